What follows belongs to an exercise in optimizing a design on an open flow for small area, a short achievable clock period and few clock cycles per item; a production flow would make more cautious choices. Only simulation tests tie the RTL to the original design; equivalence was not proved. Runs are listed by start time; runs that overlapped did not see each other's results, and the first one shown may already differ from the original design. Some runs may be left out. An edit can pass the tests and still lose a function that they never use. No activity file was given, so power comes from the tool's default toggle rates.

### design/flow/run.sh
#!/bin/bash
# synth_recipe.tcl (not shown) runs the flow's synth.tcl, then flattens the netlist and writes it again
# the make line also repeats each setting of config.mk as NAME=value (left out here)
make -C /OpenROAD-flow-scripts/flow DESIGN_CONFIG=/design/flow/config.mk WORK_HOME=/design/flow/orfs CLKGATE_MAP_FILE= SYNTH_SCRIPT=/design/flow/synth_recipe.tcl finish
### design/flow/config.mk
export PLATFORM = sky130hd
export DESIGN_NAME = iar_stream_codec
export DESIGN_NICKNAME = iar_stream_codec
export VERILOG_FILES = /design/flow/design.v
export SDC_FILE = /design/flow/constraint.sdc
export NUM_CORES = 4
export LEC_CHECK = 0
export CAP_MARGIN = 20
export CORE_MARGIN = 2
export CORE_UTILIZATION = 30
export PLACE_DENSITY = 0.4
export SLEW_MARGIN = 20
### design/flow/constraint.sdc
create_clock -name core_clock -period 40.0 [get_ports {clk}]
set_input_delay 8.0000 -clock core_clock [delete_from_list [all_inputs] [get_ports {clk}]]
set_output_delay 8.0000 -clock core_clock [all_outputs]
set_load 0.01 [all_outputs]
### design/flow/design.v
module fp_round_pack (
    input  wire              sign,
    input  wire signed [11:0] e,
    input  wire [23:0]       m,
    input  wire              g,
    input  wire              s,
    output reg  [31:0]       result
);
    wire        sub  = (e <= 12'sd0);
    wire [11:0] shw  = 12'd1 - e;
    wire [4:0]  sh   = !sub ? 5'd0 : ((shw > 12'd25) ? 5'd25 : shw[4:0]);
    wire [24:0] v    = {m, g};
    wire [24:0] vs   = v >> sh;
    wire        lost = |(v & ~({25{1'b1}} << sh));
    wire [7:0]  ef   = sub ? 8'd0 : e[7:0];
    wire        gg   = vs[0];
    wire        ss   = s | lost;
    wire [30:0] rnd  = {ef, vs[23:1]} + {30'd0, gg & (ss | vs[1])};
    always @* begin
        if (!sub && e >= 12'sd255)
            result = {sign, 8'hFF, 23'd0};
        else
            result = {sign, rnd};
    end
endmodule
module fp_i2f (
    input  wire [30:0] mag,
    output wire        zero,
    output wire [23:0] m,
    output wire [4:0]  e
);
    reg [4:0] lz;
    integer i;
    always @* begin
        lz = 5'd0;
        for (i = 0; i < 31; i = i + 1)
            if (mag[i]) lz = 5'd30 - i[4:0];
    end
    wire [30:0] mn  = mag << lz;
    wire [24:0] r   = {1'b0, mn[30:7]} + {24'd0, mn[6] & ((|mn[5:0]) | mn[7])};
    assign zero = (mag == 31'd0);
    assign m    = r[24] ? 24'h800000 : r[23:0];
    assign e    = (5'd30 - lz) + {4'd0, r[24]};
endmodule
module fp_mul (
    input  wire              sign,
    input  wire [23:0]       ma,
    input  wire signed [9:0] xa,
    input  wire [23:0]       mb,
    input  wire signed [9:0] xb,
    output wire [31:0]       y
);
    wire [47:0] p  = ma * mb;
    wire signed [11:0] e = {{2{xa[9]}}, xa} + {{2{xb[9]}}, xb} + 12'sd127 + {11'd0, p[47]};
    wire [23:0] m  = p[47] ? p[47:24] : p[46:23];
    wire        g  = p[47] ? p[23] : p[22];
    wire        s  = p[47] ? (|p[22:0]) : (|p[21:0]);
    fp_round_pack u_pack (.sign(sign), .e(e), .m(m), .g(g), .s(s), .result(y));
endmodule
module fp_add (
    input  wire [31:0] a,
    input  wire [31:0] b,
    output reg  [31:0] y
);
    wire a_nan = (&a[30:23]) && (|a[22:0]);
    wire b_nan = (&b[30:23]) && (|b[22:0]);
    wire a_inf = (&a[30:23]) && !(|a[22:0]);
    wire b_inf = (&b[30:23]) && !(|b[22:0]);
    wire        swap = b[30:0] > a[30:0];
    wire [31:0] l = swap ? b : a;
    wire [31:0] s = swap ? a : b;
    wire [23:0] ml = {|l[30:23], l[22:0]};
    wire [23:0] ms = {|s[30:23], s[22:0]};
    wire [7:0]  xl = (|l[30:23]) ? l[30:23] : 8'd1;
    wire [7:0]  xs = (|s[30:23]) ? s[30:23] : 8'd1;
    wire [7:0]  d  = xl - xs;
    wire        far = (d > 8'd26);
    wire [4:0]  dsh = far ? 5'd27 : d[4:0];
    wire [26:0] sfull = {ms, 3'b000};
    wire [26:0] sx = sfull >> dsh;
    wire [26:0] lostm = ~({27{1'b1}} << dsh);
    wire        lost = |(sfull & lostm);
    wire [26:0] ws = {sx[26:1], sx[0] | lost};
    wire        sub = l[31] ^ s[31];
    wire [27:0] sum = sub ? ({1'b0, ml, 3'b000} - {1'b0, ws}) : ({1'b0, ml, 3'b000} + {1'b0, ws});
    reg  [4:0]  lz;
    integer i;
    always @* begin
        lz = 5'd27;
        for (i = 0; i < 27; i = i + 1)
            if (sum[i]) lz = 5'd26 - i[4:0];
    end
    wire [7:0]  lim = xl - 8'd1;
    wire [7:0]  shl = ({3'd0, lz} > lim) ? lim : {3'd0, lz};
    wire [26:0] mn  = sum[26:0] << shl[4:0];
    wire [7:0]  en  = xl - shl;
    wire [23:0] sig  = sum[27] ? sum[27:4] : mn[26:3];
    wire        grd  = sum[27] ? sum[3] : mn[2];
    wire        stk  = sum[27] ? (|sum[2:0]) : (|mn[1:0]);
    wire [7:0]  ef   = sum[27] ? (xl + 8'd1) : (mn[26] ? en : 8'd0);
    wire [30:0] rnd  = {ef, sig[22:0]} + {30'd0, grd & (stk | sig[0])};
    always @* begin
        if (a_nan || b_nan || (a_inf && b_inf && (a[31] != b[31])))
            y = 32'h7FC00000;
        else if (a_inf)
            y = a;
        else if (b_inf)
            y = b;
        else if (sum == 28'd0)
            y = {a[31] & b[31], 31'd0};
        else if (sum[27] && xl == 8'd254)
            y = {l[31], 8'hFF, 23'd0};
        else
            y = {l[31], rnd};
    end
endmodule
module fp_div #(
    parameter R = 4
) (
    input  wire [24:0] rem_in,
    input  wire [23:0] div,
    output reg  [24:0] rem_out,
    output reg  [R-1:0] q
);
    integer i;
    reg [24:0] r;
    reg [25:0] df;
    always @* begin
        r = rem_in;
        for (i = R - 1; i >= 0; i = i - 1) begin
            df = {1'b0, r} - {2'b00, div};
            q[i] = !df[25];
            r = (df[25] ? r : df[24:0]) << 1;
        end
        rem_out = r;
    end
endmodule
module iar_stream_codec (
    input  wire        clk,
    input  wire        rst,
    input  wire        cmd_valid,
    output wire        cmd_ready,
    input  wire [31:0] cmd_word,
    input  wire [31:0] cmd_a0,
    input  wire [31:0] cmd_a1,
    input  wire [71:0] cmd_data,
    input  wire [3:0]  cmd_len,
    output reg         rsp_valid,
    output wire [7:0]  rsp_status,
    output reg  [31:0] rsp_r0,
    output wire [31:0] rsp_r1,
    output reg  [71:0] rsp_out,
    output reg  [3:0]  rsp_len
);
    localparam [3:0] ST_OK             = 4'd0;
    localparam [3:0] ST_CONFIG_ERR     = 4'd1;
    localparam [3:0] ST_MALFORMED      = 4'd3;
    localparam [3:0] ST_ALLOC_ERR      = 4'd4;
    localparam [3:0] ST_ILLEGAL        = 4'd5;
    localparam [3:0] ST_QRANGE_ERR     = 4'd8;
    localparam [3:0] ST_NOT_CONFIGURED = 4'd10;
    localparam [31:0] REF_SEED = 32'h40000000;
    localparam integer R  = 4;
    localparam integer NC = 7;
    localparam integer N  = R * NC;
    localparam [2:0] K_NOP = 3'd0, K_RST = 3'd1, K_ZZE = 3'd2, K_ZZD = 3'd3,
                     K_CFG = 3'd4, K_SC  = 3'd5, K_SD  = 3'd6, K_ILL = 3'd7;
    localparam [2:0] S_IDLE = 3'd0, S_EXEC = 3'd1, S_NORM = 3'd2, S_DIV = 3'd3,
                     S_RND  = 3'd4, S_MUL  = 3'd5, S_ADD  = 3'd6;
    reg [2:0] state;
    reg [2:0]  k_kind;
    reg [1:0]  k_ch;       
    reg [71:0] k_data;     
    reg [3:0]  k_len;
    reg        ch_cfg [0:3];
    reg [30:0] ch_t   [0:3];
    reg [31:0] ch_ref [0:3];
    reg [23:0] ma;         
    reg signed [9:0] xa;   
    reg [24:0] rem;        
    reg signed [10:0] xq;  
    reg        qsg;        
    reg        dz;         
    reg [N-1:0] quo;
    reg [2:0]  cnt;
    reg [31:0] qx;         
    reg        qfz;        
    reg [23:0] qfm;        
    reg [4:0]  qfe;        
    reg [31:0] pr;         
    wire [7:0] in_op = cmd_word[7:0];
    wire [3:0] in_ch = cmd_word[11:8];
    wire       in_hi = |cmd_word[31:12];
    wire       in_multi = (in_op == 8'h70) || (in_op == 8'h71) || (in_op == 8'h80) || (in_op == 8'h81);
    wire       in_ctl   = (in_op == 8'h00) || (in_op == 8'h01) || (in_op == 8'h40) || (in_op == 8'h41);
    wire       in_legal = !in_hi && ((in_multi && in_ch[3:1] == 3'd0) || (in_ctl && in_ch == 4'd0));
    reg  [2:0] in_kind;
    always @* begin
        case (in_op)
            8'h00: in_kind = K_NOP;
            8'h01: in_kind = K_RST;
            8'h40: in_kind = K_ZZE;
            8'h41: in_kind = K_ZZD;
            8'h70, 8'h80: in_kind = K_CFG;
            8'h71: in_kind = K_SC;
            8'h81: in_kind = K_SD;
            default: in_kind = K_ILL;
        endcase
        if (!in_legal) in_kind = K_ILL;
    end
    wire in_cfg = (in_op == 8'h70) || (in_op == 8'h80);
    wire c_cfg = ch_cfg[k_ch];
    wire [30:0] c_t   = ch_t[k_ch];
    wire [31:0] c_ref = ch_ref[k_ch];
    wire [31:0] k_a   = k_data[31:0];
    wire [31:0] zz_enc = {k_a[30:0], 1'b0} ^ {32{k_a[31]}};
    wire [31:0] zz_dec = {1'b0, k_a[31:1]} ^ {32{k_a[0]}};
    wire [31:0] add_b = (state == S_ADD) ? pr : {~c_ref[31], c_ref[30:0]};
    wire [31:0] add_a = (state == S_ADD) ? c_ref : k_a;
    wire [31:0] add_y;
    fp_add u_add (.a(add_a), .b(add_b), .y(add_y));
    reg  [71:0] fbits;
    reg  [4:0]  dn;
    reg         dfound;
    integer i;
    always @* begin
        for (i = 0; i < 72; i = i + 1)
            fbits[i] = k_data[i] && (i < 8 * k_len);
        dn = 5'd0;
        dfound = 1'b0;
        for (i = 35; i >= 4; i = i - 1)
            if (fbits[i]) begin
                dfound = 1'b1;
                dn = i - 4;
            end
    end
    wire [66:0] fsh  = fbits[71:5] >> dn;
    wire [31:0] dlow = {1'b0, fsh[30:0]} & ~(32'hFFFFFFFF << dn);
    wire [31:0] dx   = dlow | (32'd1 << dn);
    wire        qtop = quo[N-1];
    wire [23:0] xm   = qtop ? quo[N-1:N-24] : quo[N-2:N-25];
    wire        xg   = qtop ? quo[N-25] : quo[N-26];
    wire        xs   = (qtop ? (|quo[N-26:0]) : (|quo[N-27:0])) | (rem != 25'd0);
    wire [24:0] xr   = {1'b0, xm} + {24'd0, xg & (xs | xm[0])};
    wire signed [11:0] xe = {xq[10], xq} - {11'd0, !qtop} + {11'd0, xr[24]};
    wire [23:0] xm2  = xr[24] ? 24'h800000 : xr[23:0];
    wire        kovf = !dz && (xe >= 12'sd31);
    wire        ksmall = dz || (xe < -12'sd1);
    wire [4:0]  ksh1 = 5'd29 - xe[4:0];             
    wire [30:0] kM   = {xm2, 7'd0};
    wire [30:0] kpre = (xe == 12'sd30) ? 31'd0 : (kM >> ksh1);
    wire [31:0] kinc = {1'b0, kpre} + 32'd1;
    wire [30:0] kmag = ksmall ? 31'd0 : ((xe == 12'sd30) ? kM : kinc[31:1]);
    wire        kneg = qsg && (kmag != 31'd0);
    wire [30:0] i2f_mag = (state == S_RND) ? kmag : dx[31:1];
    wire        i2f_z;
    wire [23:0] i2f_m;
    wire [4:0]  i2f_e;
    fp_i2f u_i2f (.mag(i2f_mag), .zero(i2f_z), .m(i2f_m), .e(i2f_e));
    wire        is_cfg = (k_kind == K_CFG);
    wire [23:0] mb  = is_cfg ? 24'hFFBE77 : qfm;
    wire signed [9:0] xb = is_cfg ? -10'sd1 : {5'd0, qfe};
    wire        msg = !is_cfg && !qfx_pos;
    reg         qfx_pos;
    always @* qfx_pos = qx[0];        
    wire [31:0] mul_y;
    fp_mul u_mul (.sign(msg), .ma(ma), .xa(xa), .mb(mb), .xb(xb), .y(mul_y));
    wire [31:0] p_val = (!is_cfg && qfz) ? 32'd0 : mul_y;
    wire md_ok  = !k_a[31] && (k_a[30:23] != 8'hFF) && (k_a[30:0] != 31'd0);
    wire cfg_ok = (mul_y[30:0] != 31'd0) && (mul_y[30:23] < 8'hFE);
    wire [30:0] t_new = (mul_y[30:23] == 8'd0) ? {mul_y[29:0], 1'b0}
                                               : {mul_y[30:23] + 8'd1, mul_y[22:0]};
    reg [4:0] en;
    always @* begin
        en = 5'd0;
        for (i = 0; i < 32; i = i + 1)
            if (qx[i]) en = i;
    end
    wire [31:0] elow  = qx & ~(32'hFFFFFFFF << en);
    wire [71:0] frame = ({40'd0, elow} << (5 + en)) | (72'd1 << (4 + en));
    wire [6:0]  efb   = 7'd5 + {1'b0, en, 1'b0};
    wire [6:0]  efb7  = efb + 7'd7;
    wire simple = (k_kind == K_NOP) || (k_kind == K_RST) || (k_kind == K_ZZE) ||
                  (k_kind == K_ZZD) || (k_kind == K_ILL);
    assign cmd_ready = (state == S_IDLE) || (state == S_ADD) ||
                       (state == S_EXEC && simple) ||
                       (state == S_MUL && is_cfg);
    wire accept = cmd_valid && cmd_ready;
    wire d_nan_inf = &add_y[30:23];
    wire d_zero    = (add_y[30:0] == 31'd0);
    wire [R-1:0] dq;
    wire [24:0]  drem;
    fp_div #(.R(R)) u_div (.rem_in(rem), .div(ma), .rem_out(drem), .q(dq));
    reg        r_v;
    reg [3:0]  r_st;
    reg [31:0] r_r0;
    reg [6:0]  r_r1;
    reg [71:0] r_out;
    reg [3:0]  r_len;
    reg [6:0]  rsp_r1_q;
    reg [3:0]  rsp_st_q;
    assign rsp_status = {4'd0, rsp_st_q};
    assign rsp_r1     = {25'd0, rsp_r1_q};
    always @* begin
        r_v   = 1'b0;
        r_st  = ST_OK;
        r_r0  = 32'd0;
        r_r1  = 7'd0;
        r_out = 72'd0;
        r_len = 4'd0;
        case (state)
            S_EXEC: begin
                case (k_kind)
                    K_NOP, K_RST: r_v = 1'b1;
                    K_ZZE: begin r_v = 1'b1; r_r0 = zz_enc; end
                    K_ZZD: begin r_v = 1'b1; r_r0 = zz_dec; end
                    K_ILL: begin r_v = 1'b1; r_st = ST_ILLEGAL; end
                    K_CFG: if (!md_ok) begin r_v = 1'b1; r_st = ST_CONFIG_ERR; end
                    K_SC: begin
                        if (!c_cfg) begin r_v = 1'b1; r_st = ST_NOT_CONFIGURED; end
                        else if (d_nan_inf) begin r_v = 1'b1; r_st = ST_QRANGE_ERR; end
                    end
                    default: begin
                        if (!c_cfg) begin r_v = 1'b1; r_st = ST_NOT_CONFIGURED; end
                        else if (k_len > 4'd9) begin r_v = 1'b1; r_st = ST_ALLOC_ERR; end
                        else if (!dfound) begin r_v = 1'b1; r_st = ST_MALFORMED; end
                    end
                endcase
            end
            S_RND: if (kovf) begin r_v = 1'b1; r_st = ST_QRANGE_ERR; end
            S_MUL: if (is_cfg) begin
                r_v = 1'b1;
                if (cfg_ok) r_r0 = mul_y;
                else r_st = ST_CONFIG_ERR;
            end
            S_ADD: begin
                r_v  = 1'b1;
                r_r0 = add_y;
                r_r1 = efb;
                if (k_kind == K_SC) begin
                    r_out = frame;
                    r_len = efb7[6:3];
                end
            end
            default: ;
        endcase
    end
    integer j;
    always @(posedge clk) begin
        rsp_valid <= r_v && !rst;
        rsp_st_q  <= r_st;
        rsp_r0    <= r_r0;
        rsp_r1_q  <= r_r1;
        rsp_out   <= r_out;
        rsp_len   <= r_len;
        if (accept) begin
            k_kind <= in_kind;
            k_ch   <= {in_op[7], in_ch[0]};
            k_data <= {cmd_data[71:32], in_cfg ? cmd_a1 : ((in_op == 8'h81) ? cmd_data[31:0] : cmd_a0)};
            k_len  <= cmd_len;
        end
        if (rst) begin
            state <= S_IDLE;
            for (j = 0; j < 4; j = j + 1) begin
                ch_cfg[j] <= 1'b0;
                ch_ref[j] <= REF_SEED;
            end
        end else begin
            case (state)
                S_IDLE: ;
                S_EXEC: begin
                    case (k_kind)
                        K_RST: begin
                            for (j = 0; j < 4; j = j + 1) begin
                                ch_cfg[j] <= 1'b0;
                                ch_ref[j] <= REF_SEED;
                            end
                            state <= S_IDLE;
                        end
                        K_CFG: begin
                            ma    <= {|k_a[30:23], k_a[22:0]};
                            xa    <= (|k_a[30:23]) ? ({2'd0, k_a[30:23]} - 10'sd127) : -10'sd126;
                            state <= !md_ok ? S_IDLE : ((|k_a[30:23]) ? S_MUL : S_NORM);
                        end
                        K_SC: begin
                            ma    <= {|c_t[30:23], c_t[22:0]};
                            xa    <= (|c_t[30:23]) ? ({2'd0, c_t[30:23]} - 10'sd127) : -10'sd126;
                            rem   <= {1'b0, |add_y[30:23], add_y[22:0]};
                            xq    <= (|add_y[30:23]) ? ({3'd0, add_y[30:23]} - 11'sd127) : -11'sd126;
                            qsg   <= add_y[31];
                            dz    <= d_zero;
                            cnt   <= 3'd0;
                            quo   <= {N{1'b0}};
                            if (!c_cfg || d_nan_inf) state <= S_IDLE;
                            else if (d_zero) state <= S_RND;
                            else if (!(|c_t[30:23]) || !(|add_y[30:23])) state <= S_NORM;
                            else state <= S_DIV;
                        end
                        K_SD: begin
                            ma    <= {|c_t[30:23], c_t[22:0]};
                            xa    <= (|c_t[30:23]) ? ({2'd0, c_t[30:23]} - 10'sd127) : -10'sd126;
                            qx    <= dx;
                            qfz   <= i2f_z;
                            qfm   <= i2f_m;
                            qfe   <= i2f_e;
                            if (!c_cfg || k_len > 4'd9 || !dfound) state <= S_IDLE;
                            else if (!(|c_t[30:23])) state <= S_NORM;
                            else state <= S_MUL;
                        end
                        default: state <= S_IDLE;
                    endcase
                end
                S_NORM: begin
                    if (!ma[23]) begin
                        ma <= ma << 1;
                        xa <= xa - 10'sd1;
                    end
                    if (k_kind == K_SC && !rem[23]) begin
                        rem <= rem << 1;
                        xq  <= xq - 11'sd1;
                    end
                    if ((ma[23] || ma[22]) && (k_kind != K_SC || rem[23] || rem[22]))
                        state <= (k_kind == K_SC) ? S_DIV : S_MUL;
                end
                S_DIV: begin
                    if (cnt == 3'd0) xq <= xq - {xa[9], xa};
                    rem <= drem;
                    quo <= {quo[N-R-1:0], dq[R-1:0]};
                    cnt <= cnt + 3'd1;
                    if (cnt == NC - 1) state <= S_RND;
                end
                S_RND: begin
                    qx  <= {kmag, !kneg};
                    qfz <= i2f_z;
                    qfm <= i2f_m;
                    qfe <= i2f_e;
                    state <= kovf ? S_IDLE : S_MUL;
                end
                S_MUL: begin
                    pr <= p_val;
                    if (is_cfg) begin
                        state <= S_IDLE;
                        if (cfg_ok) begin
                            ch_cfg[k_ch] <= 1'b1;
                            ch_t[k_ch]   <= t_new;
                            ch_ref[k_ch] <= REF_SEED;
                        end
                    end else
                        state <= S_ADD;
                end
                S_ADD: begin
                    ch_ref[k_ch] <= add_y;
                    state <= S_IDLE;
                end
                default: state <= S_IDLE;
            endcase
            if (accept) state <= S_EXEC;
        end
    end
endmodule
==> impl_metrics.tcl, run 1 <==
set metrics [dict create \
    period_needed_ns 24.55 \
    cts_setup_buffers 0 \
    vias 78600 \
    reg2regPathDepth 78 \
    rrSetupSlack_ns 15.45 \
    nets 11200 \
    grt_pass1_wl_um 540000 \
    regToRegEndpoint "rsp_st_q[3]" \
    hold_viol_final 0 \
    core_area_um2 273000 \
    p_per_area_nw_per_um2 32.1 \
    slew_viol_final 0 \
    drive_above_1_share_pct 8.03 \
    place.gp.congestion 0.935 \
    die_w_um 528 \
    vias_per_cell 5.72 \
    required_ns 40.58 \
    synth_area_um2 82400 \
    dp_hpwl_um 290000 \
    async_flop_share_pct 0 \
    worstSetupPathType "reg2reg" \
    worstSetupEndpointType "flop" \
    cts.repair.resized 0 \
    finClkSkew_ns 0.0560 \
    power_mw 2.96 \
    synth_edf_count 525 \
    num_io_pins 325 \
    grt_pass1_vias 76200 \
    maxCapViolCount 0 \
    met2_usage_pct 40.7 \
    synthMostInstantiatedCell "nand2_1" \
    grtUsageMet1_pct 36.9 \
    cts.sink_count 654 \
    status "no timing/DRC/antenna violations" \
    synthFlopType "edfxtp_1" \
    yosysWarnings 5 \
    drt_iter0_drc 7543 \
    first_pass_iters 8 \
    routed_wl_um 374000 \
    drtAntennaViolNets 0 \
    post-route-period-util_pct 61.4 \
    track_usage_pct 26.0 \
    crit_arrival_ns 25.13 \
    ir_worst_vdd_uv 35.2 \
    p_leak_nw 37.1 \
    wl_per_cell_um 27.3 \
    antenna_found_initial 44 \
    synth_cell_types 139 \
    hold_path_class "reg2reg" \
    worstPathMaxFanout 66 \
    netlist.area_leader.share_pct 19.1 \
    grtUsageMet3_pct 4.08 \
    crit_slowest_cell "dfxtp_1" \
    initial_utilization_pct 30.1 \
    syn_inst 10000 \
    ys_seq_area_share_pct 22.3 \
    area_growth_syn_to_layout_pct 12.0 \
    grt-busiest-layer "met2" \
    clk_latency_ns 0.71 \
    overflow 0 \
    finalSetupTns_ns 0 \
    yosysTopAreaCell "edfxtp_1" \
    critPathMaxStageDelay_ns 0.88 \
    synth_seq_cells 654 \
    cts_tree "done" \
    yosys-top-cells-area "edfxtp_1 19%, fa_1 12%, ha_1 6.9%, nand2_1 5.4%, nor2_1 4.9%" \
    cts_buffers 75 \
    dieArea_um2 279000 \
    hold_buffers 0 \
    reg2reg_from "state[2]" \
    rsz0062_at_grt "false" \
    finalSetupViolCount 0 \
    fp.dieH_um 528 \
    cts_root_buf "clkbuf_16" \
    cts_max_level 3 \
    endpoint "rsp_st_q[3]" \
    max_freq_mhz 40.7 \
    drc 0 \
    relSlewSlack_pct 21.2 \
    synth_top_cells_by_count "1181 x nand2_1, 1081 x nor2_1, 799 x inv_1" \
    path_clk_slew_ns 0.07 \
    rows 192 \
    syn_avg_cell_area_um2 8.21 \
    worstMarginPinSlew_ns 1.18 \
    grt_max_degree 74 \
    io_buffer_count 290 \
    start_kind "flop" \
    clockBufferDepth 3 \
    critPathLaunch "state[2]" \
]
## where the power goes
group | switching [mW] | internal, mW
Sequential | 0.00840 | 0.753
Clock | 0.329 | 0.428
Combinational | 1.02 | 0.427
## layout by cell type, fill, tap and decap left out, types with 107 or more instances in the layout
cell type / n
a21o_1: 123
a21oi_1: 549
and2_1: 132
buf_4: 246
clkdlybuf4s50_1: 290
dfxtp_1: 126
edfxtp_1: 525
fa_1: 490
ha_1: 452
inv_1: 798
mux2i_1: 340
nand2_1: 1179
nand3_1: 267
nand4_1: 107
nor2_1: 1058
nor3_1: 225
o211ai_1: 109
o21ai_0: 604
o22ai_1: 122
xnor2_1: 249
## registers in the layout, indices dropped and copies added, names as in the netlist, 5 cells and up, named ones only
name      flops
ch_ref      128
ch_t        124
k_data       67
ma           24
pr           32
qfe           5
qfm          24
quo          28
qx           32
rem          25
rsp_out      72
rsp_r0       32
rsp_r1_q      7
xa           10
xq           11
## metal layers
metal / wire length [um] / vias up
li1: - / 35800
met1: 170000 / 39200
met2: 167000 / 3047
met3: 26200 / 456
met4: 10900 / 24
met5: 166 / -
## layout make-up
cell class                      instances  area (um^2)
Clock buffer                           91         2040
Multi-Input combinational cell       7962        58900
Timing Repair Buffer                  541         4820
Inverter                              820         3090
Clock inverter                         48          579
Antenna cell                           18         45.0
Tap cell                             3589         4490
Fill cell                           28800       181000
Sequential cell                       654        18400
## worst max-delay path: cells and delay by family, from the launching register on
kind | cells | cell delay (ns)
AO/OA/AOI/OAI | 37 | 10.45
adder cells (fa/ha/maj) | 6 | 1.80
buffers and inverters | 9 | 2.91
flip-flops | 1 | 0.88
AND/OR/NAND/NOR | 25 | 7.77
multiplexers | 1 | 0.55
## worst min path at each step
stage          startpoint         to  slack (ns)  cells after the start
5_1_grt         ch_cfg[0]  ch_cfg[0]        0.47                      1
3_5_place_dp    ch_cfg[2]  ch_cfg[2]        0.44                      1
3_3_place_gp    ch_cfg[0]  ch_cfg[0]        0.43                      1
4_1_cts         ch_cfg[2]  ch_cfg[2]        0.45                      1
2_1_floorplan   ch_cfg[2]  ch_cfg[2]        0.42                      1
6_report        ch_cfg[2]  ch_cfg[2]        0.45                      1
## kinds of logic (layout without fill, tap and decap cells)
| logic type | after synthesis | after routing | synth area share [%] |
|---|---|---|---|
| and+or+nand+nor | 3612 | 3612 | 20.4 |
| AOI/OAI and AO/OA | 2529 | 2529 | 20.3 |
| buffers and inverters | 1448 | 1500 | 6.96 |
| adders and majority gates | 943 | 943 | 18.8 |
| DFF | 654 | 654 | 22.3 |
| muxes | 516 | 516 | 7.75 |
| xor gates and xnor gates | 331 | 331 | 3.54 |
| other | 2 | 49 | 0.00912 |
## through the flow
stage / cell area [um^2] / worst slack, ns / hold slack, ns / cells / util [%]
floorplan: 82500 / 21.27 / 0.421 / 10100 / -
global placement: 89500 / 15.32 / 0.429 / 13600 / 32.8
detailed placement: 89500 / 15.43 / 0.438 / 13600 / 32.8
CTS: 92200 / 15.37 / 0.453 / 13700 / 33.7
global route: 92300 / 13.57 / 0.474 / 13700 / 33.8
finish: 92300 / 15.45 / 0.452 / 13700 / 33.8
Testbench counts, summed over its fixed seeds: cycles 26,953, items 3,872.
==> run 2, diff against run 1 <==
--- a/design/flow/design.v
+++ b/design/flow/design.v
@@ -45,15 +45,8 @@
 module fp_mul (
-    input  wire              sign,
-    input  wire [23:0]       ma,
-    input  wire signed [9:0] xa,
-    input  wire [23:0]       mb,
-    input  wire signed [9:0] xb,
-    output wire [31:0]       y
+    input  wire [24:0] acc,
+    input  wire [23:0] a,
+    input  wire [7:0]  b,
+    output wire [32:0] s
 );
-    wire [47:0] p  = ma * mb;
-    wire signed [11:0] e = {{2{xa[9]}}, xa} + {{2{xb[9]}}, xb} + 12'sd127 + {11'd0, p[47]};
-    wire [23:0] m  = p[47] ? p[47:24] : p[46:23];
-    wire        g  = p[47] ? p[23] : p[22];
-    wire        s  = p[47] ? (|p[22:0]) : (|p[21:0]);
-    fp_round_pack u_pack (.sign(sign), .e(e), .m(m), .g(g), .s(s), .result(y));
+    assign s = {8'd0, acc} + a * b;
 endmodule
@@ -119,18 +112,18 @@
 ) (
-    input  wire [24:0] rem_in,
-    input  wire [23:0] div,
-    output reg  [24:0] rem_out,
-    output reg  [R-1:0] q
+    input  wire [27:0]     rem_in,
+    input  wire [26:0]     div,
+    output reg  [28*R-1:0] rem_k,
+    output reg  [R-1:0]    q
 );
     integer i;
-    reg [24:0] r;
-    reg [25:0] df;
+    reg [27:0] r;
+    reg [28:0] df;
     always @* begin
         r = rem_in;
-        for (i = R - 1; i >= 0; i = i - 1) begin
+        for (i = 0; i < R; i = i + 1) begin
             df = {1'b0, r} - {2'b00, div};
-            q[i] = !df[25];
-            r = (df[25] ? r : df[24:0]) << 1;
+            q[R-1-i] = !df[28];
+            r = (df[28] ? r : df[27:0]) << 1;
+            rem_k[28*i +: 28] = r;
         end
-        rem_out = r;
     end
@@ -151,4 +144,4 @@
     output wire [31:0] rsp_r1,
-    output reg  [71:0] rsp_out,
-    output reg  [3:0]  rsp_len
+    output wire [71:0] rsp_out,
+    output wire [3:0]  rsp_len
 );
@@ -162,5 +155,3 @@
     localparam [31:0] REF_SEED = 32'h40000000;
-    localparam integer R  = 4;
-    localparam integer NC = 7;
-    localparam integer N  = R * NC;
+    localparam integer R = 4;             
     localparam [2:0] K_NOP = 3'd0, K_RST = 3'd1, K_ZZE = 3'd2, K_ZZD = 3'd3,
@@ -179,3 +170,3 @@
     reg signed [9:0] xa;   
-    reg [24:0] rem;        
+    reg [27:0] rem;        
     reg signed [10:0] xq;  
@@ -183,6 +174,8 @@
     reg        dz;         
-    reg [N-1:0] quo;
-    reg [2:0]  cnt;
+    reg        first;      
+    reg        b1;         
+    reg [2:0]  cnt;        
+    reg        st;         
+    reg [1:0]  ci;         
     reg [31:0] qx;         
-    reg        qfz;        
     reg [23:0] qfm;        
@@ -190,2 +183,4 @@
     reg [31:0] pr;         
+    reg [3:0]  rsp_st;
+    reg [1:0]  rmode;
     wire [7:0] in_op = cmd_word[7:0];
@@ -211,3 +206,3 @@
     wire in_cfg = (in_op == 8'h70) || (in_op == 8'h80);
-    wire c_cfg = ch_cfg[k_ch];
+    wire        c_cfg = ch_cfg[k_ch];
     wire [30:0] c_t   = ch_t[k_ch];
@@ -215,8 +210,15 @@
     wire [31:0] k_a   = k_data[31:0];
+    wire        t_sub = !(|c_t[30:23]);
+    wire [23:0] t_m   = {!t_sub, c_t[22:0]};
+    wire signed [9:0] t_x = t_sub ? -10'sd126 : ({2'd0, c_t[30:23]} - 10'sd127);
     wire [31:0] zz_enc = {k_a[30:0], 1'b0} ^ {32{k_a[31]}};
     wire [31:0] zz_dec = {1'b0, k_a[31:1]} ^ {32{k_a[0]}};
-    wire [31:0] add_b = (state == S_ADD) ? pr : {~c_ref[31], c_ref[30:0]};
-    wire [31:0] add_a = (state == S_ADD) ? c_ref : k_a;
+    wire        in_add = (state == S_ADD);
+    wire [31:0] add_a = in_add ? c_ref : k_a;
+    wire [31:0] add_b = in_add ? pr : {~c_ref[31], c_ref[30:0]};
     wire [31:0] add_y;
     fp_add u_add (.a(add_a), .b(add_b), .y(add_y));
+    wire        d_sub = !(|add_y[30:23]);
+    wire        d_nan_inf = &add_y[30:23];
+    wire        d_zero = (add_y[30:0] == 31'd0);
     reg  [71:0] fbits;
@@ -239,6 +241,14 @@
     wire [31:0] dx   = dlow | (32'd1 << dn);
-    wire        qtop = quo[N-1];
-    wire [23:0] xm   = qtop ? quo[N-1:N-24] : quo[N-2:N-25];
-    wire        xg   = qtop ? quo[N-25] : quo[N-26];
-    wire        xs   = (qtop ? (|quo[N-26:0]) : (|quo[N-27:0])) | (rem != 25'd0);
+    wire        full = (xq >= 11'sd22);                
+    wire signed [10:0] dtot = full ? 11'sd28 : (xq + 11'sd2);    
+    wire [1:0]  zpre = 2'd0 - dtot[1:0];                        
+    wire [2:0]  ncyc = dtot[4:2] + {2'd0, |dtot[1:0]};
+    wire [27:0] div_in = first ? (rem >> zpre) : rem;
+    wire [28*R-1:0] div_rk;
+    wire [R-1:0]    div_q;
+    fp_div #(.R(R)) u_div (.rem_in(div_in), .div({ma, 3'b000}), .rem_k(div_rk), .q(div_q));
+    wire        qtop = qx[27];
+    wire [23:0] xm   = qtop ? qx[27:4] : qx[26:3];
+    wire        xg   = qtop ? qx[3] : qx[2];
+    wire        xs   = (qtop ? (|qx[2:0]) : (|qx[1:0])) | (rem != 28'd0);
     wire [24:0] xr   = {1'b0, xm} + {24'd0, xg & (xs | xm[0])};
@@ -246,4 +256,3 @@
     wire [23:0] xm2  = xr[24] ? 24'h800000 : xr[23:0];
-    wire        kovf = !dz && (xe >= 12'sd31);
-    wire        ksmall = dz || (xe < -12'sd1);
+    wire        kovf = !dz && full && (xe >= 12'sd31);
     wire [4:0]  ksh1 = 5'd29 - xe[4:0];             
@@ -252,3 +261,10 @@
     wire [31:0] kinc = {1'b0, kpre} + 32'd1;
-    wire [30:0] kmag = ksmall ? 31'd0 : ((xe == 12'sd30) ? kM : kinc[31:1]);
+    wire [30:0] kful = (xe == 12'sd30) ? kM : kinc[31:1];
+    wire [4:0]  es   = 5'd22 - xq[4:0] + {4'd0, !b1};   
+    wire [26:0] mt8  = {ma, 3'b000};
+    wire [27:0] gap  = {mt8, 1'b0} - rem;               
+    wire [26:0] tol  = mt8 >> es;
+    wire        kup  = qx[0] || (gap <= {1'b0, tol});
+    wire [31:0] kear = {1'b0, qx[31:1]} + {31'd0, kup};
+    wire [30:0] kmag = (dz || xq < -11'sd2) ? 31'd0 : (full ? kful : kear[30:0]);
     wire        kneg = qsg && (kmag != 31'd0);
@@ -259,11 +275,21 @@
     fp_i2f u_i2f (.mag(i2f_mag), .zero(i2f_z), .m(i2f_m), .e(i2f_e));
+    wire [1:0]  i2f_ci = (i2f_m[15:0] == 16'd0) ? 2'd2 : ((i2f_m[7:0] == 8'd0) ? 2'd1 : 2'd0);
     wire        is_cfg = (k_kind == K_CFG);
-    wire [23:0] mb  = is_cfg ? 24'hFFBE77 : qfm;
-    wire signed [9:0] xb = is_cfg ? -10'sd1 : {5'd0, qfe};
-    wire        msg = !is_cfg && !qfx_pos;
-    reg         qfx_pos;
-    always @* qfx_pos = qx[0];        
+    reg  [7:0]  mdig;
+    always @* begin
+        case (ci)
+            2'd0: mdig = qfm[7:0];
+            2'd1: mdig = qfm[15:8];
+            default: mdig = qfm[23:16];
+        endcase
+    end
+    wire [32:0] ms;
+    fp_mul u_mul (.acc(rem[24:0]), .a(ma), .b(mdig), .s(ms));
+    wire        mlast = (ci == 2'd2);
+    wire signed [11:0] me = {{2{xa[9]}}, xa} + (is_cfg ? -12'sd1 : {7'd0, qfe}) + 12'sd127 + {11'd0, ms[31]};
+    wire [23:0] mm  = ms[31] ? ms[31:8] : ms[30:7];
+    wire        mg  = ms[31] ? ms[7] : ms[6];
+    wire        mst = st | (ms[31] ? (|ms[6:0]) : (|ms[5:0]));
     wire [31:0] mul_y;
-    fp_mul u_mul (.sign(msg), .ma(ma), .xa(xa), .mb(mb), .xb(xb), .y(mul_y));
-    wire [31:0] p_val = (!is_cfg && qfz) ? 32'd0 : mul_y;
+    fp_round_pack u_pack (.sign(!is_cfg && !qx[0]), .e(me), .m(mm), .g(mg), .s(mst), .result(mul_y));
     wire md_ok  = !k_a[31] && (k_a[30:23] != 8'hFF) && (k_a[30:0] != 31'd0);
@@ -282,2 +308,6 @@
     wire [6:0]  efb7  = efb + 7'd7;
+    assign rsp_status = {4'd0, rsp_st};
+    assign rsp_r1  = (rmode != 2'd0) ? {25'd0, efb} : 32'd0;
+    assign rsp_out = rmode[1] ? frame : 72'd0;
+    assign rsp_len = rmode[1] ? efb7[6:3] : 4'd0;
     wire simple = (k_kind == K_NOP) || (k_kind == K_RST) || (k_kind == K_ZZE) ||
@@ -286,9 +316,4 @@
                        (state == S_EXEC && simple) ||
-                       (state == S_MUL && is_cfg);
+                       (state == S_MUL && is_cfg && mlast);
     wire accept = cmd_valid && cmd_ready;
-    wire d_nan_inf = &add_y[30:23];
-    wire d_zero    = (add_y[30:0] == 31'd0);
-    wire [R-1:0] dq;
-    wire [24:0]  drem;
-    fp_div #(.R(R)) u_div (.rem_in(rem), .div(ma), .rem_out(drem), .q(dq));
     reg        r_v;
@@ -296,16 +321,8 @@
     reg [31:0] r_r0;
-    reg [6:0]  r_r1;
-    reg [71:0] r_out;
-    reg [3:0]  r_len;
-    reg [6:0]  rsp_r1_q;
-    reg [3:0]  rsp_st_q;
-    assign rsp_status = {4'd0, rsp_st_q};
-    assign rsp_r1     = {25'd0, rsp_r1_q};
+    reg [1:0]  r_mode;
     always @* begin
-        r_v   = 1'b0;
-        r_st  = ST_OK;
-        r_r0  = 32'd0;
-        r_r1  = 7'd0;
-        r_out = 72'd0;
-        r_len = 4'd0;
+        r_v    = 1'b0;
+        r_st   = ST_OK;
+        r_r0   = 32'd0;
+        r_mode = 2'd0;
         case (state)
@@ -330,3 +347,3 @@
             S_RND: if (kovf) begin r_v = 1'b1; r_st = ST_QRANGE_ERR; end
-            S_MUL: if (is_cfg) begin
+            S_MUL: if (is_cfg && mlast) begin
                 r_v = 1'b1;
@@ -336,9 +353,5 @@
             S_ADD: begin
-                r_v  = 1'b1;
-                r_r0 = add_y;
-                r_r1 = efb;
-                if (k_kind == K_SC) begin
-                    r_out = frame;
-                    r_len = efb7[6:3];
-                end
+                r_v    = 1'b1;
+                r_r0   = add_y;
+                r_mode = (k_kind == K_SC) ? 2'd2 : 2'd1;
             end
@@ -350,7 +363,5 @@
         rsp_valid <= r_v && !rst;
-        rsp_st_q  <= r_st;
+        rsp_st    <= r_st;
         rsp_r0    <= r_r0;
-        rsp_r1_q  <= r_r1;
-        rsp_out   <= r_out;
-        rsp_len   <= r_len;
+        rmode     <= r_mode;
         if (accept) begin
@@ -371,2 +382,4 @@
                 S_EXEC: begin
+                    st    <= 1'b0;
+                    first <= 1'b1;
                     case (k_kind)
@@ -382,2 +395,5 @@
                             xa    <= (|k_a[30:23]) ? ({2'd0, k_a[30:23]} - 10'sd127) : -10'sd126;
+                            rem   <= 28'd0;
+                            qfm   <= 24'hFFBE77;
+                            ci    <= 2'd0;
                             state <= !md_ok ? S_IDLE : ((|k_a[30:23]) ? S_MUL : S_NORM);
@@ -385,13 +401,12 @@
                         K_SC: begin
-                            ma    <= {|c_t[30:23], c_t[22:0]};
-                            xa    <= (|c_t[30:23]) ? ({2'd0, c_t[30:23]} - 10'sd127) : -10'sd126;
-                            rem   <= {1'b0, |add_y[30:23], add_y[22:0]};
-                            xq    <= (|add_y[30:23]) ? ({3'd0, add_y[30:23]} - 11'sd127) : -11'sd126;
+                            ma    <= t_m;
+                            xa    <= t_x;
+                            rem   <= {1'b0, !d_sub, add_y[22:0], 3'b000};
+                            xq    <= (d_sub ? -11'sd126 : ({3'd0, add_y[30:23]} - 11'sd127)) - {t_x[9], t_x};
                             qsg   <= add_y[31];
                             dz    <= d_zero;
-                            cnt   <= 3'd0;
-                            quo   <= {N{1'b0}};
+                            qx    <= 32'd0;
                             if (!c_cfg || d_nan_inf) state <= S_IDLE;
                             else if (d_zero) state <= S_RND;
-                            else if (!(|c_t[30:23]) || !(|add_y[30:23])) state <= S_NORM;
+                            else if (t_sub || d_sub) state <= S_NORM;
                             else state <= S_DIV;
@@ -399,10 +414,13 @@
                         K_SD: begin
-                            ma    <= {|c_t[30:23], c_t[22:0]};
-                            xa    <= (|c_t[30:23]) ? ({2'd0, c_t[30:23]} - 10'sd127) : -10'sd126;
+                            ma    <= t_m;
+                            xa    <= t_x;
+                            rem   <= 28'd0;
                             qx    <= dx;
-                            qfz   <= i2f_z;
                             qfm   <= i2f_m;
                             qfe   <= i2f_e;
+                            ci    <= i2f_ci;
+                            pr    <= 32'd0;
                             if (!c_cfg || k_len > 4'd9 || !dfound) state <= S_IDLE;
-                            else if (!(|c_t[30:23])) state <= S_NORM;
+                            else if (i2f_z) state <= S_ADD;
+                            else if (t_sub) state <= S_NORM;
                             else state <= S_MUL;
@@ -416,8 +434,9 @@
                         xa <= xa - 10'sd1;
+                        if (k_kind == K_SC) xq <= xq + 11'sd1;
                     end
-                    if (k_kind == K_SC && !rem[23]) begin
+                    if (k_kind == K_SC && !rem[26]) begin
                         rem <= rem << 1;
-                        xq  <= xq - 11'sd1;
+                        xq  <= xq - 11'sd1 + (ma[23] ? 11'sd0 : 11'sd1);
                     end
-                    if ((ma[23] || ma[22]) && (k_kind != K_SC || rem[23] || rem[22]))
+                    if ((ma[23] || ma[22]) && (k_kind != K_SC || rem[26] || rem[25]))
                         state <= (k_kind == K_SC) ? S_DIV : S_MUL;
@@ -425,7 +444,12 @@
                 S_DIV: begin
-                    if (cnt == 3'd0) xq <= xq - {xa[9], xa};
-                    rem <= drem;
-                    quo <= {quo[N-R-1:0], dq[R-1:0]};
-                    cnt <= cnt + 3'd1;
-                    if (cnt == NC - 1) state <= S_RND;
+                    first <= 1'b0;
+                    if (first && xq <= -11'sd2) begin
+                        state <= S_RND;
+                    end else begin
+                        if (first) b1 <= (rem[26:3] >= ma);
+                        rem <= div_rk[28*(R-1) +: 28];
+                        qx  <= {qx[31-R:0], div_q};
+                        cnt <= first ? (ncyc - 3'd1) : (cnt - 3'd1);
+                        if (first ? (ncyc == 3'd1) : (cnt == 3'd1)) state <= S_RND;
+                    end
                 end
@@ -433,18 +457,25 @@
                     qx  <= {kmag, !kneg};
-                    qfz <= i2f_z;
                     qfm <= i2f_m;
                     qfe <= i2f_e;
-                    state <= kovf ? S_IDLE : S_MUL;
+                    ci  <= i2f_ci;
+                    rem <= 28'd0;
+                    pr  <= 32'd0;
+                    state <= kovf ? S_IDLE : (i2f_z ? S_ADD : S_MUL);
                 end
                 S_MUL: begin
-                    pr <= p_val;
-                    if (is_cfg) begin
-                        state <= S_IDLE;
-                        if (cfg_ok) begin
-                            ch_cfg[k_ch] <= 1'b1;
-                            ch_t[k_ch]   <= t_new;
-                            ch_ref[k_ch] <= REF_SEED;
-                        end
-                    end else
-                        state <= S_ADD;
+                    rem <= {3'd0, ms[32:8]};
+                    st  <= st | (|ms[7:0]);
+                    ci  <= ci + 2'd1;
+                    pr  <= mul_y;
+                    if (mlast) begin
+                        if (is_cfg) begin
+                            state <= S_IDLE;
+                            if (cfg_ok) begin
+                                ch_cfg[k_ch] <= 1'b1;
+                                ch_t[k_ch]   <= t_new;
+                                ch_ref[k_ch] <= REF_SEED;
+                            end
+                        end else
+                            state <= S_ADD;
+                    end
                 end
--- a/design/flow/config.mk
+++ b/design/flow/config.mk
@@ -7,2 +7,3 @@
 export LEC_CHECK = 0
+export ABC_AREA = 1
 export CAP_MARGIN = 20
==> run 2 against run 1 <==
  * Still clean on timing, DRC and antenna
  * Setup slack improved by 1.7 ns
  * Clock skew rose by 0.0037 ns
  * Register-to-register slack improved by 1.7 ns
  * Count of clock-buffer cells in the layout fell by 3
  * Clock power fell by 4.5%
  * Sequential share of layout area rose by 0.23 points
  * Critical endpoint is now xq[9]
==> impl_metrics.tcl, run 2 <==
set metrics [dict create \
    status "no timing/DRC/antenna violations" \
    ir_worst_vdd_uv 65.6 \
    synth_seq_cells 552 \
    vias_per_cell 5.40 \
    synthMostInstantiatedCell "nand2_1" \
    layout_common_cells "2966 x nand2_1, 1270 x inv_1, 1145 x nor2_1" \
    drc 0 \
    fillCellCount 26300 \
    place.gp.congestion 0.947 \
    met2WireLength_um 146000 \
    crit_arrival_ns 23.26 \
    synth_cell_types 90 \
    yosys-top-cells-area "edfxtp_1 21%, nand2_1 16%, ha_1 8.1%, o21ai_0 7.0%, inv_1 6.7%" \
    hold_buffers 0 \
    top_register "ch_ref" \
    p_per_area_nw_per_um2 70.7 \
    io_buffer_count 290 \
    slew_viol_final 0 \
    cts_setup_buffers 0 \
    finalSetupTns_ns 0 \
    routed_wl_um 343000 \
    async_flop_share_pct 0 \
    cts_tree "done" \
    wl_met1_um 166000 \
    cts_buffers 73 \
    ys_seq_area_share_pct 22.6 \
    dieArea_um2 242000 \
    nets 11900 \
    cts.repair.resized 0 \
    fp.dieH_um 492 \
    p_leak_nw 35.2 \
    vias 77500 \
    hold_path_class "reg2reg" \
    synth_area_um2 71300 \
    hold_viol_final 0 \
    dp_hpwl_um 273000 \
    cts_root_buf "clkbuf_16" \
    period_needed_ns 22.83 \
    syn_avg_cell_area_um2 6.43 \
    rows 179 \
    final_common_cell "nand2_1" \
    critPathMaxStageDelay_ns 0.83 \
    antenna_found_initial 26 \
    drive_above_1_share_pct 5.09 \
    worstSetupEndpointType "flop" \
    largest_reg_flops 128 \
    overflow 0 \
    worstMarginPinSlew_ns 1.28 \
    place_worst_setup_slack_ns 17.53 \
    drtAntennaViolNets 0 \
    netlist.area_leader.share_pct 21.2 \
    track_usage_pct 27.3 \
    clockBufferDepth 3 \
    syn_inst 11100 \
    num_io_pins 325 \
    cts.sink_count 552 \
    grt_pass1_vias 72200 \
    top_regs "ch_ref (128), ch_t (124), k_data (67)" \
    rsz0062_at_grt "false" \
    wl_per_cell_um 23.9 \
    core_area_um2 237000 \
    grt_max_degree 88 \
    highest_layer "met5" \
    grt_pass1_wl_um 496000 \
    finClkSkew_ns 0.0597 \
    crit_buf_inv 12 \
    worstSetupPathType "reg2reg" \
    fin_util_pct 33.7 \
    yosysTopAreaCell "edfxtp_1" \
    clk_latency_ns 0.71 \
    path_clk_slew_ns 0.06 \
    area_growth_syn_to_layout_pct 12.2 \
    worst_slack_ns 17.17 \
    yosysWarnings 5 \
    drt_iter0_drc 8525 \
    max_freq_mhz 43.8 \
    maxCapViolCount 0 \
    cts_max_level 3 \
    crit_top_cell "nand2_1" \
    synth_top_cells_by_count "2968 x nand2_1, 1272 x inv_1, 1163 x nor2_1" \
    finalSetupViolCount 0 \
    worstPathMaxFanout 87 \
    crit_slowest_cell "buf_4" \
    wl_met3_um 21700 \
    synth_edf_count 504 \
    required_ns 40.43 \
    start_kind "flop" \
    first_pass_iters 8 \
    synthFlopType "edfxtp_1" \
    relSlewSlack_pct 14.0 \
    die_w_um 492 \
    post-route-period-util_pct 57.1 \
    initial_utilization_pct 30.1 \
    rrSetupSlack_ns 17.17 \
    cp_top_family "simple AND/OR/NAND/NOR gates" \
]
## run 2: logic make-up after synthesis
kind of cell	after synthesis	share of synthesized area, %
and+or+nand+nor	5445	32.1
AOI/OAI and AO/OA	2282	18.6
buffers and inverters	1882	10.5
adders and majority gates	607	12.1
DFF	552	22.6
xor gates and xnor gates	296	3.69
muxes	30	0.421
other	2	0.0105
## run 2: metrics by stage
step           total power [mW]  instance area [um^2]  hold slack [ns]  cells
6_report                   5.66                 80000            0.463  14400
5_1_grt                    6.08                 80000            0.500  14400
4_1_cts                    5.58                 80000            0.462  14300
3_5_place_dp               4.83                 77400            0.451  14200
3_3_place_gp               4.83                 77400            0.452  14200
2_1_floorplan              3.45                 71400            0.435  11100
## run 2: worst paths after layout
path,startpoint,end,depth (start not counted)
worst max-delay path,flop,xq[9],111
worst min-delay path,ch_cfg[3],ch_cfg[3],2
worst max register to register,flop,xq[9],111
worst min register to register,ch_cfg[3],ch_cfg[3],2
## run 2: tightest hold or removal path: stages (launching register included)
cell     delay (ns)
dfxtp_1        0.31
nand2_1        0.06
o21ai_1        0.05
## run 2: cell type report
| cell class | count | area, um^2 | area share [%] |
|---|---|---|---|
| repair buffers | 449 | 4120 | 5.14 |
| multi-input cells | 8690 | 48100 | 60.1 |
| inverters | 1357 | 5110 | 6.38 |
| flip-flops and latches | 552 | 16100 | 20.1 |
| diodes | 10 | 25.0 | 0.0313 |
| well taps | 3167 | 3960 | 4.95 |
| clock buffers | 88 | 1950 | 2.44 |
| clock inverters | 46 | 636 | 0.794 |
## run 2: per-layer routing
metal / vias to the layer above / GRT usage (%)
met2: 2604 / 41.3
met3: 348 / 3.12
li1: 37100 / -
met5: - / 0
met4: 14 / 6.81
met1: 37400 / 40.8
## run 2: power by group
part,switching [mW],internal (mW),total [mW]
combinational,3.01,1.20,4.21
sequential,0.0335,0.694,0.728
clock,0.303,0.420,0.722
total,3.34,2.31,5.66
Testbench counts for the RTL of run 2, summed over its fixed seeds: cycles 15,477, items 3,872.
==> run 3, diff against run 2 <==
--- a/design/flow/design.v
+++ b/design/flow/design.v
@@ -27,3 +27,3 @@
     input  wire [30:0] mag,
-    output wire        zero,
+    input  wire [4:0]  lz,
     output wire [23:0] m,
@@ -31,12 +31,4 @@
 );
-    reg [4:0] lz;
-    integer i;
-    always @* begin
-        lz = 5'd0;
-        for (i = 0; i < 31; i = i + 1)
-            if (mag[i]) lz = 5'd30 - i[4:0];
-    end
     wire [30:0] mn  = mag << lz;
     wire [24:0] r   = {1'b0, mn[30:7]} + {24'd0, mn[6] & ((|mn[5:0]) | mn[7])};
-    assign zero = (mag == 31'd0);
     assign m    = r[24] ? 24'h800000 : r[23:0];
@@ -112,5 +104,5 @@
 ) (
-    input  wire [27:0]     rem_in,
-    input  wire [26:0]     div,
-    output reg  [28*R-1:0] rem_k,
+    input  wire [24:0]     rem_in,
+    input  wire [23:0]     div,
+    output reg  [25*R-1:0] rem_k,
     output reg  [R-1:0]    q
@@ -118,4 +110,4 @@
     integer i;
-    reg [27:0] r;
-    reg [28:0] df;
+    reg [24:0] r;
+    reg [25:0] df;
     always @* begin
@@ -124,5 +116,5 @@
             df = {1'b0, r} - {2'b00, div};
-            q[R-1-i] = !df[28];
-            r = (df[28] ? r : df[27:0]) << 1;
-            rem_k[28*i +: 28] = r;
+            q[R-1-i] = !df[25];
+            r = (df[25] ? r : df[24:0]) << 1;
+            rem_k[25*i +: 25] = r;
         end
@@ -159,3 +151,3 @@
     localparam [2:0] S_IDLE = 3'd0, S_EXEC = 3'd1, S_NORM = 3'd2, S_DIV = 3'd3,
-                     S_RND  = 3'd4, S_MUL  = 3'd5, S_ADD  = 3'd6;
+                     S_RND  = 3'd4, S_MUL  = 3'd5, S_ADD  = 3'd6, S_ERR = 3'd7;
     reg [2:0] state;
@@ -163,4 +155,3 @@
     reg [1:0]  k_ch;       
-    reg [71:0] k_data;     
-    reg [3:0]  k_len;
+    reg [31:0] k_a;        
     reg        ch_cfg [0:3];
@@ -170,3 +161,3 @@
     reg signed [9:0] xa;   
-    reg [27:0] rem;        
+    reg [24:0] rem;        
     reg signed [10:0] xq;  
@@ -175,2 +166,3 @@
     reg        first;      
+    reg [1:0]  nl;         
     reg        b1;         
@@ -180,2 +172,5 @@
     reg [31:0] qx;         
+    reg        msg;        
+    reg [4:0]  sd_n;       
+    reg [3:0]  e_st;       
     reg [23:0] qfm;        
@@ -185,2 +180,3 @@
     reg [1:0]  rmode;
+    reg [6:0]  rsp_r1_q;
     wire [7:0] in_op = cmd_word[7:0];
@@ -209,3 +205,2 @@
     wire [31:0] c_ref = ch_ref[k_ch];
-    wire [31:0] k_a   = k_data[31:0];
     wire        t_sub = !(|c_t[30:23]);
@@ -229,3 +224,3 @@
         for (i = 0; i < 72; i = i + 1)
-            fbits[i] = k_data[i] && (i < 8 * k_len);
+            fbits[i] = cmd_data[i] && (i < 8 * cmd_len);
         dn = 5'd0;
@@ -241,10 +236,32 @@
     wire [31:0] dx   = dlow | (32'd1 << dn);
-    wire        full = (xq >= 11'sd22);                
+    wire [1:0]  in_chi = {in_op[7], in_ch[0]};
+    wire        in_cfgd = ch_cfg[in_chi];
+    wire [30:0] in_t  = ch_t[in_chi];
+    wire        in_tsub = !(|in_t[30:23]);
+    wire [3:0]  in_est = !in_cfgd ? ST_NOT_CONFIGURED :
+                         (cmd_len > 4'd9) ? ST_ALLOC_ERR :
+                         !dfound ? ST_MALFORMED : ST_OK;
+    wire        full = (xq >= 11'sd23);                
     wire signed [10:0] dtot = full ? 11'sd28 : (xq + 11'sd2);    
-    wire [1:0]  zpre = 2'd0 - dtot[1:0];                        
     wire [2:0]  ncyc = dtot[4:2] + {2'd0, |dtot[1:0]};
-    wire [27:0] div_in = first ? (rem >> zpre) : rem;
-    wire [28*R-1:0] div_rk;
+    wire [1:0]  nl_f = dtot[1:0] - 2'd1;
+    wire [1:0]  nl_c = first ? nl_f : nl;
+    wire        dlast = first ? (ncyc == 3'd1) : (cnt == 3'd1);
+    wire [25*R-1:0] div_rk;
     wire [R-1:0]    div_q;
-    fp_div #(.R(R)) u_div (.rem_in(div_in), .div({ma, 3'b000}), .rem_k(div_rk), .q(div_q));
+    fp_div #(.R(R)) u_div (.rem_in(rem), .div(ma), .rem_k(div_rk), .q(div_q));
+    reg  [24:0] div_rem;
+    reg  [31:0] div_qx;
+    always @* begin
+        div_rem = div_rk[25*(R-1) +: 25];
+        div_qx  = {qx[31-R:0], div_q};
+        if (dlast) begin
+            case (nl_c)
+                2'd0: begin div_rem = div_rk[0 +: 25];  div_qx = {qx[30:0], div_q[3]};   end
+                2'd1: begin div_rem = div_rk[25 +: 25]; div_qx = {qx[29:0], div_q[3:2]}; end
+                2'd2: begin div_rem = div_rk[50 +: 25]; div_qx = {qx[28:0], div_q[3:1]}; end
+                default: ;
+            endcase
+        end
+    end
     wire        qtop = qx[27];
@@ -252,3 +269,3 @@
     wire        xg   = qtop ? qx[3] : qx[2];
-    wire        xs   = (qtop ? (|qx[2:0]) : (|qx[1:0])) | (rem != 28'd0);
+    wire        xs   = (qtop ? (|qx[2:0]) : (|qx[1:0])) | (rem != 25'd0);
     wire [24:0] xr   = {1'b0, xm} + {24'd0, xg & (xs | xm[0])};
@@ -257,12 +274,8 @@
     wire        kovf = !dz && full && (xe >= 12'sd31);
-    wire [4:0]  ksh1 = 5'd29 - xe[4:0];             
-    wire [30:0] kM   = {xm2, 7'd0};
-    wire [30:0] kpre = (xe == 12'sd30) ? 31'd0 : (kM >> ksh1);
-    wire [31:0] kinc = {1'b0, kpre} + 32'd1;
-    wire [30:0] kful = (xe == 12'sd30) ? kM : kinc[31:1];
+    wire [24:0] xh   = {1'b0, xm2} + 25'd1;
+    wire [30:0] kful = (xe == 12'sd22) ? {7'd0, xh[24:1]} : ({7'd0, xm2} << xe[2:0] + 3'd1);
     wire [4:0]  es   = 5'd22 - xq[4:0] + {4'd0, !b1};   
-    wire [26:0] mt8  = {ma, 3'b000};
-    wire [27:0] gap  = {mt8, 1'b0} - rem;               
-    wire [26:0] tol  = mt8 >> es;
-    wire        kup  = qx[0] || (gap <= {1'b0, tol});
+    wire [25:0] gap  = {ma, 1'b0} - {1'b0, rem};        
+    wire [23:0] tol  = ma >> es;
+    wire        kup  = qx[0] || (gap < {2'b0, tol}) || (gap == {2'b0, tol} && es != 5'd0);
     wire [31:0] kear = {1'b0, qx[31:1]} + {31'd0, kup};
@@ -270,7 +283,15 @@
     wire        kneg = qsg && (kmag != 31'd0);
-    wire [30:0] i2f_mag = (state == S_RND) ? kmag : dx[31:1];
-    wire        i2f_z;
+    reg  [4:0]  klz;
+    always @* begin
+        klz = 5'd0;
+        for (i = 0; i < 31; i = i + 1)
+            if (kmag[i]) klz = 5'd30 - i;
+    end
+    wire        in_rnd  = (state == S_RND);
+    wire [30:0] i2f_mag = in_rnd ? kmag : dx[31:1];
+    wire [4:0]  i2f_lz  = in_rnd ? klz : (5'd31 - dn);
+    wire        i2f_z   = in_rnd ? (kmag == 31'd0) : (dn == 5'd0);
     wire [23:0] i2f_m;
     wire [4:0]  i2f_e;
-    fp_i2f u_i2f (.mag(i2f_mag), .zero(i2f_z), .m(i2f_m), .e(i2f_e));
+    fp_i2f u_i2f (.mag(i2f_mag), .lz(i2f_lz), .m(i2f_m), .e(i2f_e));
     wire [1:0]  i2f_ci = (i2f_m[15:0] == 16'd0) ? 2'd2 : ((i2f_m[7:0] == 8'd0) ? 2'd1 : 2'd0);
@@ -293,3 +314,3 @@
     wire [31:0] mul_y;
-    fp_round_pack u_pack (.sign(!is_cfg && !qx[0]), .e(me), .m(mm), .g(mg), .s(mst), .result(mul_y));
+    fp_round_pack u_pack (.sign(!is_cfg && msg), .e(me), .m(mm), .g(mg), .s(mst), .result(mul_y));
     wire md_ok  = !k_a[31] && (k_a[30:23] != 8'hFF) && (k_a[30:0] != 31'd0);
@@ -309,3 +330,3 @@
     assign rsp_status = {4'd0, rsp_st};
-    assign rsp_r1  = (rmode != 2'd0) ? {25'd0, efb} : 32'd0;
+    assign rsp_r1  = {25'd0, rsp_r1_q};
     assign rsp_out = rmode[1] ? frame : 72'd0;
@@ -314,5 +335,4 @@
                   (k_kind == K_ZZD) || (k_kind == K_ILL);
-    assign cmd_ready = (state == S_IDLE) || (state == S_ADD) ||
-                       (state == S_EXEC && simple) ||
-                       (state == S_MUL && is_cfg && mlast);
+    assign cmd_ready = (state == S_IDLE) || (state == S_ADD) || (state == S_ERR) ||
+                       (state == S_EXEC && simple && k_kind != K_RST);
     wire accept = cmd_valid && cmd_ready;
@@ -322,2 +342,3 @@
     reg [1:0]  r_mode;
+    reg [6:0]  r_r1;
     always @* begin
@@ -327,2 +348,3 @@
         r_mode = 2'd0;
+        r_r1   = 7'd0;
         case (state)
@@ -339,7 +361,3 @@
                     end
-                    default: begin
-                        if (!c_cfg) begin r_v = 1'b1; r_st = ST_NOT_CONFIGURED; end
-                        else if (k_len > 4'd9) begin r_v = 1'b1; r_st = ST_ALLOC_ERR; end
-                        else if (!dfound) begin r_v = 1'b1; r_st = ST_MALFORMED; end
-                    end
+                    default: ;
                 endcase
@@ -356,2 +374,7 @@
                 r_mode = (k_kind == K_SC) ? 2'd2 : 2'd1;
+                r_r1   = (k_kind == K_SC) ? efb : (7'd5 + {1'b0, sd_n, 1'b0});
+            end
+            S_ERR: begin
+                r_v  = 1'b1;
+                r_st = e_st;
             end
@@ -366,7 +389,7 @@
         rmode     <= r_mode;
+        rsp_r1_q  <= r_r1;
         if (accept) begin
             k_kind <= in_kind;
-            k_ch   <= {in_op[7], in_ch[0]};
-            k_data <= {cmd_data[71:32], in_cfg ? cmd_a1 : ((in_op == 8'h81) ? cmd_data[31:0] : cmd_a0)};
-            k_len  <= cmd_len;
+            k_ch   <= in_chi;
+            k_a    <= in_cfg ? cmd_a1 : cmd_a0;
         end
@@ -395,3 +418,3 @@
                             xa    <= (|k_a[30:23]) ? ({2'd0, k_a[30:23]} - 10'sd127) : -10'sd126;
-                            rem   <= 28'd0;
+                            rem   <= 25'd0;
                             qfm   <= 24'hFFBE77;
@@ -403,3 +426,3 @@
                             xa    <= t_x;
-                            rem   <= {1'b0, !d_sub, add_y[22:0], 3'b000};
+                            rem   <= {1'b0, !d_sub, add_y[22:0]};
                             xq    <= (d_sub ? -11'sd126 : ({3'd0, add_y[30:23]} - 11'sd127)) - {t_x[9], t_x};
@@ -413,16 +436,2 @@
                         end
-                        K_SD: begin
-                            ma    <= t_m;
-                            xa    <= t_x;
-                            rem   <= 28'd0;
-                            qx    <= dx;
-                            qfm   <= i2f_m;
-                            qfe   <= i2f_e;
-                            ci    <= i2f_ci;
-                            pr    <= 32'd0;
-                            if (!c_cfg || k_len > 4'd9 || !dfound) state <= S_IDLE;
-                            else if (i2f_z) state <= S_ADD;
-                            else if (t_sub) state <= S_NORM;
-                            else state <= S_MUL;
-                        end
                         default: state <= S_IDLE;
@@ -436,3 +445,3 @@
                     end
-                    if (k_kind == K_SC && !rem[26]) begin
+                    if (k_kind == K_SC && !rem[23]) begin
                         rem <= rem << 1;
@@ -440,3 +449,3 @@
                     end
-                    if ((ma[23] || ma[22]) && (k_kind != K_SC || rem[26] || rem[25]))
+                    if ((ma[23] || ma[22]) && (k_kind != K_SC || rem[23] || rem[22]))
                         state <= (k_kind == K_SC) ? S_DIV : S_MUL;
@@ -448,7 +457,10 @@
                     end else begin
-                        if (first) b1 <= (rem[26:3] >= ma);
-                        rem <= div_rk[28*(R-1) +: 28];
-                        qx  <= {qx[31-R:0], div_q};
+                        if (first) begin
+                            b1 <= div_q[R-1];
+                            nl <= nl_f;
+                        end
+                        rem <= div_rem;
+                        qx  <= div_qx;
                         cnt <= first ? (ncyc - 3'd1) : (cnt - 3'd1);
-                        if (first ? (ncyc == 3'd1) : (cnt == 3'd1)) state <= S_RND;
+                        if (dlast) state <= S_RND;
                     end
@@ -457,2 +469,3 @@
                     qx  <= {kmag, !kneg};
+                    msg <= kneg;
                     qfm <= i2f_m;
@@ -460,3 +473,3 @@
                     ci  <= i2f_ci;
-                    rem <= 28'd0;
+                    rem <= 25'd0;
                     pr  <= 32'd0;
@@ -465,3 +478,3 @@
                 S_MUL: begin
-                    rem <= {3'd0, ms[32:8]};
+                    rem <= ms[32:8];
                     st  <= st | (|ms[7:0]);
@@ -485,5 +498,25 @@
                 end
+                S_ERR: state <= S_IDLE;
                 default: state <= S_IDLE;
             endcase
-            if (accept) state <= S_EXEC;
+            if (accept) begin
+                if (in_kind == K_SD) begin
+                    ma    <= {!in_tsub, in_t[22:0]};
+                    xa    <= in_tsub ? -10'sd126 : ({2'd0, in_t[30:23]} - 10'sd127);
+                    rem   <= 25'd0;
+                    st    <= 1'b0;
+                    qfm   <= i2f_m;
+                    qfe   <= i2f_e;
+                    ci    <= i2f_ci;
+                    msg   <= !dx[0];
+                    sd_n  <= dn;
+                    pr    <= 32'd0;
+                    e_st  <= in_est;
+                    if (in_est != ST_OK) state <= S_ERR;
+                    else if (i2f_z) state <= S_ADD;
+                    else if (in_tsub) state <= S_NORM;
+                    else state <= S_MUL;
+                end else
+                    state <= S_EXEC;
+            end
         end
==> run 3 against run 2 <==
  * Sequential cell count shrank 24
  * Non-clock buffer count is 10 higher
  * Final area is 0.42% lower
  * Largest cell class unchanged
  * First-iteration DRC count is 11% lower
  * Synthesized cell count is 0.92% higher
  * Final cell count up 0.45%
  * Critical path depth grew 1
  * Still clean on timing, DRC and antenna
  * Hold slack improved by 0.034 ns
  * Setup slack better by 0.41 ns
  * Routed wire length grew 3.3%
  * Synthesized area is 0.15% lower
  * Die area decreased by 0.15%
==> impl_metrics.tcl, run 3 <==
set metrics [dict create \
    cts.sink_count 528 \
    hold_viol_final 0 \
    num_io_pins 325 \
    clk_latency_ns 0.70 \
    cp_top_family "simple AND/OR/NAND/NOR gates" \
    nets 12000 \
    drc 0 \
    worstSetupPathType "reg2reg" \
    multi_input_area_um2 48700 \
    vias_per_cell 5.44 \
    antenna_found_initial 23 \
    track_usage_pct 28.2 \
    synth_seq_cells 528 \
    crit_buf_inv 20 \
    synth_edf_count 470 \
    maxCapViolCount 0 \
    cts_setup_buffers 0 \
    async_flop_share_pct 0 \
    routed_wl_um 354000 \
    dp_hpwl_um 282000 \
    area_growth_syn_to_layout_pct 11.9 \
    initial_utilization_pct 30.2 \
    worstMarginPinSlew_ns 1.16 \
    cts_buffers 73 \
    largest_reg_flops 128 \
    overflow 0 \
    io_buffer_count 286 \
    relSlewSlack_pct 21.9 \
    syn_inst 11200 \
    finalSetupTns_ns 0 \
    status "no timing/DRC/antenna violations" \
    path_clk_slew_ns 0.06 \
    cts_tree "done" \
    crit_slowest_cell "clkinv_2" \
    slew_viol_final 0 \
    worstSetupEndpointType "flop" \
    final_common_cell "nand2_1" \
    synth_area_um2 71200 \
    first_pass_iters 6 \
    hold_slack_ns 0.497 \
    ys_seq_area_share_pct 21.4 \
    synth_top_cells_by_count "2973 x nand2_1, 1308 x inv_1, 1221 x o21ai_0" \
    start_kind "flop" \
    syn_avg_cell_area_um2 6.36 \
    regArea_um2 15300 \
    worstPathMaxFanout 68 \
    grt_pass1_wl_um 510000 \
    grt_max_degree 102 \
    top_register "ch_ref" \
    yosysWarnings 4 \
    vias 78400 \
    synthFlopType "edfxtp_1" \
    period_needed_ns 22.42 \
    netlist.area_leader.share_pct 19.8 \
    drtAntennaViolNets 0 \
    top_regs "ch_ref (128), ch_t (124)" \
    cts_max_level 3 \
    hold_path_class "reg2reg" \
    yosys-top-cells-area "edfxtp_1 20%, nand2_1 16%, o21ai_0 8.6%, ha_1 7.3%, inv_1 6.9%" \
    layout_common_cells "2969 x nand2_1, 1303 x inv_1, 1221 x o21ai_0" \
    die_w_um 491 \
    synthMostInstantiatedCell "nand2_1" \
    hold_buffers 0 \
    required_ns 40.44 \
    drive_above_1_share_pct 4.95 \
    fp.dieH_um 491 \
    cts.repair.resized 0 \
    synth_cell_types 90 \
    rows 178 \
    cts_root_buf "clkbuf_16" \
    place.gp.congestion 0.959 \
    dieArea_um2 241000 \
    core_area_um2 236000 \
    rsz0062_at_grt "false" \
    max_freq_mhz 44.6 \
    yosysTopAreaCell "edfxtp_1" \
    drt_iter0_drc 7579 \
    critPathMaxStageDelay_ns 0.73 \
    fillCellCount 26200 \
    crit_arrival_ns 22.86 \
    crit_top_cell "nand2_1" \
    grt_pass1_vias 73100 \
    post-route-period-util_pct 56.1 \
    finalSetupViolCount 0 \
    clockBufferDepth 3 \
    finClkSkew_ns 0.0295 \
    wl_per_cell_um 24.6 \
]
run 3: worst min-delay path, delay by kind of cell, from the launching register on:
family	cells	cell delay, ns
flip-flops	1	0.31
AND/OR/NAND/NOR	1	0.10
AO/OA/AOI/OAI	1	0.04
run 3: final cells by class:
| cell class | instances | area share (%) |
|---|---|---|
| repair buffers | 459 | 5.23 |
| inverters | 1374 | 6.49 |
| diodes | 14 | 0.0440 |
| well taps | 3150 | 4.95 |
| clock inverters | 30 | 0.383 |
| multi-input cells | 8764 | 61.1 |
| flip-flops and latches | 528 | 19.2 |
| clock buffers | 105 | 2.63 |
run 3: logic make-up (layout without fill, tap and decap cells):
| group | after synthesis | count (layout) | synth area share (%) |
|---|---|---|---|
| AO/OA/AOI/OAI | 2614 | 2614 | 21.2 |
| XOR/XNOR | 256 | 256 | 3.24 |
| adder cells (fa/ha/maj) | 581 | 581 | 12.0 |
| buffers and inverters | 1934 | 1968 | 10.6 |
| flip-flops | 528 | 528 | 21.4 |
| multiplexers | 69 | 69 | 1.03 |
| other | 2 | 44 | 0.0105 |
| AND/OR/NAND/NOR | 5214 | 5214 | 30.5 |
run 3: routing by layer:
metal / track usage [%] / up-vias / routed length [um]
met2: 46.0 / 2762 / 161000
met3: 3.04 / 428 / 20300
met5: 0 / - / 27
met4: 11.1 / 4 / 15800
li1: - / 37500 / -
met1: 38.0 / 37700 / 157000
run 3: final timing paths:
kind	cells past startpoint	end	from	slack (ns)
max	112	xq[7]	flop	17.58
min	2	ch_ref[1][30]	ch_ref[1][30]	0.50
max reg2reg	112	xq[7]	flop	17.58
min reg2reg	2	ch_ref[1][30]	ch_ref[1][30]	0.50
run 3: per-stage QoR:
step	setup WS, ns	instance area, um^2	util (%)	cells
CTS	17.73	79600	33.8	14400
global route	15.67	79700	33.8	14400
global placement	17.81	77200	32.8	14300
detailed placement	17.78	77200	32.8	14300
floorplan	24.46	71300	-	11200
finish	17.58	79700	33.8	14400
Testbench counts for the RTL of run 3, summed over its fixed seeds: cycles 13,589, items 3,872.
Power of run 3 is left out: the tool's default activity adds up to more than one toggle a clock period on the data nets, which glitch-free logic cannot reach.
==> run 4, diff against run 3 <==
==> design/flow/design.v (replaced) <==
module fp_round_pack (
    input  wire              sign,
    input  wire signed [11:0] e,
    input  wire [23:0]       m,
    input  wire              g,
    input  wire              s,
    output reg  [31:0]       result
);
    wire        sub  = (e <= 12'sd0);
    wire [11:0] shw  = 12'd1 - e;
    wire [4:0]  sh   = !sub ? 5'd0 : ((shw > 12'd25) ? 5'd25 : shw[4:0]);
    wire [24:0] v    = {m, g};
    wire [24:0] vs   = v >> sh;
    wire        lost = |(v & ~({25{1'b1}} << sh));
    wire [7:0]  ef   = sub ? 8'd0 : e[7:0];
    wire        gg   = vs[0];
    wire        ss   = s | lost;
    wire [30:0] rnd  = {ef, vs[23:1]} + {30'd0, gg & (ss | vs[1])};
    always @* begin
        if (!sub && e >= 12'sd255)
            result = {sign, 8'hFF, 23'd0};
        else
            result = {sign, rnd};
    end
endmodule
module fp_i2f (
    input  wire [30:0] mag,
    input  wire [4:0]  lz,
    output wire [23:0] m,
    output wire [4:0]  e
);
    wire [30:0] mn  = mag << lz;
    wire [24:0] r   = {1'b0, mn[30:7]} + {24'd0, mn[6] & ((|mn[5:0]) | mn[7])};
    assign m    = r[24] ? 24'h800000 : r[23:0];
    assign e    = (5'd30 - lz) + {4'd0, r[24]};
endmodule
module fp_mul (
    input  wire [24:0] acc,
    input  wire [23:0] a,
    input  wire [7:0]  b,
    output wire [32:0] s
);
    assign s = {8'd0, acc} + a * b;
endmodule
module fp_add (
    input  wire [31:0] a,
    input  wire [31:0] b,
    output reg  [31:0] y
);
    wire a_nan = (&a[30:23]) && (|a[22:0]);
    wire b_nan = (&b[30:23]) && (|b[22:0]);
    wire a_inf = (&a[30:23]) && !(|a[22:0]);
    wire b_inf = (&b[30:23]) && !(|b[22:0]);
    wire        swap = b[30:0] > a[30:0];
    wire [31:0] l = swap ? b : a;
    wire [31:0] s = swap ? a : b;
    wire [23:0] ml = {|l[30:23], l[22:0]};
    wire [23:0] ms = {|s[30:23], s[22:0]};
    wire [7:0]  xl = (|l[30:23]) ? l[30:23] : 8'd1;
    wire [7:0]  xs = (|s[30:23]) ? s[30:23] : 8'd1;
    wire [7:0]  d  = xl - xs;
    wire        far = (d > 8'd26);
    wire [4:0]  dsh = far ? 5'd27 : d[4:0];
    wire [26:0] sfull = {ms, 3'b000};
    wire [26:0] sx = sfull >> dsh;
    wire [26:0] lostm = ~({27{1'b1}} << dsh);
    wire        lost = |(sfull & lostm);
    wire [26:0] ws = {sx[26:1], sx[0] | lost};
    wire        sub = l[31] ^ s[31];
    wire [27:0] sum = sub ? ({1'b0, ml, 3'b000} - {1'b0, ws}) : ({1'b0, ml, 3'b000} + {1'b0, ws});
    reg  [4:0]  lz;
    integer i;
    always @* begin
        lz = 5'd27;
        for (i = 0; i < 27; i = i + 1)
            if (sum[i]) lz = 5'd26 - i[4:0];
    end
    wire [7:0]  lim = xl - 8'd1;
    wire [7:0]  shl = ({3'd0, lz} > lim) ? lim : {3'd0, lz};
    wire [26:0] mn  = sum[26:0] << shl[4:0];
    wire [7:0]  en  = xl - shl;
    wire [23:0] sig  = sum[27] ? sum[27:4] : mn[26:3];
    wire        grd  = sum[27] ? sum[3] : mn[2];
    wire        stk  = sum[27] ? (|sum[2:0]) : (|mn[1:0]);
    wire [7:0]  ef   = sum[27] ? (xl + 8'd1) : (mn[26] ? en : 8'd0);
    wire [30:0] rnd  = {ef, sig[22:0]} + {30'd0, grd & (stk | sig[0])};
    always @* begin
        if (a_nan || b_nan || (a_inf && b_inf && (a[31] != b[31])))
            y = 32'h7FC00000;
        else if (a_inf)
            y = a;
        else if (b_inf)
            y = b;
        else if (sum == 28'd0)
            y = {a[31] & b[31], 31'd0};
        else if (sum[27] && xl == 8'd254)
            y = {l[31], 8'hFF, 23'd0};
        else
            y = {l[31], rnd};
    end
endmodule
module fp_div #(
    parameter R = 4
) (
    input  wire [24:0]     rem_in,
    input  wire [23:0]     div,
    output reg  [25*R-1:0] rem_k,
    output reg  [R-1:0]    q
);
    integer i;
    reg [24:0] r;
    reg [25:0] df;
    always @* begin
        r = rem_in;
        for (i = 0; i < R; i = i + 1) begin
            df = {1'b0, r} - {2'b00, div};
            q[R-1-i] = !df[25];
            r = (df[25] ? r : df[24:0]) << 1;
            rem_k[25*i +: 25] = r;
        end
    end
endmodule
module iar_stream_codec (
    input  wire        clk,
    input  wire        rst,
    input  wire        cmd_valid,
    output wire        cmd_ready,
    input  wire [31:0] cmd_word,
    input  wire [31:0] cmd_a0,
    input  wire [31:0] cmd_a1,
    input  wire [71:0] cmd_data,
    input  wire [3:0]  cmd_len,
    output reg         rsp_valid,
    output wire [7:0]  rsp_status,
    output reg  [31:0] rsp_r0,
    output wire [31:0] rsp_r1,
    output wire [71:0] rsp_out,
    output wire [3:0]  rsp_len
);
    localparam [3:0] ST_OK             = 4'd0;
    localparam [3:0] ST_CONFIG_ERR     = 4'd1;
    localparam [3:0] ST_MALFORMED      = 4'd3;
    localparam [3:0] ST_ALLOC_ERR      = 4'd4;
    localparam [3:0] ST_ILLEGAL        = 4'd5;
    localparam [3:0] ST_QRANGE_ERR     = 4'd8;
    localparam [3:0] ST_NOT_CONFIGURED = 4'd10;
    localparam [31:0] REF_SEED = 32'h40000000;
    localparam integer R = 4;             
    localparam [2:0] K_NOP = 3'd0, K_RST = 3'd1, K_ZZE = 3'd2, K_ZZD = 3'd3,
                     K_CFG = 3'd4, K_SC  = 3'd5, K_SD  = 3'd6, K_ILL = 3'd7;
    localparam [2:0] F_IDLE = 3'd0, F_EXEC = 3'd1, F_NORM = 3'd2, F_DIV = 3'd3,
                     F_RND  = 3'd4, F_ERR  = 3'd5;
    localparam [2:0] B_IDLE = 3'd0, B_NORM = 3'd1, B_MUL = 3'd2, B_ADD = 3'd3,
                     B_RSP  = 3'd4, B_CFGW = 3'd5;
    localparam [1:0] J_RSP = 2'd0, J_SC = 2'd1, J_SD = 2'd2, J_CFG = 2'd3;
    reg [2:0] f_state;
    reg [2:0] b_state;
    reg [2:0]  k_kind;
    reg [1:0]  k_ch;       
    reg [71:0] k_data;     
    reg [3:0]  k_len;
    reg [23:0] dm;         
    reg [24:0] rem;        
    reg signed [10:0] xq;  
    reg signed [9:0] dxa;  
    reg        qsg;        
    reg        dz;         
    reg        first;      
    reg        b1;         
    reg [1:0]  nl;         
    reg [2:0]  cnt;        
    reg [31:0] fq;         
    reg [3:0]  e_st;       
    reg        j_v;
    reg [1:0]  j_kind;
    reg [1:0]  j_ch;
    reg [3:0]  j_st;
    reg [31:0] j_x;        
    reg [1:0]  b_kind;
    reg [1:0]  b_ch;
    reg [3:0]  b_st;
    reg [31:0] bx;         
    reg [23:0] ma;         
    reg signed [9:0] xa;   
    reg [23:0] qfm;        
    reg [4:0]  qfe;        
    reg [1:0]  ci;         
    reg        msg;        
    reg [24:0] acc;        
    reg        st;         
    reg [31:0] pr;         
    reg        ch_cfg [0:3];
    reg [30:0] ch_t   [0:3];
    reg [31:0] ch_ref [0:3];
    reg [3:0]  rsp_st;
    reg [1:0]  rmode;
    reg [31:0] rx;
    integer i;
    wire [7:0] in_op = cmd_word[7:0];
    wire [3:0] in_ch = cmd_word[11:8];
    wire       in_hi = |cmd_word[31:12];
    wire       in_multi = (in_op == 8'h70) || (in_op == 8'h71) || (in_op == 8'h80) || (in_op == 8'h81);
    wire       in_ctl   = (in_op == 8'h00) || (in_op == 8'h01) || (in_op == 8'h40) || (in_op == 8'h41);
    wire       in_legal = !in_hi && ((in_multi && in_ch[3:1] == 3'd0) || (in_ctl && in_ch == 4'd0));
    reg  [2:0] in_kind;
    always @* begin
        case (in_op)
            8'h00: in_kind = K_NOP;
            8'h01: in_kind = K_RST;
            8'h40: in_kind = K_ZZE;
            8'h41: in_kind = K_ZZD;
            8'h70, 8'h80: in_kind = K_CFG;
            8'h71: in_kind = K_SC;
            8'h81: in_kind = K_SD;
            default: in_kind = K_ILL;
        endcase
        if (!in_legal) in_kind = K_ILL;
    end
    wire in_cfg = (in_op == 8'h70) || (in_op == 8'h80);
    wire [31:0] k_a   = k_data[31:0];
    wire        c_cfg = ch_cfg[k_ch];
    wire [30:0] c_t   = ch_t[k_ch];
    wire [31:0] f_ref = ch_ref[k_ch];
    wire [31:0] b_ref = ch_ref[b_ch];
    wire [30:0] j_t   = ch_t[j_ch];
    wire        jt_sub = !(|j_t[30:23]);
    wire        t_sub = !(|c_t[30:23]);
    wire [23:0] t_m   = {!t_sub, c_t[22:0]};
    wire signed [9:0] t_x = t_sub ? -10'sd126 : ({2'd0, c_t[30:23]} - 10'sd127);
    wire [31:0] zz_enc = {k_a[30:0], 1'b0} ^ {32{k_a[31]}};
    wire [31:0] zz_dec = {1'b0, k_a[31:1]} ^ {32{k_a[0]}};
    wire        be_add = (b_state == B_ADD);
    wire [31:0] add_a = be_add ? b_ref : k_a;
    wire [31:0] add_b = be_add ? pr : {~f_ref[31], f_ref[30:0]};
    wire [31:0] add_y;
    fp_add u_add (.a(add_a), .b(add_b), .y(add_y));
    wire        d_sub = !(|add_y[30:23]);
    wire        d_nan_inf = &add_y[30:23];
    wire        d_zero = (add_y[30:0] == 31'd0);
    reg  [71:0] fbits;
    reg  [4:0]  dn;
    reg         dfound;
    always @* begin
        for (i = 0; i < 72; i = i + 1)
            fbits[i] = k_data[i] && (k_len > i / 8);
        dn = 5'd0;
        dfound = 1'b0;
        for (i = 35; i >= 4; i = i - 1)
            if (fbits[i]) begin
                dfound = 1'b1;
                dn = i - 4;
            end
    end
    wire [66:0] fsh  = fbits[71:5] >> dn;
    reg  [31:0] dlow;
    always @* begin
        for (i = 0; i < 32; i = i + 1)
            dlow[i] = (i < 31) && fsh[i] && (i < dn);
    end
    wire [31:0] dx   = dlow | (32'd1 << dn);
    wire [3:0]  sd_st = !c_cfg ? ST_NOT_CONFIGURED :
                        (k_len > 4'd9) ? ST_ALLOC_ERR :
                        !dfound ? ST_MALFORMED : ST_OK;
    wire signed [10:0] xd   = first ? (xq - {dxa[9], dxa}) : xq;    
    wire        full = (xd >= 11'sd23);                
    wire signed [10:0] dtot = full ? 11'sd28 : (xd + 11'sd2);    
    wire [2:0]  ncyc = dtot[4:2] + {2'd0, |dtot[1:0]};
    wire [1:0]  nl_f = dtot[1:0] - 2'd1;
    wire [1:0]  nl_c = first ? nl_f : nl;
    wire        dlast = first ? (ncyc == 3'd1) : (cnt == 3'd1);
    wire [25*R-1:0] div_rk;
    wire [R-1:0]    div_q;
    fp_div #(.R(R)) u_div (.rem_in(rem), .div(dm), .rem_k(div_rk), .q(div_q));
    reg  [24:0] div_rem;
    reg  [31:0] div_fq;
    always @* begin
        div_rem = div_rk[25*(R-1) +: 25];
        div_fq  = {fq[31-R:0], div_q};
        if (dlast) begin
            case (nl_c)
                2'd0: begin div_rem = div_rk[0 +: 25];  div_fq = {fq[30:0], div_q[3]};   end
                2'd1: begin div_rem = div_rk[25 +: 25]; div_fq = {fq[29:0], div_q[3:2]}; end
                2'd2: begin div_rem = div_rk[50 +: 25]; div_fq = {fq[28:0], div_q[3:1]}; end
                default: ;
            endcase
        end
    end
    wire        qtop = fq[27];
    wire [23:0] xm   = qtop ? fq[27:4] : fq[26:3];
    wire        xg   = qtop ? fq[3] : fq[2];
    wire        xs   = (qtop ? (|fq[2:0]) : (|fq[1:0])) | (rem != 25'd0);
    wire [24:0] xr   = {1'b0, xm} + {24'd0, xg & (xs | xm[0])};
    wire signed [11:0] xe = {xq[10], xq} - {11'd0, !qtop} + {11'd0, xr[24]};
    wire [23:0] xm2  = xr[24] ? 24'h800000 : xr[23:0];
    wire        kovf = !dz && full && (xe >= 12'sd31);
    wire [24:0] xh   = {1'b0, xm2} + 25'd1;
    wire [30:0] kful = (xe == 12'sd22) ? {7'd0, xh[24:1]} : ({7'd0, xm2} << xe[2:0] + 3'd1);
    wire [4:0]  es   = 5'd22 - xq[4:0] + {4'd0, !b1};   
    wire [25:0] gap  = {dm, 1'b0} - {1'b0, rem};        
    wire [23:0] tol  = dm >> es;
    wire        kup  = fq[0] || (gap < {2'b0, tol}) || (gap == {2'b0, tol} && es != 5'd0);
    wire [31:0] kear = {1'b0, fq[31:1]} + {31'd0, kup};
    wire [30:0] kmag = (dz || xq < -11'sd2) ? 31'd0 : (full ? kful : kear[30:0]);
    wire        kneg = qsg && (kmag != 31'd0);
    wire [30:0] i2f_mag = j_x[31:1];                   
    reg  [4:0]  klz;
    always @* begin
        klz = 5'd0;
        for (i = 0; i < 31; i = i + 1)
            if (i2f_mag[i]) klz = 5'd30 - i;
    end
    wire        i2f_z = (i2f_mag == 31'd0);
    wire [23:0] i2f_m;
    wire [4:0]  i2f_e;
    fp_i2f u_i2f (.mag(i2f_mag), .lz(klz), .m(i2f_m), .e(i2f_e));
    wire [1:0]  i2f_ci = (i2f_m[15:0] == 16'd0) ? 2'd2 : ((i2f_m[7:0] == 8'd0) ? 2'd1 : 2'd0);
    wire        b_cfg = (b_kind == J_CFG);
    reg  [7:0]  mdig;
    always @* begin
        case (ci)
            2'd0: mdig = qfm[7:0];
            2'd1: mdig = qfm[15:8];
            default: mdig = qfm[23:16];
        endcase
    end
    wire [32:0] ms;
    fp_mul u_mul (.acc(acc), .a(ma), .b(mdig), .s(ms));
    wire        mlast = (ci == 2'd2);
    wire signed [11:0] me = {{2{xa[9]}}, xa} + (b_cfg ? -12'sd1 : {7'd0, qfe}) + 12'sd127 + {11'd0, ms[31]};
    wire [23:0] mm  = ms[31] ? ms[31:8] : ms[30:7];
    wire        mg  = ms[31] ? ms[7] : ms[6];
    wire        mst = st | (ms[31] ? (|ms[6:0]) : (|ms[5:0]));
    wire [31:0] mul_y;
    fp_round_pack u_pack (.sign(!b_cfg && msg), .e(me), .m(mm), .g(mg), .s(mst), .result(mul_y));
    wire md_ok  = !k_a[31] && (k_a[30:23] != 8'hFF) && (k_a[30:0] != 31'd0);
    wire cfg_ok = (pr[30:0] != 31'd0) && (pr[30:23] < 8'hFE);
    wire [30:0] t_new = (pr[30:23] == 8'd0) ? {pr[29:0], 1'b0}
                                            : {pr[30:23] + 8'd1, pr[22:0]};
    reg [4:0] en;
    always @* begin
        en = 5'd0;
        for (i = 0; i < 32; i = i + 1)
            if (rx[i]) en = i;
    end
    reg  [31:0] elow;
    always @* begin
        for (i = 0; i < 32; i = i + 1)
            elow[i] = rx[i] && (i < en);
    end
    wire [71:0] frame = {35'd0, elow, 1'b1, 4'd0} << en;
    wire [6:0]  efb   = 7'd5 + {1'b0, en, 1'b0};
    wire [6:0]  efb7  = efb + 7'd7;
    assign rsp_status = {4'd0, rsp_st};
    assign rsp_r1  = (rmode != 2'd0) ? {25'd0, efb} : 32'd0;
    assign rsp_out = rmode[1] ? frame : 72'd0;
    assign rsp_len = rmode[1] ? efb7[6:3] : 4'd0;
    wire be_free = (b_state == B_IDLE) || (b_state == B_ADD) || (b_state == B_RSP);
    wire be_take = j_v && be_free;
    wire j_free  = !j_v || be_take;
    wire cfg_pend = ((b_state != B_IDLE) && b_cfg) || (j_v && j_kind == J_CFG);
    wire fe_final = (f_state == F_EXEC && k_kind != K_SC) || (f_state == F_RND) ||
                    (f_state == F_ERR);
    wire fe_hand  = fe_final &&
                    ((k_kind == K_RST) ? (b_state == B_IDLE && !j_v) :
                     (k_kind == K_SD)  ? (j_free && !cfg_pend) : j_free);
    wire sc_wait  = be_add || cfg_pend ||
                    ((b_state != B_IDLE) && (b_kind == J_SC) && (b_ch == k_ch)) ||
                    (j_v && (j_kind == J_SC) && (j_ch == k_ch));
    assign cmd_ready = (f_state == F_IDLE) || fe_hand;
    wire accept = cmd_valid && cmd_ready;
    reg        h_rsp;      
    reg [3:0]  h_st;
    reg [31:0] h_r0;
    always @* begin
        h_rsp = 1'b1;
        h_st  = ST_OK;
        h_r0  = 32'd0;
        case (f_state)
            F_EXEC: begin
                case (k_kind)
                    K_ZZE: h_r0 = zz_enc;
                    K_ZZD: h_r0 = zz_dec;
                    K_ILL: h_st = ST_ILLEGAL;
                    K_CFG: h_rsp = 1'b0;
                    K_SD: begin
                        h_st  = sd_st;
                        h_rsp = (sd_st != ST_OK);
                    end
                    default: ;
                endcase
            end
            F_RND: if (kovf) h_st = ST_QRANGE_ERR; else h_rsp = 1'b0;
            default: h_st = e_st;
        endcase
    end
    integer j;
    always @(posedge clk) begin
        rsp_valid <= 1'b0;
        if (accept) begin
            k_kind <= in_kind;
            k_ch   <= {in_op[7], in_ch[0]};
            k_data <= {cmd_data[71:32], in_cfg ? cmd_a1 : ((in_op == 8'h81) ? cmd_data[31:0] : cmd_a0)};
            k_len  <= cmd_len;
        end
        if (rst) begin
            f_state <= F_IDLE;
            b_state <= B_IDLE;
            j_v     <= 1'b0;
            for (j = 0; j < 4; j = j + 1) begin
                ch_cfg[j] <= 1'b0;
                ch_ref[j] <= REF_SEED;
            end
        end else begin
            case (b_state)
                B_RSP: begin
                    rsp_valid <= 1'b1;
                    rsp_st    <= b_st;
                    rsp_r0    <= bx;
                    rmode     <= 2'd0;
                    b_state   <= B_IDLE;
                end
                B_NORM: begin
                    ma <= ma << 1;
                    xa <= xa - 10'sd1;
                    if (ma[22]) b_state <= B_MUL;
                end
                B_MUL: begin
                    acc <= ms[32:8];
                    st  <= st | (|ms[7:0]);
                    ci  <= ci + 2'd1;
                    pr  <= mul_y;
                    if (mlast) b_state <= b_cfg ? B_CFGW : B_ADD;
                end
                B_CFGW: begin
                    b_state   <= B_IDLE;
                    rsp_valid <= 1'b1;
                    rsp_st    <= cfg_ok ? ST_OK : ST_CONFIG_ERR;
                    rsp_r0    <= cfg_ok ? pr : 32'd0;
                    rmode     <= 2'd0;
                    if (cfg_ok) begin
                        ch_cfg[b_ch] <= 1'b1;
                        ch_t[b_ch]   <= t_new;
                        ch_ref[b_ch] <= REF_SEED;
                    end
                end
                B_ADD: begin
                    ch_ref[b_ch] <= add_y;
                    rsp_valid <= 1'b1;
                    rsp_st    <= ST_OK;
                    rsp_r0    <= add_y;
                    rmode     <= (b_kind == J_SC) ? 2'd2 : 2'd1;
                    rx        <= bx;
                    b_state   <= B_IDLE;
                end
                default: ;
            endcase
            case (f_state)
                F_EXEC: begin
                    if (k_kind == K_SC) begin
                        if (!sc_wait) begin
                            dm    <= t_m;
                            rem   <= {1'b0, !d_sub, add_y[22:0]};
                            xq    <= d_sub ? -11'sd126 : ({3'd0, add_y[30:23]} - 11'sd127);
                            dxa   <= t_x;
                            qsg   <= add_y[31];
                            dz    <= d_zero;
                            fq    <= 32'd0;
                            first <= 1'b1;
                            if (!c_cfg) begin
                                e_st    <= ST_NOT_CONFIGURED;
                                f_state <= F_ERR;
                            end else if (d_nan_inf) begin
                                e_st    <= ST_QRANGE_ERR;
                                f_state <= F_ERR;
                            end else if (d_zero) f_state <= F_RND;
                            else if (t_sub || d_sub) f_state <= F_NORM;
                            else f_state <= F_DIV;
                        end
                    end
                end
                F_NORM: begin
                    if (!dm[23]) begin
                        dm  <= dm << 1;
                        dxa <= dxa - 10'sd1;
                    end
                    if (!rem[23]) begin
                        rem <= rem << 1;
                        xq  <= xq - 11'sd1;
                    end
                    if ((dm[23] || dm[22]) && (rem[23] || rem[22]))
                        f_state <= F_DIV;
                end
                F_DIV: begin
                    first <= 1'b0;
                    xq    <= xd;
                    if (first && xd <= -11'sd2) begin
                        f_state <= F_RND;
                    end else begin
                        if (first) begin
                            b1 <= div_q[R-1];
                            nl <= nl_f;
                        end
                        rem <= div_rem;
                        fq  <= div_fq;
                        cnt <= first ? (ncyc - 3'd1) : (cnt - 3'd1);
                        if (dlast) f_state <= F_RND;
                    end
                end
                default: ;
            endcase
            if (be_take) begin
                j_v     <= 1'b0;
                b_kind  <= j_kind;
                b_ch    <= j_ch;
                b_st    <= j_st;
                bx      <= j_x;
                acc     <= 25'd0;
                st      <= 1'b0;
                pr      <= 32'd0;
                ci      <= i2f_ci;
                qfm     <= i2f_m;
                qfe     <= i2f_e;
                msg     <= !j_x[0];
                ma      <= {!jt_sub, j_t[22:0]};
                xa      <= jt_sub ? -10'sd126 : ({2'd0, j_t[30:23]} - 10'sd127);
                case (j_kind)
                    J_RSP: b_state <= B_RSP;
                    J_CFG: begin
                        ma      <= {|j_x[30:23], j_x[22:0]};
                        xa      <= (|j_x[30:23]) ? ({2'd0, j_x[30:23]} - 10'sd127) : -10'sd126;
                        qfm     <= 24'hFFBE77;
                        ci      <= 2'd0;
                        b_state <= (|j_x[30:23]) ? B_MUL : B_NORM;
                    end
                    default: b_state <= i2f_z ? B_ADD : (jt_sub ? B_NORM : B_MUL);
                endcase
            end
            if (fe_hand) begin
                f_state <= F_IDLE;
                j_v     <= 1'b1;
                j_ch    <= k_ch;
                j_st    <= h_st;
                j_x     <= h_r0;
                if (h_rsp) begin
                    j_kind <= J_RSP;
                    if (k_kind == K_RST && f_state == F_EXEC) begin
                        for (j = 0; j < 4; j = j + 1) begin
                            ch_cfg[j] <= 1'b0;
                            ch_ref[j] <= REF_SEED;
                        end
                    end
                end else if (k_kind == K_CFG) begin
                    j_x     <= k_a;
                    if (!md_ok) begin
                        j_kind <= J_RSP;
                        j_st   <= ST_CONFIG_ERR;
                        j_x    <= 32'd0;
                    end else
                        j_kind <= J_CFG;
                end else begin
                    j_kind <= (k_kind == K_SC) ? J_SC : J_SD;
                    j_x    <= (k_kind == K_SC) ? {kmag, !kneg} : dx;
                end
            end
            if (accept) f_state <= F_EXEC;
        end
    end
endmodule
==> run 4 against run 3 <==
  * Still clean on timing, DRC and antenna
  * Global-route usage shrank 2.0 points
  * Register-to-register slack lost 0.82 ns
  * Final cell count grew 2.6%
  * Fmax shrank 3.5%
  * Sequential cell count grew 204
  * Sequential share of layout area grew 6.0 points
  * Non-clock buffer count shrank 19
  * Routed wire length grew 0.58%
  * Critical endpoint is now xq[2]
  * Highest routed layer unchanged
==> impl_metrics.tcl, run 4 <==
set metrics [dict create \
    netlist.area_leader.share_pct 27.7 \
    cts_buffers 93 \
    io_buffer_count 281 \
    path_clk_slew_ns 0.06 \
    status "no timing/DRC/antenna violations" \
    drtAntennaViolNets 0 \
    synth_seq_cells 732 \
    die_w_um 512 \
    cts_root_buf "clkbuf_16" \
    routed_wl_um 356000 \
    place.gp.congestion 0.958 \
    grtUsageMet3_pct 3.79 \
    dieArea_um2 262000 \
    yosys-top-cells-area "edfxtp_1 28%, nand2_1 12%, o21ai_0 8.8%, inv_1 6.9%, ha_1 6.8%" \
    finalSetupTns_ns 0 \
    start_kind "flop" \
    rows 186 \
    maxCapViolCount 0 \
    first_pass_iters 8 \
    grt_max_degree 72 \
    multi_input_area_um2 47900 \
    regArea_um2 21800 \
    cts_tree "done" \
    grt_pass1_vias 74700 \
    met2_usage_pct 41.6 \
    hold_buffers 0 \
    cts_max_level 3 \
    syn_avg_cell_area_um2 6.85 \
    vias_per_cell 5.38 \
    core_area_um2 257000 \
    clockBufferDepth 3 \
    grt_pass1_wl_um 515000 \
    wl_per_cell_um 24.1 \
    worst_slack_ns 16.75 \
    synthFlopType "edfxtp_1" \
    worstSetupEndpointType "flop" \
    worstPathMaxFanout 69 \
    worstMarginPinSlew_ns 1.28 \
    fp.dieH_um 512 \
    initial_utilization_pct 30.2 \
    final_common_cell "nand2_1" \
    largest_reg_flops 128 \
    rsz0062_at_grt "false" \
    syn_inst 11300 \
    stdcell_area_um2 86700 \
    layout_common_cells "2521 x nand2_1, 1407 x inv_1, 1356 x o21ai_0" \
    post-route-period-util_pct 58.1 \
    synth_edf_count 714 \
    synth_top_cells_by_count "2523 x nand2_1, 1415 x inv_1, 1356 x o21ai_0" \
    hold_path_class "reg2reg" \
    hold_viol_final 0 \
    critPathMaxStageDelay_ns 1.04 \
    slew_viol_final 0 \
    placed_cells 14600 \
    cts.repair.resized 0 \
    placed_area_um2 83400 \
    cts.sink_count 732 \
    overflow 0 \
    top_regs "ch_ref (128), ch_t (124), k_data (67)" \
    synth_area_um2 77400 \
    finClkSkew_ns 0.0963 \
    max_freq_mhz 43.0 \
    worstSetupPathType "reg2reg" \
    num_io_pins 325 \
    drive_above_1_share_pct 4.72 \
    relSlewSlack_pct 14.3 \
    grtUsageMet1_pct 36.2 \
    async_flop_share_pct 0 \
    fillCellCount 28000 \
    place_worst_setup_slack_ns 17.23 \
    synthMostInstantiatedCell "nand2_1" \
    track_usage_pct 26.2 \
    yosysTopAreaCell "edfxtp_1" \
    dp_hpwl_um 281000 \
    ys_seq_area_share_pct 28.2 \
    crit_arrival_ns 23.62 \
    required_ns 40.38 \
    instances_no_fill 14800 \
    vias 79600 \
    crit_top_cell "nand2_1" \
    cts_setup_buffers 0 \
    area_growth_syn_to_layout_pct 12.0 \
    top_register "ch_ref" \
    drt_iter0_drc 8423 \
    grt-busiest-layer "met2" \
    period_needed_ns 23.25 \
    clk_latency_ns 0.80 \
    antenna_found_initial 25 \
    hp-start "j_st[3]" \
    yosysWarnings 4 \
    crit_slowest_cell "o31ai_1" \
    drc 0 \
    synth_cell_types 93 \
    nets 12100 \
    finalSetupViolCount 0 \
]
==> run 4: cell count changes after synthesis, moves of 72 or more <==
cell / delta
nor2_1: +84
o21ai_0: +135
xor2_1: +72
nand2_1: -450
inv_1: +107
edfxtp_1: +244
==> run 4: path summary, 6_finish.rpt <==
check                           depth (start not counted)  endpoint  slack, ns
worst min-delay path                                    0   b_st[3]       0.42
worst max-delay path                                  101     xq[2]      16.75
worst min register to register                          0   b_st[3]       0.42
worst max register to register                        101     xq[2]      16.75
==> run 4: routing by layer <==
| layer | vias up | share of wire (%) |
|---|---|---|
| met4 | 12 | 3.4 |
| met5 | - | 0.026 |
| li1 | 38200 | - |
| met3 | 435 | 6.7 |
| met2 | 2790 | 45 |
| met1 | 38100 | 45 |
==> run 4: kinds of logic (layout without fill, tap and decap cells) <==
kind of cell	Yosys count	after routing	synth area share, %
multiplexers	32	32	0.414
AND/OR/NAND/NOR	4859	4859	26.4
XOR/XNOR	304	304	3.49
AO/OA/AOI/OAI	2793	2793	20.6
buffers and inverters	2017	2074	10.4
adder cells (fa/ha/maj)	565	565	10.5
flip-flops	732	732	28.2
other	2	51	0.00970
==> run 4: worst max-delay path: cells and delay by family (launching register included) <==
| family | cells | cell delay [ns] |
|---|---|---|
| fa+ha+maj | 7 | 2.34 |
| buf+inv | 15 | 4.07 |
| compound gates | 26 | 7.02 |
| simple gates | 53 | 8.69 |
| flops | 1 | 0.52 |
==> run 4: area by class of cell <==
class                      count  share of cell area (%)
inverter                    1461                    6.34
multi-input combinational   8592                    55.2
clock inverter                66                   0.976
sequential                   732                    25.2
clock buffer                 107                    2.75
tap                         3384                    4.89
timing repair buffer         440                    4.62
antenna                       12                  0.0347
==> run 4: through the flow <==
step	utilization (%)	hold slack [ns]
3_3_place_gp	32.5	0.406
2_1_floorplan	-	0.400
4_1_cts	33.7	0.418
5_1_grt	33.7	0.430
3_5_place_dp	32.5	0.405
6_report	33.8	0.417
Testbench counts for the RTL of run 4, summed over its fixed seeds: cycles 9,570, items 3,872.
Power of run 4 is left out for the same reason.
==> run 5, diff against run 4 <==
--- a/design/flow/design.v
+++ b/design/flow/design.v
@@ -151,8 +151,9 @@
     localparam [2:0] F_IDLE = 3'd0, F_EXEC = 3'd1, F_NORM = 3'd2, F_DIV = 3'd3,
-                     F_RND  = 3'd4, F_ERR  = 3'd5;
-    localparam [2:0] B_IDLE = 3'd0, B_NORM = 3'd1, B_MUL = 3'd2, B_ADD = 3'd3,
-                     B_RSP  = 3'd4, B_CFGW = 3'd5;
+                     F_ERR  = 3'd5;
+    localparam [1:0] B_IDLE = 2'd0, B_NORM = 2'd1, B_MUL = 2'd2, B_PASS = 2'd3;
+    localparam [1:0] A_IDLE = 2'd0, A_ADD = 2'd1, A_RSP = 2'd2, A_CFGW = 2'd3;
     localparam [1:0] J_RSP = 2'd0, J_SC = 2'd1, J_SD = 2'd2, J_CFG = 2'd3;
     reg [2:0] f_state;
-    reg [2:0] b_state;
+    reg [1:0] b_state;
+    reg [1:0] a_state;
     reg [2:0]  k_kind;
@@ -178,2 +179,8 @@
     reg [31:0] j_x;        
+    reg [24:0] j_rem;      
+    reg signed [10:0] j_d;  
+    reg        j_b1;
+    reg        j_qsg;
+    reg        j_dz;
+    reg [23:0] j_dm;       
     reg [1:0]  b_kind;
@@ -190,2 +197,6 @@
     reg        st;         
+    reg [1:0]  a_kind;
+    reg [1:0]  a_ch;
+    reg [3:0]  a_st;
+    reg [31:0] a_x;
     reg [31:0] pr;         
@@ -223,3 +234,3 @@
     wire [31:0] f_ref = ch_ref[k_ch];
-    wire [31:0] b_ref = ch_ref[b_ch];
+    wire [31:0] a_ref = ch_ref[a_ch];
     wire [30:0] j_t   = ch_t[j_ch];
@@ -231,4 +242,5 @@
     wire [31:0] zz_dec = {1'b0, k_a[31:1]} ^ {32{k_a[0]}};
-    wire        be_add = (b_state == B_ADD);
-    wire [31:0] add_a = be_add ? b_ref : k_a;
+    wire        fe_add;
+    wire        be_add = (a_state == A_ADD) && !fe_add;
+    wire [31:0] add_a = be_add ? a_ref : k_a;
     wire [31:0] add_b = be_add ? pr : {~f_ref[31], f_ref[30:0]};
@@ -287,20 +299,23 @@
     end
-    wire        qtop = fq[27];
-    wire [23:0] xm   = qtop ? fq[27:4] : fq[26:3];
-    wire        xg   = qtop ? fq[3] : fq[2];
-    wire        xs   = (qtop ? (|fq[2:0]) : (|fq[1:0])) | (rem != 25'd0);
+    wire        jfull = (j_d >= 11'sd23);
+    wire        qtop = j_x[27];
+    wire [23:0] xm   = qtop ? j_x[27:4] : j_x[26:3];
+    wire        xg   = qtop ? j_x[3] : j_x[2];
+    wire        xs   = (qtop ? (|j_x[2:0]) : (|j_x[1:0])) | (j_rem != 25'd0);
     wire [24:0] xr   = {1'b0, xm} + {24'd0, xg & (xs | xm[0])};
-    wire signed [11:0] xe = {xq[10], xq} - {11'd0, !qtop} + {11'd0, xr[24]};
+    wire signed [11:0] xe = {j_d[10], j_d} - {11'd0, !qtop} + {11'd0, xr[24]};
     wire [23:0] xm2  = xr[24] ? 24'h800000 : xr[23:0];
-    wire        kovf = !dz && full && (xe >= 12'sd31);
+    wire        kovf = !j_dz && jfull && (xe >= 12'sd31);
     wire [24:0] xh   = {1'b0, xm2} + 25'd1;
     wire [30:0] kful = (xe == 12'sd22) ? {7'd0, xh[24:1]} : ({7'd0, xm2} << xe[2:0] + 3'd1);
-    wire [4:0]  es   = 5'd22 - xq[4:0] + {4'd0, !b1};   
-    wire [25:0] gap  = {dm, 1'b0} - {1'b0, rem};        
-    wire [23:0] tol  = dm >> es;
-    wire        kup  = fq[0] || (gap < {2'b0, tol}) || (gap == {2'b0, tol} && es != 5'd0);
-    wire [31:0] kear = {1'b0, fq[31:1]} + {31'd0, kup};
-    wire [30:0] kmag = (dz || xq < -11'sd2) ? 31'd0 : (full ? kful : kear[30:0]);
-    wire        kneg = qsg && (kmag != 31'd0);
-    wire [30:0] i2f_mag = j_x[31:1];                   
+    wire [4:0]  es   = 5'd22 - j_d[4:0] + {4'd0, !j_b1};   
+    wire [25:0] gap  = {j_dm, 1'b0} - {1'b0, j_rem};        
+    wire [23:0] tol  = j_dm >> es;
+    wire        kup  = j_x[0] || (gap < {2'b0, tol}) || (gap == {2'b0, tol} && es != 5'd0);
+    wire [31:0] kear = {1'b0, j_x[31:1]} + {31'd0, kup};
+    wire [30:0] kmag = (j_dz || j_d < -11'sd2) ? 31'd0 : (jfull ? kful : kear[30:0]);
+    wire        kneg = j_qsg && (kmag != 31'd0);
+    wire        j_sc    = (j_kind == J_SC);
+    wire [31:0] j_sym   = j_sc ? {kmag, !kneg} : j_x;  
+    wire [30:0] i2f_mag = j_sym[31:1];                 
     reg  [4:0]  klz;
@@ -356,14 +371,19 @@
     assign rsp_len = rmode[1] ? efb7[6:3] : 4'd0;
-    wire be_free = (b_state == B_IDLE) || (b_state == B_ADD) || (b_state == B_RSP);
-    wire be_take = j_v && be_free;
+    wire ba_free = (a_state == A_IDLE) || be_add || (a_state == A_RSP);
+    wire bm_move = ((b_state == B_PASS) || (b_state == B_MUL && mlast)) && ba_free;
+    wire be_take = j_v && ((b_state == B_IDLE) || bm_move);
     wire j_free  = !j_v || be_take;
-    wire cfg_pend = ((b_state != B_IDLE) && b_cfg) || (j_v && j_kind == J_CFG);
-    wire fe_final = (f_state == F_EXEC && k_kind != K_SC) || (f_state == F_RND) ||
-                    (f_state == F_ERR);
+    wire cfg_pend = ((b_state != B_IDLE) && b_cfg) || (j_v && j_kind == J_CFG) ||
+                    (a_state == A_CFGW);
+    wire div_skip = first && (dz || xd <= -11'sd2);    
+    wire fe_final = (f_state == F_EXEC && k_kind != K_SC) || (f_state == F_ERR) ||
+                    (f_state == F_DIV && (dlast || div_skip));
     wire fe_hand  = fe_final &&
-                    ((k_kind == K_RST) ? (b_state == B_IDLE && !j_v) :
+                    ((k_kind == K_RST) ? (b_state == B_IDLE && a_state == A_IDLE && !j_v) :
                      (k_kind == K_SD)  ? (j_free && !cfg_pend) : j_free);
-    wire sc_wait  = be_add || cfg_pend ||
+    wire sc_wait  = cfg_pend ||
                     ((b_state != B_IDLE) && (b_kind == J_SC) && (b_ch == k_ch)) ||
+                    ((a_state != A_IDLE) && (a_kind == J_SC) && (a_ch == k_ch)) ||
                     (j_v && (j_kind == J_SC) && (j_ch == k_ch));
+    assign fe_add    = (f_state == F_EXEC) && (k_kind == K_SC) && !sc_wait;
     assign cmd_ready = (f_state == F_IDLE) || fe_hand;
@@ -391,3 +411,3 @@
             end
-            F_RND: if (kovf) h_st = ST_QRANGE_ERR; else h_rsp = 1'b0;
+            F_DIV: h_rsp = 1'b0;
             default: h_st = e_st;
@@ -407,2 +427,3 @@
             b_state <= B_IDLE;
+            a_state <= A_IDLE;
             j_v     <= 1'b0;
@@ -413,24 +434,12 @@
         end else begin
-            case (b_state)
-                B_RSP: begin
+            case (a_state)
+                A_RSP: begin
                     rsp_valid <= 1'b1;
-                    rsp_st    <= b_st;
-                    rsp_r0    <= bx;
+                    rsp_st    <= a_st;
+                    rsp_r0    <= a_x;
                     rmode     <= 2'd0;
-                    b_state   <= B_IDLE;
-                end
-                B_NORM: begin
-                    ma <= ma << 1;
-                    xa <= xa - 10'sd1;
-                    if (ma[22]) b_state <= B_MUL;
+                    a_state   <= A_IDLE;
                 end
-                B_MUL: begin
-                    acc <= ms[32:8];
-                    st  <= st | (|ms[7:0]);
-                    ci  <= ci + 2'd1;
-                    pr  <= mul_y;
-                    if (mlast) b_state <= b_cfg ? B_CFGW : B_ADD;
-                end
-                B_CFGW: begin
-                    b_state   <= B_IDLE;
+                A_CFGW: begin
+                    a_state   <= A_IDLE;
                     rsp_valid <= 1'b1;
@@ -440,9 +449,9 @@
                     if (cfg_ok) begin
-                        ch_cfg[b_ch] <= 1'b1;
-                        ch_t[b_ch]   <= t_new;
-                        ch_ref[b_ch] <= REF_SEED;
+                        ch_cfg[a_ch] <= 1'b1;
+                        ch_t[a_ch]   <= t_new;
+                        ch_ref[a_ch] <= REF_SEED;
                     end
                 end
-                B_ADD: begin
-                    ch_ref[b_ch] <= add_y;
+                A_ADD: if (be_add) begin
+                    ch_ref[a_ch] <= add_y;
                     rsp_valid <= 1'b1;
@@ -450,5 +459,20 @@
                     rsp_r0    <= add_y;
-                    rmode     <= (b_kind == J_SC) ? 2'd2 : 2'd1;
-                    rx        <= bx;
-                    b_state   <= B_IDLE;
+                    rmode     <= (a_kind == J_SC) ? 2'd2 : 2'd1;
+                    rx        <= a_x;
+                    a_state   <= A_IDLE;
+                end
+                default: ;
+            endcase
+            case (b_state)
+                B_NORM: begin
+                    ma <= ma << 1;
+                    xa <= xa - 10'sd1;
+                    if (ma[22]) b_state <= B_MUL;
+                end
+                B_MUL: begin
+                    if (!mlast) begin
+                        acc <= ms[32:8];
+                        st  <= st | (|ms[7:0]);
+                        ci  <= ci + 2'd1;
+                    end
                 end
@@ -456,2 +480,11 @@
             endcase
+            if (bm_move) begin
+                b_state <= B_IDLE;
+                a_kind  <= b_kind;
+                a_ch    <= b_ch;
+                a_st    <= b_st;
+                a_x     <= bx;
+                pr      <= (b_state == B_MUL) ? mul_y : 32'd0;
+                a_state <= (b_kind == J_RSP) ? A_RSP : ((b_kind == J_CFG) ? A_CFGW : A_ADD);
+            end
             case (f_state)
@@ -474,3 +507,3 @@
                                 f_state <= F_ERR;
-                            end else if (d_zero) f_state <= F_RND;
+                            end else if (d_zero) f_state <= F_DIV;
                             else if (t_sub || d_sub) f_state <= F_NORM;
@@ -493,7 +526,5 @@
                 F_DIV: begin
-                    first <= 1'b0;
-                    xq    <= xd;
-                    if (first && xd <= -11'sd2) begin
-                        f_state <= F_RND;
-                    end else begin
+                    if (!(fe_final && !fe_hand)) begin
+                        first <= 1'b0;
+                        xq    <= xd;
                         if (first) begin
@@ -505,3 +536,2 @@
                         cnt <= first ? (ncyc - 3'd1) : (cnt - 3'd1);
-                        if (dlast) f_state <= F_RND;
                     end
@@ -515,6 +545,5 @@
                 b_st    <= j_st;
-                bx      <= j_x;
+                bx      <= j_sym;
                 acc     <= 25'd0;
                 st      <= 1'b0;
-                pr      <= 32'd0;
                 ci      <= i2f_ci;
@@ -522,3 +551,3 @@
                 qfe     <= i2f_e;
-                msg     <= !j_x[0];
+                msg     <= !j_sym[0];
                 ma      <= {!jt_sub, j_t[22:0]};
@@ -526,3 +555,3 @@
                 case (j_kind)
-                    J_RSP: b_state <= B_RSP;
+                    J_RSP: b_state <= B_PASS;
                     J_CFG: begin
@@ -534,3 +563,11 @@
                     end
-                    default: b_state <= i2f_z ? B_ADD : (jt_sub ? B_NORM : B_MUL);
+                    default: begin
+                        b_state <= i2f_z ? B_PASS : (jt_sub ? B_NORM : B_MUL);
+                        if (j_sc && kovf) begin
+                            b_kind  <= J_RSP;
+                            b_st    <= ST_QRANGE_ERR;
+                            bx      <= 32'd0;
+                            b_state <= B_PASS;
+                        end
+                    end
                 endcase
@@ -559,5 +596,14 @@
                         j_kind <= J_CFG;
+                end else if (k_kind == K_SC) begin
+                    j_kind <= J_SC;
+                    j_x    <= div_skip ? fq : div_fq;
+                    j_rem  <= div_skip ? rem : div_rem;
+                    j_d    <= xd;
+                    j_b1   <= first ? div_q[R-1] : b1;
+                    j_qsg  <= qsg;
+                    j_dz   <= dz;
+                    j_dm   <= dm;
                 end else begin
-                    j_kind <= (k_kind == K_SC) ? J_SC : J_SD;
-                    j_x    <= (k_kind == K_SC) ? {kmag, !kneg} : dx;
+                    j_kind <= J_SD;
+                    j_x    <= dx;
                 end
==> run 5 against run 4 <==
  * Non-clock buffer count is 5 higher
  * Count of clock-buffer cells in the layout is 32 higher
  * First-iteration DRC count is 13% lower
  * Sequential cell count is 104 higher
  * Fmax is 0.47% higher
  * Synthesized cell count is 4.0% higher
  * Final cell count is 4.5% higher
  * Critical path type unchanged
==> impl_metrics.tcl, run 5 <==
set metrics [dict create \
    clk_latency_ns 0.88 \
    max_freq_mhz 43.2 \
    crit_arrival_ns 23.70 \
    num_io_pins 325 \
    antenna_found_initial 17 \
    path_clk_slew_ns 0.06 \
    p_leak_nw 39.4 \
    pwr-share-comb_pct 69.8 \
    synth_top_cells_by_count "2704 x nand2_1, 1446 x inv_1, 1333 x o21ai_0" \
    netlist.area_leader.share_pct 30.0 \
    vias_per_cell 5.30 \
    p_sw_share_pct 56.1 \
    internal_power_mw 3.14 \
    overflow 0 \
    p_per_area_nw_per_um2 77.9 \
    hold_path_class "reg2reg" \
    rsz0062_at_grt "false" \
    required_ns 40.56 \
    maxCapViolCount 0 \
    cts.sink_count 836 \
    critPathMaxStageDelay_ns 0.94 \
    yosysWarnings 4 \
    dieArea_um2 277000 \
    place_worst_setup_slack_ns 17.07 \
    finalSetupTns_ns 0 \
    rrSetupSlack_ns 16.86 \
    io_buffer_count 281 \
    synth_area_um2 81700 \
    crit_top_cell "nand2_1" \
    vias 81900 \
    yosys-top-cells-area "edfxtp_1 30%, nand2_1 12%, o21ai_0 8.2%, inv_1 6.6%, ha_1 6.4%" \
    fp.dieH_um 526 \
    worstSetupPathType "reg2reg" \
    layout_common_cells "2702 x nand2_1, 1438 x inv_1, 1324 x o21ai_0" \
    synth_seq_cells 836 \
    rows 191 \
    first_pass_iters 6 \
    cts_root_buf "clkbuf_16" \
    largest_reg_flops 128 \
    grt_max_degree 88 \
    cts.repair.resized 0 \
    async_flop_share_pct 0 \
    ir_worst_vdd_uv 72.6 \
    routed_wl_um 367000 \
    core_area_um2 271000 \
    p_clk_share_pct 14.6 \
    period_needed_ns 23.14 \
    synth_cell_types 88 \
    grt_pass1_wl_um 532000 \
    finalSetupViolCount 0 \
    worstSetupEndpointType "flop" \
    hold_viol_final 0 \
    hold_buffers 0 \
    stdcell_area_um2 92000 \
    dp_hpwl_um 288000 \
    start_kind "flop" \
    synthMostInstantiatedCell "nand2_1" \
    status "no timing/DRC/antenna violations" \
    track_usage_pct 25.6 \
    wl_per_cell_um 23.7 \
    top_regs "ch_ref (128), ch_t (124), k_data (67)" \
    cts_buffers 111 \
    slew_viol_final 0 \
    synth_edf_count 817 \
    top_register "ch_ref" \
    post-route-period-util_pct 57.8 \
    nets 12500 \
    initial_utilization_pct 30.2 \
    drc 0 \
    drive_above_1_share_pct 5.17 \
    drtAntennaViolNets 0 \
    worst_slack_ns 16.86 \
    die_w_um 526 \
    power_frac_seq_pct 15.7 \
    syn_avg_cell_area_um2 6.95 \
    drt_iter0_drc 7300 \
    relSlewSlack_pct 10.1 \
    area_growth_syn_to_layout_pct 12.6 \
    grt_pass1_vias 77200 \
    finClkSkew_ns 0.0926 \
    cts_setup_buffers 0 \
    crit_slowest_cell "o21ai_0" \
    yosysTopAreaCell "edfxtp_1" \
    syn_inst 11800 \
    p_sw_mw 4.02 \
    worstPathMaxFanout 71 \
    synthFlopType "edfxtp_1" \
    place.gp.congestion 0.926 \
    cts_max_level 3 \
    power_mw 7.17 \
    ys_seq_area_share_pct 30.5 \
    placed_area_um2 88100 \
    clockBufferDepth 4 \
    cts_tree "done" \
    worstMarginPinSlew_ns 1.33 \
    final_common_cell "nand2_1" \
]
[run 5: routing by layer]
metal / share of wire [%] / global-route usage [%] / routed length, um
met2: 45 / 41.1 / 165000
met4: 4.4 / 9.78 / 16000
met3: 5.3 / 2.93 / 19500
met1: 45 / 35.1 / 167000
met5: 0.0035 / 0 / 13
[run 5: critical path, delay by kind of cell (launching register included)]
family	cells	cell delay (ns)
buffers and inverters	16	2.76
adder cells (fa/ha/maj)	7	2.35
flip-flops	1	0.58
AO/OA/AOI/OAI	23	5.51
XOR/XNOR	1	0.52
AND/OR/NAND/NOR	59	10.97
[run 5: power groups by stage]
stage,Sequential [mW],Clock [mW],Combinational (mW)
3_3_place_gp,1.14,0,4.94
5_1_grt,1.13,1.10,5.54
6_report,1.12,1.05,5.00
4_1_cts,1.12,1.07,4.98
2_1_floorplan,1.12,0,3.29
3_5_place_dp,1.14,0,4.96
[run 5: final cells by class]
| type | count | area, um^2 |
|---|---|---|
| fill | 29300 | 179000 |
| sequential | 836 | 24900 |
| tap | 3570 | 4470 |
| clock buffer | 139 | 3040 |
| multi-input combinational | 8871 | 49000 |
| timing repair buffer | 445 | 4100 |
| antenna | 18 | 45.0 |
| inverter | 1519 | 5710 |
| clock inverter | 62 | 666 |
[run 5: cells by family after synthesis]
| logic type | share of synthesized area (%) |
|---|---|
| buf+inv | 9.98 |
| simple gates | 26.4 |
| compound gates | 19.3 |
| xor+xnor | 3.36 |
| mux | 0.576 |
| flops | 30.5 |
| fa+ha+maj | 9.91 |
| other cells | 0.00919 |
[run 5: metrics by stage]
step                      cells  util (%)  hold WS (ns)
after global routing      15500      34.0         0.421
after CTS                 15400      33.9         0.414
after global placement    15200      32.5         0.410
after floorplan           11800         -         0.400
after detailed placement  15200      32.6         0.407
final                     15500      34.0         0.401
[run 5: path summary, 6_finish.rpt]
| kind | start | to | depth (start not counted) |
|---|---|---|---|
| setup / recovery | k_kind[2] | xq[1] | 106 |
| hold reg to reg | bx[0] | a_x[0] | 0 |
| setup reg to reg | k_kind[2] | xq[1] | 106 |
| hold / removal | bx[0] | a_x[0] | 0 |
Testbench counts for the RTL of run 5, summed over its fixed seeds: cycles 6,502, items 3,872.
==> run 6, diff against run 5 <==
==> design/flow/flow/run.sh (new file) <==
#!/bin/bash
# The standard layout (standard.sh: standard synthesis, floorplan,
# placement, CTS, routing, finish), with timing repair asked to leave this
# much setup slack at the design's clock period, so that it also works on
# paths that already meet the clock. Its full output goes to standard.log.
set -e
export SETUP_SLACK_MARGIN=20
bash standard.sh > standard.log 2>&1
==> design/flow/standard.sh (new file) <==
#!/bin/bash
# synth_recipe.tcl (not shown) runs the flow's synth.tcl, then flattens the netlist and writes it again
# the make line also repeats each setting of config.mk as NAME=value (left out here)
make -C /OpenROAD-flow-scripts/flow DESIGN_CONFIG=/design/flow/config.mk WORK_HOME=/design/flow/orfs CLKGATE_MAP_FILE= SYNTH_SCRIPT=/design/flow/synth_recipe.tcl "${@:-finish}"
removed: design/flow/run.sh
==> run 6 against run 5 <==
  * Combinational power grew 1%
  * First-iteration DRC count grew 4.1%
  * Global-route usage grew 0.11 points
  * Setup slack gained 4.3 ns
  * Critical path depth grew 1
  * Hold slack is essentially flat
  * Synthesized area is the same
  * Sequential cell count is the same
  * Synthesized cell count is the same
  * Largest power group unchanged
  * Highest routed layer unchanged
==> impl_metrics.tcl, run 6 <==
set metrics [dict create \
    cts.sink_count 836 \
    place_worst_setup_slack_ns 17.07 \
    hold_viol_final 0 \
    largest_reg_flops 128 \
    ys_seq_area_share_pct 30.5 \
    async_flop_share_pct 0 \
    grt_pass1_wl_um 534000 \
    cts_tree "done" \
    clk_latency_ns 0.88 \
    dieArea_um2 277000 \
    p_per_area_nw_per_um2 77.9 \
    synth_top_cells_by_count "2704 x nand2_1, 1446 x inv_1, 1333 x o21ai_0" \
    fp.dieH_um 526 \
    track_usage_pct 25.7 \
    synth_seq_cells 836 \
    finalSetupViolCount 0 \
    final_common_cell "nand2_1" \
    synth_cell_types 88 \
    maxCapViolCount 0 \
    slew_viol_final 0 \
    path_clk_slew_ns 0.06 \
    cts_root_buf "clkbuf_16" \
    finalSetupTns_ns 0 \
    io_buffer_count 281 \
    critPathMaxStageDelay_ns 0.66 \
    vias_per_cell 5.32 \
    routed_wl_um 370000 \
    p_leak_nw 39.6 \
    relSlewSlack_pct 10.7 \
    post-route-period-util_pct 47.1 \
    worstMarginPinSlew_ns 1.33 \
    synth_area_um2 81700 \
    instances_no_fill 15500 \
    rows 191 \
    clockBufferDepth 4 \
    worst_slack_ns 21.17 \
    crit_slowest_cell "fa_2" \
    synth_edf_count 817 \
    place.gp.congestion 0.926 \
    cts_max_level 3 \
    synthMostInstantiatedCell "nand2_1" \
    netlist.area_leader.share_pct 30.0 \
    first_pass_iters 8 \
    wl_per_cell_um 23.9 \
    num_io_pins 325 \
    period_needed_ns 18.83 \
    required_ns 40.53 \
    die_w_um 526 \
    max_freq_mhz 53.1 \
    worstPathMaxFanout 50 \
    drtAntennaViolNets 0 \
    synthFlopType "edfxtp_1" \
    hold_buffers 0 \
    layout_common_cells "2699 x nand2_1, 1436 x inv_1, 1301 x o21ai_0" \
    yosys-top-cells-area "edfxtp_1 30%, nand2_1 12%, o21ai_0 8.2%, inv_1 6.6%, ha_1 6.4%" \
    initial_utilization_pct 30.2 \
    grt_max_degree 88 \
    crit_top_cell "nand2_1" \
    area_growth_syn_to_layout_pct 13.4 \
    nets 12600 \
    antenna_found_initial 17 \
    worstSetupEndpointType "flop" \
    start_kind "flop" \
    hold_path_class "reg2reg" \
    crit_arrival_ns 19.36 \
    top_register "ch_ref" \
    drt_iter0_drc 7601 \
    vias 82400 \
    drive_above_1_share_pct 5.70 \
    drc 0 \
    syn_avg_cell_area_um2 6.95 \
    syn_inst 11800 \
    worstSetupPathType "reg2reg" \
    yosysWarnings 4 \
    placed_cells 15200 \
    rsz0062_at_grt "false" \
    yosysTopAreaCell "edfxtp_1" \
    grt_pass1_vias 77400 \
    ir_worst_vdd_uv 72.3 \
    cts_buffers 111 \
    status "no timing/DRC/antenna violations" \
    dp_hpwl_um 288000 \
    core_area_um2 271000 \
    finClkSkew_ns 0.0938 \
    top_regs "ch_ref (128), ch_t (124), k_data (67)" \
    overflow 0 \
]
## run 6: cell counts after synthesis
No cell type changed its count.
## run 6: logic make-up after synthesis
family                   after synthesis  synth area share (%)
AO/OA/AOI/OAI                       2790                  19.3
XOR/XNOR                             309                  3.36
adder cells (fa/ha/maj)              562                  9.91
buffers and inverters               2084                  9.98
flip-flops                           836                  30.5
multiplexers                          47                 0.576
other                                  2               0.00919
AND/OR/NAND/NOR                     5123                  26.4
## run 6: repair_timing
action                     CTS  global route
pin swaps                    9             8
cloned                       5             3
hold endpoints to repair     0             0
setup endpoints to repair  195           183
gates resized for setup     24            78
setup buffers                5            17
## run 6: through the flow
step | util, % | power, mW | instance area (um^2) | hold slack, ns
final | 34.2 | 7.22 | 92600 | 0.401
after global routing | 34.2 | 7.81 | 92600 | 0.421
after detailed placement | 32.6 | 6.10 | 88100 | 0.407
after floorplan | - | 4.41 | 81900 | 0.400
after global placement | 32.5 | 6.08 | 88100 | 0.410
after CTS | 34.0 | 7.18 | 92000 | 0.414
## run 6: power by group
group	internal (mW)	switching (mW)
logic	1.47	3.58
registers	1.08	0.0383
clock network	0.609	0.435
total	3.17	4.05
## run 6: critical path: cells and delay by family, from the launching register on
family,cells,cell delay [ns]
compound gates,23,3.63
xor+xnor,2,0.73
fa+ha+maj,8,2.46
buf+inv,13,1.98
flops,1,0.49
simple gates,61,8.99
## run 6: layer usage
| metal | vias to the layer above | track usage, % | wire length, um |
|---|---|---|---|
| li1 | 39800 | - | - |
| met2 | 2591 | 41.1 | 165000 |
| met4 | 4 | 10.3 | 16900 |
| met3 | 437 | 2.94 | 19800 |
| met5 | - | 0 | 27 |
| met1 | 39500 | 35.2 | 168000 |
## run 6: final cells by class
type | count | area [um^2]
clock buffers | 139 | 3040
well taps | 3570 | 4470
multi-input cells | 8879 | 49400
inverters | 1519 | 5750
flip-flops and latches | 836 | 24900
fillers | 29200 | 178000
diodes | 22 | 55.1
clock inverters | 62 | 666
repair buffers | 467 | 4380
## run 6: path summary, 6_finish.rpt
check                               start     end  slack [ns]  cells past startpoint
worst max-delay path            b_kind[0]   xq[7]       21.17                    107
worst min-delay path                bx[0]  a_x[0]        0.40                      0
worst max register to register  b_kind[0]   xq[7]       21.17                    107
worst min register to register      bx[0]  a_x[0]        0.40                      0
==> run 7, diff against run 6 <==
--- a/design/flow/flow/run.sh
+++ b/design/flow/flow/run.sh
@@ -6,3 +6,3 @@
 set -e
-export SETUP_SLACK_MARGIN=20
+export SETUP_SLACK_MARGIN=25
 bash standard.sh > standard.log 2>&1
==> run 7 against run 6 <==
  * Still clean on timing, DRC and antenna
  * Hold slack improved by 0.0073 ns
  * Sequential power barely moved
  * Setup slack improved by 2.6 ns
  * Total power rose by 17%
  * Clock power fell by 6%
  * Fmax rose by 16%
  * Routed wire length rose by 4.7%
  * Synthesized cell count did not move
  * Critical path depth rose by 9
==> impl_metrics.tcl, run 7 <==
set metrics [dict create \
    status "no timing/DRC/antenna violations" \
    antenna_found_initial 23 \
    rsz0062_at_grt "true" \
    regArea_um2 24900 \
    worstPathMaxFanout 18 \
    cts_max_level 3 \
    path_clk_slew_ns 0.07 \
    multi_input_area_um2 53700 \
    grt_pass1_wl_um 555000 \
    crit_arrival_ns 16.71 \
    num_io_pins 325 \
    io_buffer_count 281 \
    overflow 0 \
    rows 191 \
    crit_buf_inv 30 \
    fillCellCount 28600 \
    place.gp.congestion 0.932 \
    max_freq_mhz 61.5 \
    highest_layer "met5" \
    worstMarginPinSlew_ns 1.21 \
    drt_iter0_drc 7662 \
    vias_per_cell 5.34 \
    post-route-period-util_pct 40.7 \
    final_common_cell "nand2_1" \
    relSlewSlack_pct 19.0 \
    clockBufferDepth 3 \
    dieArea_um2 277000 \
    hold_path_class "reg2reg" \
    wl_per_cell_um 24.2 \
    top_regs "ch_ref (128), ch_t (124), k_data (67)" \
    area_growth_syn_to_layout_pct 24.7 \
    cts_buffers 104 \
    drive_above_1_share_pct 15.1 \
    synth_cell_types 88 \
    cts_root_buf "clkbuf_16" \
    worstSetupEndpointType "flop" \
    ir_worst_vdd_uv 77.2 \
    hold_buffers 0 \
    cts_tree "done" \
    core_area_um2 271000 \
    synth_edf_count 817 \
    grt_max_degree 92 \
    first_pass_iters 8 \
    ys_seq_area_share_pct 30.5 \
    hold_slack_ns 0.409 \
    top_register "ch_ref" \
    hold_viol_final 0 \
    largest_reg_flops 128 \
    maxCapViolCount 0 \
    wl_met1_um 174000 \
    drtAntennaViolNets 0 \
    fp.dieH_um 526 \
    critPathMaxStageDelay_ns 0.49 \
    cts.sink_count 836 \
    synthFlopType "edfxtp_1" \
    synth_seq_cells 836 \
    start_kind "flop" \
    clk_latency_ns 0.78 \
    vias 85500 \
    synthMostInstantiatedCell "nand2_1" \
    finClkSkew_ns 0.0640 \
    yosysWarnings 4 \
    die_w_um 526 \
    worstSetupPathType "reg2reg" \
    finalSetupViolCount 0 \
    finalSetupTns_ns 0 \
    async_flop_share_pct 0 \
    netlist.area_leader.share_pct 30.0 \
    drc 0 \
    grt_pass1_vias 80500 \
    layout_common_cells "2528 x nand2_1, 1366 x inv_1, 1158 x o21ai_0" \
    syn_inst 11800 \
    period_needed_ns 16.27 \
    synth_top_cells_by_count "2704 x nand2_1, 1446 x inv_1, 1333 x o21ai_0" \
    syn_avg_cell_area_um2 6.95 \
    power_mw 8.46 \
    synth_area_um2 81700 \
    p_per_area_nw_per_um2 83.1 \
    slew_viol_final 0 \
    yosys-top-cells-area "edfxtp_1 30%, nand2_1 12%, o21ai_0 8.2%, inv_1 6.6%, ha_1 6.4%" \
    initial_utilization_pct 30.2 \
    crit_slowest_cell "edfxtp_1" \
    required_ns 40.44 \
    track_usage_pct 26.8 \
    wl_met3_um 22700 \
    dp_hpwl_um 289000 \
    routed_wl_um 387000 \
    cp_top_family "simple AND/OR/NAND/NOR gates" \
    met2WireLength_um 171000 \
    yosysTopAreaCell "edfxtp_1" \
    p_leak_nw 43.3 \
    nets 13100 \
]
## run 7: cell counts after synthesis
Identical to the previous run, type by type.
## run 7: what timing repair did
item	in CTS	in global routing
resized for setup	954	423
pin swaps	223	236
setup buffers	344	165
cloned	42	7
endpoints found under the hold margin	0	0
setup endpoints to repair	269	268
## run 7: final cells by class
| type | count | share of cell area [%] |
|---|---|---|
| Antenna cell | 13 | 0.0319 |
| Multi-Input combinational cell | 8891 | 52.7 |
| Timing Repair Buffer | 970 | 9.15 |
| Clock buffer | 129 | 2.69 |
| Inverter | 1519 | 5.79 |
| Clock inverter | 61 | 0.701 |
| Timing Repair inverter | 10 | 0.0860 |
| Sequential cell | 836 | 24.5 |
| Tap cell | 3570 | 4.39 |
## run 7: final timing paths
| kind | start | to | slack (ns) | depth (start not counted) |
|---|---|---|---|---|
| setup / recovery | j_kind[1] | xq[6] | 23.73 | 116 |
| hold / removal | bx[16] | a_x[16] | 0.41 | 0 |
| setup reg to reg | j_kind[1] | xq[6] | 23.73 | 116 |
| hold reg to reg | bx[16] | a_x[16] | 0.41 | 0 |
## run 7: cell families (layout without fill, tap and decap cells)
kind of cell | count (synthesis) | count (layout) | share of synthesized area (%)
and+or+nand+nor | 5123 | 5141 | 26.4
AOI/OAI and AO/OA | 2790 | 2792 | 19.3
buffers and inverters | 2084 | 2689 | 9.98
DFF | 836 | 836 | 30.5
adders and majority gates | 562 | 562 | 9.91
xor gates and xnor gates | 309 | 309 | 3.36
muxes | 47 | 47 | 0.576
other | 2 | 53 | 0.00919
## run 7: stage by stage
step	area (um^2)	instances	setup WS, ns	util (%)
3_5_place_dp	88200	15200	17.68	32.6
3_3_place_gp	88200	15200	17.63	32.6
5_1_grt	102000	16000	22.93	37.6
2_1_floorplan	81900	11800	25.00	-
6_report	102000	16000	23.73	37.6
4_1_cts	98800	15800	23.73	36.5
## run 7: routing by layer
metal / GRT usage (%) / vias to the layer above
met5: 0 / -
met4: 11.4 / 6
met3: 3.17 / 543
met2: 42.2 / 2884
met1: 36.9 / 41200
li1: - / 40900
## run 7: power by group
group / internal [mW] / switching (mW) / total [mW]
Combinational: 2.21 / 4.15 / 6.36
Sequential: 1.08 / 0.0378 / 1.12
Clock: 0.560 / 0.421 / 0.981
Total: 3.85 / 4.61 / 8.46
==> run 8, diff against run 7 <==
--- a/design/flow/design.v
+++ b/design/flow/design.v
@@ -174,2 +174,3 @@
     reg [3:0]  e_st;       
+    reg        sc_hz;      
     reg        j_v;
@@ -387,3 +388,11 @@
                     (j_v && (j_kind == J_SC) && (j_ch == k_ch));
-    assign fe_add    = (f_state == F_EXEC) && (k_kind == K_SC) && !sc_wait;
+    assign fe_add    = (f_state == F_EXEC) && (k_kind == K_SC) && !sc_hz;
+    wire [1:0] in_chi = {in_op[7], in_ch[0]};
+    wire [1:0] hz_ch  = accept ? in_chi : k_ch;
+    wire ba_keep  = (a_state != A_IDLE) && !(a_state == A_ADD && be_add);
+    wire sc_hz_nx = cfg_pend || (fe_hand && k_kind == K_CFG) ||
+                    (accept && fe_hand && k_kind == K_SC && k_ch == in_chi) ||
+                    ((b_state != B_IDLE) && (b_kind == J_SC) && (b_ch == hz_ch)) ||
+                    (ba_keep && (a_kind == J_SC) && (a_ch == hz_ch)) ||
+                    (j_v && (j_kind == J_SC) && (j_ch == hz_ch));
     assign cmd_ready = (f_state == F_IDLE) || fe_hand;
@@ -418,2 +427,3 @@
         rsp_valid <= 1'b0;
+        sc_hz <= sc_hz_nx;
         if (accept) begin
@@ -492,3 +502,3 @@
                     if (k_kind == K_SC) begin
-                        if (!sc_wait) begin
+                        if (!sc_hz) begin
                             dm    <= t_m;
==> run 8 against run 7 <==
  * Still clean
  * Routed wire length grew 1.8%
  * Utilization grew 0.77 points
  * Non-clock buffer count is 116 higher
  * Sequential cell count is 1 lower
  * Final cell count rose by 1.7%
  * Synthesized area up 0.59%
  * Die area increased by 0.59%
  * Critical endpoint is now rem[23]
==> impl_metrics.tcl, run 8 <==
set metrics [dict create \
    vias 87500 \
    placed_area_um2 88600 \
    path_clk_slew_ns 0.06 \
    layout_common_cells "2554 x nand2_1, 1408 x inv_1, 1242 x o21ai_0" \
    place_worst_setup_slack_ns 17.30 \
    drtAntennaViolNets 0 \
    dp_hpwl_um 293000 \
    finClkSkew_ns 0.118 \
    io_buffer_count 281 \
    overflow 0 \
    fillCellCount 28700 \
    synth_cell_types 82 \
    cts.sink_count 835 \
    rsz0062_at_grt "true" \
    met2_usage_pct 43.5 \
    area_growth_syn_to_layout_pct 27.6 \
    largest_reg_flops 128 \
    stdcell_area_um2 105000 \
    worstSetupEndpointType "flop" \
    worstSetupPathType "reg2reg" \
    grtUsageMet3_pct 3.05 \
    drt_iter0_drc 7600 \
    grt_pass1_wl_um 562000 \
    first_pass_iters 7 \
    worstPathMaxFanout 8 \
    hold_path_class "reg2reg" \
    crit_top_cell "buf_4" \
    cts_tree "done" \
    nets 13300 \
    finalSetupTns_ns 0 \
    dieArea_um2 278000 \
    required_ns 40.54 \
    post-route-period-util_pct 38.1 \
    critPathMaxStageDelay_ns 0.48 \
    finalSetupViolCount 0 \
    crit_slowest_cell "edfxtp_1" \
    synth_edf_count 815 \
    rows 192 \
    start_kind "flop" \
    drc 0 \
    crit_buf_inv 67 \
    antenna_found_initial 26 \
    grt_max_degree 96 \
    syn_avg_cell_area_um2 6.91 \
    maxCapViolCount 0 \
    die_w_um 527 \
    period_needed_ns 15.25 \
    worstMarginPinSlew_ns 1.25 \
    synth_seq_cells 835 \
    instances_no_fill 16300 \
    num_io_pins 325 \
    track_usage_pct 27.0 \
    clockBufferDepth 4 \
    crit_arrival_ns 15.78 \
    yosys-top-cells-area "edfxtp_1 30%, nand2_1 13%, o21ai_0 8.5%, inv_1 6.8%, ha_1 6.4%" \
    vias_per_cell 5.38 \
    grt-busiest-layer "met2" \
    wl_per_cell_um 24.2 \
    placed_cells 15400 \
    worst_slack_ns 24.76 \
    synthMostInstantiatedCell "nand2_1" \
    routed_wl_um 394000 \
    place.gp.congestion 0.931 \
    clk_latency_ns 0.91 \
    grt_pass1_vias 82700 \
    cts_max_level 3 \
    syn_inst 11900 \
    synth_top_cells_by_count "2793 x nand2_1, 1497 x inv_1, 1401 x o21ai_0" \
    status "no timing/DRC/antenna violations" \
    yosysWarnings 4 \
    async_flop_share_pct 0 \
    hold_viol_final 0 \
    synth_area_um2 82200 \
    cts_root_buf "clkbuf_16" \
    initial_utilization_pct 30.1 \
    cts_buffers 110 \
    slew_viol_final 0 \
    ys_seq_area_share_pct 30.3 \
    netlist.area_leader.share_pct 29.8 \
    max_freq_mhz 65.6 \
    fp.dieH_um 527 \
    drive_above_1_share_pct 17.1 \
    grtUsageMet1_pct 36.1 \
    top_regs "ch_ref (128), ch_t (124), k_data (67)" \
    relSlewSlack_pct 16.4 \
    final_common_cell "nand2_1" \
    cp_top_family "buffers and inverters" \
    core_area_um2 273000 \
    yosysTopAreaCell "edfxtp_1" \
    synthFlopType "edfxtp_1" \
    top_register "ch_ref" \
]
run 8: through the flow:
step / utilization [%] / hold WS [ns]
after global routing: 38.4 / 0.422
final: 38.4 / 0.417
after detailed placement: 32.4 / 0.405
after floorplan: - / 0.400
after CTS: 36.2 / 0.417
after global placement: 32.4 / 0.404
run 8: layout make-up:
cell class / instances / area, um^2 / area share [%]
repair buffers: 1086 / 10600 / 10.1
inverters: 1553 / 6070 / 5.79
repair inverters: 15 / 108 / 0.103
clock buffers: 130 / 2880 / 2.75
diodes: 9 / 22.5 / 0.0215
well taps: 3589 / 4490 / 4.28
flip-flops and latches: 835 / 24900 / 23.7
multi-input cells: 8980 / 55000 / 52.4
clock inverters: 68 / 821 / 0.783
run 8: path summary, 6_finish.rpt:
check,startpoint,end,slack [ns],cells after the start
worst max-delay path,k_kind[1],rem[23],24.76,114
worst min-delay path,bx[16],a_x[16],0.42,0
worst max register to register,k_kind[1],rem[23],24.76,114
worst min register to register,bx[16],a_x[16],0.42,0
run 8: cell families (layout without fill, tap and decap cells):
logic type      count (synthesis)  count (layout)  synth area share, %
mux                            28              28                0.341
simple gates                 5269            5284                 26.9
flops                         835             835                 30.3
xor+xnor                      305             305                 3.26
compound gates               2763            2763                 19.2
other cells                     2              49              0.00914
fa+ha+maj                     560             560                 9.82
buf+inv                      2137            2852                 10.2
run 8: what timing repair did:
action | 4_1_cts | 5_1_grt
setup endpoints to repair | 261 | 271
gates cloned | 49 | 15
pin swaps | 242 | 385
resized for setup | 802 | 880
setup buffers | 352 | 251
hold buffers | 0 | 0
run 8: per-layer routing:
| layer | up-vias | part of all wire, % |
|---|---|---|
| met5 | - | 0.0086 |
| met4 | 4 | 5.2 |
| met3 | 600 | 5.5 |
| met2 | 3150 | 45 |
| met1 | 42300 | 44 |
| li1 | 41500 | - |
Testbench counts for the RTL of run 8, summed over its fixed seeds: cycles 6,510, items 3,872.
Power of run 8 is not shown: the default activity estimate is doubtful for this run.
==> run 9, diff against run 8 <==
--- a/design/flow/flow/run.sh
+++ b/design/flow/flow/run.sh
@@ -6,3 +6,3 @@
 set -e
-export SETUP_SLACK_MARGIN=25
+export SETUP_SLACK_MARGIN=28
 bash standard.sh > standard.log 2>&1
==> run 9 against run 8 <==
  * Still clean on timing, DRC and antenna
  * Synthesized cell count is the same
  * Critical path depth shrank 10
  * Synthesized area is the same
  * Final cell count grew 2.5%
  * Via count grew 2.8%
  * Non-clock buffer count grew 384
  * Largest cell class unchanged
==> impl_metrics.tcl, run 9 <==
set metrics [dict create \
    status "no timing/DRC/antenna violations" \
    crit_arrival_ns 15.54 \
    worstMarginPinSlew_ns 1.30 \
    clockBufferDepth 3 \
    cts_root_buf "clkbuf_16" \
    core_area_um2 273000 \
    grt_max_degree 96 \
    start_kind "flop" \
    wl_per_cell_um 24.4 \
    highest_layer "met5" \
    synth_seq_cells 835 \
    antenna_found_initial 27 \
    hold_buffers 0 \
    cts_tree "done" \
    yosysWarnings 4 \
    cts_buffers 107 \
    critPathMaxStageDelay_ns 0.50 \
    slew_viol_final 0 \
    hold_viol_final 0 \
    yosys-top-cells-area "edfxtp_1 30%, nand2_1 13%, o21ai_0 8.5%, inv_1 6.8%, ha_1 6.4%" \
    track_usage_pct 27.8 \
    worstSetupPathType "reg2reg" \
    syn_avg_cell_area_um2 6.91 \
    maxCapViolCount 0 \
    period_needed_ns 15.07 \
    first_pass_iters 5 \
    worstSetupEndpointType "flop" \
    synth_cell_types 82 \
    vias 90000 \
    ys_seq_area_share_pct 30.3 \
    instances_no_fill 16700 \
    reg2reg_from "k_kind[1]" \
    io_buffer_count 281 \
    fillCellCount 28000 \
    synth_top_cells_by_count "2793 x nand2_1, 1497 x inv_1, 1401 x o21ai_0" \
    path_clk_slew_ns 0.06 \
    place_worst_setup_slack_ns 19.29 \
    rsz0062_at_grt "true" \
    yosysTopAreaCell "edfxtp_1" \
    critPathLaunch "k_kind[1]" \
    fp.dieH_um 527 \
    dieArea_um2 278000 \
    relSlewSlack_pct 13.4 \
    grt_pass1_wl_um 578000 \
    worstPathMaxFanout 7 \
    synthFlopType "edfxtp_1" \
    routed_wl_um 407000 \
    num_io_pins 325 \
    nets 13700 \
    worst_slack_ns 24.93 \
    cts_max_level 3 \
    final_common_cell "nand2_1" \
    drive_above_1_share_pct 25.0 \
    top_register "ch_ref" \
    max_freq_mhz 66.3 \
    placed_cells 15400 \
    cts.sink_count 835 \
    top_regs "ch_ref (128), ch_t (124), k_data (67)" \
    area_growth_syn_to_layout_pct 36.2 \
    syn_inst 11900 \
    drtAntennaViolNets 0 \
    largest_reg_flops 128 \
    wl_met3_um 22500 \
    place.gp.congestion 0.923 \
    hold_path_class "reg2reg" \
    initial_utilization_pct 30.1 \
    finClkSkew_ns 0.0628 \
    hold_slack_ns 0.376 \
    synth_area_um2 82200 \
    post-route-period-util_pct 37.7 \
    dp_hpwl_um 294000 \
    async_flop_share_pct 0 \
    finalSetupViolCount 0 \
    die_w_um 527 \
    clk_latency_ns 0.78 \
    drt_iter0_drc 7665 \
    met2WireLength_um 191000 \
    rows 192 \
    drc 0 \
    netlist.area_leader.share_pct 29.8 \
    wl_met1_um 173000 \
    crit_slowest_cell "fa_2" \
    crit_top_cell "nor2_4" \
    hp-start "bx[18]" \
    synthMostInstantiatedCell "nand2_1" \
    finalSetupTns_ns 0 \
    layout_common_cells "2436 x nand2_1, 1331 x inv_1, 1021 x o21ai_0" \
    grt_pass1_vias 85700 \
    vias_per_cell 5.40 \
    overflow 0 \
    required_ns 40.46 \
    synth_edf_count 815 \
]
[run 9: cell types whose count changed in the layout (fill, tap and decap cells not counted), sizes merged, moves of 2 or more]
cell / before / now
inv: 1517 / 1537
dlygate4sd2: 0 / 2
bufinv: 16 / 12
diode: 9 / 15
clkdlybuf4s50: 280 / 206
clkbuf: 144 / 135
bufbuf: 14 / 16
clkinvlp: 44 / 39
buf: 778 / 1233
clkinv: 59 / 69
[run 9: critical path, delay by kind of cell, from the launching register on]
kind | cells | cell delay, ns
AO/OA/AOI/OAI | 17 | 2.81
XOR/XNOR | 1 | 0.21
adder cells (fa/ha/maj) | 6 | 1.61
buffers and inverters | 20 | 2.56
flip-flops | 1 | 0.49
AND/OR/NAND/NOR | 60 | 7.02
[run 9: cell type report]
cell class                      instances  area, um^2  share of cell area [%]
Timing Repair inverter                 27         268                   0.239
Clock buffer                          123        2750                    2.45
Inverter                             1553        6200                    5.54
Antenna cell                           15        37.5                  0.0335
Tap cell                             3589        4490                    4.01
Clock inverter                         77         861                   0.769
Timing Repair Buffer                 1470       14000                    12.5
Sequential cell                       835       24900                    22.2
Multi-Input combinational cell       8984       58500                    52.2
[run 9: final timing paths]
kind / to / slack (ns) / cells after the start
hold reg to reg: a_x[18] / 0.38 / 0
setup / recovery: e_st[1] / 24.93 / 104
setup reg to reg: e_st[1] / 24.93 / 104
hold / removal: a_x[18] / 0.38 / 0
[run 9: per-stage QoR]
step	cell area, um^2	util, %
6_report	112000	41.0
3_3_place_gp	89600	32.8
5_1_grt	112000	41.0
2_1_floorplan	83800	-
4_1_cts	106000	38.7
3_5_place_dp	89600	32.8
[run 9: kinds of logic after synthesis]
| kind of cell | Yosys count | share of synthesized area (%) |
|---|---|---|
| adder cells (fa/ha/maj) | 560 | 9.82 |
| other | 2 | 0.00914 |
| flip-flops | 835 | 30.3 |
| buffers and inverters | 2137 | 10.2 |
| AND/OR/NAND/NOR | 5269 | 26.9 |
| AO/OA/AOI/OAI | 2763 | 19.2 |
| XOR/XNOR | 305 | 3.26 |
| multiplexers | 28 | 0.341 |
[run 9: what timing repair did]
action | 4_1_cts | 5_1_grt
gates resized for setup | 1960 | 953
gates cloned | 67 | 13
setup buffers | 684 | 317
pin swaps | 529 | 600
setup endpoints to repair | 365 | 361
[run 9: metal layers]
| layer | track usage [%] | vias to the layer above |
|---|---|---|
| met5 | 0 | - |
| met4 | 11.8 | 8 |
| met3 | 3.06 | 628 |
| met2 | 46.6 | 3090 |
| met1 | 36.0 | 43800 |
| li1 | - | 42400 |
Power of run 9 is not shown: the default activity estimate is doubtful for this run.
==> run 10, diff against run 9 <==
--- a/design/flow/flow/run.sh
+++ b/design/flow/flow/run.sh
@@ -6,3 +6,3 @@
 set -e
-export SETUP_SLACK_MARGIN=28
+export SETUP_SLACK_MARGIN=25
 bash standard.sh > standard.log 2>&1
--- a/design/flow/config.mk
+++ b/design/flow/config.mk
@@ -10,4 +10,4 @@
 export CORE_MARGIN = 2
-export CORE_UTILIZATION = 30
-export PLACE_DENSITY = 0.4
+export CORE_UTILIZATION = 40
+export PLACE_DENSITY = 0.5
 export SLEW_MARGIN = 20
==> run 10 against run 9 <==
  * Still clean on timing, DRC and antenna
  * Register-to-register slack better by 0.07 ns
  * Utilization up 8.0 points
  * Routed wire length down 11%
  * Clock skew down 0.0011 ns
  * Die area down 25%
  * Final cell count down 9.1%
  * Sequential cell count unchanged
  * Global-route usage up 5.0 points
  * Critical path depth up 7
  * Sequential share of layout area up 2.6 points
  * Final area down 11%
  * First-iteration DRC count up 18%
  * Critical endpoint is now f_state[0]
  * Highest routed layer unchanged
==> impl_metrics.tcl, run 10 <==
set metrics [dict create \
    hold_path_class "reg2reg" \
    overflow 0 \
    synthMostInstantiatedCell "nand2_1" \
    syn_inst 11900 \
    ys_seq_area_share_pct 30.3 \
    netlist.area_leader.share_pct 29.8 \
    top_register "ch_ref" \
    rrSetupSlack_ns 25.00 \
    place.gp.congestion 0.983 \
    relSlewSlack_pct 19.7 \
    initial_utilization_pct 40.2 \
    instances_no_fill 15200 \
    clockBufferDepth 3 \
    crit_buf_inv 23 \
    synth_seq_cells 835 \
    synth_edf_count 815 \
    nets 13100 \
    worstMarginPinSlew_ns 1.19 \
    start_kind "flop" \
    io_buffer_count 281 \
    cts_buffers 97 \
    cts_tree "done" \
    worst_slack_ns 25.00 \
    grt_pass1_vias 79900 \
    period_needed_ns 15.00 \
    finClkSkew_ns 0.0616 \
    drt_iter0_drc 9021 \
    final_common_cell "nand2_1" \
    clk_latency_ns 0.77 \
    slew_viol_final 0 \
    synthFlopType "edfxtp_1" \
    grt_pass1_wl_um 518000 \
    first_pass_iters 6 \
    hold_viol_final 0 \
    num_io_pins 325 \
    cts_root_buf "clkbuf_16" \
    synth_top_cells_by_count "2793 x nand2_1, 1497 x inv_1, 1401 x o21ai_0" \
    async_flop_share_pct 0 \
    crit_slowest_cell "fa_2" \
    finalSetupTns_ns 0 \
    yosysWarnings 4 \
    place_worst_setup_slack_ns 17.39 \
    crit_arrival_ns 15.63 \
    placed_cells 14500 \
    layout_common_cells "2589 x nand2_1, 1405 x inv_1, 1248 x o21ai_0" \
    drc 0 \
    path_clk_slew_ns 0.06 \
    cts.sink_count 835 \
    routed_wl_um 362000 \
    worstPathMaxFanout 8 \
    core_area_um2 204000 \
    finalSetupViolCount 0 \
    cp_top_family "simple AND/OR/NAND/NOR gates" \
    die_w_um 457 \
    track_usage_pct 32.8 \
    post-route-period-util_pct 37.5 \
    maxCapViolCount 0 \
    regArea_um2 24900 \
    drtAntennaViolNets 0 \
    yosysTopAreaCell "edfxtp_1" \
    fp.dieH_um 457 \
    synth_area_um2 82200 \
    vias_per_cell 5.76 \
    vias 87300 \
    fillCellCount 20600 \
    area_growth_syn_to_layout_pct 21.9 \
    drive_above_1_share_pct 14.6 \
    antenna_found_initial 31 \
    worstSetupEndpointType "flop" \
    hold_buffers 0 \
    multi_input_area_um2 53800 \
    rows 166 \
    syn_avg_cell_area_um2 6.91 \
    required_ns 40.63 \
    yosys-top-cells-area "edfxtp_1 30%, nand2_1 13%, o21ai_0 8.5%, inv_1 6.8%, ha_1 6.4%" \
    rsz0062_at_grt "true" \
    hold_slack_ns 0.414 \
    dp_hpwl_um 272000 \
    max_freq_mhz 66.7 \
    crit_top_cell "nand2_2" \
    wl_per_cell_um 23.9 \
    grt_max_degree 96 \
    dieArea_um2 209000 \
    status "no timing/DRC/antenna violations" \
    worstSetupPathType "reg2reg" \
    synth_cell_types 82 \
    largest_reg_flops 128 \
    cts_max_level 3 \
    top_regs "ch_ref (128), ch_t (124), k_data (67)" \
    critPathMaxStageDelay_ns 0.60 \
]
==> run 10: layer usage <==
layer | up-vias | global-route usage [%] | share of wire, %
met4 | 12 | 16.7 | 5.9
met5 | - | 0 | 0.024
met1 | 41700 | 43.9 | 42
met2 | 3853 | 51.4 | 44
li1 | 41100 | - | -
met3 | 707 | 4.69 | 7.9
==> run 10: worst paths after layout <==
path	startpoint	to	cells after the start
worst max-delay path	k_kind[1]	f_state[0]	111
worst min-delay path	bx[16]	a_x[16]	0
worst max register to register	k_kind[1]	f_state[0]	111
worst min register to register	bx[16]	a_x[16]	0
==> run 10: worst reg2reg max path: cells and delay by family, from the launching register on <==
| kind | cells | cell delay, ns |
|---|---|---|
| simple gates | 61 | 7.17 |
| fa+ha+maj | 6 | 1.62 |
| compound gates | 20 | 2.74 |
| buf+inv | 23 | 2.68 |
| xor+xnor | 1 | 0.18 |
| flops | 1 | 0.50 |
==> run 10: cell families (layout without fill, tap and decap cells) <==
kind of cell             after synthesis  in the layout  share of synthesized area (%)
AO/OA/AOI/OAI                       2763           2763                           19.2
multiplexers                          28             28                          0.341
XOR/XNOR                             305            305                           3.26
AND/OR/NAND/NOR                     5269           5288                           26.9
flip-flops                           835            835                           30.3
buffers and inverters               2137           2640                           10.2
adder cells (fa/ha/maj)              560            560                           9.82
other                                  2             49                        0.00914
==> run 10: metrics by stage <==
stage | area [um^2] | util, %
after global placement | 87400 | 42.7
after detailed placement | 87400 | 42.7
final | 100000 | 49.0
after floorplan | 82400 | -
after CTS | 95100 | 46.5
after global routing | 100000 | 49.0
==> run 10: repair_timing <==
item                       4_1_cts  5_1_grt
gates resized for setup        544      799
pin swaps                      121      348
setup endpoints to repair      275      306
setup buffers                  220      223
cloned                          42       13
==> run 10: layout make-up <==
cell class                      instances  area share [%]
Antenna cell                            9          0.0225
Clock buffer                          123            2.64
Clock inverter                         56           0.723
Inverter                             1553            6.06
Multi-Input combinational cell       8984            53.7
Sequential cell                       835            24.8
Tap cell                             2688            3.36
Timing Repair Buffer                  894            8.57
Timing Repair inverter                 14          0.0949
Power of run 10 is not shown: the default activity estimate is doubtful for this run.

## afterwards: timing with drivers on the ports
How much do the figures lean on ideal ports? The routed layouts below were timed once more, with nothing changed but the port constraints. Step 1: set_driving_cell puts a clkbuf_16 on clk and a buf_2 on each other input, an assumption about the parent block. Step 2 moves the port delays by t, midway between the first and last clock arrival at a register: inputs arrive t later, outputs are due t later. That takes back most of the time a late clock gives input paths. Three values: ideal, step 1, step 2; two values: the first two.
run | t (ns) | setup slack, ns | worst slew at a driven data input, ns
run 1 | 0.767 | 15.447 / 15.447 / 15.447 | 0.19
run 2 | 0.764 | 17.167 / 17.167 / 17.167 | 0.11
run 3 | 0.782 | 17.576 / 17.576 / 17.576 | 0.11
run 4 | 0.855 | 16.754 / 16.754 / 16.754 | 0.07
run 5 | 0.935 | 16.862 / 16.862 / 16.862 | 0.06
run 6 | 0.934 | 21.168 / 21.168 / 21.168 | 0.06
run 7 | 0.840 | 23.734 / 23.734 / 23.734 | 0.06
run 8 | 0.961 | 24.755 / 24.755 / 24.755 | 0.11
run 9 | 0.853 | 24.927 / 24.927 / 24.927 | 0.11
run 10 | 0.841 | 24.999 / 24.999 / 24.999 | 0.11
After both steps setup and hold are still met in every run listed.
